This is an optimization exercise on Yosys and OpenROAD, whose aim is small area, a short achievable clock period and few clock cycles per item, not a production implementation.
RTL that was checked went through simulation tests only; none was proved equivalent to the original.
Order is by start time. A run may have started before the one above it ended, and the first run may already hold edits.
Not every run is shown, and edits may drop behaviour that the tests do not exercise.
Only the layout flow was run in run 1; the RTL was not checked for function there.

File: flow/design.v
module emu10k_mul (
    input  [31:0] x,
    input  [32:0] m,
    input         flip,
    output [63:0] p
);
    wire [15:0] s1, s2, ng;
    wire [32:0] xe = {x, 1'b0};
    assign s1[0] = xe[1] ^ xe[0];
    assign s2[0] = xe[2] ? (~xe[1] & ~xe[0]) : (xe[1] & xe[0]);
    assign ng[0] = xe[2] ^ flip;
    assign s1[1] = xe[3] ^ xe[2];
    assign s2[1] = xe[4] ? (~xe[3] & ~xe[2]) : (xe[3] & xe[2]);
    assign ng[1] = xe[4] ^ flip;
    assign s1[2] = xe[5] ^ xe[4];
    assign s2[2] = xe[6] ? (~xe[5] & ~xe[4]) : (xe[5] & xe[4]);
    assign ng[2] = xe[6] ^ flip;
    assign s1[3] = xe[7] ^ xe[6];
    assign s2[3] = xe[8] ? (~xe[7] & ~xe[6]) : (xe[7] & xe[6]);
    assign ng[3] = xe[8] ^ flip;
    assign s1[4] = xe[9] ^ xe[8];
    assign s2[4] = xe[10] ? (~xe[9] & ~xe[8]) : (xe[9] & xe[8]);
    assign ng[4] = xe[10] ^ flip;
    assign s1[5] = xe[11] ^ xe[10];
    assign s2[5] = xe[12] ? (~xe[11] & ~xe[10]) : (xe[11] & xe[10]);
    assign ng[5] = xe[12] ^ flip;
    assign s1[6] = xe[13] ^ xe[12];
    assign s2[6] = xe[14] ? (~xe[13] & ~xe[12]) : (xe[13] & xe[12]);
    assign ng[6] = xe[14] ^ flip;
    assign s1[7] = xe[15] ^ xe[14];
    assign s2[7] = xe[16] ? (~xe[15] & ~xe[14]) : (xe[15] & xe[14]);
    assign ng[7] = xe[16] ^ flip;
    assign s1[8] = xe[17] ^ xe[16];
    assign s2[8] = xe[18] ? (~xe[17] & ~xe[16]) : (xe[17] & xe[16]);
    assign ng[8] = xe[18] ^ flip;
    assign s1[9] = xe[19] ^ xe[18];
    assign s2[9] = xe[20] ? (~xe[19] & ~xe[18]) : (xe[19] & xe[18]);
    assign ng[9] = xe[20] ^ flip;
    assign s1[10] = xe[21] ^ xe[20];
    assign s2[10] = xe[22] ? (~xe[21] & ~xe[20]) : (xe[21] & xe[20]);
    assign ng[10] = xe[22] ^ flip;
    assign s1[11] = xe[23] ^ xe[22];
    assign s2[11] = xe[24] ? (~xe[23] & ~xe[22]) : (xe[23] & xe[22]);
    assign ng[11] = xe[24] ^ flip;
    assign s1[12] = xe[25] ^ xe[24];
    assign s2[12] = xe[26] ? (~xe[25] & ~xe[24]) : (xe[25] & xe[24]);
    assign ng[12] = xe[26] ^ flip;
    assign s1[13] = xe[27] ^ xe[26];
    assign s2[13] = xe[28] ? (~xe[27] & ~xe[26]) : (xe[27] & xe[26]);
    assign ng[13] = xe[28] ^ flip;
    assign s1[14] = xe[29] ^ xe[28];
    assign s2[14] = xe[30] ? (~xe[29] & ~xe[28]) : (xe[29] & xe[28]);
    assign ng[14] = xe[30] ^ flip;
    assign s1[15] = xe[31] ^ xe[30];
    assign s2[15] = xe[32] ? (~xe[31] & ~xe[30]) : (xe[31] & xe[30]);
    assign ng[15] = xe[32] ^ flip;
    wire [33:0] me1 = {m[32], m};
    wire [33:0] me2 = {m, 1'b0};
    wire [33:0] pp0 = ({34{s1[0]}} & me1 | {34{s2[0]}} & me2) ^ {34{ng[0]}};
    wire [33:0] pp1 = ({34{s1[1]}} & me1 | {34{s2[1]}} & me2) ^ {34{ng[1]}};
    wire [33:0] pp2 = ({34{s1[2]}} & me1 | {34{s2[2]}} & me2) ^ {34{ng[2]}};
    wire [33:0] pp3 = ({34{s1[3]}} & me1 | {34{s2[3]}} & me2) ^ {34{ng[3]}};
    wire [33:0] pp4 = ({34{s1[4]}} & me1 | {34{s2[4]}} & me2) ^ {34{ng[4]}};
    wire [33:0] pp5 = ({34{s1[5]}} & me1 | {34{s2[5]}} & me2) ^ {34{ng[5]}};
    wire [33:0] pp6 = ({34{s1[6]}} & me1 | {34{s2[6]}} & me2) ^ {34{ng[6]}};
    wire [33:0] pp7 = ({34{s1[7]}} & me1 | {34{s2[7]}} & me2) ^ {34{ng[7]}};
    wire [33:0] pp8 = ({34{s1[8]}} & me1 | {34{s2[8]}} & me2) ^ {34{ng[8]}};
    wire [33:0] pp9 = ({34{s1[9]}} & me1 | {34{s2[9]}} & me2) ^ {34{ng[9]}};
    wire [33:0] pp10 = ({34{s1[10]}} & me1 | {34{s2[10]}} & me2) ^ {34{ng[10]}};
    wire [33:0] pp11 = ({34{s1[11]}} & me1 | {34{s2[11]}} & me2) ^ {34{ng[11]}};
    wire [33:0] pp12 = ({34{s1[12]}} & me1 | {34{s2[12]}} & me2) ^ {34{ng[12]}};
    wire [33:0] pp13 = ({34{s1[13]}} & me1 | {34{s2[13]}} & me2) ^ {34{ng[13]}};
    wire [33:0] pp14 = ({34{s1[14]}} & me1 | {34{s2[14]}} & me2) ^ {34{ng[14]}};
    wire [33:0] pp15 = ({34{s1[15]}} & me1 | {34{s2[15]}} & me2) ^ {34{ng[15]}};
    wire hs0, hc0, hs1, hc1, fs0, fc0, hs2, hc2, fs1, fc1, hs3, hc3, fs2, fc2, fs3, fc3;
    wire hs4, hc4, fs4, fc4, fs5, fc5, hs5, hc5, fs6, fc6, fs7, fc7, fs8, fc8, hs6, hc6;
    wire fs9, fc9, fs10, fc10, fs11, fc11, hs7, hc7, fs12, fc12, fs13, fc13, fs14, fc14, hs8, hc8;
    wire fs15, fc15, fs16, fc16, fs17, fc17, fs18, fc18, fs19, fc19, fs20, fc20, fs21, fc21, hs9, hc9;
    wire fs22, fc22, fs23, fc23, fs24, fc24, fs25, fc25, fs26, fc26, hs10, hc10, fs27, fc27, fs28, fc28;
    wire fs29, fc29, hs11, hc11, fs30, fc30, hs12, hc12, hs13, hc13, hs14, hc14, fs31, fc31, hs15, hc15;
    wire fs32, fc32, hs16, hc16, fs33, fc33, fs34, fc34, hs17, hc17, fs35, fc35, fs36, fc36, hs18, hc18;
    wire fs37, fc37, fs38, fc38, fs39, fc39, hs19, hc19, fs40, fc40, fs41, fc41, fs42, fc42, hs20, hc20;
    wire fs43, fc43, fs44, fc44, fs45, fc45, fs46, fc46, fs47, fc47, fs48, fc48, fs49, fc49, fs50, fc50;
    wire fs51, fc51, fs52, fc52, fs53, fc53, fs54, fc54, fs55, fc55, fs56, fc56, fs57, fc57, fs58, fc58;
    wire fs59, fc59, fs60, fc60, fs61, fc61, fs62, fc62, fs63, fc63, fs64, fc64, fs65, fc65, fs66, fc66;
    wire fs67, fc67, fs68, fc68, fs69, fc69, fs70, fc70, fs71, fc71, fs72, fc72, fs73, fc73, fs74, fc74;
    wire fs75, fc75, fs76, fc76, fs77, fc77, fs78, fc78, fs79, fc79, fs80, fc80, fs81, fc81, fs82, fc82;
    wire fs83, fc83, fs84, fc84, fs85, fc85, fs86, fc86, fs87, fc87, fs88, fc88, fs89, fc89, fs90, fc90;
    wire fs91, fc91, fs92, fc92, fs93, fc93, fs94, fc94, fs95, fc95, fs96, fc96, fs97, fc97, fs98, fc98;
    wire fs99, fc99, fs100, fc100, fs101, fc101, fs102, fc102, fs103, fc103, fs104, fc104, fs105, fc105, fs106, fc106;
    wire fs107, fc107, fs108, fc108, fs109, fc109, fs110, fc110, fs111, fc111, fs112, fc112, fs113, fc113, fs114, fc114;
    wire fs115, fc115, fs116, fc116, fs117, fc117, hs21, hc21, fs118, fc118, fs119, fc119, fs120, fc120, fs121, fc121;
    wire fs122, fc122, hs22, hc22, fs123, fc123, fs124, fc124, fs125, fc125, hs23, hc23, fs126, fc126, hs24, hc24;
    wire hs25, hc25, hs26, hc26, fs127, fc127, hs27, hc27, fs128, fc128, hs28, hc28, fs129, fc129, fs130, fc130;
    wire hs29, hc29, fs131, fc131, fs132, fc132, hs30, hc30, fs133, fc133, fs134, fc134, fs135, fc135, fs136, fc136;
    wire fs137, fc137, fs138, fc138, fs139, fc139, fs140, fc140, fs141, fc141, fs142, fc142, fs143, fc143, fs144, fc144;
    wire fs145, fc145, fs146, fc146, fs147, fc147, fs148, fc148, fs149, fc149, fs150, fc150, fs151, fc151, fs152, fc152;
    wire fs153, fc153, fs154, fc154, fs155, fc155, fs156, fc156, fs157, fc157, fs158, fc158, fs159, fc159, fs160, fc160;
    wire fs161, fc161, fs162, fc162, fs163, fc163, fs164, fc164, fs165, fc165, fs166, fc166, fs167, fc167, fs168, fc168;
    wire fs169, fc169, fs170, fc170, fs171, fc171, fs172, fc172, fs173, fc173, fs174, fc174, fs175, fc175, fs176, fc176;
    wire fs177, fc177, fs178, fc178, fs179, fc179, fs180, fc180, fs181, fc181, fs182, fc182, fs183, fc183, fs184, fc184;
    wire fs185, fc185, fs186, fc186, fs187, fc187, fs188, fc188, fs189, fc189, fs190, fc190, fs191, fc191, fs192, fc192;
    wire fs193, fc193, fs194, fc194, fs195, fc195, fs196, fc196, fs197, fc197, fs198, fc198, fs199, fc199, fs200, fc200;
    wire fs201, fc201, fs202, fc202, fs203, fc203, fs204, fc204, fs205, fc205, fs206, fc206, fs207, fc207, fs208, fc208;
    wire fs209, fc209, fs210, fc210, fs211, fc211, fs212, fc212, fs213, fc213, fs214, fc214, fs215, fc215, fs216, fc216;
    wire fs217, fc217, fs218, fc218, fs219, fc219, fs220, fc220, fs221, fc221, fs222, fc222, fs223, fc223, fs224, fc224;
    wire fs225, fc225, fs226, fc226, fs227, fc227, fs228, fc228, fs229, fc229, fs230, fc230, fs231, fc231, fs232, fc232;
    wire fs233, fc233, fs234, fc234, fs235, fc235, fs236, fc236, hs31, hc31, fs237, fc237, fs238, fc238, fs239, fc239;
    wire hs32, hc32, fs240, fc240, hs33, hc33, hs34, hc34, hs35, hc35, fs241, fc241, hs36, hc36, fs242, fc242;
    wire hs37, hc37, fs243, fc243, fs244, fc244, fs245, fc245, fs246, fc246, fs247, fc247, fs248, fc248, fs249, fc249;
    wire fs250, fc250, fs251, fc251, fs252, fc252, fs253, fc253, fs254, fc254, fs255, fc255, fs256, fc256, fs257, fc257;
    wire fs258, fc258, fs259, fc259, fs260, fc260, fs261, fc261, fs262, fc262, fs263, fc263, fs264, fc264, fs265, fc265;
    wire fs266, fc266, fs267, fc267, fs268, fc268, fs269, fc269, fs270, fc270, fs271, fc271, fs272, fc272, fs273, fc273;
    wire fs274, fc274, fs275, fc275, fs276, fc276, fs277, fc277, fs278, fc278, fs279, fc279, fs280, fc280, fs281, fc281;
    wire fs282, fc282, fs283, fc283, fs284, fc284, fs285, fc285, fs286, fc286, fs287, fc287, fs288, fc288, fs289, fc289;
    wire fs290, fc290, fs291, fc291, fs292, fc292, fs293, fc293, fs294, fc294, fs295, fc295, fs296, fc296, fs297, fc297;
    wire fs298, fc298, fs299, fc299, fs300, fc300, fs301, fc301, fs302, fc302, fs303, fc303, fs304, fc304, fs305, fc305;
    wire fs306, fc306, fs307, fc307, fs308, fc308, fs309, fc309, fs310, fc310, fs311, fc311, fs312, fc312, fs313, fc313;
    wire fs314, fc314, fs315, fc315, fs316, fc316, fs317, fc317, fs318, fc318, fs319, fc319, fs320, fc320, fs321, fc321;
    wire fs322, fc322, fs323, fc323, fs324, fc324, fs325, fc325, fs326, fc326, fs327, fc327, fs328, fc328, fs329, fc329;
    wire fs330, fc330, fs331, fc331, fs332, fc332, fs333, fc333, fs334, fc334, fs335, fc335, hs38, hc38, fs336, fc336;
    wire hs39, hc39, hs40, hc40, hs41, hc41, fs337, fc337, fs338, fc338, fs339, fc339, fs340, fc340, fs341, fc341;
    wire fs342, fc342, fs343, fc343, fs344, fc344, fs345, fc345, fs346, fc346, fs347, fc347, fs348, fc348, fs349, fc349;
    wire fs350, fc350, fs351, fc351, fs352, fc352, fs353, fc353, fs354, fc354, fs355, fc355, fs356, fc356, fs357, fc357;
    wire fs358, fc358, fs359, fc359, fs360, fc360, fs361, fc361, fs362, fc362, fs363, fc363, fs364, fc364, fs365, fc365;
    wire fs366, fc366, fs367, fc367, fs368, fc368, fs369, fc369, fs370, fc370, fs371, fc371, fs372, fc372, fs373, fc373;
    wire fs374, fc374, fs375, fc375, fs376, fc376, fs377, fc377, fs378, fc378, fs379, fc379, fs380, fc380, fs381, fc381;
    wire fs382, fc382, fs383, fc383, fs384, fc384, fs385, fc385, fs386, fc386, fs387, fc387, fs388, fc388, fs389, fc389;
    wire fs390, fc390, hs42, hc42, hs43, hc43, hs44, hc44, fs391, fc391, fs392, fc392, fs393, fc393, fs394, fc394;
    wire fs395, fc395, fs396, fc396, fs397, fc397, fs398, fc398, fs399, fc399, fs400, fc400, fs401, fc401, fs402, fc402;
    wire fs403, fc403, fs404, fc404, fs405, fc405, fs406, fc406, fs407, fc407, fs408, fc408, fs409, fc409, fs410, fc410;
    wire fs411, fc411, fs412, fc412, fs413, fc413, fs414, fc414, fs415, fc415, fs416, fc416, fs417, fc417, fs418, fc418;
    wire fs419, fc419, fs420, fc420, fs421, fc421, fs422, fc422, fs423, fc423, fs424, fc424, fs425, fc425, fs426, fc426;
    wire fs427, fc427, fs428, fc428, fs429, fc429, fs430, fc430, fs431, fc431, fs432, fc432, fs433, fc433, fs434, fc434;
    wire fs435, fc435, fs436, fc436, fs437, fc437, fs438, fc438, fs439, fc439, fs440, fc440, fs441, fc441, fs442, fc442;
    wire fs443, fc443, fs444, fc444, fs445, fc445, fs446, fc446, fs447, fc447, fs448, fc448, hs45, hc45;
    assign hs0 = ng[12] ^ pp0[24];
    assign hc0 = ng[12] & pp0[24];
    assign hs1 = pp0[25] ^ pp1[23];
    assign hc1 = pp0[25] & pp1[23];
    assign fs0 = ng[13] ^ pp0[26] ^ pp1[24];
    assign fc0 = (ng[13] & pp0[26]) | (ng[13] & pp1[24]) | (pp0[26] & pp1[24]);
    assign hs2 = pp2[22] ^ pp3[20];
    assign hc2 = pp2[22] & pp3[20];
    assign fs1 = pp0[27] ^ pp1[25] ^ pp2[23];
    assign fc1 = (pp0[27] & pp1[25]) | (pp0[27] & pp2[23]) | (pp1[25] & pp2[23]);
    assign hs3 = pp3[21] ^ pp4[19];
    assign hc3 = pp3[21] & pp4[19];
    assign fs2 = ng[14] ^ pp0[28] ^ pp1[26];
    assign fc2 = (ng[14] & pp0[28]) | (ng[14] & pp1[26]) | (pp0[28] & pp1[26]);
    assign fs3 = pp2[24] ^ pp3[22] ^ pp4[20];
    assign fc3 = (pp2[24] & pp3[22]) | (pp2[24] & pp4[20]) | (pp3[22] & pp4[20]);
    assign hs4 = pp5[18] ^ pp6[16];
    assign hc4 = pp5[18] & pp6[16];
    assign fs4 = pp0[29] ^ pp1[27] ^ pp2[25];
    assign fc4 = (pp0[29] & pp1[27]) | (pp0[29] & pp2[25]) | (pp1[27] & pp2[25]);
    assign fs5 = pp3[23] ^ pp4[21] ^ pp5[19];
    assign fc5 = (pp3[23] & pp4[21]) | (pp3[23] & pp5[19]) | (pp4[21] & pp5[19]);
    assign hs5 = pp6[17] ^ pp7[15];
    assign hc5 = pp6[17] & pp7[15];
    assign fs6 = ng[15] ^ pp0[30] ^ pp1[28];
    assign fc6 = (ng[15] & pp0[30]) | (ng[15] & pp1[28]) | (pp0[30] & pp1[28]);
    assign fs7 = pp2[26] ^ pp3[24] ^ pp4[22];
    assign fc7 = (pp2[26] & pp3[24]) | (pp2[26] & pp4[22]) | (pp3[24] & pp4[22]);
    assign fs8 = pp5[20] ^ pp6[18] ^ pp7[16];
    assign fc8 = (pp5[20] & pp6[18]) | (pp5[20] & pp7[16]) | (pp6[18] & pp7[16]);
    assign hs6 = pp8[14] ^ pp9[12];
    assign hc6 = pp8[14] & pp9[12];
    assign fs9 = pp0[31] ^ pp1[29] ^ pp2[27];
    assign fc9 = (pp0[31] & pp1[29]) | (pp0[31] & pp2[27]) | (pp1[29] & pp2[27]);
    assign fs10 = pp3[25] ^ pp4[23] ^ pp5[21];
    assign fc10 = (pp3[25] & pp4[23]) | (pp3[25] & pp5[21]) | (pp4[23] & pp5[21]);
    assign fs11 = pp6[19] ^ pp7[17] ^ pp8[15];
    assign fc11 = (pp6[19] & pp7[17]) | (pp6[19] & pp8[15]) | (pp7[17] & pp8[15]);
    assign hs7 = pp9[13] ^ pp10[11];
    assign hc7 = pp9[13] & pp10[11];
    assign fs12 = pp0[32] ^ pp1[30] ^ pp2[28];
    assign fc12 = (pp0[32] & pp1[30]) | (pp0[32] & pp2[28]) | (pp1[30] & pp2[28]);
    assign fs13 = pp3[26] ^ pp4[24] ^ pp5[22];
    assign fc13 = (pp3[26] & pp4[24]) | (pp3[26] & pp5[22]) | (pp4[24] & pp5[22]);
    assign fs14 = pp6[20] ^ pp7[18] ^ pp8[16];
    assign fc14 = (pp6[20] & pp7[18]) | (pp6[20] & pp8[16]) | (pp7[18] & pp8[16]);
    assign hs8 = pp9[14] ^ pp10[12];
    assign hc8 = pp9[14] & pp10[12];
    assign fs15 = ~(~pp0[33] ^ pp1[31]);
    assign fc15 = ~pp0[33] | pp1[31];
    assign fs16 = pp2[29] ^ pp3[27] ^ pp4[25];
    assign fc16 = (pp2[29] & pp3[27]) | (pp2[29] & pp4[25]) | (pp3[27] & pp4[25]);
    assign fs17 = pp5[23] ^ pp6[21] ^ pp7[19];
    assign fc17 = (pp5[23] & pp6[21]) | (pp5[23] & pp7[19]) | (pp6[21] & pp7[19]);
    assign fs18 = pp8[17] ^ pp9[15] ^ pp10[13];
    assign fc18 = (pp8[17] & pp9[15]) | (pp8[17] & pp10[13]) | (pp9[15] & pp10[13]);
    assign fs19 = ~(pp1[32] ^ pp2[30]);
    assign fc19 = pp1[32] | pp2[30];
    assign fs20 = pp3[28] ^ pp4[26] ^ pp5[24];
    assign fc20 = (pp3[28] & pp4[26]) | (pp3[28] & pp5[24]) | (pp4[26] & pp5[24]);
    assign fs21 = pp6[22] ^ pp7[20] ^ pp8[18];
    assign fc21 = (pp6[22] & pp7[20]) | (pp6[22] & pp8[18]) | (pp7[20] & pp8[18]);
    assign hs9 = pp9[16] ^ pp10[14];
    assign hc9 = pp9[16] & pp10[14];
    assign fs22 = ~pp1[33] ^ pp2[31] ^ pp3[29];
    assign fc22 = (~pp1[33] & pp2[31]) | (~pp1[33] & pp3[29]) | (pp2[31] & pp3[29]);
    assign fs23 = pp4[27] ^ pp5[25] ^ pp6[23];
    assign fc23 = (pp4[27] & pp5[25]) | (pp4[27] & pp6[23]) | (pp5[25] & pp6[23]);
    assign fs24 = pp7[21] ^ pp8[19] ^ pp9[17];
    assign fc24 = (pp7[21] & pp8[19]) | (pp7[21] & pp9[17]) | (pp8[19] & pp9[17]);
    assign fs25 = ~(pp2[32] ^ pp3[30]);
    assign fc25 = pp2[32] | pp3[30];
    assign fs26 = pp4[28] ^ pp5[26] ^ pp6[24];
    assign fc26 = (pp4[28] & pp5[26]) | (pp4[28] & pp6[24]) | (pp5[26] & pp6[24]);
    assign hs10 = pp7[22] ^ pp8[20];
    assign hc10 = pp7[22] & pp8[20];
    assign fs27 = ~pp2[33] ^ pp3[31] ^ pp4[29];
    assign fc27 = (~pp2[33] & pp3[31]) | (~pp2[33] & pp4[29]) | (pp3[31] & pp4[29]);
    assign fs28 = pp5[27] ^ pp6[25] ^ pp7[23];
    assign fc28 = (pp5[27] & pp6[25]) | (pp5[27] & pp7[23]) | (pp6[25] & pp7[23]);
    assign fs29 = ~(pp3[32] ^ pp4[30]);
    assign fc29 = pp3[32] | pp4[30];
    assign hs11 = pp5[28] ^ pp6[26];
    assign hc11 = pp5[28] & pp6[26];
    assign fs30 = ~pp3[33] ^ pp4[31] ^ pp5[29];
    assign fc30 = (~pp3[33] & pp4[31]) | (~pp3[33] & pp5[29]) | (pp4[31] & pp5[29]);
    assign hs12 = ~pp4[32];
    assign hc12 = pp4[32];
    assign hs13 = ng[8] ^ pp0[16];
    assign hc13 = ng[8] & pp0[16];
    assign hs14 = pp0[17] ^ pp1[15];
    assign hc14 = pp0[17] & pp1[15];
    assign fs31 = ng[9] ^ pp0[18] ^ pp1[16];
    assign fc31 = (ng[9] & pp0[18]) | (ng[9] & pp1[16]) | (pp0[18] & pp1[16]);
    assign hs15 = pp2[14] ^ pp3[12];
    assign hc15 = pp2[14] & pp3[12];
    assign fs32 = pp0[19] ^ pp1[17] ^ pp2[15];
    assign fc32 = (pp0[19] & pp1[17]) | (pp0[19] & pp2[15]) | (pp1[17] & pp2[15]);
    assign hs16 = pp3[13] ^ pp4[11];
    assign hc16 = pp3[13] & pp4[11];
    assign fs33 = ng[10] ^ pp0[20] ^ pp1[18];
    assign fc33 = (ng[10] & pp0[20]) | (ng[10] & pp1[18]) | (pp0[20] & pp1[18]);
    assign fs34 = pp2[16] ^ pp3[14] ^ pp4[12];
    assign fc34 = (pp2[16] & pp3[14]) | (pp2[16] & pp4[12]) | (pp3[14] & pp4[12]);
    assign hs17 = pp5[10] ^ pp6[8];
    assign hc17 = pp5[10] & pp6[8];
    assign fs35 = pp0[21] ^ pp1[19] ^ pp2[17];
    assign fc35 = (pp0[21] & pp1[19]) | (pp0[21] & pp2[17]) | (pp1[19] & pp2[17]);
    assign fs36 = pp3[15] ^ pp4[13] ^ pp5[11];
    assign fc36 = (pp3[15] & pp4[13]) | (pp3[15] & pp5[11]) | (pp4[13] & pp5[11]);
    assign hs18 = pp6[9] ^ pp7[7];
    assign hc18 = pp6[9] & pp7[7];
    assign fs37 = ng[11] ^ pp0[22] ^ pp1[20];
    assign fc37 = (ng[11] & pp0[22]) | (ng[11] & pp1[20]) | (pp0[22] & pp1[20]);
    assign fs38 = pp2[18] ^ pp3[16] ^ pp4[14];
    assign fc38 = (pp2[18] & pp3[16]) | (pp2[18] & pp4[14]) | (pp3[16] & pp4[14]);
    assign fs39 = pp5[12] ^ pp6[10] ^ pp7[8];
    assign fc39 = (pp5[12] & pp6[10]) | (pp5[12] & pp7[8]) | (pp6[10] & pp7[8]);
    assign hs19 = pp8[6] ^ pp9[4];
    assign hc19 = pp8[6] & pp9[4];
    assign fs40 = pp0[23] ^ pp1[21] ^ pp2[19];
    assign fc40 = (pp0[23] & pp1[21]) | (pp0[23] & pp2[19]) | (pp1[21] & pp2[19]);
    assign fs41 = pp3[17] ^ pp4[15] ^ pp5[13];
    assign fc41 = (pp3[17] & pp4[15]) | (pp3[17] & pp5[13]) | (pp4[15] & pp5[13]);
    assign fs42 = pp6[11] ^ pp7[9] ^ pp8[7];
    assign fc42 = (pp6[11] & pp7[9]) | (pp6[11] & pp8[7]) | (pp7[9] & pp8[7]);
    assign hs20 = pp9[5] ^ pp10[3];
    assign hc20 = pp9[5] & pp10[3];
    assign fs43 = pp1[22] ^ pp2[20] ^ pp3[18];
    assign fc43 = (pp1[22] & pp2[20]) | (pp1[22] & pp3[18]) | (pp2[20] & pp3[18]);
    assign fs44 = pp4[16] ^ pp5[14] ^ pp6[12];
    assign fc44 = (pp4[16] & pp5[14]) | (pp4[16] & pp6[12]) | (pp5[14] & pp6[12]);
    assign fs45 = pp7[10] ^ pp8[8] ^ pp9[6];
    assign fc45 = (pp7[10] & pp8[8]) | (pp7[10] & pp9[6]) | (pp8[8] & pp9[6]);
    assign fs46 = pp10[4] ^ pp11[2] ^ pp12[0];
    assign fc46 = (pp10[4] & pp11[2]) | (pp10[4] & pp12[0]) | (pp11[2] & pp12[0]);
    assign fs47 = pp2[21] ^ pp3[19] ^ pp4[17];
    assign fc47 = (pp2[21] & pp3[19]) | (pp2[21] & pp4[17]) | (pp3[19] & pp4[17]);
    assign fs48 = pp5[15] ^ pp6[13] ^ pp7[11];
    assign fc48 = (pp5[15] & pp6[13]) | (pp5[15] & pp7[11]) | (pp6[13] & pp7[11]);
    assign fs49 = pp8[9] ^ pp9[7] ^ pp10[5];
    assign fc49 = (pp8[9] & pp9[7]) | (pp8[9] & pp10[5]) | (pp9[7] & pp10[5]);
    assign fs50 = pp11[3] ^ pp12[1] ^ hc0;
    assign fc50 = (pp11[3] & pp12[1]) | (pp11[3] & hc0) | (pp12[1] & hc0);
    assign fs51 = pp4[18] ^ pp5[16] ^ pp6[14];
    assign fc51 = (pp4[18] & pp5[16]) | (pp4[18] & pp6[14]) | (pp5[16] & pp6[14]);
    assign fs52 = pp7[12] ^ pp8[10] ^ pp9[8];
    assign fc52 = (pp7[12] & pp8[10]) | (pp7[12] & pp9[8]) | (pp8[10] & pp9[8]);
    assign fs53 = pp10[6] ^ pp11[4] ^ pp12[2];
    assign fc53 = (pp10[6] & pp11[4]) | (pp10[6] & pp12[2]) | (pp11[4] & pp12[2]);
    assign fs54 = pp13[0] ^ hc1 ^ hs2;
    assign fc54 = (pp13[0] & hc1) | (pp13[0] & hs2) | (hc1 & hs2);
    assign fs55 = pp5[17] ^ pp6[15] ^ pp7[13];
    assign fc55 = (pp5[17] & pp6[15]) | (pp5[17] & pp7[13]) | (pp6[15] & pp7[13]);
    assign fs56 = pp8[11] ^ pp9[9] ^ pp10[7];
    assign fc56 = (pp8[11] & pp9[9]) | (pp8[11] & pp10[7]) | (pp9[9] & pp10[7]);
    assign fs57 = pp11[5] ^ pp12[3] ^ pp13[1];
    assign fc57 = (pp11[5] & pp12[3]) | (pp11[5] & pp13[1]) | (pp12[3] & pp13[1]);
    assign fs58 = hc2 ^ hs3 ^ fc0;
    assign fc58 = (hc2 & hs3) | (hc2 & fc0) | (hs3 & fc0);
    assign fs59 = pp7[14] ^ pp8[12] ^ pp9[10];
    assign fc59 = (pp7[14] & pp8[12]) | (pp7[14] & pp9[10]) | (pp8[12] & pp9[10]);
    assign fs60 = pp10[8] ^ pp11[6] ^ pp12[4];
    assign fc60 = (pp10[8] & pp11[6]) | (pp10[8] & pp12[4]) | (pp11[6] & pp12[4]);
    assign fs61 = pp13[2] ^ pp14[0] ^ hc3;
    assign fc61 = (pp13[2] & pp14[0]) | (pp13[2] & hc3) | (pp14[0] & hc3);
    assign fs62 = hs4 ^ fc1 ^ fs2;
    assign fc62 = (hs4 & fc1) | (hs4 & fs2) | (fc1 & fs2);
    assign fs63 = pp8[13] ^ pp9[11] ^ pp10[9];
    assign fc63 = (pp8[13] & pp9[11]) | (pp8[13] & pp10[9]) | (pp9[11] & pp10[9]);
    assign fs64 = pp11[7] ^ pp12[5] ^ pp13[3];
    assign fc64 = (pp11[7] & pp12[5]) | (pp11[7] & pp13[3]) | (pp12[5] & pp13[3]);
    assign fs65 = pp14[1] ^ hc4 ^ hs5;
    assign fc65 = (pp14[1] & hc4) | (pp14[1] & hs5) | (hc4 & hs5);
    assign fs66 = fc2 ^ fc3 ^ fs4;
    assign fc66 = (fc2 & fc3) | (fc2 & fs4) | (fc3 & fs4);
    assign fs67 = pp10[10] ^ pp11[8] ^ pp12[6];
    assign fc67 = (pp10[10] & pp11[8]) | (pp10[10] & pp12[6]) | (pp11[8] & pp12[6]);
    assign fs68 = pp13[4] ^ pp14[2] ^ pp15[0];
    assign fc68 = (pp13[4] & pp14[2]) | (pp13[4] & pp15[0]) | (pp14[2] & pp15[0]);
    assign fs69 = hc5 ^ hs6 ^ fc4;
    assign fc69 = (hc5 & hs6) | (hc5 & fc4) | (hs6 & fc4);
    assign fs70 = fc5 ^ fs6 ^ fs7;
    assign fc70 = (fc5 & fs6) | (fc5 & fs7) | (fs6 & fs7);
    assign fs71 = pp11[9] ^ pp12[7] ^ pp13[5];
    assign fc71 = (pp11[9] & pp12[7]) | (pp11[9] & pp13[5]) | (pp12[7] & pp13[5]);
    assign fs72 = pp14[3] ^ pp15[1] ^ hc6;
    assign fc72 = (pp14[3] & pp15[1]) | (pp14[3] & hc6) | (pp15[1] & hc6);
    assign fs73 = hs7 ^ fc6 ^ fc7;
    assign fc73 = (hs7 & fc6) | (hs7 & fc7) | (fc6 & fc7);
    assign fs74 = fc8 ^ fs9 ^ fs10;
    assign fc74 = (fc8 & fs9) | (fc8 & fs10) | (fs9 & fs10);
    assign fs75 = pp11[10] ^ pp12[8] ^ pp13[6];
    assign fc75 = (pp11[10] & pp12[8]) | (pp11[10] & pp13[6]) | (pp12[8] & pp13[6]);
    assign fs76 = pp14[4] ^ pp15[2] ^ hc7;
    assign fc76 = (pp14[4] & pp15[2]) | (pp14[4] & hc7) | (pp15[2] & hc7);
    assign fs77 = hs8 ^ fc9 ^ fc10;
    assign fc77 = (hs8 & fc9) | (hs8 & fc10) | (fc9 & fc10);
    assign fs78 = fc11 ^ fs12 ^ fs13;
    assign fc78 = (fc11 & fs12) | (fc11 & fs13) | (fs12 & fs13);
    assign fs79 = pp11[11] ^ pp12[9] ^ pp13[7];
    assign fc79 = (pp11[11] & pp12[9]) | (pp11[11] & pp13[7]) | (pp12[9] & pp13[7]);
    assign fs80 = pp14[5] ^ pp15[3] ^ fs15;
    assign fc80 = (pp14[5] & pp15[3]) | (pp14[5] & fs15) | (pp15[3] & fs15);
    assign fs81 = hc8 ^ fc12 ^ fc13;
    assign fc81 = (hc8 & fc12) | (hc8 & fc13) | (fc12 & fc13);
    assign fs82 = fc14 ^ fs16 ^ fs17;
    assign fc82 = (fc14 & fs16) | (fc14 & fs17) | (fs16 & fs17);
    assign fs83 = pp11[12] ^ pp12[10] ^ pp13[8];
    assign fc83 = (pp11[12] & pp12[10]) | (pp11[12] & pp13[8]) | (pp12[10] & pp13[8]);
    assign fs84 = pp14[6] ^ pp15[4] ^ fc15;
    assign fc84 = (pp14[6] & pp15[4]) | (pp14[6] & fc15) | (pp15[4] & fc15);
    assign fs85 = fs19 ^ hs9 ^ fc16;
    assign fc85 = (fs19 & hs9) | (fs19 & fc16) | (hs9 & fc16);
    assign fs86 = fc17 ^ fc18 ^ fs20;
    assign fc86 = (fc17 & fc18) | (fc17 & fs20) | (fc18 & fs20);
    assign fs87 = pp10[15] ^ pp11[13] ^ pp12[11];
    assign fc87 = (pp10[15] & pp11[13]) | (pp10[15] & pp12[11]) | (pp11[13] & pp12[11]);
    assign fs88 = pp13[9] ^ pp14[7] ^ pp15[5];
    assign fc88 = (pp13[9] & pp14[7]) | (pp13[9] & pp15[5]) | (pp14[7] & pp15[5]);
    assign fs89 = fc19 ^ hc9 ^ fc20;
    assign fc89 = (fc19 & hc9) | (fc19 & fc20) | (hc9 & fc20);
    assign fs90 = fc21 ^ fs22 ^ fs23;
    assign fc90 = (fc21 & fs22) | (fc21 & fs23) | (fs22 & fs23);
    assign fs91 = pp9[18] ^ pp10[16] ^ pp11[14];
    assign fc91 = (pp9[18] & pp10[16]) | (pp9[18] & pp11[14]) | (pp10[16] & pp11[14]);
    assign fs92 = pp12[12] ^ pp13[10] ^ pp14[8];
    assign fc92 = (pp12[12] & pp13[10]) | (pp12[12] & pp14[8]) | (pp13[10] & pp14[8]);
    assign fs93 = pp15[6] ^ fs25 ^ hs10;
    assign fc93 = (pp15[6] & fs25) | (pp15[6] & hs10) | (fs25 & hs10);
    assign fs94 = fc22 ^ fc23 ^ fc24;
    assign fc94 = (fc22 & fc23) | (fc22 & fc24) | (fc23 & fc24);
    assign fs95 = pp8[21] ^ pp9[19] ^ pp10[17];
    assign fc95 = (pp8[21] & pp9[19]) | (pp8[21] & pp10[17]) | (pp9[19] & pp10[17]);
    assign fs96 = pp11[15] ^ pp12[13] ^ pp13[11];
    assign fc96 = (pp11[15] & pp12[13]) | (pp11[15] & pp13[11]) | (pp12[13] & pp13[11]);
    assign fs97 = pp14[9] ^ pp15[7] ^ fc25;
    assign fc97 = (pp14[9] & pp15[7]) | (pp14[9] & fc25) | (pp15[7] & fc25);
    assign fs98 = hc10 ^ fc26 ^ fs27;
    assign fc98 = (hc10 & fc26) | (hc10 & fs27) | (fc26 & fs27);
    assign fs99 = pp7[24] ^ pp8[22] ^ pp9[20];
    assign fc99 = (pp7[24] & pp8[22]) | (pp7[24] & pp9[20]) | (pp8[22] & pp9[20]);
    assign fs100 = pp10[18] ^ pp11[16] ^ pp12[14];
    assign fc100 = (pp10[18] & pp11[16]) | (pp10[18] & pp12[14]) | (pp11[16] & pp12[14]);
    assign fs101 = pp13[12] ^ pp14[10] ^ pp15[8];
    assign fc101 = (pp13[12] & pp14[10]) | (pp13[12] & pp15[8]) | (pp14[10] & pp15[8]);
    assign fs102 = fs29 ^ hs11 ^ fc27;
    assign fc102 = (fs29 & hs11) | (fs29 & fc27) | (hs11 & fc27);
    assign fs103 = pp6[27] ^ pp7[25] ^ pp8[23];
    assign fc103 = (pp6[27] & pp7[25]) | (pp6[27] & pp8[23]) | (pp7[25] & pp8[23]);
    assign fs104 = pp9[21] ^ pp10[19] ^ pp11[17];
    assign fc104 = (pp9[21] & pp10[19]) | (pp9[21] & pp11[17]) | (pp10[19] & pp11[17]);
    assign fs105 = pp12[15] ^ pp13[13] ^ pp14[11];
    assign fc105 = (pp12[15] & pp13[13]) | (pp12[15] & pp14[11]) | (pp13[13] & pp14[11]);
    assign fs106 = pp15[9] ^ fc29 ^ hc11;
    assign fc106 = (pp15[9] & fc29) | (pp15[9] & hc11) | (fc29 & hc11);
    assign fs107 = pp5[30] ^ pp6[28] ^ pp7[26];
    assign fc107 = (pp5[30] & pp6[28]) | (pp5[30] & pp7[26]) | (pp6[28] & pp7[26]);
    assign fs108 = pp8[24] ^ pp9[22] ^ pp10[20];
    assign fc108 = (pp8[24] & pp9[22]) | (pp8[24] & pp10[20]) | (pp9[22] & pp10[20]);
    assign fs109 = pp11[18] ^ pp12[16] ^ pp13[14];
    assign fc109 = (pp11[18] & pp12[16]) | (pp11[18] & pp13[14]) | (pp12[16] & pp13[14]);
    assign fs110 = pp14[12] ^ pp15[10] ^ hs12;
    assign fc110 = (pp14[12] & pp15[10]) | (pp14[12] & hs12) | (pp15[10] & hs12);
    assign fs111 = ~pp4[33] ^ pp5[31] ^ pp6[29];
    assign fc111 = (~pp4[33] & pp5[31]) | (~pp4[33] & pp6[29]) | (pp5[31] & pp6[29]);
    assign fs112 = pp7[27] ^ pp8[25] ^ pp9[23];
    assign fc112 = (pp7[27] & pp8[25]) | (pp7[27] & pp9[23]) | (pp8[25] & pp9[23]);
    assign fs113 = pp10[21] ^ pp11[19] ^ pp12[17];
    assign fc113 = (pp10[21] & pp11[19]) | (pp10[21] & pp12[17]) | (pp11[19] & pp12[17]);
    assign fs114 = pp13[15] ^ pp14[13] ^ pp15[11];
    assign fc114 = (pp13[15] & pp14[13]) | (pp13[15] & pp15[11]) | (pp14[13] & pp15[11]);
    assign fs115 = ~(pp5[32] ^ pp6[30]);
    assign fc115 = pp5[32] | pp6[30];
    assign fs116 = pp7[28] ^ pp8[26] ^ pp9[24];
    assign fc116 = (pp7[28] & pp8[26]) | (pp7[28] & pp9[24]) | (pp8[26] & pp9[24]);
    assign fs117 = pp10[22] ^ pp11[20] ^ pp12[18];
    assign fc117 = (pp10[22] & pp11[20]) | (pp10[22] & pp12[18]) | (pp11[20] & pp12[18]);
    assign hs21 = pp13[16] ^ pp14[14];
    assign hc21 = pp13[16] & pp14[14];
    assign fs118 = ~pp5[33] ^ pp6[31] ^ pp7[29];
    assign fc118 = (~pp5[33] & pp6[31]) | (~pp5[33] & pp7[29]) | (pp6[31] & pp7[29]);
    assign fs119 = pp8[27] ^ pp9[25] ^ pp10[23];
    assign fc119 = (pp8[27] & pp9[25]) | (pp8[27] & pp10[23]) | (pp9[25] & pp10[23]);
    assign fs120 = pp11[21] ^ pp12[19] ^ pp13[17];
    assign fc120 = (pp11[21] & pp12[19]) | (pp11[21] & pp13[17]) | (pp12[19] & pp13[17]);
    assign fs121 = ~(pp6[32] ^ pp7[30]);
    assign fc121 = pp6[32] | pp7[30];
    assign fs122 = pp8[28] ^ pp9[26] ^ pp10[24];
    assign fc122 = (pp8[28] & pp9[26]) | (pp8[28] & pp10[24]) | (pp9[26] & pp10[24]);
    assign hs22 = pp11[22] ^ pp12[20];
    assign hc22 = pp11[22] & pp12[20];
    assign fs123 = ~pp6[33] ^ pp7[31] ^ pp8[29];
    assign fc123 = (~pp6[33] & pp7[31]) | (~pp6[33] & pp8[29]) | (pp7[31] & pp8[29]);
    assign fs124 = pp9[27] ^ pp10[25] ^ pp11[23];
    assign fc124 = (pp9[27] & pp10[25]) | (pp9[27] & pp11[23]) | (pp10[25] & pp11[23]);
    assign fs125 = ~(pp7[32] ^ pp8[30]);
    assign fc125 = pp7[32] | pp8[30];
    assign hs23 = pp9[28] ^ pp10[26];
    assign hc23 = pp9[28] & pp10[26];
    assign fs126 = ~pp7[33] ^ pp8[31] ^ pp9[29];
    assign fc126 = (~pp7[33] & pp8[31]) | (~pp7[33] & pp9[29]) | (pp8[31] & pp9[29]);
    assign hs24 = ~pp8[32];
    assign hc24 = pp8[32];
    assign hs25 = ng[5] ^ pp0[10];
    assign hc25 = ng[5] & pp0[10];
    assign hs26 = pp0[11] ^ pp1[9];
    assign hc26 = pp0[11] & pp1[9];
    assign fs127 = ng[6] ^ pp0[12] ^ pp1[10];
    assign fc127 = (ng[6] & pp0[12]) | (ng[6] & pp1[10]) | (pp0[12] & pp1[10]);
    assign hs27 = pp2[8] ^ pp3[6];
    assign hc27 = pp2[8] & pp3[6];
    assign fs128 = pp0[13] ^ pp1[11] ^ pp2[9];
    assign fc128 = (pp0[13] & pp1[11]) | (pp0[13] & pp2[9]) | (pp1[11] & pp2[9]);
    assign hs28 = pp3[7] ^ pp4[5];
    assign hc28 = pp3[7] & pp4[5];
    assign fs129 = ng[7] ^ pp0[14] ^ pp1[12];
    assign fc129 = (ng[7] & pp0[14]) | (ng[7] & pp1[12]) | (pp0[14] & pp1[12]);
    assign fs130 = pp2[10] ^ pp3[8] ^ pp4[6];
    assign fc130 = (pp2[10] & pp3[8]) | (pp2[10] & pp4[6]) | (pp3[8] & pp4[6]);
    assign hs29 = pp5[4] ^ pp6[2];
    assign hc29 = pp5[4] & pp6[2];
    assign fs131 = pp0[15] ^ pp1[13] ^ pp2[11];
    assign fc131 = (pp0[15] & pp1[13]) | (pp0[15] & pp2[11]) | (pp1[13] & pp2[11]);
    assign fs132 = pp3[9] ^ pp4[7] ^ pp5[5];
    assign fc132 = (pp3[9] & pp4[7]) | (pp3[9] & pp5[5]) | (pp4[7] & pp5[5]);
    assign hs30 = pp6[3] ^ pp7[1];
    assign hc30 = pp6[3] & pp7[1];
    assign fs133 = pp1[14] ^ pp2[12] ^ pp3[10];
    assign fc133 = (pp1[14] & pp2[12]) | (pp1[14] & pp3[10]) | (pp2[12] & pp3[10]);
    assign fs134 = pp4[8] ^ pp5[6] ^ pp6[4];
    assign fc134 = (pp4[8] & pp5[6]) | (pp4[8] & pp6[4]) | (pp5[6] & pp6[4]);
    assign fs135 = pp7[2] ^ pp8[0] ^ hs13;
    assign fc135 = (pp7[2] & pp8[0]) | (pp7[2] & hs13) | (pp8[0] & hs13);
    assign fs136 = pp2[13] ^ pp3[11] ^ pp4[9];
    assign fc136 = (pp2[13] & pp3[11]) | (pp2[13] & pp4[9]) | (pp3[11] & pp4[9]);
    assign fs137 = pp5[7] ^ pp6[5] ^ pp7[3];
    assign fc137 = (pp5[7] & pp6[5]) | (pp5[7] & pp7[3]) | (pp6[5] & pp7[3]);
    assign fs138 = pp8[1] ^ hc13 ^ hs14;
    assign fc138 = (pp8[1] & hc13) | (pp8[1] & hs14) | (hc13 & hs14);
    assign fs139 = pp4[10] ^ pp5[8] ^ pp6[6];
    assign fc139 = (pp4[10] & pp5[8]) | (pp4[10] & pp6[6]) | (pp5[8] & pp6[6]);
    assign fs140 = pp7[4] ^ pp8[2] ^ pp9[0];
    assign fc140 = (pp7[4] & pp8[2]) | (pp7[4] & pp9[0]) | (pp8[2] & pp9[0]);
    assign fs141 = hc14 ^ hs15 ^ fs31;
    assign fc141 = (hc14 & hs15) | (hc14 & fs31) | (hs15 & fs31);
    assign fs142 = pp5[9] ^ pp6[7] ^ pp7[5];
    assign fc142 = (pp5[9] & pp6[7]) | (pp5[9] & pp7[5]) | (pp6[7] & pp7[5]);
    assign fs143 = pp8[3] ^ pp9[1] ^ hc15;
    assign fc143 = (pp8[3] & pp9[1]) | (pp8[3] & hc15) | (pp9[1] & hc15);
    assign fs144 = hs16 ^ fc31 ^ fs32;
    assign fc144 = (hs16 & fc31) | (hs16 & fs32) | (fc31 & fs32);
    assign fs145 = pp7[6] ^ pp8[4] ^ pp9[2];
    assign fc145 = (pp7[6] & pp8[4]) | (pp7[6] & pp9[2]) | (pp8[4] & pp9[2]);
    assign fs146 = pp10[0] ^ hc16 ^ hs17;
    assign fc146 = (pp10[0] & hc16) | (pp10[0] & hs17) | (hc16 & hs17);
    assign fs147 = fc32 ^ fs33 ^ fs34;
    assign fc147 = (fc32 & fs33) | (fc32 & fs34) | (fs33 & fs34);
    assign fs148 = pp8[5] ^ pp9[3] ^ pp10[1];
    assign fc148 = (pp8[5] & pp9[3]) | (pp8[5] & pp10[1]) | (pp9[3] & pp10[1]);
    assign fs149 = hc17 ^ hs18 ^ fc33;
    assign fc149 = (hc17 & hs18) | (hc17 & fc33) | (hs18 & fc33);
    assign fs150 = fc34 ^ fs35 ^ fs36;
    assign fc150 = (fc34 & fs35) | (fc34 & fs36) | (fs35 & fs36);
    assign fs151 = pp10[2] ^ pp11[0] ^ hc18;
    assign fc151 = (pp10[2] & pp11[0]) | (pp10[2] & hc18) | (pp11[0] & hc18);
    assign fs152 = hs19 ^ fc35 ^ fc36;
    assign fc152 = (hs19 & fc35) | (hs19 & fc36) | (fc35 & fc36);
    assign fs153 = fs37 ^ fs38 ^ fs39;
    assign fc153 = (fs37 & fs38) | (fs37 & fs39) | (fs38 & fs39);
    assign fs154 = pp11[1] ^ hc19 ^ hs20;
    assign fc154 = (pp11[1] & hc19) | (pp11[1] & hs20) | (hc19 & hs20);
    assign fs155 = fc37 ^ fc38 ^ fc39;
    assign fc155 = (fc37 & fc38) | (fc37 & fc39) | (fc38 & fc39);
    assign fs156 = fs40 ^ fs41 ^ fs42;
    assign fc156 = (fs40 & fs41) | (fs40 & fs42) | (fs41 & fs42);
    assign fs157 = hc20 ^ hs0 ^ fc40;
    assign fc157 = (hc20 & hs0) | (hc20 & fc40) | (hs0 & fc40);
    assign fs158 = fc41 ^ fc42 ^ fs43;
    assign fc158 = (fc41 & fc42) | (fc41 & fs43) | (fc42 & fs43);
    assign fs159 = fs44 ^ fs45 ^ fs46;
    assign fc159 = (fs44 & fs45) | (fs44 & fs46) | (fs45 & fs46);
    assign fs160 = hs1 ^ fc43 ^ fc44;
    assign fc160 = (hs1 & fc43) | (hs1 & fc44) | (fc43 & fc44);
    assign fs161 = fc45 ^ fc46 ^ fs47;
    assign fc161 = (fc45 & fc46) | (fc45 & fs47) | (fc46 & fs47);
    assign fs162 = fs48 ^ fs49 ^ fs50;
    assign fc162 = (fs48 & fs49) | (fs48 & fs50) | (fs49 & fs50);
    assign fs163 = fc47 ^ fc48 ^ fc49;
    assign fc163 = (fc47 & fc48) | (fc47 & fc49) | (fc48 & fc49);
    assign fs164 = fs0 ^ fs51 ^ fs52;
    assign fc164 = (fs0 & fs51) | (fs0 & fs52) | (fs51 & fs52);
    assign fs165 = fs53 ^ fc50 ^ fs54;
    assign fc165 = (fs53 & fc50) | (fs53 & fs54) | (fc50 & fs54);
    assign fs166 = fc51 ^ fc52 ^ fc53;
    assign fc166 = (fc51 & fc52) | (fc51 & fc53) | (fc52 & fc53);
    assign fs167 = fs1 ^ fs55 ^ fs56;
    assign fc167 = (fs1 & fs55) | (fs1 & fs56) | (fs55 & fs56);
    assign fs168 = fs57 ^ fc54 ^ fs58;
    assign fc168 = (fs57 & fc54) | (fs57 & fs58) | (fc54 & fs58);
    assign fs169 = fc55 ^ fc56 ^ fc57;
    assign fc169 = (fc55 & fc56) | (fc55 & fc57) | (fc56 & fc57);
    assign fs170 = fs3 ^ fs59 ^ fs60;
    assign fc170 = (fs3 & fs59) | (fs3 & fs60) | (fs59 & fs60);
    assign fs171 = fs61 ^ fc58 ^ fs62;
    assign fc171 = (fs61 & fc58) | (fs61 & fs62) | (fc58 & fs62);
    assign fs172 = fc59 ^ fc60 ^ fs5;
    assign fc172 = (fc59 & fc60) | (fc59 & fs5) | (fc60 & fs5);
    assign fs173 = fs63 ^ fs64 ^ fc61;
    assign fc173 = (fs63 & fs64) | (fs63 & fc61) | (fs64 & fc61);
    assign fs174 = fs65 ^ fc62 ^ fs66;
    assign fc174 = (fs65 & fc62) | (fs65 & fs66) | (fc62 & fs66);
    assign fs175 = fc63 ^ fc64 ^ fs8;
    assign fc175 = (fc63 & fc64) | (fc63 & fs8) | (fc64 & fs8);
    assign fs176 = fs67 ^ fs68 ^ fc65;
    assign fc176 = (fs67 & fs68) | (fs67 & fc65) | (fs68 & fc65);
    assign fs177 = fs69 ^ fc66 ^ fs70;
    assign fc177 = (fs69 & fc66) | (fs69 & fs70) | (fc66 & fs70);
    assign fs178 = fc67 ^ fc68 ^ fs11;
    assign fc178 = (fc67 & fc68) | (fc67 & fs11) | (fc68 & fs11);
    assign fs179 = fs71 ^ fs72 ^ fc69;
    assign fc179 = (fs71 & fs72) | (fs71 & fc69) | (fs72 & fc69);
    assign fs180 = fs73 ^ fc70 ^ fs74;
    assign fc180 = (fs73 & fc70) | (fs73 & fs74) | (fc70 & fs74);
    assign fs181 = fc71 ^ fs14 ^ fs75;
    assign fc181 = (fc71 & fs14) | (fc71 & fs75) | (fs14 & fs75);
    assign fs182 = fc72 ^ fs76 ^ fc73;
    assign fc182 = (fc72 & fs76) | (fc72 & fc73) | (fs76 & fc73);
    assign fs183 = fs77 ^ fc74 ^ fs78;
    assign fc183 = (fs77 & fc74) | (fs77 & fs78) | (fc74 & fs78);
    assign fs184 = fc75 ^ fs18 ^ fs79;
    assign fc184 = (fc75 & fs18) | (fc75 & fs79) | (fs18 & fs79);
    assign fs185 = fc76 ^ fs80 ^ fc77;
    assign fc185 = (fc76 & fs80) | (fc76 & fc77) | (fs80 & fc77);
    assign fs186 = fs81 ^ fc78 ^ fs82;
    assign fc186 = (fs81 & fc78) | (fs81 & fs82) | (fc78 & fs82);
    assign fs187 = fc79 ^ fs21 ^ fs83;
    assign fc187 = (fc79 & fs21) | (fc79 & fs83) | (fs21 & fs83);
    assign fs188 = fc80 ^ fs84 ^ fc81;
    assign fc188 = (fc80 & fs84) | (fc80 & fc81) | (fs84 & fc81);
    assign fs189 = fs85 ^ fc82 ^ fs86;
    assign fc189 = (fs85 & fc82) | (fs85 & fs86) | (fc82 & fs86);
    assign fs190 = fc83 ^ fs24 ^ fs87;
    assign fc190 = (fc83 & fs24) | (fc83 & fs87) | (fs24 & fs87);
    assign fs191 = fs88 ^ fc84 ^ fc85;
    assign fc191 = (fs88 & fc84) | (fs88 & fc85) | (fc84 & fc85);
    assign fs192 = fs89 ^ fc86 ^ fs90;
    assign fc192 = (fs89 & fc86) | (fs89 & fs90) | (fc86 & fs90);
    assign fs193 = fc87 ^ fc88 ^ fs26;
    assign fc193 = (fc87 & fc88) | (fc87 & fs26) | (fc88 & fs26);
    assign fs194 = fs91 ^ fs92 ^ fs93;
    assign fc194 = (fs91 & fs92) | (fs91 & fs93) | (fs92 & fs93);
    assign fs195 = fc89 ^ fs94 ^ fc90;
    assign fc195 = (fc89 & fs94) | (fc89 & fc90) | (fs94 & fc90);
    assign fs196 = fc91 ^ fc92 ^ fs28;
    assign fc196 = (fc91 & fc92) | (fc91 & fs28) | (fc92 & fs28);
    assign fs197 = fs95 ^ fs96 ^ fs97;
    assign fc197 = (fs95 & fs96) | (fs95 & fs97) | (fs96 & fs97);
    assign fs198 = fc93 ^ fc94 ^ fs98;
    assign fc198 = (fc93 & fc94) | (fc93 & fs98) | (fc94 & fs98);
    assign fs199 = fc28 ^ fc95 ^ fc96;
    assign fc199 = (fc28 & fc95) | (fc28 & fc96) | (fc95 & fc96);
    assign fs200 = fs99 ^ fs100 ^ fs101;
    assign fc200 = (fs99 & fs100) | (fs99 & fs101) | (fs100 & fs101);
    assign fs201 = fc97 ^ fs102 ^ fc98;
    assign fc201 = (fc97 & fs102) | (fc97 & fc98) | (fs102 & fc98);
    assign fs202 = fc99 ^ fc100 ^ fc101;
    assign fc202 = (fc99 & fc100) | (fc99 & fc101) | (fc100 & fc101);
    assign fs203 = fs30 ^ fs103 ^ fs104;
    assign fc203 = (fs30 & fs103) | (fs30 & fs104) | (fs103 & fs104);
    assign fs204 = fs105 ^ fs106 ^ fc102;
    assign fc204 = (fs105 & fs106) | (fs105 & fc102) | (fs106 & fc102);
    assign fs205 = fc30 ^ fc103 ^ fc104;
    assign fc205 = (fc30 & fc103) | (fc30 & fc104) | (fc103 & fc104);
    assign fs206 = fc105 ^ fs107 ^ fs108;
    assign fc206 = (fc105 & fs107) | (fc105 & fs108) | (fs107 & fs108);
    assign fs207 = fs109 ^ fc106 ^ fs110;
    assign fc207 = (fs109 & fc106) | (fs109 & fs110) | (fc106 & fs110);
    assign fs208 = hc12 ^ fc107 ^ fc108;
    assign fc208 = (hc12 & fc107) | (hc12 & fc108) | (fc107 & fc108);
    assign fs209 = fc109 ^ fs111 ^ fs112;
    assign fc209 = (fc109 & fs111) | (fc109 & fs112) | (fs111 & fs112);
    assign fs210 = fs113 ^ fs114 ^ fc110;
    assign fc210 = (fs113 & fs114) | (fs113 & fc110) | (fs114 & fc110);
    assign fs211 = pp15[12] ^ fs115 ^ hs21;
    assign fc211 = (pp15[12] & fs115) | (pp15[12] & hs21) | (fs115 & hs21);
    assign fs212 = fc111 ^ fc112 ^ fc113;
    assign fc212 = (fc111 & fc112) | (fc111 & fc113) | (fc112 & fc113);
    assign fs213 = fc114 ^ fs116 ^ fs117;
    assign fc213 = (fc114 & fs116) | (fc114 & fs117) | (fs116 & fs117);
    assign fs214 = pp14[15] ^ pp15[13] ^ fc115;
    assign fc214 = (pp14[15] & pp15[13]) | (pp14[15] & fc115) | (pp15[13] & fc115);
    assign fs215 = hc21 ^ fc116 ^ fc117;
    assign fc215 = (hc21 & fc116) | (hc21 & fc117) | (fc116 & fc117);
    assign fs216 = fs118 ^ fs119 ^ fs120;
    assign fc216 = (fs118 & fs119) | (fs118 & fs120) | (fs119 & fs120);
    assign fs217 = pp13[18] ^ pp14[16] ^ pp15[14];
    assign fc217 = (pp13[18] & pp14[16]) | (pp13[18] & pp15[14]) | (pp14[16] & pp15[14]);
    assign fs218 = fs121 ^ hs22 ^ fc118;
    assign fc218 = (fs121 & hs22) | (fs121 & fc118) | (hs22 & fc118);
    assign fs219 = fc119 ^ fc120 ^ fs122;
    assign fc219 = (fc119 & fc120) | (fc119 & fs122) | (fc120 & fs122);
    assign fs220 = pp12[21] ^ pp13[19] ^ pp14[17];
    assign fc220 = (pp12[21] & pp13[19]) | (pp12[21] & pp14[17]) | (pp13[19] & pp14[17]);
    assign fs221 = pp15[15] ^ fc121 ^ hc22;
    assign fc221 = (pp15[15] & fc121) | (pp15[15] & hc22) | (fc121 & hc22);
    assign fs222 = fc122 ^ fs123 ^ fs124;
    assign fc222 = (fc122 & fs123) | (fc122 & fs124) | (fs123 & fs124);
    assign fs223 = pp11[24] ^ pp12[22] ^ pp13[20];
    assign fc223 = (pp11[24] & pp12[22]) | (pp11[24] & pp13[20]) | (pp12[22] & pp13[20]);
    assign fs224 = pp14[18] ^ pp15[16] ^ fs125;
    assign fc224 = (pp14[18] & pp15[16]) | (pp14[18] & fs125) | (pp15[16] & fs125);
    assign fs225 = hs23 ^ fc123 ^ fc124;
    assign fc225 = (hs23 & fc123) | (hs23 & fc124) | (fc123 & fc124);
    assign fs226 = pp10[27] ^ pp11[25] ^ pp12[23];
    assign fc226 = (pp10[27] & pp11[25]) | (pp10[27] & pp12[23]) | (pp11[25] & pp12[23]);
    assign fs227 = pp13[21] ^ pp14[19] ^ pp15[17];
    assign fc227 = (pp13[21] & pp14[19]) | (pp13[21] & pp15[17]) | (pp14[19] & pp15[17]);
    assign fs228 = fc125 ^ hc23 ^ fs126;
    assign fc228 = (fc125 & hc23) | (fc125 & fs126) | (hc23 & fs126);
    assign fs229 = pp9[30] ^ pp10[28] ^ pp11[26];
    assign fc229 = (pp9[30] & pp10[28]) | (pp9[30] & pp11[26]) | (pp10[28] & pp11[26]);
    assign fs230 = pp12[24] ^ pp13[22] ^ pp14[20];
    assign fc230 = (pp12[24] & pp13[22]) | (pp12[24] & pp14[20]) | (pp13[22] & pp14[20]);
    assign fs231 = pp15[18] ^ hs24 ^ fc126;
    assign fc231 = (pp15[18] & hs24) | (pp15[18] & fc126) | (hs24 & fc126);
    assign fs232 = ~pp8[33] ^ pp9[31] ^ pp10[29];
    assign fc232 = (~pp8[33] & pp9[31]) | (~pp8[33] & pp10[29]) | (pp9[31] & pp10[29]);
    assign fs233 = pp11[27] ^ pp12[25] ^ pp13[23];
    assign fc233 = (pp11[27] & pp12[25]) | (pp11[27] & pp13[23]) | (pp12[25] & pp13[23]);
    assign fs234 = pp14[21] ^ pp15[19] ^ hc24;
    assign fc234 = (pp14[21] & pp15[19]) | (pp14[21] & hc24) | (pp15[19] & hc24);
    assign fs235 = ~(pp9[32] ^ pp10[30]);
    assign fc235 = pp9[32] | pp10[30];
    assign fs236 = pp11[28] ^ pp12[26] ^ pp13[24];
    assign fc236 = (pp11[28] & pp12[26]) | (pp11[28] & pp13[24]) | (pp12[26] & pp13[24]);
    assign hs31 = pp14[22] ^ pp15[20];
    assign hc31 = pp14[22] & pp15[20];
    assign fs237 = ~pp9[33] ^ pp10[31] ^ pp11[29];
    assign fc237 = (~pp9[33] & pp10[31]) | (~pp9[33] & pp11[29]) | (pp10[31] & pp11[29]);
    assign fs238 = pp12[27] ^ pp13[25] ^ pp14[23];
    assign fc238 = (pp12[27] & pp13[25]) | (pp12[27] & pp14[23]) | (pp13[25] & pp14[23]);
    assign fs239 = ~(pp10[32] ^ pp11[30]);
    assign fc239 = pp10[32] | pp11[30];
    assign hs32 = pp12[28] ^ pp13[26];
    assign hc32 = pp12[28] & pp13[26];
    assign fs240 = ~pp10[33] ^ pp11[31] ^ pp12[29];
    assign fc240 = (~pp10[33] & pp11[31]) | (~pp10[33] & pp12[29]) | (pp11[31] & pp12[29]);
    assign hs33 = ~pp11[32];
    assign hc33 = pp11[32];
    assign hs34 = ng[3] ^ pp0[6];
    assign hc34 = ng[3] & pp0[6];
    assign hs35 = pp0[7] ^ pp1[5];
    assign hc35 = pp0[7] & pp1[5];
    assign fs241 = ng[4] ^ pp0[8] ^ pp1[6];
    assign fc241 = (ng[4] & pp0[8]) | (ng[4] & pp1[6]) | (pp0[8] & pp1[6]);
    assign hs36 = pp2[4] ^ pp3[2];
    assign hc36 = pp2[4] & pp3[2];
    assign fs242 = pp0[9] ^ pp1[7] ^ pp2[5];
    assign fc242 = (pp0[9] & pp1[7]) | (pp0[9] & pp2[5]) | (pp1[7] & pp2[5]);
    assign hs37 = pp3[3] ^ pp4[1];
    assign hc37 = pp3[3] & pp4[1];
    assign fs243 = pp1[8] ^ pp2[6] ^ pp3[4];
    assign fc243 = (pp1[8] & pp2[6]) | (pp1[8] & pp3[4]) | (pp2[6] & pp3[4]);
    assign fs244 = pp4[2] ^ pp5[0] ^ hs25;
    assign fc244 = (pp4[2] & pp5[0]) | (pp4[2] & hs25) | (pp5[0] & hs25);
    assign fs245 = pp2[7] ^ pp3[5] ^ pp4[3];
    assign fc245 = (pp2[7] & pp3[5]) | (pp2[7] & pp4[3]) | (pp3[5] & pp4[3]);
    assign fs246 = pp5[1] ^ hc25 ^ hs26;
    assign fc246 = (pp5[1] & hc25) | (pp5[1] & hs26) | (hc25 & hs26);
    assign fs247 = pp4[4] ^ pp5[2] ^ pp6[0];
    assign fc247 = (pp4[4] & pp5[2]) | (pp4[4] & pp6[0]) | (pp5[2] & pp6[0]);
    assign fs248 = hc26 ^ hs27 ^ fs127;
    assign fc248 = (hc26 & hs27) | (hc26 & fs127) | (hs27 & fs127);
    assign fs249 = pp5[3] ^ pp6[1] ^ hc27;
    assign fc249 = (pp5[3] & pp6[1]) | (pp5[3] & hc27) | (pp6[1] & hc27);
    assign fs250 = hs28 ^ fc127 ^ fs128;
    assign fc250 = (hs28 & fc127) | (hs28 & fs128) | (fc127 & fs128);
    assign fs251 = pp7[0] ^ hc28 ^ hs29;
    assign fc251 = (pp7[0] & hc28) | (pp7[0] & hs29) | (hc28 & hs29);
    assign fs252 = fc128 ^ fs129 ^ fs130;
    assign fc252 = (fc128 & fs129) | (fc128 & fs130) | (fs129 & fs130);
    assign fs253 = hc29 ^ hs30 ^ fc129;
    assign fc253 = (hc29 & hs30) | (hc29 & fc129) | (hs30 & fc129);
    assign fs254 = fc130 ^ fs131 ^ fs132;
    assign fc254 = (fc130 & fs131) | (fc130 & fs132) | (fs131 & fs132);
    assign fs255 = hc30 ^ fc131 ^ fc132;
    assign fc255 = (hc30 & fc131) | (hc30 & fc132) | (fc131 & fc132);
    assign fs256 = fs133 ^ fs134 ^ fs135;
    assign fc256 = (fs133 & fs134) | (fs133 & fs135) | (fs134 & fs135);
    assign fs257 = fc133 ^ fc134 ^ fs136;
    assign fc257 = (fc133 & fc134) | (fc133 & fs136) | (fc134 & fs136);
    assign fs258 = fs137 ^ fc135 ^ fs138;
    assign fc258 = (fs137 & fc135) | (fs137 & fs138) | (fc135 & fs138);
    assign fs259 = fc136 ^ fc137 ^ fs139;
    assign fc259 = (fc136 & fc137) | (fc136 & fs139) | (fc137 & fs139);
    assign fs260 = fs140 ^ fc138 ^ fs141;
    assign fc260 = (fs140 & fc138) | (fs140 & fs141) | (fc138 & fs141);
    assign fs261 = fc139 ^ fc140 ^ fs142;
    assign fc261 = (fc139 & fc140) | (fc139 & fs142) | (fc140 & fs142);
    assign fs262 = fs143 ^ fc141 ^ fs144;
    assign fc262 = (fs143 & fc141) | (fs143 & fs144) | (fc141 & fs144);
    assign fs263 = fc142 ^ fs145 ^ fc143;
    assign fc263 = (fc142 & fs145) | (fc142 & fc143) | (fs145 & fc143);
    assign fs264 = fs146 ^ fc144 ^ fs147;
    assign fc264 = (fs146 & fc144) | (fs146 & fs147) | (fc144 & fs147);
    assign fs265 = fc145 ^ fs148 ^ fc146;
    assign fc265 = (fc145 & fs148) | (fc145 & fc146) | (fs148 & fc146);
    assign fs266 = fs149 ^ fc147 ^ fs150;
    assign fc266 = (fs149 & fc147) | (fs149 & fs150) | (fc147 & fs150);
    assign fs267 = fc148 ^ fs151 ^ fc149;
    assign fc267 = (fc148 & fs151) | (fc148 & fc149) | (fs151 & fc149);
    assign fs268 = fs152 ^ fc150 ^ fs153;
    assign fc268 = (fs152 & fc150) | (fs152 & fs153) | (fc150 & fs153);
    assign fs269 = fc151 ^ fs154 ^ fc152;
    assign fc269 = (fc151 & fs154) | (fc151 & fc152) | (fs154 & fc152);
    assign fs270 = fs155 ^ fc153 ^ fs156;
    assign fc270 = (fs155 & fc153) | (fs155 & fs156) | (fc153 & fs156);
    assign fs271 = fc154 ^ fc155 ^ fs157;
    assign fc271 = (fc154 & fc155) | (fc154 & fs157) | (fc155 & fs157);
    assign fs272 = fc156 ^ fs158 ^ fs159;
    assign fc272 = (fc156 & fs158) | (fc156 & fs159) | (fs158 & fs159);
    assign fs273 = fc157 ^ fs160 ^ fc158;
    assign fc273 = (fc157 & fs160) | (fc157 & fc158) | (fs160 & fc158);
    assign fs274 = fc159 ^ fs161 ^ fs162;
    assign fc274 = (fc159 & fs161) | (fc159 & fs162) | (fs161 & fs162);
    assign fs275 = fc160 ^ fs163 ^ fc161;
    assign fc275 = (fc160 & fs163) | (fc160 & fc161) | (fs163 & fc161);
    assign fs276 = fs164 ^ fc162 ^ fs165;
    assign fc276 = (fs164 & fc162) | (fs164 & fs165) | (fc162 & fs165);
    assign fs277 = fc163 ^ fs166 ^ fc164;
    assign fc277 = (fc163 & fs166) | (fc163 & fc164) | (fs166 & fc164);
    assign fs278 = fs167 ^ fc165 ^ fs168;
    assign fc278 = (fs167 & fc165) | (fs167 & fs168) | (fc165 & fs168);
    assign fs279 = fc166 ^ fs169 ^ fc167;
    assign fc279 = (fc166 & fs169) | (fc166 & fc167) | (fs169 & fc167);
    assign fs280 = fs170 ^ fc168 ^ fs171;
    assign fc280 = (fs170 & fc168) | (fs170 & fs171) | (fc168 & fs171);
    assign fs281 = fc169 ^ fc170 ^ fs172;
    assign fc281 = (fc169 & fc170) | (fc169 & fs172) | (fc170 & fs172);
    assign fs282 = fs173 ^ fc171 ^ fs174;
    assign fc282 = (fs173 & fc171) | (fs173 & fs174) | (fc171 & fs174);
    assign fs283 = fc172 ^ fs175 ^ fc173;
    assign fc283 = (fc172 & fs175) | (fc172 & fc173) | (fs175 & fc173);
    assign fs284 = fs176 ^ fc174 ^ fs177;
    assign fc284 = (fs176 & fc174) | (fs176 & fs177) | (fc174 & fs177);
    assign fs285 = fc175 ^ fs178 ^ fc176;
    assign fc285 = (fc175 & fs178) | (fc175 & fc176) | (fs178 & fc176);
    assign fs286 = fs179 ^ fc177 ^ fs180;
    assign fc286 = (fs179 & fc177) | (fs179 & fs180) | (fc177 & fs180);
    assign fs287 = fc178 ^ fs181 ^ fc179;
    assign fc287 = (fc178 & fs181) | (fc178 & fc179) | (fs181 & fc179);
    assign fs288 = fs182 ^ fc180 ^ fs183;
    assign fc288 = (fs182 & fc180) | (fs182 & fs183) | (fc180 & fs183);
    assign fs289 = fc181 ^ fs184 ^ fc182;
    assign fc289 = (fc181 & fs184) | (fc181 & fc182) | (fs184 & fc182);
    assign fs290 = fs185 ^ fc183 ^ fs186;
    assign fc290 = (fs185 & fc183) | (fs185 & fs186) | (fc183 & fs186);
    assign fs291 = fc184 ^ fs187 ^ fc185;
    assign fc291 = (fc184 & fs187) | (fc184 & fc185) | (fs187 & fc185);
    assign fs292 = fs188 ^ fc186 ^ fs189;
    assign fc292 = (fs188 & fc186) | (fs188 & fs189) | (fc186 & fs189);
    assign fs293 = fc187 ^ fs190 ^ fc188;
    assign fc293 = (fc187 & fs190) | (fc187 & fc188) | (fs190 & fc188);
    assign fs294 = fs191 ^ fc189 ^ fs192;
    assign fc294 = (fs191 & fc189) | (fs191 & fs192) | (fc189 & fs192);
    assign fs295 = fc190 ^ fs193 ^ fc191;
    assign fc295 = (fc190 & fs193) | (fc190 & fc191) | (fs193 & fc191);
    assign fs296 = fs194 ^ fc192 ^ fs195;
    assign fc296 = (fs194 & fc192) | (fs194 & fs195) | (fc192 & fs195);
    assign fs297 = fc193 ^ fs196 ^ fs197;
    assign fc297 = (fc193 & fs196) | (fc193 & fs197) | (fs196 & fs197);
    assign fs298 = fc194 ^ fc195 ^ fs198;
    assign fc298 = (fc194 & fc195) | (fc194 & fs198) | (fc195 & fs198);
    assign fs299 = fs199 ^ fc196 ^ fs200;
    assign fc299 = (fs199 & fc196) | (fs199 & fs200) | (fc196 & fs200);
    assign fs300 = fc197 ^ fc198 ^ fs201;
    assign fc300 = (fc197 & fc198) | (fc197 & fs201) | (fc198 & fs201);
    assign fs301 = fc199 ^ fs202 ^ fc200;
    assign fc301 = (fc199 & fs202) | (fc199 & fc200) | (fs202 & fc200);
    assign fs302 = fs203 ^ fc201 ^ fs204;
    assign fc302 = (fs203 & fc201) | (fs203 & fs204) | (fc201 & fs204);
    assign fs303 = fc202 ^ fs205 ^ fc203;
    assign fc303 = (fc202 & fs205) | (fc202 & fc203) | (fs205 & fc203);
    assign fs304 = fs206 ^ fc204 ^ fs207;
    assign fc304 = (fs206 & fc204) | (fs206 & fs207) | (fc204 & fs207);
    assign fs305 = fc205 ^ fs208 ^ fc206;
    assign fc305 = (fc205 & fs208) | (fc205 & fc206) | (fs208 & fc206);
    assign fs306 = fs209 ^ fc207 ^ fs210;
    assign fc306 = (fs209 & fc207) | (fs209 & fs210) | (fc207 & fs210);
    assign fs307 = fs211 ^ fc208 ^ fs212;
    assign fc307 = (fs211 & fc208) | (fs211 & fs212) | (fc208 & fs212);
    assign fs308 = fc209 ^ fs213 ^ fc210;
    assign fc308 = (fc209 & fs213) | (fc209 & fc210) | (fs213 & fc210);
    assign fs309 = fs214 ^ fc211 ^ fc212;
    assign fc309 = (fs214 & fc211) | (fs214 & fc212) | (fc211 & fc212);
    assign fs310 = fs215 ^ fc213 ^ fs216;
    assign fc310 = (fs215 & fc213) | (fs215 & fs216) | (fc213 & fs216);
    assign fs311 = fs217 ^ fc214 ^ fc215;
    assign fc311 = (fs217 & fc214) | (fs217 & fc215) | (fc214 & fc215);
    assign fs312 = fs218 ^ fc216 ^ fs219;
    assign fc312 = (fs218 & fc216) | (fs218 & fs219) | (fc216 & fs219);
    assign fs313 = fc217 ^ fs220 ^ fs221;
    assign fc313 = (fc217 & fs220) | (fc217 & fs221) | (fs220 & fs221);
    assign fs314 = fc218 ^ fc219 ^ fs222;
    assign fc314 = (fc218 & fc219) | (fc218 & fs222) | (fc219 & fs222);
    assign fs315 = fc220 ^ fs223 ^ fc221;
    assign fc315 = (fc220 & fs223) | (fc220 & fc221) | (fs223 & fc221);
    assign fs316 = fs224 ^ fs225 ^ fc222;
    assign fc316 = (fs224 & fs225) | (fs224 & fc222) | (fs225 & fc222);
    assign fs317 = fc223 ^ fs226 ^ fs227;
    assign fc317 = (fc223 & fs226) | (fc223 & fs227) | (fs226 & fs227);
    assign fs318 = fc224 ^ fc225 ^ fs228;
    assign fc318 = (fc224 & fc225) | (fc224 & fs228) | (fc225 & fs228);
    assign fs319 = fc226 ^ fc227 ^ fs229;
    assign fc319 = (fc226 & fc227) | (fc226 & fs229) | (fc227 & fs229);
    assign fs320 = fs230 ^ fs231 ^ fc228;
    assign fc320 = (fs230 & fs231) | (fs230 & fc228) | (fs231 & fc228);
    assign fs321 = fc229 ^ fc230 ^ fs232;
    assign fc321 = (fc229 & fc230) | (fc229 & fs232) | (fc230 & fs232);
    assign fs322 = fs233 ^ fs234 ^ fc231;
    assign fc322 = (fs233 & fs234) | (fs233 & fc231) | (fs234 & fc231);
    assign fs323 = fs235 ^ hs31 ^ fc232;
    assign fc323 = (fs235 & hs31) | (fs235 & fc232) | (hs31 & fc232);
    assign fs324 = fc233 ^ fs236 ^ fc234;
    assign fc324 = (fc233 & fs236) | (fc233 & fc234) | (fs236 & fc234);
    assign fs325 = pp15[21] ^ fc235 ^ hc31;
    assign fc325 = (pp15[21] & fc235) | (pp15[21] & hc31) | (fc235 & hc31);
    assign fs326 = fc236 ^ fs237 ^ fs238;
    assign fc326 = (fc236 & fs237) | (fc236 & fs238) | (fs237 & fs238);
    assign fs327 = pp14[24] ^ pp15[22] ^ fs239;
    assign fc327 = (pp14[24] & pp15[22]) | (pp14[24] & fs239) | (pp15[22] & fs239);
    assign fs328 = hs32 ^ fc237 ^ fc238;
    assign fc328 = (hs32 & fc237) | (hs32 & fc238) | (fc237 & fc238);
    assign fs329 = pp13[27] ^ pp14[25] ^ pp15[23];
    assign fc329 = (pp13[27] & pp14[25]) | (pp13[27] & pp15[23]) | (pp14[25] & pp15[23]);
    assign fs330 = fc239 ^ hc32 ^ fs240;
    assign fc330 = (fc239 & hc32) | (fc239 & fs240) | (hc32 & fs240);
    assign fs331 = pp12[30] ^ pp13[28] ^ pp14[26];
    assign fc331 = (pp12[30] & pp13[28]) | (pp12[30] & pp14[26]) | (pp13[28] & pp14[26]);
    assign fs332 = pp15[24] ^ hs33 ^ fc240;
    assign fc332 = (pp15[24] & hs33) | (pp15[24] & fc240) | (hs33 & fc240);
    assign fs333 = ~pp11[33] ^ pp12[31] ^ pp13[29];
    assign fc333 = (~pp11[33] & pp12[31]) | (~pp11[33] & pp13[29]) | (pp12[31] & pp13[29]);
    assign fs334 = pp14[27] ^ pp15[25] ^ hc33;
    assign fc334 = (pp14[27] & pp15[25]) | (pp14[27] & hc33) | (pp15[25] & hc33);
    assign fs335 = ~(pp12[32] ^ pp13[30]);
    assign fc335 = pp12[32] | pp13[30];
    assign hs38 = pp14[28] ^ pp15[26];
    assign hc38 = pp14[28] & pp15[26];
    assign fs336 = ~pp12[33] ^ pp13[31] ^ pp14[29];
    assign fc336 = (~pp12[33] & pp13[31]) | (~pp12[33] & pp14[29]) | (pp13[31] & pp14[29]);
    assign hs39 = ~pp13[32];
    assign hc39 = pp13[32];
    assign hs40 = ng[2] ^ pp0[4];
    assign hc40 = ng[2] & pp0[4];
    assign hs41 = pp0[5] ^ pp1[3];
    assign hc41 = pp0[5] & pp1[3];
    assign fs337 = pp1[4] ^ pp2[2] ^ pp3[0];
    assign fc337 = (pp1[4] & pp2[2]) | (pp1[4] & pp3[0]) | (pp2[2] & pp3[0]);
    assign fs338 = pp2[3] ^ pp3[1] ^ hc34;
    assign fc338 = (pp2[3] & pp3[1]) | (pp2[3] & hc34) | (pp3[1] & hc34);
    assign fs339 = pp4[0] ^ hc35 ^ hs36;
    assign fc339 = (pp4[0] & hc35) | (pp4[0] & hs36) | (hc35 & hs36);
    assign fs340 = hc36 ^ hs37 ^ fc241;
    assign fc340 = (hc36 & hs37) | (hc36 & fc241) | (hs37 & fc241);
    assign fs341 = hc37 ^ fc242 ^ fs243;
    assign fc341 = (hc37 & fc242) | (hc37 & fs243) | (fc242 & fs243);
    assign fs342 = fc243 ^ fs245 ^ fc244;
    assign fc342 = (fc243 & fs245) | (fc243 & fc244) | (fs245 & fc244);
    assign fs343 = fc245 ^ fs247 ^ fc246;
    assign fc343 = (fc245 & fs247) | (fc245 & fc246) | (fs247 & fc246);
    assign fs344 = fc247 ^ fs249 ^ fc248;
    assign fc344 = (fc247 & fs249) | (fc247 & fc248) | (fs249 & fc248);
    assign fs345 = fc249 ^ fs251 ^ fc250;
    assign fc345 = (fc249 & fs251) | (fc249 & fc250) | (fs251 & fc250);
    assign fs346 = fc251 ^ fs253 ^ fc252;
    assign fc346 = (fc251 & fs253) | (fc251 & fc252) | (fs253 & fc252);
    assign fs347 = fc253 ^ fs255 ^ fc254;
    assign fc347 = (fc253 & fs255) | (fc253 & fc254) | (fs255 & fc254);
    assign fs348 = fc255 ^ fs257 ^ fc256;
    assign fc348 = (fc255 & fs257) | (fc255 & fc256) | (fs257 & fc256);
    assign fs349 = fc257 ^ fs259 ^ fc258;
    assign fc349 = (fc257 & fs259) | (fc257 & fc258) | (fs259 & fc258);
    assign fs350 = fc259 ^ fs261 ^ fc260;
    assign fc350 = (fc259 & fs261) | (fc259 & fc260) | (fs261 & fc260);
    assign fs351 = fc261 ^ fs263 ^ fc262;
    assign fc351 = (fc261 & fs263) | (fc261 & fc262) | (fs263 & fc262);
    assign fs352 = fc263 ^ fs265 ^ fc264;
    assign fc352 = (fc263 & fs265) | (fc263 & fc264) | (fs265 & fc264);
    assign fs353 = fc265 ^ fs267 ^ fc266;
    assign fc353 = (fc265 & fs267) | (fc265 & fc266) | (fs267 & fc266);
    assign fs354 = fc267 ^ fs269 ^ fc268;
    assign fc354 = (fc267 & fs269) | (fc267 & fc268) | (fs269 & fc268);
    assign fs355 = fc269 ^ fc270 ^ fs271;
    assign fc355 = (fc269 & fc270) | (fc269 & fs271) | (fc270 & fs271);
    assign fs356 = fc271 ^ fc272 ^ fs273;
    assign fc356 = (fc271 & fc272) | (fc271 & fs273) | (fc272 & fs273);
    assign fs357 = fc273 ^ fs275 ^ fc274;
    assign fc357 = (fc273 & fs275) | (fc273 & fc274) | (fs275 & fc274);
    assign fs358 = fc275 ^ fs277 ^ fc276;
    assign fc358 = (fc275 & fs277) | (fc275 & fc276) | (fs277 & fc276);
    assign fs359 = fc277 ^ fs279 ^ fc278;
    assign fc359 = (fc277 & fs279) | (fc277 & fc278) | (fs279 & fc278);
    assign fs360 = fc279 ^ fs281 ^ fc280;
    assign fc360 = (fc279 & fs281) | (fc279 & fc280) | (fs281 & fc280);
    assign fs361 = fc281 ^ fs283 ^ fc282;
    assign fc361 = (fc281 & fs283) | (fc281 & fc282) | (fs283 & fc282);
    assign fs362 = fc283 ^ fs285 ^ fc284;
    assign fc362 = (fc283 & fs285) | (fc283 & fc284) | (fs285 & fc284);
    assign fs363 = fc285 ^ fs287 ^ fc286;
    assign fc363 = (fc285 & fs287) | (fc285 & fc286) | (fs287 & fc286);
    assign fs364 = fc287 ^ fs289 ^ fc288;
    assign fc364 = (fc287 & fs289) | (fc287 & fc288) | (fs289 & fc288);
    assign fs365 = fc289 ^ fs291 ^ fc290;
    assign fc365 = (fc289 & fs291) | (fc289 & fc290) | (fs291 & fc290);
    assign fs366 = fc291 ^ fs293 ^ fc292;
    assign fc366 = (fc291 & fs293) | (fc291 & fc292) | (fs293 & fc292);
    assign fs367 = fc293 ^ fs295 ^ fc294;
    assign fc367 = (fc293 & fs295) | (fc293 & fc294) | (fs295 & fc294);
    assign fs368 = fs297 ^ fc295 ^ fc296;
    assign fc368 = (fs297 & fc295) | (fs297 & fc296) | (fc295 & fc296);
    assign fs369 = fs299 ^ fc297 ^ fc298;
    assign fc369 = (fs299 & fc297) | (fs299 & fc298) | (fc297 & fc298);
    assign fs370 = fc299 ^ fs301 ^ fc300;
    assign fc370 = (fc299 & fs301) | (fc299 & fc300) | (fs301 & fc300);
    assign fs371 = fc301 ^ fs303 ^ fc302;
    assign fc371 = (fc301 & fs303) | (fc301 & fc302) | (fs303 & fc302);
    assign fs372 = fc303 ^ fs305 ^ fc304;
    assign fc372 = (fc303 & fs305) | (fc303 & fc304) | (fs305 & fc304);
    assign fs373 = fc305 ^ fs307 ^ fc306;
    assign fc373 = (fc305 & fs307) | (fc305 & fc306) | (fs307 & fc306);
    assign fs374 = fc307 ^ fs309 ^ fs310;
    assign fc374 = (fc307 & fs309) | (fc307 & fs310) | (fs309 & fs310);
    assign fs375 = fc309 ^ fs311 ^ fc310;
    assign fc375 = (fc309 & fs311) | (fc309 & fc310) | (fs311 & fc310);
    assign fs376 = fs313 ^ fc311 ^ fc312;
    assign fc376 = (fs313 & fc311) | (fs313 & fc312) | (fc311 & fc312);
    assign fs377 = fc313 ^ fs315 ^ fc314;
    assign fc377 = (fc313 & fs315) | (fc313 & fc314) | (fs315 & fc314);
    assign fs378 = fs317 ^ fc315 ^ fc316;
    assign fc378 = (fs317 & fc315) | (fs317 & fc316) | (fc315 & fc316);
    assign fs379 = fc317 ^ fs319 ^ fc318;
    assign fc379 = (fc317 & fs319) | (fc317 & fc318) | (fs319 & fc318);
    assign fs380 = fc319 ^ fs321 ^ fc320;
    assign fc380 = (fc319 & fs321) | (fc319 & fc320) | (fs321 & fc320);
    assign fs381 = fs323 ^ fc321 ^ fs324;
    assign fc381 = (fs323 & fc321) | (fs323 & fs324) | (fc321 & fs324);
    assign fs382 = fs325 ^ fc323 ^ fs326;
    assign fc382 = (fs325 & fc323) | (fs325 & fs326) | (fc323 & fs326);
    assign fs383 = fc325 ^ fs327 ^ fs328;
    assign fc383 = (fc325 & fs327) | (fc325 & fs328) | (fs327 & fs328);
    assign fs384 = fs329 ^ fc327 ^ fc328;
    assign fc384 = (fs329 & fc327) | (fs329 & fc328) | (fc327 & fc328);
    assign fs385 = fc329 ^ fs331 ^ fs332;
    assign fc385 = (fc329 & fs331) | (fc329 & fs332) | (fs331 & fs332);
    assign fs386 = fc331 ^ fs333 ^ fs334;
    assign fc386 = (fc331 & fs333) | (fc331 & fs334) | (fs333 & fs334);
    assign fs387 = fs335 ^ hs38 ^ fc333;
    assign fc387 = (fs335 & hs38) | (fs335 & fc333) | (hs38 & fc333);
    assign fs388 = pp15[27] ^ fc335 ^ hc38;
    assign fc388 = (pp15[27] & fc335) | (pp15[27] & hc38) | (fc335 & hc38);
    assign fs389 = pp14[30] ^ pp15[28] ^ hs39;
    assign fc389 = (pp14[30] & pp15[28]) | (pp14[30] & hs39) | (pp15[28] & hs39);
    assign fs390 = ~pp13[33] ^ pp14[31] ^ pp15[29];
    assign fc390 = (~pp13[33] & pp14[31]) | (~pp13[33] & pp15[29]) | (pp14[31] & pp15[29]);
    assign hs42 = ~pp14[32];
    assign hc42 = pp14[32];
    assign hs43 = ng[1] ^ pp0[2];
    assign hc43 = ng[1] & pp0[2];
    assign hs44 = pp0[3] ^ pp1[1];
    assign hc44 = pp0[3] & pp1[1];
    assign fs391 = pp1[2] ^ pp2[0] ^ hs40;
    assign fc391 = (pp1[2] & pp2[0]) | (pp1[2] & hs40) | (pp2[0] & hs40);
    assign fs392 = pp2[1] ^ hc40 ^ hs41;
    assign fc392 = (pp2[1] & hc40) | (pp2[1] & hs41) | (hc40 & hs41);
    assign fs393 = hc41 ^ hs34 ^ fs337;
    assign fc393 = (hc41 & hs34) | (hc41 & fs337) | (hs34 & fs337);
    assign fs394 = hs35 ^ fc337 ^ fs338;
    assign fc394 = (hs35 & fc337) | (hs35 & fs338) | (fc337 & fs338);
    assign fs395 = fs241 ^ fc338 ^ fs339;
    assign fc395 = (fs241 & fc338) | (fs241 & fs339) | (fc338 & fs339);
    assign fs396 = fs242 ^ fc339 ^ fs340;
    assign fc396 = (fs242 & fc339) | (fs242 & fs340) | (fc339 & fs340);
    assign fs397 = fs244 ^ fc340 ^ fs341;
    assign fc397 = (fs244 & fc340) | (fs244 & fs341) | (fc340 & fs341);
    assign fs398 = fs246 ^ fc341 ^ fs342;
    assign fc398 = (fs246 & fc341) | (fs246 & fs342) | (fc341 & fs342);
    assign fs399 = fs248 ^ fc342 ^ fs343;
    assign fc399 = (fs248 & fc342) | (fs248 & fs343) | (fc342 & fs343);
    assign fs400 = fs250 ^ fc343 ^ fs344;
    assign fc400 = (fs250 & fc343) | (fs250 & fs344) | (fc343 & fs344);
    assign fs401 = fs252 ^ fc344 ^ fs345;
    assign fc401 = (fs252 & fc344) | (fs252 & fs345) | (fc344 & fs345);
    assign fs402 = fs254 ^ fc345 ^ fs346;
    assign fc402 = (fs254 & fc345) | (fs254 & fs346) | (fc345 & fs346);
    assign fs403 = fs256 ^ fc346 ^ fs347;
    assign fc403 = (fs256 & fc346) | (fs256 & fs347) | (fc346 & fs347);
    assign fs404 = fs258 ^ fc347 ^ fs348;
    assign fc404 = (fs258 & fc347) | (fs258 & fs348) | (fc347 & fs348);
    assign fs405 = fs260 ^ fc348 ^ fs349;
    assign fc405 = (fs260 & fc348) | (fs260 & fs349) | (fc348 & fs349);
    assign fs406 = fs262 ^ fc349 ^ fs350;
    assign fc406 = (fs262 & fc349) | (fs262 & fs350) | (fc349 & fs350);
    assign fs407 = fs264 ^ fc350 ^ fs351;
    assign fc407 = (fs264 & fc350) | (fs264 & fs351) | (fc350 & fs351);
    assign fs408 = fs266 ^ fc351 ^ fs352;
    assign fc408 = (fs266 & fc351) | (fs266 & fs352) | (fc351 & fs352);
    assign fs409 = fs268 ^ fc352 ^ fs353;
    assign fc409 = (fs268 & fc352) | (fs268 & fs353) | (fc352 & fs353);
    assign fs410 = fs270 ^ fc353 ^ fs354;
    assign fc410 = (fs270 & fc353) | (fs270 & fs354) | (fc353 & fs354);
    assign fs411 = fs272 ^ fc354 ^ fs355;
    assign fc411 = (fs272 & fc354) | (fs272 & fs355) | (fc354 & fs355);
    assign fs412 = fs274 ^ fc355 ^ fs356;
    assign fc412 = (fs274 & fc355) | (fs274 & fs356) | (fc355 & fs356);
    assign fs413 = fs276 ^ fc356 ^ fs357;
    assign fc413 = (fs276 & fc356) | (fs276 & fs357) | (fc356 & fs357);
    assign fs414 = fs278 ^ fc357 ^ fs358;
    assign fc414 = (fs278 & fc357) | (fs278 & fs358) | (fc357 & fs358);
    assign fs415 = fs280 ^ fc358 ^ fs359;
    assign fc415 = (fs280 & fc358) | (fs280 & fs359) | (fc358 & fs359);
    assign fs416 = fs282 ^ fc359 ^ fs360;
    assign fc416 = (fs282 & fc359) | (fs282 & fs360) | (fc359 & fs360);
    assign fs417 = fs284 ^ fc360 ^ fs361;
    assign fc417 = (fs284 & fc360) | (fs284 & fs361) | (fc360 & fs361);
    assign fs418 = fs286 ^ fc361 ^ fs362;
    assign fc418 = (fs286 & fc361) | (fs286 & fs362) | (fc361 & fs362);
    assign fs419 = fs288 ^ fc362 ^ fs363;
    assign fc419 = (fs288 & fc362) | (fs288 & fs363) | (fc362 & fs363);
    assign fs420 = fs290 ^ fc363 ^ fs364;
    assign fc420 = (fs290 & fc363) | (fs290 & fs364) | (fc363 & fs364);
    assign fs421 = fs292 ^ fc364 ^ fs365;
    assign fc421 = (fs292 & fc364) | (fs292 & fs365) | (fc364 & fs365);
    assign fs422 = fs294 ^ fc365 ^ fs366;
    assign fc422 = (fs294 & fc365) | (fs294 & fs366) | (fc365 & fs366);
    assign fs423 = fs296 ^ fc366 ^ fs367;
    assign fc423 = (fs296 & fc366) | (fs296 & fs367) | (fc366 & fs367);
    assign fs424 = fs298 ^ fc367 ^ fs368;
    assign fc424 = (fs298 & fc367) | (fs298 & fs368) | (fc367 & fs368);
    assign fs425 = fs300 ^ fc368 ^ fs369;
    assign fc425 = (fs300 & fc368) | (fs300 & fs369) | (fc368 & fs369);
    assign fs426 = fs302 ^ fc369 ^ fs370;
    assign fc426 = (fs302 & fc369) | (fs302 & fs370) | (fc369 & fs370);
    assign fs427 = fs304 ^ fc370 ^ fs371;
    assign fc427 = (fs304 & fc370) | (fs304 & fs371) | (fc370 & fs371);
    assign fs428 = fs306 ^ fc371 ^ fs372;
    assign fc428 = (fs306 & fc371) | (fs306 & fs372) | (fc371 & fs372);
    assign fs429 = fs308 ^ fc372 ^ fs373;
    assign fc429 = (fs308 & fc372) | (fs308 & fs373) | (fc372 & fs373);
    assign fs430 = fc308 ^ fs374 ^ fc373;
    assign fc430 = (fc308 & fs374) | (fc308 & fc373) | (fs374 & fc373);
    assign fs431 = fs312 ^ fc374 ^ fs375;
    assign fc431 = (fs312 & fc374) | (fs312 & fs375) | (fc374 & fs375);
    assign fs432 = fs314 ^ fc375 ^ fs376;
    assign fc432 = (fs314 & fc375) | (fs314 & fs376) | (fc375 & fs376);
    assign fs433 = fs316 ^ fc376 ^ fs377;
    assign fc433 = (fs316 & fc376) | (fs316 & fs377) | (fc376 & fs377);
    assign fs434 = fs318 ^ fc377 ^ fs378;
    assign fc434 = (fs318 & fc377) | (fs318 & fs378) | (fc377 & fs378);
    assign fs435 = fs320 ^ fc378 ^ fs379;
    assign fc435 = (fs320 & fc378) | (fs320 & fs379) | (fc378 & fs379);
    assign fs436 = fs322 ^ fc379 ^ fs380;
    assign fc436 = (fs322 & fc379) | (fs322 & fs380) | (fc379 & fs380);
    assign fs437 = fc322 ^ fs381 ^ fc380;
    assign fc437 = (fc322 & fs381) | (fc322 & fc380) | (fs381 & fc380);
    assign fs438 = fc324 ^ fs382 ^ fc381;
    assign fc438 = (fc324 & fs382) | (fc324 & fc381) | (fs382 & fc381);
    assign fs439 = fc326 ^ fc382 ^ fs383;
    assign fc439 = (fc326 & fc382) | (fc326 & fs383) | (fc382 & fs383);
    assign fs440 = fs330 ^ fc383 ^ fs384;
    assign fc440 = (fs330 & fc383) | (fs330 & fs384) | (fc383 & fs384);
    assign fs441 = fc330 ^ fc384 ^ fs385;
    assign fc441 = (fc330 & fc384) | (fc330 & fs385) | (fc384 & fs385);
    assign fs442 = fc332 ^ fs386 ^ fc385;
    assign fc442 = (fc332 & fs386) | (fc332 & fc385) | (fs386 & fc385);
    assign fs443 = fc334 ^ fs387 ^ fc386;
    assign fc443 = (fc334 & fs387) | (fc334 & fc386) | (fs387 & fc386);
    assign fs444 = fs336 ^ fs388 ^ fc387;
    assign fc444 = (fs336 & fs388) | (fs336 & fc387) | (fs388 & fc387);
    assign fs445 = fc336 ^ fc388 ^ fs389;
    assign fc445 = (fc336 & fc388) | (fc336 & fs389) | (fc388 & fs389);
    assign fs446 = hc39 ^ fs390 ^ fc389;
    assign fc446 = (hc39 & fs390) | (hc39 & fc389) | (fs390 & fc389);
    assign fs447 = pp15[30] ^ hs42 ^ fc390;
    assign fc447 = (pp15[30] & hs42) | (pp15[30] & fc390) | (hs42 & fc390);
    assign fs448 = ~pp14[33] ^ pp15[31] ^ hc42;
    assign fc448 = (~pp14[33] & pp15[31]) | (~pp14[33] & hc42) | (pp15[31] & hc42);
    assign hs45 = ~pp15[32];
    assign hc45 = pp15[32];
    wire [63:0] vs, vc;
    assign vs[0] = ng[0];
    assign vc[0] = pp0[0];
    assign vs[1] = pp0[1];
    assign vc[1] = 1'b0;
    assign vs[2] = pp1[0];
    assign vc[2] = hs43;
    assign vs[3] = hc43;
    assign vc[3] = hs44;
    assign vs[4] = hc44;
    assign vc[4] = fs391;
    assign vs[5] = fc391;
    assign vc[5] = fs392;
    assign vs[6] = fc392;
    assign vc[6] = fs393;
    assign vs[7] = fc393;
    assign vc[7] = fs394;
    assign vs[8] = fc394;
    assign vc[8] = fs395;
    assign vs[9] = fc395;
    assign vc[9] = fs396;
    assign vs[10] = fc396;
    assign vc[10] = fs397;
    assign vs[11] = fc397;
    assign vc[11] = fs398;
    assign vs[12] = fc398;
    assign vc[12] = fs399;
    assign vs[13] = fc399;
    assign vc[13] = fs400;
    assign vs[14] = fc400;
    assign vc[14] = fs401;
    assign vs[15] = fc401;
    assign vc[15] = fs402;
    assign vs[16] = fc402;
    assign vc[16] = fs403;
    assign vs[17] = fc403;
    assign vc[17] = fs404;
    assign vs[18] = fc404;
    assign vc[18] = fs405;
    assign vs[19] = fc405;
    assign vc[19] = fs406;
    assign vs[20] = fc406;
    assign vc[20] = fs407;
    assign vs[21] = fc407;
    assign vc[21] = fs408;
    assign vs[22] = fc408;
    assign vc[22] = fs409;
    assign vs[23] = fc409;
    assign vc[23] = fs410;
    assign vs[24] = fc410;
    assign vc[24] = fs411;
    assign vs[25] = fc411;
    assign vc[25] = fs412;
    assign vs[26] = fc412;
    assign vc[26] = fs413;
    assign vs[27] = fc413;
    assign vc[27] = fs414;
    assign vs[28] = fc414;
    assign vc[28] = fs415;
    assign vs[29] = fc415;
    assign vc[29] = fs416;
    assign vs[30] = fc416;
    assign vc[30] = fs417;
    assign vs[31] = fc417;
    assign vc[31] = fs418;
    assign vs[32] = fc418;
    assign vc[32] = fs419;
    assign vs[33] = fc419;
    assign vc[33] = fs420;
    assign vs[34] = fc420;
    assign vc[34] = fs421;
    assign vs[35] = fc421;
    assign vc[35] = fs422;
    assign vs[36] = fc422;
    assign vc[36] = fs423;
    assign vs[37] = fc423;
    assign vc[37] = fs424;
    assign vs[38] = fc424;
    assign vc[38] = fs425;
    assign vs[39] = fc425;
    assign vc[39] = fs426;
    assign vs[40] = fc426;
    assign vc[40] = fs427;
    assign vs[41] = fc427;
    assign vc[41] = fs428;
    assign vs[42] = fc428;
    assign vc[42] = fs429;
    assign vs[43] = fc429;
    assign vc[43] = fs430;
    assign vs[44] = fs431;
    assign vc[44] = fc430;
    assign vs[45] = fc431;
    assign vc[45] = fs432;
    assign vs[46] = fc432;
    assign vc[46] = fs433;
    assign vs[47] = fc433;
    assign vc[47] = fs434;
    assign vs[48] = fc434;
    assign vc[48] = fs435;
    assign vs[49] = fc435;
    assign vc[49] = fs436;
    assign vs[50] = fc436;
    assign vc[50] = fs437;
    assign vs[51] = fs438;
    assign vc[51] = fc437;
    assign vs[52] = fs439;
    assign vc[52] = fc438;
    assign vs[53] = fc439;
    assign vc[53] = fs440;
    assign vs[54] = fc440;
    assign vc[54] = fs441;
    assign vs[55] = fc441;
    assign vc[55] = fs442;
    assign vs[56] = fs443;
    assign vc[56] = fc442;
    assign vs[57] = fs444;
    assign vc[57] = fc443;
    assign vs[58] = fc444;
    assign vc[58] = fs445;
    assign vs[59] = fc445;
    assign vc[59] = fs446;
    assign vs[60] = fs447;
    assign vc[60] = fc446;
    assign vs[61] = fs448;
    assign vc[61] = fc447;
    assign vs[62] = hs45;
    assign vc[62] = fc448;
    assign vs[63] = ~pp15[33];
    assign vc[63] = hc45;
    assign p = vs + vc;
endmodule
module emu10k_logexp (
    input      [31:0] a,
    input      [31:0] a_neg,
    input      [4:0]  e_max,
    input      [1:0]  mode,
    input             is_exp,
    output     [30:0] mag,       
    output            s_out      
);
    wire [2:0] wd = e_max[4] ? 3'd5 : e_max[3] ? 3'd4 : e_max[2] ? 3'd3 :
                    e_max[1] ? 3'd2 : e_max[0] ? 3'd1 : 3'd0;
    wire [30:0] lowm = 31'h7FFF_FFFF >> wd;    
    wire [30:0] m = !a[31] ? a[30:0] : a_neg[31] ? 31'h7FFF_FFFF : a_neg[30:0];
    reg [4:0] z;
    integer i;
    always @* begin
        z = 5'd31;
        for (i = 0; i < 31; i = i + 1)
            if (m[i]) z = 5'd30 - i[4:0];
    end
    wire        lt  = z < e_max;                     
    wire [4:0]  lsh = lt ? z + 5'd1 : e_max;
    wire [4:0]  le  = lt ? e_max - z : 5'd0;
    wire [4:0]  ee   = m[30:26] >> (3'd5 - wd);      
    wire        enz  = ee != 5'd0;
    wire        esat = ee > e_max;
    wire [4:0]  esh  = e_max - ee + {4'd0, enz};
    wire [31:0] u    = {1'b0, m & lowm} | ({31'd0, enz} << (5'd31 - {2'b00, wd}));
    reg [30:0] mrev;
    always @* for (i = 0; i < 31; i = i + 1) mrev[i] = m[30 - i];
    wire [31:0] si  = is_exp ? u : {1'b0, mrev};
    wire [5:0]  amt = (is_exp ? {1'b0, esh} : {1'b0, lsh}) + 6'd5 - {3'd0, wd};
    wire [36:0] sw  = {si, 5'd0} >> amt;
    wire [30:0] so  = sw[30:0];
    reg [30:0] sorev;
    always @* for (i = 0; i < 31; i = i + 1) sorev[i] = so[30 - i];
    wire [35:0] letop = {le, 31'd0} >> wd;
    wire [30:0] lmag  = (sorev & lowm) | letop[30:0];
    wire [30:0] emag  = esat ? 31'h7FFF_FFFF : so;
    assign mag   = is_exp ? emag : lmag;
    assign s_out = (a[31] & ~mode[0]) ^ mode[1];
endmodule
module emu10k_exec (
    input             clk,
    input             rst,
    input             in_valid,
    output            in_ready,
    input      [7:0]  in_op,
    input             in_a_acc,
    input      [31:0] in_a,
    input      [31:0] in_x,
    input      [31:0] in_y,
    output reg        out_valid,
    output reg        out_wr,
    output reg [31:0] out_r,
    output     [67:0] out_acc
);
    reg [67:0] acc;
    assign out_acc = acc;
    wire        i_un = |in_op[7:4];
    wire [3:0]  i_o  = in_op[3:0];
    wire [15:0] i_d  = i_un ? 16'd0 : (16'd1 << i_o);
    wire        i_ia = in_valid && i_d[14] && in_a_acc;
    reg        ir_v, ir_aacc;
    reg [31:0] ir_a, ir_x, ir_y;
    reg        c_wrap, c_mintw, c_mint, c_macsn, c_acc3, c_macmv, c_andxor,
               c_tneg, c_limit, c_limitl, c_log, c_exp, c_interp, c_wr, c_accwr;
    reg        c_ia, c_selx, c_selacc;
    reg        busy;             
    reg        pW, pA, pB;       
    assign in_ready = ~busy;
    wire i_wait = ir_v && c_accwr &&
                  (i_ia || (in_valid && in_a_acc && (i_d[12] || i_d[13])));
    always @(posedge clk) begin
        if (rst) begin
            ir_v <= 1'b0;
            busy <= 1'b0;
            pW   <= 1'b0;
            pA   <= 1'b0;
            pB   <= 1'b0;
        end else if (!busy) begin
            ir_v <= in_valid;
            busy <= i_ia | i_wait;
            pW   <= i_wait;
            pA   <= i_ia & ~i_wait;
            pB   <= 1'b0;
        end else if (pW) begin
            busy <= c_ia;
            pW   <= 1'b0;
            pA   <= c_ia;
        end else begin
            busy <= 1'b0;
            pA   <= 1'b0;
            pB   <= pA;
        end
        ir_a <= in_a;
        if (!busy) begin
            ir_aacc  <= in_a_acc;
            ir_x     <= in_x;
            ir_y     <= in_y;
            c_wrap   <= i_d[0] | i_d[1];
            c_mintw  <= i_d[5];
            c_mint   <= i_d[4] | i_d[5];
            c_macsn  <= i_d[1] | i_d[3];
            c_acc3   <= i_d[6];
            c_macmv  <= i_d[7];
            c_andxor <= i_d[8];
            c_tneg   <= i_d[9];
            c_limit  <= i_d[10];
            c_limitl <= i_d[11];
            c_log    <= i_d[12];
            c_exp    <= i_d[13];
            c_interp <= i_d[14];
            c_ia     <= i_d[14] & in_a_acc;
            c_selx   <= i_d[6] | i_d[9];
            c_selacc <= in_a_acc & (i_d[12] | i_d[13] | i_d[14]);
            c_wr     <= !i_un && i_o != 4'hF;
            c_accwr  <= !i_un && (i_o <= 4'h8 || i_o == 4'hE);
        end
    end
    wire        c_cmp = c_tneg | c_limit | c_limitl;
    wire        c_sela = ~c_selx & ~c_selacc;
    wire        d_sub = ~c_acc3;
    wire [63:0] d_opa = {64{~c_tneg & ~c_log & ~c_exp}} & {{32{ir_y[31]}}, ir_y};
    wire [63:0] d_opb = ({64{c_selx}}   & {{32{ir_x[31]}}, ir_x}) |
                        ({64{c_selacc}} & acc[63:0]) |
                        ({64{c_sela}}   & {{32{ir_a[31]}}, ir_a});
    wire [63:0] d     = d_opa + (d_opb ^ {64{d_sub}}) + {63'd0, d_sub};
    wire [31:0] le_a = d_opb[31:0];
    wire [30:0] le_mag;
    wire        le_neg;
    emu10k_logexp u_le (.a(le_a), .a_neg(d[31:0]), .e_max(ir_x[4:0]), .mode(ir_y[1:0]),
                        .is_exp(c_exp), .mag(le_mag), .s_out(le_neg));
    wire [31:0] mx = (c_acc3 | c_cmp) ? 32'h8000_0000 : ir_x;
    reg  [32:0] mm;
    always @* begin
        if (pA)                          mm = {d[63], d[63:32]};
        else if (pB)                     mm = {1'b0, d[31:0]};
        else if (c_acc3 | c_interp)      mm = d[32:0];
        else                             mm = {ir_y[31], ir_y};
    end
    wire [63:0] p;
    emu10k_mul u_mul (.x(mx), .m(mm), .flip(c_macsn | c_acc3), .p(p));
    reg        pr_v, pr_aacc;
    reg [63:0] pr_p;
    reg [31:0] pr_a, pr_rge, pr_rlt;
    reg        pr_wrap, pr_mintw, pr_int, pr_macmv, pr_andxor, pr_cmp, pr_logexp,
               pr_wr, pr_accwr, pr_pA, pr_pB;
    always @(posedge clk) begin
        pr_v      <= ir_v & ~pW & ~rst;
        pr_aacc   <= ir_aacc;
        pr_p      <= p;
        pr_a      <= ir_a;
        pr_rge    <= (c_log | c_exp) ? {le_neg, le_mag} : c_limitl ? ir_y : ir_x;
        pr_rlt    <= c_tneg ? d[31:0] : c_limitl ? ir_x : ir_y;
        pr_wrap   <= c_wrap | pA;
        pr_mintw  <= c_mintw;
        pr_int    <= c_mint | c_macmv | pA;
        pr_macmv  <= c_macmv;
        pr_andxor <= c_andxor;
        pr_cmp    <= c_cmp;
        pr_logexp <= c_log | c_exp;
        pr_wr     <= c_wr;
        pr_accwr  <= c_accwr;
        pr_pA     <= pA;
        pr_pB     <= pB;
    end
    wire [63:0] la  = pr_aacc ? acc[63:0] : {{32{pr_a[31]}}, pr_a};
    wire [31:0] a32 = la[31:0];
    reg  [67:0] base;
    always @* begin
        if (pr_macmv)       base = acc;
        else if (pr_pA)     base = 68'd0;
        else if (pr_pB)     base = {35'd0, out_r, 1'b0};
        else                base = {{4{la[63]}}, la};
    end
    wire [67:0] addend = pr_int ? {{4{pr_p[63]}}, pr_p} : {{35{pr_p[63]}}, pr_p[63:31]};
    wire [68:0] s      = {base[67], base} + {addend[67], addend};
    wire [67:0] v_main = {s[68] & |s[66:0], s[66:0]};      
    wire [67:0] v_fin  = {{4{acc[63]}}, acc[63:0]} + {{35{s[32]}}, s[32:0]};
    wire [67:0] v      = pr_pB ? v_fin : v_main;
    wire        sat_hi = !v[67] && (|v[66:31]);
    wire        sat_lo =  v[67] && !(&v[66:31]);
    wire [31:0] lowsat = sat_hi ? 32'h7FFF_FFFF : sat_lo ? 32'h8000_0000 : v[31:0];
    wire        ge     = !v[67];       
    wire [31:0] andxor = (a32 & pr_rge) ^ pr_rlt;
    wire [31:0] le_r = pr_rge[31] ? -{1'b0, pr_rge[30:0]} : {1'b0, pr_rge[30:0]};
    reg [31:0] r;
    always @* begin
        r = lowsat;
        if (pr_wrap)              r = v[31:0];
        if (pr_mintw)             r = {1'b0, v[30:0]};
        if (pr_macmv)             r = a32;
        if (pr_andxor)            r = andxor;
        if (pr_cmp)               r = ge ? pr_rge : pr_rlt;
        if (pr_logexp)            r = le_r;
    end
    wire fin = pr_v & ~pr_pA;
    always @(posedge clk) begin
        out_r  <= r;
        out_wr <= pr_wr;
        if (rst) begin
            out_valid <= 1'b0;
            acc       <= 68'd0;
        end else begin
            out_valid <= fin;
            if (fin && pr_accwr)
                acc <= pr_andxor ? {{36{andxor[31]}}, andxor} : v;
        end
    end
endmodule
File: flow/flow/run.sh
#!/bin/bash
set -euo pipefail
MARGIN=$(cat flow/margin.txt)
bash standard.sh SETUP_SLACK_MARGIN="$MARGIN" finish > flow_make.log 2>&1
File: flow/flow/margin.txt
34
File: flow/standard.sh
#!/bin/bash
# synth_recipe.tcl (not shown) runs the flow's synth.tcl, then flattens the netlist and writes it again
# the make line also repeats each setting of config.mk as NAME=value (left out here)
make -C /OpenROAD-flow-scripts/flow DESIGN_CONFIG=/design/flow/config.mk WORK_HOME=/design/flow/orfs CLKGATE_MAP_FILE= SYNTH_SCRIPT=/design/flow/synth_recipe.tcl "${@:-finish}"
File: flow/config.mk
export PLATFORM = sky130hd
export DESIGN_NAME = emu10k_exec
export DESIGN_NICKNAME = emu10k_exec
export VERILOG_FILES = /design/flow/design.v
export SDC_FILE = /design/flow/constraint.sdc
export NUM_CORES = 4
export LEC_CHECK = 0
export CAP_MARGIN = 20
export CORE_MARGIN = 2
export CORE_UTILIZATION = 50
export PLACE_DENSITY = 0.7
export SLEW_MARGIN = 20
File: flow/constraint.sdc
create_clock -name core_clock -period 44.0 [get_ports {clk}]
set_input_delay 8.8000 -clock core_clock [delete_from_list [all_inputs] [get_ports {clk}]]
set_output_delay 8.8000 -clock core_clock [all_outputs]
set_load 0.01 [all_outputs]
==> impl_metrics.env, run 1 <==
export IMPL_post_route_period_util=0.2504
export IMPL_worstPathArrival_ns=11.61
export IMPL_period_minus_slack_ns=11.02
export IMPL_num_rows=130
export IMPL_synth_main_ff_cell="dfxtp_1"
export IMPL_portBuffers=210
export IMPL_hp_class="reg2reg"
export IMPL_die_w_um=358.7
export IMPL_hold_viol=0
export IMPL_slew_viol_final=0
export IMPL_fin_setup_tns_ns=0
export IMPL_regArea_um2=9056
export IMPL_max_freq_ghz=0.09076
export IMPL_dr_pass1_iters=7
export IMPL_numCtsBuffers=48
export IMPL_slew_headroom=0.1614
export IMPL_ant_nets=0
export IMPL_die_height_um=358.7
export IMPL_synth_edf_count=83
export IMPL_synth_avg_cell_area_um2=7.940
export IMPL_endpoint_kind="flop"
export IMPL_wl_per_cell_um=32.43
export IMPL_avgViaCountPerCell=6.895
export IMPL_num_nets_final=9104
export IMPL_final_common_cell="nand2_1"
export IMPL_grt_pass1_wl_mm=447.9
export IMPL_core_area_um2=125200
export IMPL_syn_area_um2=62890
export IMPL_synth_seq_cells=395
export IMPL_antenna_found_initial=32
export IMPL_critPathMaxStageDelay_ns=0.60
export IMPL_r2r_start="c_selacc"
export IMPL_drc=0
export IMPL_cts_htree_levels=2
export IMPL_num_io_pins=211
export IMPL_dpl_hpwl_mm=222.6
export IMPL_yosys_warnings=2
export IMPL_clk_latency_ns=0.70
export IMPL_synth_seq_area_share=0.1389
export IMPL_fp_dieArea_um2=128600
export IMPL_worst_path_max_fanout=17
export IMPL_min_from="pr_wr"
export IMPL_cts_max_path_buffers=3
export IMPL_critical_path_class="reg2reg"
export IMPL_drtIter0Drc=10156
export IMPL_grt_pass1_vias=63889
export IMPL_grt_use_total=0.4766
export IMPL_routed_wl_mm=320.8
export IMPL_start_util=0.5022
export IMPL_vias=68210
export IMPL_slowest_stage="fa_2"
export IMPL_startpoint="c_selacc"
export IMPL_place_congestion=1.041
export IMPL_clock_sinks=395
export IMPL_drive_above_1_share=0.2068
export IMPL_final_cell_mix="nand2_1, inv_1, xnor2_1"
export IMPL_ys_async_sr_fraction=0
export IMPL_setup_viol=0
export IMPL_ctsHoldBuffers=0
export IMPL_rsz0062_at_grt="yes"
export IMPL_fill_cells=11147
export IMPL_synth_net_count=8840
export IMPL_outcome="complete, no violations"
export IMPL_cp_required_ns=44.59
export IMPL_cp_start_kind="flop"
export IMPL_cts_tree="done"
export IMPL_netlist_cell_type_count=116
export IMPL_grt_overflow_total=0
export IMPL_area_delta_synth_final_pct=21.23
export IMPL_clk_pin_slew_worst_paths_ns=0.06
export IMPL_grt_max_degree=76
export IMPL_worst_pin_slew_ns=1.253
export IMPL_maxCapViolCount=0
export IMPL_synth_cells=7921
export IMPL_cts_root_buf="clkbuf_16"
export IMPL_multi_input_comb_area_um2=53210
export IMPL_skew_ns=0.06899
-- final timing paths --
path	to	slack, ns	depth (start not counted)
hold / removal	out_wr	0.34	0
hold reg to reg	out_wr	0.34	0
setup / recovery	pr_p[62]	32.98	51
setup reg to reg	pr_p[62]	32.98	51
-- per-stage QoR --
stage	hold WS [ns]	std cells	util	setup slack, ns	instance area [um2]
after floorplan	0.3096	7921	-	33.42	63320
after global placement	0.3149	9370	0.5337	30.97	66840
after detailed placement	0.3175	9370	0.5337	30.76	66850
after CTS	0.3408	9773	0.5897	33.34	73850
after global routing	0.3424	9878	0.6085	32.77	76210
final	0.3380	9892	0.6088	32.98	76240
-- registers in the layout (all words and copies together) (netlist names), 32 cells and up --
name,flops
acc,68
pr_p,64
pr_rlt,32
ir_a,32
out_r,32
pr_rge,32
pr_a,32
ir_x,32
ir_y,32
-- cell type report --
| type | instances | share of cell area |
|---|---|---|
| antenna | 18 | 0.0005908 |
| clock buffer | 58 | 0.01703 |
| clock inverter | 31 | 0.004185 |
| inverter | 641 | 0.03195 |
| multi-input combinational | 6288 | 0.6979 |
| sequential | 395 | 0.1188 |
| tap | 1650 | 0.02708 |
| timing repair buffer | 811 | 0.1025 |
-- timing repair --
item	CTS	global route
endpoints found under the setup margin	220	142
resized for setup	1167	318
gates cloned	26	7
setup buffers	288	94
pin swaps	223	171
-- cell usage after synthesis, drive strengths merged (86+ instances only) --
library cell,n,share of area
a211oi,137,0.017
clkbuf,528,0.032
mux2,102,0.018
nand3,103,0.0082
o211ai,86,0.011
nand2,676,0.040
mux2i,103,0.016
a31oi,96,0.010
xnor2,570,0.079
xor2,289,0.040
o21ai,308,0.025
inv,636,0.038
dfxtp,312,0.099
nor3,125,0.010
a21oi,580,0.046
fa,445,0.14
nor2,505,0.030
a21o,228,0.027
a22oi,540,0.064
ha,366,0.073
-- critical path, delay by kind of cell (launching register included) --
| kind | cells | cell delay [ns] |
|---|---|---|
| adders and majority gates | 8 | 3.32 |
| and+or+nand+nor | 2 | 0.64 |
| DFF | 1 | 0.44 |
| buffers and inverters | 12 | 1.42 |
| AOI/OAI and AO/OA | 25 | 4.46 |
| xor gates and xnor gates | 4 | 0.60 |
-- cells by family after synthesis --
group / Yosys count / share of synthesized area
buffers and inverters: 1241 / 0.07468
DFF: 395 / 0.1389
and+or+nand+nor: 1912 / 0.1414
adders and majority gates: 811 / 0.2145
xor gates and xnor gates: 859 / 0.1197
muxes: 230 / 0.04361
AOI/OAI and AO/OA: 2473 / 0.2671
-- metal layers --
metal	GRT usage	part of all wire	up-vias
met2	0.6807	0.40	5587
met4	0.2584	0.070	24
li1	-	-	28596
met5	0	0.00050	-
met1	0.6285	0.38	32842
met3	0.1643	0.15	1161
Power of run 1 is left out: the tool's default activity adds up to more than one toggle a clock period on the data nets, which glitch-free logic cannot reach.
==> inputs of run 2 (changes only) <==
--- a/flow/design.v
+++ b/flow/design.v
@@ -1352,3 +1352,3 @@
         end
-        ir_a <= in_a;
+        ir_a <= pA ? dh : in_a;
         if (!busy) begin
@@ -1380,8 +1380,12 @@
     wire        d_sub = ~c_acc3;
-    wire [63:0] d_opa = {64{~c_tneg & ~c_log & ~c_exp}} & {{32{ir_y[31]}}, ir_y};
-    wire [63:0] d_opb = ({64{c_selx}}   & {{32{ir_x[31]}}, ir_x}) |
-                        ({64{c_selacc}} & acc[63:0]) |
-                        ({64{c_sela}}   & {{32{ir_a[31]}}, ir_a});
-    wire [63:0] d     = d_opa + (d_opb ^ {64{d_sub}}) + {63'd0, d_sub};
-    wire [31:0] le_a = d_opb[31:0];
+    wire [31:0] d_b   = ({32{c_selx}}   & ir_x) |
+                        ({32{c_selacc}} & acc[31:0]) |
+                        ({32{c_sela}}   & ir_a);
+    wire [32:0] d_opa = {33{~c_tneg & ~c_log & ~c_exp}} & {ir_y[31] & ~c_ia, ir_y};
+    wire [32:0] d_opb = {d_b[31] & ~c_ia, d_b};
+    wire [33:0] d_sum = {d_opa, 1'b1} + {d_opb ^ {33{d_sub}}, d_sub};
+    wire [32:0] d     = d_sum[33:1];
+    wire [32:0] dh_w  = {{32{ir_y[31]}}, 1'b0} - {acc[63:32], d[32]};
+    wire [31:0] dh    = dh_w[32:1];
+    wire [31:0] le_a = d_b;
     wire [30:0] le_mag;
@@ -1393,4 +1397,4 @@
     always @* begin
-        if (pA)                          mm = {d[63], d[63:32]};
-        else if (pB)                     mm = {1'b0, d[31:0]};
+        if (pA)                          mm = {1'b0, d[31:0]};
+        else if (pB)                     mm = {ir_a[31], ir_a};
         else if (c_acc3 | c_interp)      mm = d[32:0];
@@ -1412,5 +1416,5 @@
         pr_rlt    <= c_tneg ? d[31:0] : c_limitl ? ir_x : ir_y;
-        pr_wrap   <= c_wrap | pA;
+        pr_wrap   <= c_wrap;
         pr_mintw  <= c_mintw;
-        pr_int    <= c_mint | c_macmv | pA;
+        pr_int    <= c_mint | c_macmv | pA | pB;
         pr_macmv  <= c_macmv;
@@ -1430,3 +1434,3 @@
         else if (pr_pA)     base = 68'd0;
-        else if (pr_pB)     base = {35'd0, out_r, 1'b0};
+        else if (pr_pB)     base = {{36{out_r[31]}}, out_r};
         else                base = {{4{la[63]}}, la};
@@ -1436,3 +1440,4 @@
     wire [67:0] v_main = {s[68] & |s[66:0], s[66:0]};      
-    wire [67:0] v_fin  = {{4{acc[63]}}, acc[63:0]} + {{35{s[32]}}, s[32:0]};
+    reg         u31;
+    wire [67:0] v_fin  = {{4{acc[63]}}, acc[63:0]} + {{35{s[31]}}, s[31:0], u31};
     wire [67:0] v      = pr_pB ? v_fin : v_main;
@@ -1452,2 +1457,3 @@
         if (pr_cmp)               r = ge ? pr_rge : pr_rlt;
+        if (pr_pA)                r = v[63:32];
         if (pr_logexp)            r = le_r;
@@ -1457,2 +1463,3 @@
         out_r  <= r;
+        u31    <= v[31];
         out_wr <= pr_wr;
--- a/flow/config.mk
+++ b/flow/config.mk
@@ -12 +12,2 @@
 export SLEW_MARGIN = 20
+export TNS_END_PERCENT = 0
==> run 2 against run 1 <==
Effect of this change:
- first-iteration DRC count increased by 3.6%
- critical path depth is 50 lower
- register-to-register slack better by 0.73 ns
- synthesized cell count shrank 2.5%
- final cell count down 4.1%
- clock skew up 0.018 ns
- clock-buffer cell count increased by 4
- non-clock buffer count down 214
- worst hold slack got worse by 0.012 ns
- die area shrank 0.45%
- via count shrank 2.2%
- synthesized area decreased by 0.46%
- critical path type is now reg2out
- critical endpoint is now out_acc[15]
==> impl_metrics.env, run 2 <==
export IMPL_fin_setup_tns_ns=0
export IMPL_vias=66678
export IMPL_cts_tree="done"
export IMPL_cp_start_kind="flop"
export IMPL_drc=0
export IMPL_synthTopCellsByCount="inv_1, a22oi_1, xnor2_1"
export IMPL_rsz0062_at_grt="yes"
export IMPL_grt_pass1_wl_mm=448.7
export IMPL_synth_edf_count=83
export IMPL_maxCapViolCount=0
export IMPL_cp_required_ns=35.20
export IMPL_clk_latency_ns=0.71
export IMPL_cp_num_buf_inv=1
export IMPL_top_regs="acc: 68 flops, pr_p: 64 flops"
export IMPL_clk_pin_slew_worst_paths_ns=0.07
export IMPL_grt_overflow_total=0
export IMPL_period_minus_slack_ns=10.43
export IMPL_post_route_period_util=0.2372
export IMPL_cts_root_buf="clkbuf_16"
export IMPL_use_met3=0.2182
export IMPL_avgViaCountPerCell=7.030
export IMPL_area_delta_synth_final_pct=16.38
export IMPL_num_rows=129
export IMPL_yosys_warnings=2
export IMPL_worst_pin_slew_ns=1.252
export IMPL_slew_viol_final=0
export IMPL_slowest_stage="dfxtp_2"
export IMPL_fill_cells=11278
export IMPL_largest_reg_flops=68
export IMPL_skew_ns=0.08666
export IMPL_regArea_um2=8982
export IMPL_numCtsBuffers=48
export IMPL_synth_top_cell_by_area="fa_1"
export IMPL_synth_net_count=8644
export IMPL_dpl_hpwl_mm=235.8
export IMPL_synth_main_ff_cell="dfxtp_1"
export IMPL_num_nets_final=8713
export IMPL_wl_per_cell_um=34.64
export IMPL_endpoint_kind="output pin"
export IMPL_grt_max_degree=128
export IMPL_die_height_um=357.8
export IMPL_synth_cells=7724
export IMPL_outcome="complete, no violations"
export IMPL_top_register="acc"
export IMPL_synth_avg_cell_area_um2=8.105
export IMPL_num_io_pins=211
export IMPL_antenna_found_initial=32
export IMPL_path_cells="dlygate4sd2_1"
export IMPL_grt_pass1_vias=61319
export IMPL_cp_top_family="flip-flops"
export IMPL_synth_most_common_cell="inv_1"
export IMPL_yosysTopAreaCellShare=0.1423
export IMPL_synth_seq_cells=396
export IMPL_setup_viol=0
export IMPL_ys_async_sr_fraction=0
export IMPL_hold_viol=0
export IMPL_worst_path_max_fanout=6
export IMPL_hp_class="reg2reg"
export IMPL_start_util=0.5050
export IMPL_netlist_cell_type_count=111
export IMPL_final_common_cell="inv_1"
export IMPL_syn_area_um2=62600
export IMPL_routed_wl_mm=328.5
export IMPL_cts_max_path_buffers=3
export IMPL_drive_above_1_share=0.1430
export IMPL_worstPathArrival_ns=1.63
export IMPL_drtIter0Drc=10519
export IMPL_fp_dieArea_um2=128100
export IMPL_final_cell_mix="inv_1, a22oi_1, nand2_1"
export IMPL_portBuffers=210
export IMPL_slew_headroom=0.1651
export IMPL_grt_most_used_layer="met2"
export IMPL_grt_use_total=0.4842
export IMPL_synth_seq_area_share=0.1399
export IMPL_clock_sinks=396
export IMPL_grtUsageMet2=0.6787
export IMPL_cts_htree_levels=2
export IMPL_critPathMaxStageDelay_ns=0.53
export IMPL_die_w_um=357.8
export IMPL_max_freq_ghz=0.09583
export IMPL_synth_area_leaders="fa_1, dfxtp_1, xnor2_1"
export IMPL_ant_nets=0
export IMPL_core_area_um2=124000
export IMPL_multi_input_comb_area_um2=51340
export IMPL_place_congestion=1.104
export IMPL_grt_util_met1=0.6033
export IMPL_dr_pass1_iters=13
export IMPL_critical_path_class="reg2out"
==> run 2: path summary, 6_finish.rpt <==
check / start / to / slack (ns) / cells after the start
hold reg to reg: pr_wr / out_wr / 0.33 / 0
setup / recovery: acc[15] / out_acc[15] / 33.57 / 1
hold / removal: pr_wr / out_wr / 0.33 / 0
setup reg to reg: c_exp / pr_p[63] / 33.71 / 43
==> run 2: layout make-up <==
| cell class | instances | share of cell area |
|---|---|---|
| diodes | 17 | 0.0005839 |
| clock inverters | 26 | 0.004156 |
| well taps | 1637 | 0.02811 |
| repair buffers | 597 | 0.08489 |
| clock buffers | 62 | 0.01832 |
| inverters | 690 | 0.03589 |
| flip-flops and latches | 396 | 0.1233 |
| multi-input cells | 6059 | 0.7047 |
| repair inverters | 1 | 0.00006870 |
==> run 2: metrics by stage <==
step / setup WS (ns) / hold WS, ns / instance area, um2 / cells / utilization
floorplan: 33.41 / 0.3096 / 62630 / 7724 / -
global placement: 31.65 / 0.3118 / 66310 / 9165 / 0.5349
detailed placement: 31.48 / 0.3189 / 66320 / 9166 / 0.5350
CTS: 33.40 / 0.3276 / 69210 / 9298 / 0.5583
global route: 33.50 / 0.3399 / 72820 / 9472 / 0.5875
finish: 33.57 / 0.3261 / 72850 / 9485 / 0.5877
==> run 2: layer usage <==
layer / up-vias / wire length (um)
met3: 1445 / 53100
li1: 27612 / -
met1: 32028 / 117300
met2: 5567 / 128000
met4: 26 / 29570
met5: - / 515
==> run 2: kinds of logic (layout without fill, tap and decap cells) <==
group                    after synthesis  in the layout  share of synthesized area
flip-flops                           396            396                     0.1399
AO/OA/AOI/OAI                       2453           2453                     0.2688
other                                  0             17                          0
adder cells (fa/ha/maj)              812            812                     0.2157
buffers and inverters               1270           1376                    0.07695
AND/OR/NAND/NOR                     1629           1630                     0.1225
multiplexers                         314            314                    0.05716
XOR/XNOR                             850            850                     0.1190
==> run 2: timing repair <==
| action | CTS | global route |
|---|---|---|
| setup buffers | 37 | 149 |
| endpoints found under the setup margin | 219 | 208 |
| resized for setup | 244 | 476 |
| hold buffers | 0 | 0 |
| pin swaps | 20 | 169 |
| endpoints found under the hold margin | 0 | 0 |
| gates cloned | 7 | 20 |
Testbench counts for the RTL of run 2, summed over its fixed seeds: cycles 17,115, items 16,000.
Power of run 2 is left out for the same reason.
==> inputs of run 3 (changes only) <==
--- a/flow/design.v
+++ b/flow/design.v
@@ -1299,2 +1299,28 @@
 endmodule
+module emu10k_add #(parameter N = 64, parameter L = 6) (    
+    input  [N-1:0] a,
+    input  [N-1:0] b,
+    input          ci,
+    output [N-1:0] s
+);
+    wire [N-1:0] p0 = a ^ b;
+    reg  [N-1:0] g, p;
+    integer l, i;
+    always @* begin
+        g = a & b;
+        g[0] = g[0] | (p0[0] & ci);
+        p = p0;
+        for (l = 0; l < L; l = l + 1)
+            for (i = (2 << l) - 1; i < N; i = i + (2 << l)) begin
+                g[i] = g[i] | (p[i] & g[i - (1 << l)]);
+                p[i] = p[i] & p[i - (1 << l)];
+            end
+        for (l = L - 2; l >= 0; l = l - 1)
+            for (i = 3 * (1 << l) - 1; i < N; i = i + (2 << l)) begin
+                g[i] = g[i] | (p[i] & g[i - (1 << l)]);
+                p[i] = p[i] & p[i - (1 << l)];
+            end
+    end
+    assign s = p0 ^ {g[N-2:0], ci};
+endmodule
 module emu10k_exec (
@@ -1326,3 +1352,3 @@
     reg        busy;             
-    reg        pW, pA, pB;       
+    reg        pW, pA, pB, pC;   
     assign in_ready = ~busy;
@@ -1337,2 +1363,3 @@
             pB   <= 1'b0;
+            pC   <= 1'b0;
         end else if (!busy) begin
@@ -1343,2 +1370,3 @@
             pB   <= 1'b0;
+            pC   <= 1'b0;
         end else if (pW) begin
@@ -1348,5 +1376,6 @@
         end else begin
-            busy <= 1'b0;
+            busy <= pA;
             pA   <= 1'b0;
             pB   <= pA;
+            pC   <= pB;
         end
@@ -1387,3 +1416,5 @@
     wire [32:0] d     = d_sum[33:1];
-    wire [32:0] dh_w  = {{32{ir_y[31]}}, 1'b0} - {acc[63:32], d[32]};
+    wire [32:0] dh_w;                
+    emu10k_add #(.N(33), .L(6)) u_dh (.a({{32{ir_y[31]}}, 1'b0}), .b(~{acc[63:32], d[32]}),
+                           .ci(1'b1), .s(dh_w));
     wire [31:0] dh    = dh_w[32:1];
@@ -1408,3 +1439,3 @@
     reg        pr_wrap, pr_mintw, pr_int, pr_macmv, pr_andxor, pr_cmp, pr_logexp,
-               pr_wr, pr_accwr, pr_pA, pr_pB;
+               pr_wr, pr_accwr, pr_pA, pr_pB, pr_pC;
     always @(posedge clk) begin
@@ -1414,7 +1445,8 @@
         pr_a      <= ir_a;
-        pr_rge    <= (c_log | c_exp) ? {le_neg, le_mag} : c_limitl ? ir_y : ir_x;
-        pr_rlt    <= c_tneg ? d[31:0] : c_limitl ? ir_x : ir_y;
+        pr_rge    <= (c_log | c_exp) ? {le_neg, le_mag} : c_limitl ? ir_y :
+                     c_macmv ? 32'hFFFF_FFFF : ir_x;
+        pr_rlt    <= c_tneg ? d[31:0] : c_limitl ? ir_x : c_macmv ? 32'd0 : ir_y;
         pr_wrap   <= c_wrap;
         pr_mintw  <= c_mintw;
-        pr_int    <= c_mint | c_macmv | pA | pB;
+        pr_int    <= c_mint | c_macmv | pA | pB | pC;
         pr_macmv  <= c_macmv;
@@ -1427,2 +1459,3 @@
         pr_pB     <= pB;
+        pr_pC     <= pC;
     end
@@ -1433,3 +1466,3 @@
         if (pr_macmv)       base = acc;
-        else if (pr_pA)     base = 68'd0;
+        else if (pr_pA | pr_logexp) base = 68'd0;
         else if (pr_pB)     base = {{36{out_r[31]}}, out_r};
@@ -1437,8 +1470,11 @@
     end
-    wire [67:0] addend = pr_int ? {{4{pr_p[63]}}, pr_p} : {{35{pr_p[63]}}, pr_p[63:31]};
-    wire [68:0] s      = {base[67], base} + {addend[67], addend};
-    wire [67:0] v_main = {s[68] & |s[66:0], s[66:0]};      
     reg         u31;
-    wire [67:0] v_fin  = {{4{acc[63]}}, acc[63:0]} + {{35{s[31]}}, s[31:0], u31};
-    wire [67:0] v      = pr_pB ? v_fin : v_main;
+    wire        le_s   = pr_logexp & pr_rge[31];
+    wire [67:0] addend = pr_pC  ? {{35{out_r[31]}}, out_r, u31} :
+                         pr_logexp ? {37'd0, pr_rge[30:0]} ^ {68{pr_rge[31]}} :
+                         pr_int ? {{4{pr_p[63]}}, pr_p} : {{35{pr_p[63]}}, pr_p[63:31]};
+    wire [68:0] s;
+    emu10k_add #(.N(69), .L(7)) u_acc (.a({base[67], base}), .b({addend[67], addend}), .ci(le_s), .s(s));
+    wire [67:0] v_main = {s[68] & |s[66:0], s[66:0]};      
+    wire [67:0] v      = v_main;
     wire        sat_hi = !v[67] && (|v[66:31]);
@@ -1448,3 +1484,2 @@
     wire [31:0] andxor = (a32 & pr_rge) ^ pr_rlt;
-    wire [31:0] le_r = pr_rge[31] ? -{1'b0, pr_rge[30:0]} : {1'b0, pr_rge[30:0]};
     reg [31:0] r;
@@ -1452,14 +1487,13 @@
         r = lowsat;
-        if (pr_wrap)              r = v[31:0];
+        if (pr_wrap | pr_logexp)  r = v[31:0];
         if (pr_mintw)             r = {1'b0, v[30:0]};
-        if (pr_macmv)             r = a32;
-        if (pr_andxor)            r = andxor;
+        if (pr_andxor | pr_macmv) r = andxor;
         if (pr_cmp)               r = ge ? pr_rge : pr_rlt;
         if (pr_pA)                r = v[63:32];
-        if (pr_logexp)            r = le_r;
+        if (pr_pB)                r = v[31:0];
     end
-    wire fin = pr_v & ~pr_pA;
+    wire fin = pr_v & ~pr_pA & ~pr_pB;
     always @(posedge clk) begin
         out_r  <= r;
-        u31    <= v[31];
+        if (pr_pA) u31 <= v[31];
         out_wr <= pr_wr;
--- a/flow/config.mk
+++ b/flow/config.mk
@@ -7,2 +7,3 @@
 export LEC_CHECK = 0
+export ABC_AREA = 1
 export CAP_MARGIN = 20
@@ -10,2 +11,4 @@
 export CORE_UTILIZATION = 50
+export CTS_CLUSTER_DIAMETER = 80
+export CTS_CLUSTER_SIZE = 30
 export PLACE_DENSITY = 0.7
==> run 3 against run 2 <==
Effect of this change:
- still clean on timing, DRC and antenna
- final cell count is 5.2% lower
- critical path depth is 1 higher
- cell area is 17% lower
- non-clock buffer count is 205 lower
- die area is 12% lower
- synthesized cell count is 2.0% lower
- via count is 13% lower
- clock-buffer cell count is 32 lower
- sequential cell count is 2 higher
- clock skew is 0.053 ns lower
- register-to-register slack better by 0.40 ns
- synthesized area is 12% lower
==> impl_metrics.env, run 3 <==
export IMPL_grt_pass1_wl_mm=370.2
export IMPL_cp_start_kind="flop"
export IMPL_dr_pass1_iters=9
export IMPL_synth_area_leaders="fa_1, dfxtp_1, xor2_1"
export IMPL_ant_nets=0
export IMPL_synth_comb_area_leader="adder cells"
export IMPL_routed_wl_mm=261.0
export IMPL_antenna_found_initial=10
export IMPL_top_register="acc"
export IMPL_core_area_um2=109200
export IMPL_post_route_period_util=0.2317
export IMPL_synthMuxAreaShare=0.003451
export IMPL_skew_ns=0.03345
export IMPL_cts_root_buf="clkbuf_16"
export IMPL_portBuffers=210
export IMPL_worstPathArrival_ns=1.40
export IMPL_drive_above_1_share=0.07204
export IMPL_maxCapViolCount=0
export IMPL_area_delta_synth_final_pct=9.993
export IMPL_regArea_um2=8972
export IMPL_fin_area_um2=60620
export IMPL_synth_seq_cells=398
export IMPL_cp_required_ns=35.20
export IMPL_place_congestion=1.078
export IMPL_ys_async_sr_fraction=0
export IMPL_wl_per_cell_um=29.04
export IMPL_cts_max_path_buffers=3
export IMPL_num_nets_final=8387
export IMPL_synth_most_common_cell="nand2_1"
export IMPL_multi_input_comb_area_um2=40620
export IMPL_grt_max_degree=75
export IMPL_final_cell_mix="nand2_1, inv_1, xor2_1"
export IMPL_holdPathStages=0
export IMPL_worst_path_max_fanout=2
export IMPL_num_io_pins=211
export IMPL_endpoint_kind="output pin"
export IMPL_setup_viol=0
export IMPL_synth_top_cell_by_area="fa_1"
export IMPL_rsz0062_at_grt="yes"
export IMPL_synth_xor_area_frac=0.1198
export IMPL_synthTopCellsByCount="nand2_1, inv_1, xor2_1"
export IMPL_netlist_cell_type_count=71
export IMPL_slew_headroom=0.2143
export IMPL_outcome="complete, no violations"
export IMPL_ff2ff_setup_slack_ns=34.11
export IMPL_placed_area_um2=58250
export IMPL_cts_htree_levels=1
export IMPL_largest_reg_flops=68
export IMPL_numCtsBuffers=29
export IMPL_r2r_start="ir_x[13]"
export IMPL_ctsHoldBuffers=0
export IMPL_final_common_cell="nand2_1"
export IMPL_grt_overflow_total=0
export IMPL_syn_area_um2=55110
export IMPL_critical_path_class="reg2out"
export IMPL_num_rows=121
export IMPL_synth_avg_cell_area_um2=7.283
export IMPL_slew_viol_final=0
export IMPL_start_util=0.5049
export IMPL_top_regs="acc: 68 flops, pr_p: 64 flops"
export IMPL_synth_edf_count=84
export IMPL_synth_net_count=8466
export IMPL_critPathCapture="in_ready"
export IMPL_reg2reg_to="pr_p[58]"
export IMPL_synth_main_ff_cell="dfxtp_1"
export IMPL_period_minus_slack_ns=10.20
export IMPL_synth_seq_area_share=0.1598
export IMPL_die_w_um=336.0
export IMPL_drc=0
export IMPL_synth_simple_area_share=0.1520
export IMPL_fill_cells=10529
export IMPL_cts_tree="done"
export IMPL_fin_setup_tns_ns=0
export IMPL_synth_compound_area_share=0.2052
export IMPL_synth_adder_area_share=0.2466
export IMPL_drtIter0Drc=8887
export IMPL_yosys_warnings=4
export IMPL_synth_cells=7567
export IMPL_startpoint="busy"
export IMPL_yosysTopAreaCellShare=0.1787
export IMPL_clk_latency_ns=0.68
export IMPL_fin_cells=8989
export IMPL_dpl_hpwl_mm=185.7
export IMPL_clock_sinks=398
export IMPL_die_height_um=336.0
export IMPL_vias=57883
export IMPL_avgViaCountPerCell=6.439
export IMPL_fp_dieArea_um2=112900
export IMPL_clk_pin_slew_worst_paths_ns=0.10
export IMPL_grt_pass1_vias=54006
export IMPL_placed_cells=8884
export IMPL_worst_pin_slew_ns=1.166
export IMPL_hold_viol=0
export IMPL_reg2reg_depth=40
export IMPL_grt_use_total=0.4449
export IMPL_max_freq_ghz=0.09807
export IMPL_hp_class="reg2reg"
-- run 3: cell count changes after synthesis, sizes merged, moves of 396 or more --
cell and delta:
inv +420, xnor2 -493, a22oi -545, o22ai +517, xor2 +396, nand2 +701
-- run 3: metrics by stage --
stage                     hold WS, ns  utilization  setup slack, ns
after floorplan                0.3096            -            33.88
after global placement         0.3210       0.5334            32.59
after detailed placement       0.3178       0.5336            32.56
after CTS                      0.3352       0.5470            33.79
after global routing           0.3471       0.5553            33.73
final                          0.3322       0.5554            33.80
-- run 3: routing by layer --
metal / vias up / share of wire / track usage
li1: 24723 / - / -
met1: 27174 / 0.37 / 0.5816
met2: 4919 / 0.40 / 0.6347
met3: 1055 / 0.15 / 0.1454
met4: 12 / 0.079 / 0.2717
met5: - / 0.00037 / 0
-- run 3: area by class of cell --
type                       count  area share
tap                         1476     0.03046
clock inverter                23    0.007162
multi-input combinational   5532      0.6701
timing repair inverter         2   0.0002064
timing repair buffer         392     0.06066
sequential                   398      0.1480
antenna                        3   0.0001238
inverter                    1133     0.07112
clock buffer                  30     0.01220
-- run 3: worst min path at each step --
stage           from     end  slack (ns)
6_report       pr_wr  out_wr        0.33
5_1_grt        pr_wr  out_wr        0.35
4_1_cts        pr_wr  out_wr        0.34
3_5_place_dp   pr_wr  out_wr        0.32
3_3_place_gp   pr_wr  out_wr        0.32
2_1_floorplan  pr_wr  out_wr        0.31
-- run 3: logic make-up after synthesis --
kind of cell             Yosys count
buffers and inverters           1639
multiplexers                      19
AO/OA/AOI/OAI                   1931
adder cells (fa/ha/maj)          791
flip-flops                       398
XOR/XNOR                         753
AND/OR/NAND/NOR                 2036
-- run 3: repair_timing --
| item | in CTS | in global routing |
|---|---|---|
| gates cloned | 3 | 8 |
| pin swaps | 1 | 12 |
| setup endpoints to repair | 249 | 237 |
| gates resized for setup | 251 | 123 |
| setup buffers | 9 | 28 |
-- run 3: critical path, stage by stage (launching register included) --
cell and delay (ns):
dfxtp_2 0.36, clkinvlp_4 0.20, buf_6 0.19
Testbench counts for the RTL of run 3, summed over its fixed seeds: cycles 17,507, items 16,000.
Power of run 3 is left out for the same reason.
==> inputs of run 4 (changes only) <==
==> flow/flow/run.sh (replaced) <==
#!/bin/bash
# The standard layout (standard synthesis, unchanged), with two ORFS
# settings of its own:
#  - every port still gets its buffer (buffer_ports), but a plain buf_1 that
#    the resizer upsizes where timing needs it, instead of a delay cell.
# The SDC and every other setting are the standard flow's. make's full output goes to
# flow_make.log here; ORFS keeps each tool's own log under orfs/logs/.
set -euo pipefail
MARGIN=$(cat flow/margin.txt)
bash standard.sh SETUP_SLACK_MARGIN="$MARGIN" \
    "BUFFER_PORTS_ARGS=-buffer_cell sky130_fd_sc_hd__buf_1" finish > flow_make.log 2>&1
==> run 4 against run 3 <==
Effect of this change:
- fmax fell by 0.89%
- critical path type unchanged
- cell area fell by 3.0%
- worst hold slack improved by 0.028 ns
- first-iteration DRC count rose by 5.0%
- synthesized cell count did not move
- global-route usage fell by 0.41 points
- still clean
==> impl_metrics.env, run 4 <==
export IMPL_cts_tree="done"
export IMPL_placed_area_um2=56910
export IMPL_hold_viol=0
export IMPL_grt_pass1_vias=54446
export IMPL_cp_start_kind="flop"
export IMPL_regArea_um2=8823
export IMPL_die_height_um=336.0
export IMPL_grt_most_used_layer="met2"
export IMPL_fill_cells=10769
export IMPL_drtIter0Drc=9331
export IMPL_portBuffers=210
export IMPL_num_rows=121
export IMPL_holdWs_ns=0.3599
export IMPL_avgViaCountPerCell=6.490
export IMPL_drive_above_1_share=0.05707
export IMPL_synthTopCellsByCount="nand2_1, inv_1, xor2_1"
export IMPL_placed_cells=8883
export IMPL_yosysTopAreaCellShare=0.1787
export IMPL_cp_required_ns=35.20
export IMPL_hp_class="reg2reg"
export IMPL_fin_cells=8981
export IMPL_synth_main_ff_cell="dfxtp_1"
export IMPL_slowest_stage="dfxtp_1"
export IMPL_synth_area_leaders="fa_1, dfxtp_1, xor2_1"
export IMPL_clock_sinks=398
export IMPL_top_regs="acc: 68 flops, pr_p: 64 flops"
export IMPL_yosys_warnings=4
export IMPL_core_area_um2=109200
export IMPL_slew_headroom=0.2801
export IMPL_grtUsageMet2=0.6266
export IMPL_grt_util_met1=0.5754
export IMPL_cts_htree_levels=1
export IMPL_place_congestion=1.113
export IMPL_synth_seq_cells=398
export IMPL_num_nets_final=8375
export IMPL_clk_latency_ns=0.68
export IMPL_fin_area_um2=58780
export IMPL_num_io_pins=211
export IMPL_start_util=0.5049
export IMPL_routed_wl_mm=256.5
export IMPL_area_delta_synth_final_pct=6.652
export IMPL_drc=0
export IMPL_synth_cells=7567
export IMPL_syn_area_um2=55110
export IMPL_dr_pass1_iters=8
export IMPL_worst_pin_slew_ns=1.069
export IMPL_multi_input_comb_area_um2=40380
export IMPL_fp_dieArea_um2=112900
export IMPL_final_common_cell="nand2_1"
export IMPL_cts_max_path_buffers=3
export IMPL_top_register="acc"
export IMPL_synth_avg_cell_area_um2=7.283
export IMPL_fin_setup_tns_ns=0
export IMPL_grt_pass1_wl_mm=368.2
export IMPL_ys_async_sr_fraction=0
export IMPL_final_cell_mix="nand2_1, inv_1, xor2_1"
export IMPL_wl_per_cell_um=28.57
export IMPL_netlist_cell_type_count=71
export IMPL_ant_nets=0
export IMPL_critPathMaxStageDelay_ns=0.58
export IMPL_grt_max_degree=75
export IMPL_rsz0062_at_grt="yes"
export IMPL_skew_ns=0.04387
export IMPL_grt_use_total=0.4408
export IMPL_vias=58288
export IMPL_critical_path_class="reg2out"
export IMPL_post_route_period_util=0.2338
export IMPL_synth_net_count=8466
export IMPL_use_met3=0.1418
export IMPL_worstPathArrival_ns=1.49
export IMPL_setup_viol=0
export IMPL_cp_top_family="flip-flops"
export IMPL_largest_reg_flops=68
export IMPL_antenna_found_initial=7
export IMPL_cp_num_buf_inv=1
export IMPL_outcome="complete, no violations"
export IMPL_numCtsBuffers=29
export IMPL_path_cells="buf_1"
export IMPL_slew_viol_final=0
export IMPL_maxCapViolCount=0
export IMPL_period_minus_slack_ns=10.29
export IMPL_synth_edf_count=84
export IMPL_max_freq_ghz=0.09720
export IMPL_clk_pin_slew_worst_paths_ns=0.12
export IMPL_synth_most_common_cell="nand2_1"
export IMPL_cts_root_buf="clkbuf_16"
export IMPL_die_w_um=336.0
export IMPL_synth_top_cell_by_area="fa_1"
export IMPL_endpoint_kind="output pin"
export IMPL_worst_path_max_fanout=5
export IMPL_synth_seq_area_share=0.1598
export IMPL_dpl_hpwl_mm=185.1
export IMPL_grt_overflow_total=0
[run 4: per-stage QoR]
stage | utilization | worst slack, ns
floorplan | - | 33.88
global placement | 0.5214 | 33.14
detailed placement | 0.5214 | 33.08
CTS | 0.5327 | 33.71
global route | 0.5384 | 33.69
finish | 0.5385 | 33.71
[run 4: per-layer routing]
layer	up-vias	routed length, um
met5	-	116
met4	8	21270
met3	1119	39020
met2	5002	101800
met1	27507	94300
li1	24652	-
[run 4: area by class of cell]
class                      instances  share of cell area
clock buffer                      33             0.01277
sequential                       398              0.1501
timing repair buffer             380             0.03851
tap                             1476             0.03142
inverter                        1133             0.07301
multi-input combinational       5531              0.6869
antenna                            6           0.0002554
clock inverter                    21            0.006641
timing repair inverter             3           0.0003406
[run 4: path summary, 6_finish.rpt]
check | cells after the start | startpoint | end | slack [ns]
min | 0 | c_andxor | pr_andxor | 0.36
min reg2reg | 0 | c_andxor | pr_andxor | 0.36
max reg2reg | 46 | c_selx | pr_p[60] | 34.06
max | 1 | acc[34] | out_acc[34] | 33.71
[run 4: kinds of logic after synthesis]
logic type,after synthesis,synth area share
buffers and inverters,1639,0.1132
xor gates and xnor gates,753,0.1198
and+or+nand+nor,2036,0.1520
muxes,19,0.003451
adders and majority gates,791,0.2466
AOI/OAI and AO/OA,1931,0.2052
DFF,398,0.1598
[run 4: what timing repair did]
| item | in CTS | in global routing |
|---|---|---|
| endpoints found under the setup margin | 196 | 195 |
| pin swaps | 1 | 5 |
| setup buffers | 4 | 27 |
| gates resized for setup | 21 | 86 |
| gates cloned | 3 | 3 |
| hold buffers | 0 | 0 |
Power of run 4 is left out for the same reason.
==> inputs of run 5 (changes only) <==
==> flow/design.v (replaced) <==
module emu10k_mul (
    input  [31:0] x,
    input  [32:0] m,
    input         flip,
    output [63:0] p
);
    wire [15:0] s1, s2, ng;
    wire [32:0] xe = {x, 1'b0};
    assign s1[0] = xe[1] ^ xe[0];
    assign s2[0] = xe[2] ? (~xe[1] & ~xe[0]) : (xe[1] & xe[0]);
    assign ng[0] = xe[2] ^ flip;
    assign s1[1] = xe[3] ^ xe[2];
    assign s2[1] = xe[4] ? (~xe[3] & ~xe[2]) : (xe[3] & xe[2]);
    assign ng[1] = xe[4] ^ flip;
    assign s1[2] = xe[5] ^ xe[4];
    assign s2[2] = xe[6] ? (~xe[5] & ~xe[4]) : (xe[5] & xe[4]);
    assign ng[2] = xe[6] ^ flip;
    assign s1[3] = xe[7] ^ xe[6];
    assign s2[3] = xe[8] ? (~xe[7] & ~xe[6]) : (xe[7] & xe[6]);
    assign ng[3] = xe[8] ^ flip;
    assign s1[4] = xe[9] ^ xe[8];
    assign s2[4] = xe[10] ? (~xe[9] & ~xe[8]) : (xe[9] & xe[8]);
    assign ng[4] = xe[10] ^ flip;
    assign s1[5] = xe[11] ^ xe[10];
    assign s2[5] = xe[12] ? (~xe[11] & ~xe[10]) : (xe[11] & xe[10]);
    assign ng[5] = xe[12] ^ flip;
    assign s1[6] = xe[13] ^ xe[12];
    assign s2[6] = xe[14] ? (~xe[13] & ~xe[12]) : (xe[13] & xe[12]);
    assign ng[6] = xe[14] ^ flip;
    assign s1[7] = xe[15] ^ xe[14];
    assign s2[7] = xe[16] ? (~xe[15] & ~xe[14]) : (xe[15] & xe[14]);
    assign ng[7] = xe[16] ^ flip;
    assign s1[8] = xe[17] ^ xe[16];
    assign s2[8] = xe[18] ? (~xe[17] & ~xe[16]) : (xe[17] & xe[16]);
    assign ng[8] = xe[18] ^ flip;
    assign s1[9] = xe[19] ^ xe[18];
    assign s2[9] = xe[20] ? (~xe[19] & ~xe[18]) : (xe[19] & xe[18]);
    assign ng[9] = xe[20] ^ flip;
    assign s1[10] = xe[21] ^ xe[20];
    assign s2[10] = xe[22] ? (~xe[21] & ~xe[20]) : (xe[21] & xe[20]);
    assign ng[10] = xe[22] ^ flip;
    assign s1[11] = xe[23] ^ xe[22];
    assign s2[11] = xe[24] ? (~xe[23] & ~xe[22]) : (xe[23] & xe[22]);
    assign ng[11] = xe[24] ^ flip;
    assign s1[12] = xe[25] ^ xe[24];
    assign s2[12] = xe[26] ? (~xe[25] & ~xe[24]) : (xe[25] & xe[24]);
    assign ng[12] = xe[26] ^ flip;
    assign s1[13] = xe[27] ^ xe[26];
    assign s2[13] = xe[28] ? (~xe[27] & ~xe[26]) : (xe[27] & xe[26]);
    assign ng[13] = xe[28] ^ flip;
    assign s1[14] = xe[29] ^ xe[28];
    assign s2[14] = xe[30] ? (~xe[29] & ~xe[28]) : (xe[29] & xe[28]);
    assign ng[14] = xe[30] ^ flip;
    assign s1[15] = xe[31] ^ xe[30];
    assign s2[15] = xe[32] ? (~xe[31] & ~xe[30]) : (xe[31] & xe[30]);
    assign ng[15] = xe[32] ^ flip;
    wire [33:0] me1 = {m[32], m};
    wire [33:0] me2 = {m, 1'b0};
    wire [33:0] pp0 = ({34{s1[0]}} & me1 | {34{s2[0]}} & me2) ^ {34{ng[0]}};
    wire [33:0] pp1 = ({34{s1[1]}} & me1 | {34{s2[1]}} & me2) ^ {34{ng[1]}};
    wire [33:0] pp2 = ({34{s1[2]}} & me1 | {34{s2[2]}} & me2) ^ {34{ng[2]}};
    wire [33:0] pp3 = ({34{s1[3]}} & me1 | {34{s2[3]}} & me2) ^ {34{ng[3]}};
    wire [33:0] pp4 = ({34{s1[4]}} & me1 | {34{s2[4]}} & me2) ^ {34{ng[4]}};
    wire [33:0] pp5 = ({34{s1[5]}} & me1 | {34{s2[5]}} & me2) ^ {34{ng[5]}};
    wire [33:0] pp6 = ({34{s1[6]}} & me1 | {34{s2[6]}} & me2) ^ {34{ng[6]}};
    wire [33:0] pp7 = ({34{s1[7]}} & me1 | {34{s2[7]}} & me2) ^ {34{ng[7]}};
    wire [33:0] pp8 = ({34{s1[8]}} & me1 | {34{s2[8]}} & me2) ^ {34{ng[8]}};
    wire [33:0] pp9 = ({34{s1[9]}} & me1 | {34{s2[9]}} & me2) ^ {34{ng[9]}};
    wire [33:0] pp10 = ({34{s1[10]}} & me1 | {34{s2[10]}} & me2) ^ {34{ng[10]}};
    wire [33:0] pp11 = ({34{s1[11]}} & me1 | {34{s2[11]}} & me2) ^ {34{ng[11]}};
    wire [33:0] pp12 = ({34{s1[12]}} & me1 | {34{s2[12]}} & me2) ^ {34{ng[12]}};
    wire [33:0] pp13 = ({34{s1[13]}} & me1 | {34{s2[13]}} & me2) ^ {34{ng[13]}};
    wire [33:0] pp14 = ({34{s1[14]}} & me1 | {34{s2[14]}} & me2) ^ {34{ng[14]}};
    wire [33:0] pp15 = ({34{s1[15]}} & me1 | {34{s2[15]}} & me2) ^ {34{ng[15]}};
    wire hs0, hc0, hs1, hc1, fs0, fc0, hs2, hc2, fs1, fc1, hs3, hc3, fs2, fc2, fs3, fc3;
    wire hs4, hc4, fs4, fc4, fs5, fc5, hs5, hc5, fs6, fc6, fs7, fc7, fs8, fc8, hs6, hc6;
    wire fs9, fc9, fs10, fc10, fs11, fc11, hs7, hc7, fs12, fc12, fs13, fc13, fs14, fc14, hs8, hc8;
    wire fs15, fc15, fs16, fc16, fs17, fc17, fs18, fc18, fs19, fc19, fs20, fc20, fs21, fc21, hs9, hc9;
    wire fs22, fc22, fs23, fc23, fs24, fc24, fs25, fc25, fs26, fc26, hs10, hc10, fs27, fc27, fs28, fc28;
    wire fs29, fc29, hs11, hc11, fs30, fc30, hs12, hc12, hs13, hc13, hs14, hc14, fs31, fc31, hs15, hc15;
    wire fs32, fc32, hs16, hc16, fs33, fc33, fs34, fc34, hs17, hc17, fs35, fc35, fs36, fc36, hs18, hc18;
    wire fs37, fc37, fs38, fc38, fs39, fc39, hs19, hc19, fs40, fc40, fs41, fc41, fs42, fc42, hs20, hc20;
    wire fs43, fc43, fs44, fc44, fs45, fc45, fs46, fc46, fs47, fc47, fs48, fc48, fs49, fc49, fs50, fc50;
    wire fs51, fc51, fs52, fc52, fs53, fc53, fs54, fc54, fs55, fc55, fs56, fc56, fs57, fc57, fs58, fc58;
    wire fs59, fc59, fs60, fc60, fs61, fc61, fs62, fc62, fs63, fc63, fs64, fc64, fs65, fc65, fs66, fc66;
    wire fs67, fc67, fs68, fc68, fs69, fc69, fs70, fc70, fs71, fc71, fs72, fc72, fs73, fc73, fs74, fc74;
    wire fs75, fc75, fs76, fc76, fs77, fc77, fs78, fc78, fs79, fc79, fs80, fc80, fs81, fc81, fs82, fc82;
    wire fs83, fc83, fs84, fc84, fs85, fc85, fs86, fc86, fs87, fc87, fs88, fc88, fs89, fc89, fs90, fc90;
    wire fs91, fc91, fs92, fc92, fs93, fc93, fs94, fc94, fs95, fc95, fs96, fc96, fs97, fc97, fs98, fc98;
    wire fs99, fc99, fs100, fc100, fs101, fc101, fs102, fc102, fs103, fc103, fs104, fc104, fs105, fc105, fs106, fc106;
    wire fs107, fc107, fs108, fc108, fs109, fc109, fs110, fc110, fs111, fc111, fs112, fc112, fs113, fc113, fs114, fc114;
    wire fs115, fc115, fs116, fc116, fs117, fc117, hs21, hc21, fs118, fc118, fs119, fc119, fs120, fc120, fs121, fc121;
    wire fs122, fc122, hs22, hc22, fs123, fc123, fs124, fc124, fs125, fc125, hs23, hc23, fs126, fc126, hs24, hc24;
    wire hs25, hc25, hs26, hc26, fs127, fc127, hs27, hc27, fs128, fc128, hs28, hc28, fs129, fc129, fs130, fc130;
    wire hs29, hc29, fs131, fc131, fs132, fc132, hs30, hc30, fs133, fc133, fs134, fc134, fs135, fc135, fs136, fc136;
    wire fs137, fc137, fs138, fc138, fs139, fc139, fs140, fc140, fs141, fc141, fs142, fc142, fs143, fc143, fs144, fc144;
    wire fs145, fc145, fs146, fc146, fs147, fc147, fs148, fc148, fs149, fc149, fs150, fc150, fs151, fc151, fs152, fc152;
    wire fs153, fc153, fs154, fc154, fs155, fc155, fs156, fc156, fs157, fc157, fs158, fc158, fs159, fc159, fs160, fc160;
    wire fs161, fc161, fs162, fc162, fs163, fc163, fs164, fc164, fs165, fc165, fs166, fc166, fs167, fc167, fs168, fc168;
    wire fs169, fc169, fs170, fc170, fs171, fc171, fs172, fc172, fs173, fc173, fs174, fc174, fs175, fc175, fs176, fc176;
    wire fs177, fc177, fs178, fc178, fs179, fc179, fs180, fc180, fs181, fc181, fs182, fc182, fs183, fc183, fs184, fc184;
    wire fs185, fc185, fs186, fc186, fs187, fc187, fs188, fc188, fs189, fc189, fs190, fc190, fs191, fc191, fs192, fc192;
    wire fs193, fc193, fs194, fc194, fs195, fc195, fs196, fc196, fs197, fc197, fs198, fc198, fs199, fc199, fs200, fc200;
    wire fs201, fc201, fs202, fc202, fs203, fc203, fs204, fc204, fs205, fc205, fs206, fc206, fs207, fc207, fs208, fc208;
    wire fs209, fc209, fs210, fc210, fs211, fc211, fs212, fc212, fs213, fc213, fs214, fc214, fs215, fc215, fs216, fc216;
    wire fs217, fc217, fs218, fc218, fs219, fc219, fs220, fc220, fs221, fc221, fs222, fc222, fs223, fc223, fs224, fc224;
    wire fs225, fc225, fs226, fc226, fs227, fc227, fs228, fc228, fs229, fc229, fs230, fc230, fs231, fc231, fs232, fc232;
    wire fs233, fc233, fs234, fc234, fs235, fc235, fs236, fc236, hs31, hc31, fs237, fc237, fs238, fc238, fs239, fc239;
    wire hs32, hc32, fs240, fc240, hs33, hc33, hs34, hc34, hs35, hc35, fs241, fc241, hs36, hc36, fs242, fc242;
    wire hs37, hc37, fs243, fc243, fs244, fc244, fs245, fc245, fs246, fc246, fs247, fc247, fs248, fc248, fs249, fc249;
    wire fs250, fc250, fs251, fc251, fs252, fc252, fs253, fc253, fs254, fc254, fs255, fc255, fs256, fc256, fs257, fc257;
    wire fs258, fc258, fs259, fc259, fs260, fc260, fs261, fc261, fs262, fc262, fs263, fc263, fs264, fc264, fs265, fc265;
    wire fs266, fc266, fs267, fc267, fs268, fc268, fs269, fc269, fs270, fc270, fs271, fc271, fs272, fc272, fs273, fc273;
    wire fs274, fc274, fs275, fc275, fs276, fc276, fs277, fc277, fs278, fc278, fs279, fc279, fs280, fc280, fs281, fc281;
    wire fs282, fc282, fs283, fc283, fs284, fc284, fs285, fc285, fs286, fc286, fs287, fc287, fs288, fc288, fs289, fc289;
    wire fs290, fc290, fs291, fc291, fs292, fc292, fs293, fc293, fs294, fc294, fs295, fc295, fs296, fc296, fs297, fc297;
    wire fs298, fc298, fs299, fc299, fs300, fc300, fs301, fc301, fs302, fc302, fs303, fc303, fs304, fc304, fs305, fc305;
    wire fs306, fc306, fs307, fc307, fs308, fc308, fs309, fc309, fs310, fc310, fs311, fc311, fs312, fc312, fs313, fc313;
    wire fs314, fc314, fs315, fc315, fs316, fc316, fs317, fc317, fs318, fc318, fs319, fc319, fs320, fc320, fs321, fc321;
    wire fs322, fc322, fs323, fc323, fs324, fc324, fs325, fc325, fs326, fc326, fs327, fc327, fs328, fc328, fs329, fc329;
    wire fs330, fc330, fs331, fc331, fs332, fc332, fs333, fc333, fs334, fc334, fs335, fc335, hs38, hc38, fs336, fc336;
    wire hs39, hc39, hs40, hc40, hs41, hc41, fs337, fc337, fs338, fc338, fs339, fc339, fs340, fc340, fs341, fc341;
    wire fs342, fc342, fs343, fc343, fs344, fc344, fs345, fc345, fs346, fc346, fs347, fc347, fs348, fc348, fs349, fc349;
    wire fs350, fc350, fs351, fc351, fs352, fc352, fs353, fc353, fs354, fc354, fs355, fc355, fs356, fc356, fs357, fc357;
    wire fs358, fc358, fs359, fc359, fs360, fc360, fs361, fc361, fs362, fc362, fs363, fc363, fs364, fc364, fs365, fc365;
    wire fs366, fc366, fs367, fc367, fs368, fc368, fs369, fc369, fs370, fc370, fs371, fc371, fs372, fc372, fs373, fc373;
    wire fs374, fc374, fs375, fc375, fs376, fc376, fs377, fc377, fs378, fc378, fs379, fc379, fs380, fc380, fs381, fc381;
    wire fs382, fc382, fs383, fc383, fs384, fc384, fs385, fc385, fs386, fc386, fs387, fc387, fs388, fc388, fs389, fc389;
    wire fs390, fc390, hs42, hc42, hs43, hc43, hs44, hc44, fs391, fc391, fs392, fc392, fs393, fc393, fs394, fc394;
    wire fs395, fc395, fs396, fc396, fs397, fc397, fs398, fc398, fs399, fc399, fs400, fc400, fs401, fc401, fs402, fc402;
    wire fs403, fc403, fs404, fc404, fs405, fc405, fs406, fc406, fs407, fc407, fs408, fc408, fs409, fc409, fs410, fc410;
    wire fs411, fc411, fs412, fc412, fs413, fc413, fs414, fc414, fs415, fc415, fs416, fc416, fs417, fc417, fs418, fc418;
    wire fs419, fc419, fs420, fc420, fs421, fc421, fs422, fc422, fs423, fc423, fs424, fc424, fs425, fc425, fs426, fc426;
    wire fs427, fc427, fs428, fc428, fs429, fc429, fs430, fc430, fs431, fc431, fs432, fc432, fs433, fc433, fs434, fc434;
    wire fs435, fc435, fs436, fc436, fs437, fc437, fs438, fc438, fs439, fc439, fs440, fc440, fs441, fc441, fs442, fc442;
    wire fs443, fc443, fs444, fc444, fs445, fc445, fs446, fc446, fs447, fc447, fs448, fc448, hs45, hc45;
    assign {hc0, hs0} = {1'b0, ng[12]} + {1'b0, pp0[24]};
    assign {hc1, hs1} = {1'b0, pp0[25]} + {1'b0, pp1[23]};
    assign {fc0, fs0} = {1'b0, ng[13]} + {1'b0, pp0[26]} + {1'b0, pp1[24]};
    assign {hc2, hs2} = {1'b0, pp2[22]} + {1'b0, pp3[20]};
    assign {fc1, fs1} = {1'b0, pp0[27]} + {1'b0, pp1[25]} + {1'b0, pp2[23]};
    assign {hc3, hs3} = {1'b0, pp3[21]} + {1'b0, pp4[19]};
    assign {fc2, fs2} = {1'b0, ng[14]} + {1'b0, pp0[28]} + {1'b0, pp1[26]};
    assign {fc3, fs3} = {1'b0, pp2[24]} + {1'b0, pp3[22]} + {1'b0, pp4[20]};
    assign {hc4, hs4} = {1'b0, pp5[18]} + {1'b0, pp6[16]};
    assign {fc4, fs4} = {1'b0, pp0[29]} + {1'b0, pp1[27]} + {1'b0, pp2[25]};
    assign {fc5, fs5} = {1'b0, pp3[23]} + {1'b0, pp4[21]} + {1'b0, pp5[19]};
    assign {hc5, hs5} = {1'b0, pp6[17]} + {1'b0, pp7[15]};
    assign {fc6, fs6} = {1'b0, ng[15]} + {1'b0, pp0[30]} + {1'b0, pp1[28]};
    assign {fc7, fs7} = {1'b0, pp2[26]} + {1'b0, pp3[24]} + {1'b0, pp4[22]};
    assign {fc8, fs8} = {1'b0, pp5[20]} + {1'b0, pp6[18]} + {1'b0, pp7[16]};
    assign {hc6, hs6} = {1'b0, pp8[14]} + {1'b0, pp9[12]};
    assign {fc9, fs9} = {1'b0, pp0[31]} + {1'b0, pp1[29]} + {1'b0, pp2[27]};
    assign {fc10, fs10} = {1'b0, pp3[25]} + {1'b0, pp4[23]} + {1'b0, pp5[21]};
    assign {fc11, fs11} = {1'b0, pp6[19]} + {1'b0, pp7[17]} + {1'b0, pp8[15]};
    assign {hc7, hs7} = {1'b0, pp9[13]} + {1'b0, pp10[11]};
    assign {fc12, fs12} = {1'b0, pp0[32]} + {1'b0, pp1[30]} + {1'b0, pp2[28]};
    assign {fc13, fs13} = {1'b0, pp3[26]} + {1'b0, pp4[24]} + {1'b0, pp5[22]};
    assign {fc14, fs14} = {1'b0, pp6[20]} + {1'b0, pp7[18]} + {1'b0, pp8[16]};
    assign {hc8, hs8} = {1'b0, pp9[14]} + {1'b0, pp10[12]};
    assign fs15 = ~(~pp0[33] ^ pp1[31]);
    assign fc15 = ~pp0[33] | pp1[31];
    assign {fc16, fs16} = {1'b0, pp2[29]} + {1'b0, pp3[27]} + {1'b0, pp4[25]};
    assign {fc17, fs17} = {1'b0, pp5[23]} + {1'b0, pp6[21]} + {1'b0, pp7[19]};
    assign {fc18, fs18} = {1'b0, pp8[17]} + {1'b0, pp9[15]} + {1'b0, pp10[13]};
    assign fs19 = ~(pp1[32] ^ pp2[30]);
    assign fc19 = pp1[32] | pp2[30];
    assign {fc20, fs20} = {1'b0, pp3[28]} + {1'b0, pp4[26]} + {1'b0, pp5[24]};
    assign {fc21, fs21} = {1'b0, pp6[22]} + {1'b0, pp7[20]} + {1'b0, pp8[18]};
    assign {hc9, hs9} = {1'b0, pp9[16]} + {1'b0, pp10[14]};
    assign {fc22, fs22} = {1'b0, ~pp1[33]} + {1'b0, pp2[31]} + {1'b0, pp3[29]};
    assign {fc23, fs23} = {1'b0, pp4[27]} + {1'b0, pp5[25]} + {1'b0, pp6[23]};
    assign {fc24, fs24} = {1'b0, pp7[21]} + {1'b0, pp8[19]} + {1'b0, pp9[17]};
    assign fs25 = ~(pp2[32] ^ pp3[30]);
    assign fc25 = pp2[32] | pp3[30];
    assign {fc26, fs26} = {1'b0, pp4[28]} + {1'b0, pp5[26]} + {1'b0, pp6[24]};
    assign {hc10, hs10} = {1'b0, pp7[22]} + {1'b0, pp8[20]};
    assign {fc27, fs27} = {1'b0, ~pp2[33]} + {1'b0, pp3[31]} + {1'b0, pp4[29]};
    assign {fc28, fs28} = {1'b0, pp5[27]} + {1'b0, pp6[25]} + {1'b0, pp7[23]};
    assign fs29 = ~(pp3[32] ^ pp4[30]);
    assign fc29 = pp3[32] | pp4[30];
    assign {hc11, hs11} = {1'b0, pp5[28]} + {1'b0, pp6[26]};
    assign {fc30, fs30} = {1'b0, ~pp3[33]} + {1'b0, pp4[31]} + {1'b0, pp5[29]};
    assign hs12 = ~pp4[32];
    assign hc12 = pp4[32];
    assign {hc13, hs13} = {1'b0, ng[8]} + {1'b0, pp0[16]};
    assign {hc14, hs14} = {1'b0, pp0[17]} + {1'b0, pp1[15]};
    assign {fc31, fs31} = {1'b0, ng[9]} + {1'b0, pp0[18]} + {1'b0, pp1[16]};
    assign {hc15, hs15} = {1'b0, pp2[14]} + {1'b0, pp3[12]};
    assign {fc32, fs32} = {1'b0, pp0[19]} + {1'b0, pp1[17]} + {1'b0, pp2[15]};
    assign {hc16, hs16} = {1'b0, pp3[13]} + {1'b0, pp4[11]};
    assign {fc33, fs33} = {1'b0, ng[10]} + {1'b0, pp0[20]} + {1'b0, pp1[18]};
    assign {fc34, fs34} = {1'b0, pp2[16]} + {1'b0, pp3[14]} + {1'b0, pp4[12]};
    assign {hc17, hs17} = {1'b0, pp5[10]} + {1'b0, pp6[8]};
    assign {fc35, fs35} = {1'b0, pp0[21]} + {1'b0, pp1[19]} + {1'b0, pp2[17]};
    assign {fc36, fs36} = {1'b0, pp3[15]} + {1'b0, pp4[13]} + {1'b0, pp5[11]};
    assign {hc18, hs18} = {1'b0, pp6[9]} + {1'b0, pp7[7]};
    assign {fc37, fs37} = {1'b0, ng[11]} + {1'b0, pp0[22]} + {1'b0, pp1[20]};
    assign {fc38, fs38} = {1'b0, pp2[18]} + {1'b0, pp3[16]} + {1'b0, pp4[14]};
    assign {fc39, fs39} = {1'b0, pp5[12]} + {1'b0, pp6[10]} + {1'b0, pp7[8]};
    assign {hc19, hs19} = {1'b0, pp8[6]} + {1'b0, pp9[4]};
    assign {fc40, fs40} = {1'b0, pp0[23]} + {1'b0, pp1[21]} + {1'b0, pp2[19]};
    assign {fc41, fs41} = {1'b0, pp3[17]} + {1'b0, pp4[15]} + {1'b0, pp5[13]};
    assign {fc42, fs42} = {1'b0, pp6[11]} + {1'b0, pp7[9]} + {1'b0, pp8[7]};
    assign {hc20, hs20} = {1'b0, pp9[5]} + {1'b0, pp10[3]};
    assign {fc43, fs43} = {1'b0, pp1[22]} + {1'b0, pp2[20]} + {1'b0, pp3[18]};
    assign {fc44, fs44} = {1'b0, pp4[16]} + {1'b0, pp5[14]} + {1'b0, pp6[12]};
    assign {fc45, fs45} = {1'b0, pp7[10]} + {1'b0, pp8[8]} + {1'b0, pp9[6]};
    assign {fc46, fs46} = {1'b0, pp10[4]} + {1'b0, pp11[2]} + {1'b0, pp12[0]};
    assign {fc47, fs47} = {1'b0, pp2[21]} + {1'b0, pp3[19]} + {1'b0, pp4[17]};
    assign {fc48, fs48} = {1'b0, pp5[15]} + {1'b0, pp6[13]} + {1'b0, pp7[11]};
    assign {fc49, fs49} = {1'b0, pp8[9]} + {1'b0, pp9[7]} + {1'b0, pp10[5]};
    assign {fc50, fs50} = {1'b0, pp11[3]} + {1'b0, pp12[1]} + {1'b0, hc0};
    assign {fc51, fs51} = {1'b0, pp4[18]} + {1'b0, pp5[16]} + {1'b0, pp6[14]};
    assign {fc52, fs52} = {1'b0, pp7[12]} + {1'b0, pp8[10]} + {1'b0, pp9[8]};
    assign {fc53, fs53} = {1'b0, pp10[6]} + {1'b0, pp11[4]} + {1'b0, pp12[2]};
    assign {fc54, fs54} = {1'b0, pp13[0]} + {1'b0, hc1} + {1'b0, hs2};
    assign {fc55, fs55} = {1'b0, pp5[17]} + {1'b0, pp6[15]} + {1'b0, pp7[13]};
    assign {fc56, fs56} = {1'b0, pp8[11]} + {1'b0, pp9[9]} + {1'b0, pp10[7]};
    assign {fc57, fs57} = {1'b0, pp11[5]} + {1'b0, pp12[3]} + {1'b0, pp13[1]};
    assign {fc58, fs58} = {1'b0, hc2} + {1'b0, hs3} + {1'b0, fc0};
    assign {fc59, fs59} = {1'b0, pp7[14]} + {1'b0, pp8[12]} + {1'b0, pp9[10]};
    assign {fc60, fs60} = {1'b0, pp10[8]} + {1'b0, pp11[6]} + {1'b0, pp12[4]};
    assign {fc61, fs61} = {1'b0, pp13[2]} + {1'b0, pp14[0]} + {1'b0, hc3};
    assign {fc62, fs62} = {1'b0, hs4} + {1'b0, fc1} + {1'b0, fs2};
    assign {fc63, fs63} = {1'b0, pp8[13]} + {1'b0, pp9[11]} + {1'b0, pp10[9]};
    assign {fc64, fs64} = {1'b0, pp11[7]} + {1'b0, pp12[5]} + {1'b0, pp13[3]};
    assign {fc65, fs65} = {1'b0, pp14[1]} + {1'b0, hc4} + {1'b0, hs5};
    assign {fc66, fs66} = {1'b0, fc2} + {1'b0, fc3} + {1'b0, fs4};
    assign {fc67, fs67} = {1'b0, pp10[10]} + {1'b0, pp11[8]} + {1'b0, pp12[6]};
    assign {fc68, fs68} = {1'b0, pp13[4]} + {1'b0, pp14[2]} + {1'b0, pp15[0]};
    assign {fc69, fs69} = {1'b0, hc5} + {1'b0, hs6} + {1'b0, fc4};
    assign {fc70, fs70} = {1'b0, fc5} + {1'b0, fs6} + {1'b0, fs7};
    assign {fc71, fs71} = {1'b0, pp11[9]} + {1'b0, pp12[7]} + {1'b0, pp13[5]};
    assign {fc72, fs72} = {1'b0, pp14[3]} + {1'b0, pp15[1]} + {1'b0, hc6};
    assign {fc73, fs73} = {1'b0, hs7} + {1'b0, fc6} + {1'b0, fc7};
    assign {fc74, fs74} = {1'b0, fc8} + {1'b0, fs9} + {1'b0, fs10};
    assign {fc75, fs75} = {1'b0, pp11[10]} + {1'b0, pp12[8]} + {1'b0, pp13[6]};
    assign {fc76, fs76} = {1'b0, pp14[4]} + {1'b0, pp15[2]} + {1'b0, hc7};
    assign {fc77, fs77} = {1'b0, hs8} + {1'b0, fc9} + {1'b0, fc10};
    assign {fc78, fs78} = {1'b0, fc11} + {1'b0, fs12} + {1'b0, fs13};
    assign {fc79, fs79} = {1'b0, pp11[11]} + {1'b0, pp12[9]} + {1'b0, pp13[7]};
    assign {fc80, fs80} = {1'b0, pp14[5]} + {1'b0, pp15[3]} + {1'b0, fs15};
    assign {fc81, fs81} = {1'b0, hc8} + {1'b0, fc12} + {1'b0, fc13};
    assign {fc82, fs82} = {1'b0, fc14} + {1'b0, fs16} + {1'b0, fs17};
    assign {fc83, fs83} = {1'b0, pp11[12]} + {1'b0, pp12[10]} + {1'b0, pp13[8]};
    assign {fc84, fs84} = {1'b0, pp14[6]} + {1'b0, pp15[4]} + {1'b0, fc15};
    assign {fc85, fs85} = {1'b0, fs19} + {1'b0, hs9} + {1'b0, fc16};
    assign {fc86, fs86} = {1'b0, fc17} + {1'b0, fc18} + {1'b0, fs20};
    assign {fc87, fs87} = {1'b0, pp10[15]} + {1'b0, pp11[13]} + {1'b0, pp12[11]};
    assign {fc88, fs88} = {1'b0, pp13[9]} + {1'b0, pp14[7]} + {1'b0, pp15[5]};
    assign {fc89, fs89} = {1'b0, fc19} + {1'b0, hc9} + {1'b0, fc20};
    assign {fc90, fs90} = {1'b0, fc21} + {1'b0, fs22} + {1'b0, fs23};
    assign {fc91, fs91} = {1'b0, pp9[18]} + {1'b0, pp10[16]} + {1'b0, pp11[14]};
    assign {fc92, fs92} = {1'b0, pp12[12]} + {1'b0, pp13[10]} + {1'b0, pp14[8]};
    assign {fc93, fs93} = {1'b0, pp15[6]} + {1'b0, fs25} + {1'b0, hs10};
    assign {fc94, fs94} = {1'b0, fc22} + {1'b0, fc23} + {1'b0, fc24};
    assign {fc95, fs95} = {1'b0, pp8[21]} + {1'b0, pp9[19]} + {1'b0, pp10[17]};
    assign {fc96, fs96} = {1'b0, pp11[15]} + {1'b0, pp12[13]} + {1'b0, pp13[11]};
    assign {fc97, fs97} = {1'b0, pp14[9]} + {1'b0, pp15[7]} + {1'b0, fc25};
    assign {fc98, fs98} = {1'b0, hc10} + {1'b0, fc26} + {1'b0, fs27};
    assign {fc99, fs99} = {1'b0, pp7[24]} + {1'b0, pp8[22]} + {1'b0, pp9[20]};
    assign {fc100, fs100} = {1'b0, pp10[18]} + {1'b0, pp11[16]} + {1'b0, pp12[14]};
    assign {fc101, fs101} = {1'b0, pp13[12]} + {1'b0, pp14[10]} + {1'b0, pp15[8]};
    assign {fc102, fs102} = {1'b0, fs29} + {1'b0, hs11} + {1'b0, fc27};
    assign {fc103, fs103} = {1'b0, pp6[27]} + {1'b0, pp7[25]} + {1'b0, pp8[23]};
    assign {fc104, fs104} = {1'b0, pp9[21]} + {1'b0, pp10[19]} + {1'b0, pp11[17]};
    assign {fc105, fs105} = {1'b0, pp12[15]} + {1'b0, pp13[13]} + {1'b0, pp14[11]};
    assign {fc106, fs106} = {1'b0, pp15[9]} + {1'b0, fc29} + {1'b0, hc11};
    assign {fc107, fs107} = {1'b0, pp5[30]} + {1'b0, pp6[28]} + {1'b0, pp7[26]};
    assign {fc108, fs108} = {1'b0, pp8[24]} + {1'b0, pp9[22]} + {1'b0, pp10[20]};
    assign {fc109, fs109} = {1'b0, pp11[18]} + {1'b0, pp12[16]} + {1'b0, pp13[14]};
    assign {fc110, fs110} = {1'b0, pp14[12]} + {1'b0, pp15[10]} + {1'b0, hs12};
    assign {fc111, fs111} = {1'b0, ~pp4[33]} + {1'b0, pp5[31]} + {1'b0, pp6[29]};
    assign {fc112, fs112} = {1'b0, pp7[27]} + {1'b0, pp8[25]} + {1'b0, pp9[23]};
    assign {fc113, fs113} = {1'b0, pp10[21]} + {1'b0, pp11[19]} + {1'b0, pp12[17]};
    assign {fc114, fs114} = {1'b0, pp13[15]} + {1'b0, pp14[13]} + {1'b0, pp15[11]};
    assign fs115 = ~(pp5[32] ^ pp6[30]);
    assign fc115 = pp5[32] | pp6[30];
    assign {fc116, fs116} = {1'b0, pp7[28]} + {1'b0, pp8[26]} + {1'b0, pp9[24]};
    assign {fc117, fs117} = {1'b0, pp10[22]} + {1'b0, pp11[20]} + {1'b0, pp12[18]};
    assign {hc21, hs21} = {1'b0, pp13[16]} + {1'b0, pp14[14]};
    assign {fc118, fs118} = {1'b0, ~pp5[33]} + {1'b0, pp6[31]} + {1'b0, pp7[29]};
    assign {fc119, fs119} = {1'b0, pp8[27]} + {1'b0, pp9[25]} + {1'b0, pp10[23]};
    assign {fc120, fs120} = {1'b0, pp11[21]} + {1'b0, pp12[19]} + {1'b0, pp13[17]};
    assign fs121 = ~(pp6[32] ^ pp7[30]);
    assign fc121 = pp6[32] | pp7[30];
    assign {fc122, fs122} = {1'b0, pp8[28]} + {1'b0, pp9[26]} + {1'b0, pp10[24]};
    assign {hc22, hs22} = {1'b0, pp11[22]} + {1'b0, pp12[20]};
    assign {fc123, fs123} = {1'b0, ~pp6[33]} + {1'b0, pp7[31]} + {1'b0, pp8[29]};
    assign {fc124, fs124} = {1'b0, pp9[27]} + {1'b0, pp10[25]} + {1'b0, pp11[23]};
    assign fs125 = ~(pp7[32] ^ pp8[30]);
    assign fc125 = pp7[32] | pp8[30];
    assign {hc23, hs23} = {1'b0, pp9[28]} + {1'b0, pp10[26]};
    assign {fc126, fs126} = {1'b0, ~pp7[33]} + {1'b0, pp8[31]} + {1'b0, pp9[29]};
    assign hs24 = ~pp8[32];
    assign hc24 = pp8[32];
    assign {hc25, hs25} = {1'b0, ng[5]} + {1'b0, pp0[10]};
    assign {hc26, hs26} = {1'b0, pp0[11]} + {1'b0, pp1[9]};
    assign {fc127, fs127} = {1'b0, ng[6]} + {1'b0, pp0[12]} + {1'b0, pp1[10]};
    assign {hc27, hs27} = {1'b0, pp2[8]} + {1'b0, pp3[6]};
    assign {fc128, fs128} = {1'b0, pp0[13]} + {1'b0, pp1[11]} + {1'b0, pp2[9]};
    assign {hc28, hs28} = {1'b0, pp3[7]} + {1'b0, pp4[5]};
    assign {fc129, fs129} = {1'b0, ng[7]} + {1'b0, pp0[14]} + {1'b0, pp1[12]};
    assign {fc130, fs130} = {1'b0, pp2[10]} + {1'b0, pp3[8]} + {1'b0, pp4[6]};
    assign {hc29, hs29} = {1'b0, pp5[4]} + {1'b0, pp6[2]};
    assign {fc131, fs131} = {1'b0, pp0[15]} + {1'b0, pp1[13]} + {1'b0, pp2[11]};
    assign {fc132, fs132} = {1'b0, pp3[9]} + {1'b0, pp4[7]} + {1'b0, pp5[5]};
    assign {hc30, hs30} = {1'b0, pp6[3]} + {1'b0, pp7[1]};
    assign {fc133, fs133} = {1'b0, pp1[14]} + {1'b0, pp2[12]} + {1'b0, pp3[10]};
    assign {fc134, fs134} = {1'b0, pp4[8]} + {1'b0, pp5[6]} + {1'b0, pp6[4]};
    assign {fc135, fs135} = {1'b0, pp7[2]} + {1'b0, pp8[0]} + {1'b0, hs13};
    assign {fc136, fs136} = {1'b0, pp2[13]} + {1'b0, pp3[11]} + {1'b0, pp4[9]};
    assign {fc137, fs137} = {1'b0, pp5[7]} + {1'b0, pp6[5]} + {1'b0, pp7[3]};
    assign {fc138, fs138} = {1'b0, pp8[1]} + {1'b0, hc13} + {1'b0, hs14};
    assign {fc139, fs139} = {1'b0, pp4[10]} + {1'b0, pp5[8]} + {1'b0, pp6[6]};
    assign {fc140, fs140} = {1'b0, pp7[4]} + {1'b0, pp8[2]} + {1'b0, pp9[0]};
    assign {fc141, fs141} = {1'b0, hc14} + {1'b0, hs15} + {1'b0, fs31};
    assign {fc142, fs142} = {1'b0, pp5[9]} + {1'b0, pp6[7]} + {1'b0, pp7[5]};
    assign {fc143, fs143} = {1'b0, pp8[3]} + {1'b0, pp9[1]} + {1'b0, hc15};
    assign {fc144, fs144} = {1'b0, hs16} + {1'b0, fc31} + {1'b0, fs32};
    assign {fc145, fs145} = {1'b0, pp7[6]} + {1'b0, pp8[4]} + {1'b0, pp9[2]};
    assign {fc146, fs146} = {1'b0, pp10[0]} + {1'b0, hc16} + {1'b0, hs17};
    assign {fc147, fs147} = {1'b0, fc32} + {1'b0, fs33} + {1'b0, fs34};
    assign {fc148, fs148} = {1'b0, pp8[5]} + {1'b0, pp9[3]} + {1'b0, pp10[1]};
    assign {fc149, fs149} = {1'b0, hc17} + {1'b0, hs18} + {1'b0, fc33};
    assign {fc150, fs150} = {1'b0, fc34} + {1'b0, fs35} + {1'b0, fs36};
    assign {fc151, fs151} = {1'b0, pp10[2]} + {1'b0, pp11[0]} + {1'b0, hc18};
    assign {fc152, fs152} = {1'b0, hs19} + {1'b0, fc35} + {1'b0, fc36};
    assign {fc153, fs153} = {1'b0, fs37} + {1'b0, fs38} + {1'b0, fs39};
    assign {fc154, fs154} = {1'b0, pp11[1]} + {1'b0, hc19} + {1'b0, hs20};
    assign {fc155, fs155} = {1'b0, fc37} + {1'b0, fc38} + {1'b0, fc39};
    assign {fc156, fs156} = {1'b0, fs40} + {1'b0, fs41} + {1'b0, fs42};
    assign {fc157, fs157} = {1'b0, hc20} + {1'b0, hs0} + {1'b0, fc40};
    assign {fc158, fs158} = {1'b0, fc41} + {1'b0, fc42} + {1'b0, fs43};
    assign {fc159, fs159} = {1'b0, fs44} + {1'b0, fs45} + {1'b0, fs46};
    assign {fc160, fs160} = {1'b0, hs1} + {1'b0, fc43} + {1'b0, fc44};
    assign {fc161, fs161} = {1'b0, fc45} + {1'b0, fc46} + {1'b0, fs47};
    assign {fc162, fs162} = {1'b0, fs48} + {1'b0, fs49} + {1'b0, fs50};
    assign {fc163, fs163} = {1'b0, fc47} + {1'b0, fc48} + {1'b0, fc49};
    assign {fc164, fs164} = {1'b0, fs0} + {1'b0, fs51} + {1'b0, fs52};
    assign {fc165, fs165} = {1'b0, fs53} + {1'b0, fc50} + {1'b0, fs54};
    assign {fc166, fs166} = {1'b0, fc51} + {1'b0, fc52} + {1'b0, fc53};
    assign {fc167, fs167} = {1'b0, fs1} + {1'b0, fs55} + {1'b0, fs56};
    assign {fc168, fs168} = {1'b0, fs57} + {1'b0, fc54} + {1'b0, fs58};
    assign {fc169, fs169} = {1'b0, fc55} + {1'b0, fc56} + {1'b0, fc57};
    assign {fc170, fs170} = {1'b0, fs3} + {1'b0, fs59} + {1'b0, fs60};
    assign {fc171, fs171} = {1'b0, fs61} + {1'b0, fc58} + {1'b0, fs62};
    assign {fc172, fs172} = {1'b0, fc59} + {1'b0, fc60} + {1'b0, fs5};
    assign {fc173, fs173} = {1'b0, fs63} + {1'b0, fs64} + {1'b0, fc61};
    assign {fc174, fs174} = {1'b0, fs65} + {1'b0, fc62} + {1'b0, fs66};
    assign {fc175, fs175} = {1'b0, fc63} + {1'b0, fc64} + {1'b0, fs8};
    assign {fc176, fs176} = {1'b0, fs67} + {1'b0, fs68} + {1'b0, fc65};
    assign {fc177, fs177} = {1'b0, fs69} + {1'b0, fc66} + {1'b0, fs70};
    assign {fc178, fs178} = {1'b0, fc67} + {1'b0, fc68} + {1'b0, fs11};
    assign {fc179, fs179} = {1'b0, fs71} + {1'b0, fs72} + {1'b0, fc69};
    assign {fc180, fs180} = {1'b0, fs73} + {1'b0, fc70} + {1'b0, fs74};
    assign {fc181, fs181} = {1'b0, fc71} + {1'b0, fs14} + {1'b0, fs75};
    assign {fc182, fs182} = {1'b0, fc72} + {1'b0, fs76} + {1'b0, fc73};
    assign {fc183, fs183} = {1'b0, fs77} + {1'b0, fc74} + {1'b0, fs78};
    assign {fc184, fs184} = {1'b0, fc75} + {1'b0, fs18} + {1'b0, fs79};
    assign {fc185, fs185} = {1'b0, fc76} + {1'b0, fs80} + {1'b0, fc77};
    assign {fc186, fs186} = {1'b0, fs81} + {1'b0, fc78} + {1'b0, fs82};
    assign {fc187, fs187} = {1'b0, fc79} + {1'b0, fs21} + {1'b0, fs83};
    assign {fc188, fs188} = {1'b0, fc80} + {1'b0, fs84} + {1'b0, fc81};
    assign {fc189, fs189} = {1'b0, fs85} + {1'b0, fc82} + {1'b0, fs86};
    assign {fc190, fs190} = {1'b0, fc83} + {1'b0, fs24} + {1'b0, fs87};
    assign {fc191, fs191} = {1'b0, fs88} + {1'b0, fc84} + {1'b0, fc85};
    assign {fc192, fs192} = {1'b0, fs89} + {1'b0, fc86} + {1'b0, fs90};
    assign {fc193, fs193} = {1'b0, fc87} + {1'b0, fc88} + {1'b0, fs26};
    assign {fc194, fs194} = {1'b0, fs91} + {1'b0, fs92} + {1'b0, fs93};
    assign {fc195, fs195} = {1'b0, fc89} + {1'b0, fs94} + {1'b0, fc90};
    assign {fc196, fs196} = {1'b0, fc91} + {1'b0, fc92} + {1'b0, fs28};
    assign {fc197, fs197} = {1'b0, fs95} + {1'b0, fs96} + {1'b0, fs97};
    assign {fc198, fs198} = {1'b0, fc93} + {1'b0, fc94} + {1'b0, fs98};
    assign {fc199, fs199} = {1'b0, fc28} + {1'b0, fc95} + {1'b0, fc96};
    assign {fc200, fs200} = {1'b0, fs99} + {1'b0, fs100} + {1'b0, fs101};
    assign {fc201, fs201} = {1'b0, fc97} + {1'b0, fs102} + {1'b0, fc98};
    assign {fc202, fs202} = {1'b0, fc99} + {1'b0, fc100} + {1'b0, fc101};
    assign {fc203, fs203} = {1'b0, fs30} + {1'b0, fs103} + {1'b0, fs104};
    assign {fc204, fs204} = {1'b0, fs105} + {1'b0, fs106} + {1'b0, fc102};
    assign {fc205, fs205} = {1'b0, fc30} + {1'b0, fc103} + {1'b0, fc104};
    assign {fc206, fs206} = {1'b0, fc105} + {1'b0, fs107} + {1'b0, fs108};
    assign {fc207, fs207} = {1'b0, fs109} + {1'b0, fc106} + {1'b0, fs110};
    assign {fc208, fs208} = {1'b0, hc12} + {1'b0, fc107} + {1'b0, fc108};
    assign {fc209, fs209} = {1'b0, fc109} + {1'b0, fs111} + {1'b0, fs112};
    assign {fc210, fs210} = {1'b0, fs113} + {1'b0, fs114} + {1'b0, fc110};
    assign {fc211, fs211} = {1'b0, pp15[12]} + {1'b0, fs115} + {1'b0, hs21};
    assign {fc212, fs212} = {1'b0, fc111} + {1'b0, fc112} + {1'b0, fc113};
    assign {fc213, fs213} = {1'b0, fc114} + {1'b0, fs116} + {1'b0, fs117};
    assign {fc214, fs214} = {1'b0, pp14[15]} + {1'b0, pp15[13]} + {1'b0, fc115};
    assign {fc215, fs215} = {1'b0, hc21} + {1'b0, fc116} + {1'b0, fc117};
    assign {fc216, fs216} = {1'b0, fs118} + {1'b0, fs119} + {1'b0, fs120};
    assign {fc217, fs217} = {1'b0, pp13[18]} + {1'b0, pp14[16]} + {1'b0, pp15[14]};
    assign {fc218, fs218} = {1'b0, fs121} + {1'b0, hs22} + {1'b0, fc118};
    assign {fc219, fs219} = {1'b0, fc119} + {1'b0, fc120} + {1'b0, fs122};
    assign {fc220, fs220} = {1'b0, pp12[21]} + {1'b0, pp13[19]} + {1'b0, pp14[17]};
    assign {fc221, fs221} = {1'b0, pp15[15]} + {1'b0, fc121} + {1'b0, hc22};
    assign {fc222, fs222} = {1'b0, fc122} + {1'b0, fs123} + {1'b0, fs124};
    assign {fc223, fs223} = {1'b0, pp11[24]} + {1'b0, pp12[22]} + {1'b0, pp13[20]};
    assign {fc224, fs224} = {1'b0, pp14[18]} + {1'b0, pp15[16]} + {1'b0, fs125};
    assign {fc225, fs225} = {1'b0, hs23} + {1'b0, fc123} + {1'b0, fc124};
    assign {fc226, fs226} = {1'b0, pp10[27]} + {1'b0, pp11[25]} + {1'b0, pp12[23]};
    assign {fc227, fs227} = {1'b0, pp13[21]} + {1'b0, pp14[19]} + {1'b0, pp15[17]};
    assign {fc228, fs228} = {1'b0, fc125} + {1'b0, hc23} + {1'b0, fs126};
    assign {fc229, fs229} = {1'b0, pp9[30]} + {1'b0, pp10[28]} + {1'b0, pp11[26]};
    assign {fc230, fs230} = {1'b0, pp12[24]} + {1'b0, pp13[22]} + {1'b0, pp14[20]};
    assign {fc231, fs231} = {1'b0, pp15[18]} + {1'b0, hs24} + {1'b0, fc126};
    assign {fc232, fs232} = {1'b0, ~pp8[33]} + {1'b0, pp9[31]} + {1'b0, pp10[29]};
    assign {fc233, fs233} = {1'b0, pp11[27]} + {1'b0, pp12[25]} + {1'b0, pp13[23]};
    assign {fc234, fs234} = {1'b0, pp14[21]} + {1'b0, pp15[19]} + {1'b0, hc24};
    assign fs235 = ~(pp9[32] ^ pp10[30]);
    assign fc235 = pp9[32] | pp10[30];
    assign {fc236, fs236} = {1'b0, pp11[28]} + {1'b0, pp12[26]} + {1'b0, pp13[24]};
    assign {hc31, hs31} = {1'b0, pp14[22]} + {1'b0, pp15[20]};
    assign {fc237, fs237} = {1'b0, ~pp9[33]} + {1'b0, pp10[31]} + {1'b0, pp11[29]};
    assign {fc238, fs238} = {1'b0, pp12[27]} + {1'b0, pp13[25]} + {1'b0, pp14[23]};
    assign fs239 = ~(pp10[32] ^ pp11[30]);
    assign fc239 = pp10[32] | pp11[30];
    assign {hc32, hs32} = {1'b0, pp12[28]} + {1'b0, pp13[26]};
    assign {fc240, fs240} = {1'b0, ~pp10[33]} + {1'b0, pp11[31]} + {1'b0, pp12[29]};
    assign hs33 = ~pp11[32];
    assign hc33 = pp11[32];
    assign {hc34, hs34} = {1'b0, ng[3]} + {1'b0, pp0[6]};
    assign {hc35, hs35} = {1'b0, pp0[7]} + {1'b0, pp1[5]};
    assign {fc241, fs241} = {1'b0, ng[4]} + {1'b0, pp0[8]} + {1'b0, pp1[6]};
    assign {hc36, hs36} = {1'b0, pp2[4]} + {1'b0, pp3[2]};
    assign {fc242, fs242} = {1'b0, pp0[9]} + {1'b0, pp1[7]} + {1'b0, pp2[5]};
    assign {hc37, hs37} = {1'b0, pp3[3]} + {1'b0, pp4[1]};
    assign {fc243, fs243} = {1'b0, pp1[8]} + {1'b0, pp2[6]} + {1'b0, pp3[4]};
    assign {fc244, fs244} = {1'b0, pp4[2]} + {1'b0, pp5[0]} + {1'b0, hs25};
    assign {fc245, fs245} = {1'b0, pp2[7]} + {1'b0, pp3[5]} + {1'b0, pp4[3]};
    assign {fc246, fs246} = {1'b0, pp5[1]} + {1'b0, hc25} + {1'b0, hs26};
    assign {fc247, fs247} = {1'b0, pp4[4]} + {1'b0, pp5[2]} + {1'b0, pp6[0]};
    assign {fc248, fs248} = {1'b0, hc26} + {1'b0, hs27} + {1'b0, fs127};
    assign {fc249, fs249} = {1'b0, pp5[3]} + {1'b0, pp6[1]} + {1'b0, hc27};
    assign {fc250, fs250} = {1'b0, hs28} + {1'b0, fc127} + {1'b0, fs128};
    assign {fc251, fs251} = {1'b0, pp7[0]} + {1'b0, hc28} + {1'b0, hs29};
    assign {fc252, fs252} = {1'b0, fc128} + {1'b0, fs129} + {1'b0, fs130};
    assign {fc253, fs253} = {1'b0, hc29} + {1'b0, hs30} + {1'b0, fc129};
    assign {fc254, fs254} = {1'b0, fc130} + {1'b0, fs131} + {1'b0, fs132};
    assign {fc255, fs255} = {1'b0, hc30} + {1'b0, fc131} + {1'b0, fc132};
    assign {fc256, fs256} = {1'b0, fs133} + {1'b0, fs134} + {1'b0, fs135};
    assign {fc257, fs257} = {1'b0, fc133} + {1'b0, fc134} + {1'b0, fs136};
    assign {fc258, fs258} = {1'b0, fs137} + {1'b0, fc135} + {1'b0, fs138};
    assign {fc259, fs259} = {1'b0, fc136} + {1'b0, fc137} + {1'b0, fs139};
    assign {fc260, fs260} = {1'b0, fs140} + {1'b0, fc138} + {1'b0, fs141};
    assign {fc261, fs261} = {1'b0, fc139} + {1'b0, fc140} + {1'b0, fs142};
    assign {fc262, fs262} = {1'b0, fs143} + {1'b0, fc141} + {1'b0, fs144};
    assign {fc263, fs263} = {1'b0, fc142} + {1'b0, fs145} + {1'b0, fc143};
    assign {fc264, fs264} = {1'b0, fs146} + {1'b0, fc144} + {1'b0, fs147};
    assign {fc265, fs265} = {1'b0, fc145} + {1'b0, fs148} + {1'b0, fc146};
    assign {fc266, fs266} = {1'b0, fs149} + {1'b0, fc147} + {1'b0, fs150};
    assign {fc267, fs267} = {1'b0, fc148} + {1'b0, fs151} + {1'b0, fc149};
    assign {fc268, fs268} = {1'b0, fs152} + {1'b0, fc150} + {1'b0, fs153};
    assign {fc269, fs269} = {1'b0, fc151} + {1'b0, fs154} + {1'b0, fc152};
    assign {fc270, fs270} = {1'b0, fs155} + {1'b0, fc153} + {1'b0, fs156};
    assign {fc271, fs271} = {1'b0, fc154} + {1'b0, fc155} + {1'b0, fs157};
    assign {fc272, fs272} = {1'b0, fc156} + {1'b0, fs158} + {1'b0, fs159};
    assign {fc273, fs273} = {1'b0, fc157} + {1'b0, fs160} + {1'b0, fc158};
    assign {fc274, fs274} = {1'b0, fc159} + {1'b0, fs161} + {1'b0, fs162};
    assign {fc275, fs275} = {1'b0, fc160} + {1'b0, fs163} + {1'b0, fc161};
    assign {fc276, fs276} = {1'b0, fs164} + {1'b0, fc162} + {1'b0, fs165};
    assign {fc277, fs277} = {1'b0, fc163} + {1'b0, fs166} + {1'b0, fc164};
    assign {fc278, fs278} = {1'b0, fs167} + {1'b0, fc165} + {1'b0, fs168};
    assign {fc279, fs279} = {1'b0, fc166} + {1'b0, fs169} + {1'b0, fc167};
    assign {fc280, fs280} = {1'b0, fs170} + {1'b0, fc168} + {1'b0, fs171};
    assign {fc281, fs281} = {1'b0, fc169} + {1'b0, fc170} + {1'b0, fs172};
    assign {fc282, fs282} = {1'b0, fs173} + {1'b0, fc171} + {1'b0, fs174};
    assign {fc283, fs283} = {1'b0, fc172} + {1'b0, fs175} + {1'b0, fc173};
    assign {fc284, fs284} = {1'b0, fs176} + {1'b0, fc174} + {1'b0, fs177};
    assign {fc285, fs285} = {1'b0, fc175} + {1'b0, fs178} + {1'b0, fc176};
    assign {fc286, fs286} = {1'b0, fs179} + {1'b0, fc177} + {1'b0, fs180};
    assign {fc287, fs287} = {1'b0, fc178} + {1'b0, fs181} + {1'b0, fc179};
    assign {fc288, fs288} = {1'b0, fs182} + {1'b0, fc180} + {1'b0, fs183};
    assign {fc289, fs289} = {1'b0, fc181} + {1'b0, fs184} + {1'b0, fc182};
    assign {fc290, fs290} = {1'b0, fs185} + {1'b0, fc183} + {1'b0, fs186};
    assign {fc291, fs291} = {1'b0, fc184} + {1'b0, fs187} + {1'b0, fc185};
    assign {fc292, fs292} = {1'b0, fs188} + {1'b0, fc186} + {1'b0, fs189};
    assign {fc293, fs293} = {1'b0, fc187} + {1'b0, fs190} + {1'b0, fc188};
    assign {fc294, fs294} = {1'b0, fs191} + {1'b0, fc189} + {1'b0, fs192};
    assign {fc295, fs295} = {1'b0, fc190} + {1'b0, fs193} + {1'b0, fc191};
    assign {fc296, fs296} = {1'b0, fs194} + {1'b0, fc192} + {1'b0, fs195};
    assign {fc297, fs297} = {1'b0, fc193} + {1'b0, fs196} + {1'b0, fs197};
    assign {fc298, fs298} = {1'b0, fc194} + {1'b0, fc195} + {1'b0, fs198};
    assign {fc299, fs299} = {1'b0, fs199} + {1'b0, fc196} + {1'b0, fs200};
    assign {fc300, fs300} = {1'b0, fc197} + {1'b0, fc198} + {1'b0, fs201};
    assign {fc301, fs301} = {1'b0, fc199} + {1'b0, fs202} + {1'b0, fc200};
    assign {fc302, fs302} = {1'b0, fs203} + {1'b0, fc201} + {1'b0, fs204};
    assign {fc303, fs303} = {1'b0, fc202} + {1'b0, fs205} + {1'b0, fc203};
    assign {fc304, fs304} = {1'b0, fs206} + {1'b0, fc204} + {1'b0, fs207};
    assign {fc305, fs305} = {1'b0, fc205} + {1'b0, fs208} + {1'b0, fc206};
    assign {fc306, fs306} = {1'b0, fs209} + {1'b0, fc207} + {1'b0, fs210};
    assign {fc307, fs307} = {1'b0, fs211} + {1'b0, fc208} + {1'b0, fs212};
    assign {fc308, fs308} = {1'b0, fc209} + {1'b0, fs213} + {1'b0, fc210};
    assign {fc309, fs309} = {1'b0, fs214} + {1'b0, fc211} + {1'b0, fc212};
    assign {fc310, fs310} = {1'b0, fs215} + {1'b0, fc213} + {1'b0, fs216};
    assign {fc311, fs311} = {1'b0, fs217} + {1'b0, fc214} + {1'b0, fc215};
    assign {fc312, fs312} = {1'b0, fs218} + {1'b0, fc216} + {1'b0, fs219};
    assign {fc313, fs313} = {1'b0, fc217} + {1'b0, fs220} + {1'b0, fs221};
    assign {fc314, fs314} = {1'b0, fc218} + {1'b0, fc219} + {1'b0, fs222};
    assign {fc315, fs315} = {1'b0, fc220} + {1'b0, fs223} + {1'b0, fc221};
    assign {fc316, fs316} = {1'b0, fs224} + {1'b0, fs225} + {1'b0, fc222};
    assign {fc317, fs317} = {1'b0, fc223} + {1'b0, fs226} + {1'b0, fs227};
    assign {fc318, fs318} = {1'b0, fc224} + {1'b0, fc225} + {1'b0, fs228};
    assign {fc319, fs319} = {1'b0, fc226} + {1'b0, fc227} + {1'b0, fs229};
    assign {fc320, fs320} = {1'b0, fs230} + {1'b0, fs231} + {1'b0, fc228};
    assign {fc321, fs321} = {1'b0, fc229} + {1'b0, fc230} + {1'b0, fs232};
    assign {fc322, fs322} = {1'b0, fs233} + {1'b0, fs234} + {1'b0, fc231};
    assign {fc323, fs323} = {1'b0, fs235} + {1'b0, hs31} + {1'b0, fc232};
    assign {fc324, fs324} = {1'b0, fc233} + {1'b0, fs236} + {1'b0, fc234};
    assign {fc325, fs325} = {1'b0, pp15[21]} + {1'b0, fc235} + {1'b0, hc31};
    assign {fc326, fs326} = {1'b0, fc236} + {1'b0, fs237} + {1'b0, fs238};
    assign {fc327, fs327} = {1'b0, pp14[24]} + {1'b0, pp15[22]} + {1'b0, fs239};
    assign {fc328, fs328} = {1'b0, hs32} + {1'b0, fc237} + {1'b0, fc238};
    assign {fc329, fs329} = {1'b0, pp13[27]} + {1'b0, pp14[25]} + {1'b0, pp15[23]};
    assign {fc330, fs330} = {1'b0, fc239} + {1'b0, hc32} + {1'b0, fs240};
    assign {fc331, fs331} = {1'b0, pp12[30]} + {1'b0, pp13[28]} + {1'b0, pp14[26]};
    assign {fc332, fs332} = {1'b0, pp15[24]} + {1'b0, hs33} + {1'b0, fc240};
    assign {fc333, fs333} = {1'b0, ~pp11[33]} + {1'b0, pp12[31]} + {1'b0, pp13[29]};
    assign {fc334, fs334} = {1'b0, pp14[27]} + {1'b0, pp15[25]} + {1'b0, hc33};
    assign fs335 = ~(pp12[32] ^ pp13[30]);
    assign fc335 = pp12[32] | pp13[30];
    assign {hc38, hs38} = {1'b0, pp14[28]} + {1'b0, pp15[26]};
    assign {fc336, fs336} = {1'b0, ~pp12[33]} + {1'b0, pp13[31]} + {1'b0, pp14[29]};
    assign hs39 = ~pp13[32];
    assign hc39 = pp13[32];
    assign {hc40, hs40} = {1'b0, ng[2]} + {1'b0, pp0[4]};
    assign {hc41, hs41} = {1'b0, pp0[5]} + {1'b0, pp1[3]};
    assign {fc337, fs337} = {1'b0, pp1[4]} + {1'b0, pp2[2]} + {1'b0, pp3[0]};
    assign {fc338, fs338} = {1'b0, pp2[3]} + {1'b0, pp3[1]} + {1'b0, hc34};
    assign {fc339, fs339} = {1'b0, pp4[0]} + {1'b0, hc35} + {1'b0, hs36};
    assign {fc340, fs340} = {1'b0, hc36} + {1'b0, hs37} + {1'b0, fc241};
    assign {fc341, fs341} = {1'b0, hc37} + {1'b0, fc242} + {1'b0, fs243};
    assign {fc342, fs342} = {1'b0, fc243} + {1'b0, fs245} + {1'b0, fc244};
    assign {fc343, fs343} = {1'b0, fc245} + {1'b0, fs247} + {1'b0, fc246};
    assign {fc344, fs344} = {1'b0, fc247} + {1'b0, fs249} + {1'b0, fc248};
    assign {fc345, fs345} = {1'b0, fc249} + {1'b0, fs251} + {1'b0, fc250};
    assign {fc346, fs346} = {1'b0, fc251} + {1'b0, fs253} + {1'b0, fc252};
    assign {fc347, fs347} = {1'b0, fc253} + {1'b0, fs255} + {1'b0, fc254};
    assign {fc348, fs348} = {1'b0, fc255} + {1'b0, fs257} + {1'b0, fc256};
    assign {fc349, fs349} = {1'b0, fc257} + {1'b0, fs259} + {1'b0, fc258};
    assign {fc350, fs350} = {1'b0, fc259} + {1'b0, fs261} + {1'b0, fc260};
    assign {fc351, fs351} = {1'b0, fc261} + {1'b0, fs263} + {1'b0, fc262};
    assign {fc352, fs352} = {1'b0, fc263} + {1'b0, fs265} + {1'b0, fc264};
    assign {fc353, fs353} = {1'b0, fc265} + {1'b0, fs267} + {1'b0, fc266};
    assign {fc354, fs354} = {1'b0, fc267} + {1'b0, fs269} + {1'b0, fc268};
    assign {fc355, fs355} = {1'b0, fc269} + {1'b0, fc270} + {1'b0, fs271};
    assign {fc356, fs356} = {1'b0, fc271} + {1'b0, fc272} + {1'b0, fs273};
    assign {fc357, fs357} = {1'b0, fc273} + {1'b0, fs275} + {1'b0, fc274};
    assign {fc358, fs358} = {1'b0, fc275} + {1'b0, fs277} + {1'b0, fc276};
    assign {fc359, fs359} = {1'b0, fc277} + {1'b0, fs279} + {1'b0, fc278};
    assign {fc360, fs360} = {1'b0, fc279} + {1'b0, fs281} + {1'b0, fc280};
    assign {fc361, fs361} = {1'b0, fc281} + {1'b0, fs283} + {1'b0, fc282};
    assign {fc362, fs362} = {1'b0, fc283} + {1'b0, fs285} + {1'b0, fc284};
    assign {fc363, fs363} = {1'b0, fc285} + {1'b0, fs287} + {1'b0, fc286};
    assign {fc364, fs364} = {1'b0, fc287} + {1'b0, fs289} + {1'b0, fc288};
    assign {fc365, fs365} = {1'b0, fc289} + {1'b0, fs291} + {1'b0, fc290};
    assign {fc366, fs366} = {1'b0, fc291} + {1'b0, fs293} + {1'b0, fc292};
    assign {fc367, fs367} = {1'b0, fc293} + {1'b0, fs295} + {1'b0, fc294};
    assign {fc368, fs368} = {1'b0, fs297} + {1'b0, fc295} + {1'b0, fc296};
    assign {fc369, fs369} = {1'b0, fs299} + {1'b0, fc297} + {1'b0, fc298};
    assign {fc370, fs370} = {1'b0, fc299} + {1'b0, fs301} + {1'b0, fc300};
    assign {fc371, fs371} = {1'b0, fc301} + {1'b0, fs303} + {1'b0, fc302};
    assign {fc372, fs372} = {1'b0, fc303} + {1'b0, fs305} + {1'b0, fc304};
    assign {fc373, fs373} = {1'b0, fc305} + {1'b0, fs307} + {1'b0, fc306};
    assign {fc374, fs374} = {1'b0, fc307} + {1'b0, fs309} + {1'b0, fs310};
    assign {fc375, fs375} = {1'b0, fc309} + {1'b0, fs311} + {1'b0, fc310};
    assign {fc376, fs376} = {1'b0, fs313} + {1'b0, fc311} + {1'b0, fc312};
    assign {fc377, fs377} = {1'b0, fc313} + {1'b0, fs315} + {1'b0, fc314};
    assign {fc378, fs378} = {1'b0, fs317} + {1'b0, fc315} + {1'b0, fc316};
    assign {fc379, fs379} = {1'b0, fc317} + {1'b0, fs319} + {1'b0, fc318};
    assign {fc380, fs380} = {1'b0, fc319} + {1'b0, fs321} + {1'b0, fc320};
    assign {fc381, fs381} = {1'b0, fs323} + {1'b0, fc321} + {1'b0, fs324};
    assign {fc382, fs382} = {1'b0, fs325} + {1'b0, fc323} + {1'b0, fs326};
    assign {fc383, fs383} = {1'b0, fc325} + {1'b0, fs327} + {1'b0, fs328};
    assign {fc384, fs384} = {1'b0, fs329} + {1'b0, fc327} + {1'b0, fc328};
    assign {fc385, fs385} = {1'b0, fc329} + {1'b0, fs331} + {1'b0, fs332};
    assign {fc386, fs386} = {1'b0, fc331} + {1'b0, fs333} + {1'b0, fs334};
    assign {fc387, fs387} = {1'b0, fs335} + {1'b0, hs38} + {1'b0, fc333};
    assign {fc388, fs388} = {1'b0, pp15[27]} + {1'b0, fc335} + {1'b0, hc38};
    assign {fc389, fs389} = {1'b0, pp14[30]} + {1'b0, pp15[28]} + {1'b0, hs39};
    assign {fc390, fs390} = {1'b0, ~pp13[33]} + {1'b0, pp14[31]} + {1'b0, pp15[29]};
    assign hs42 = ~pp14[32];
    assign hc42 = pp14[32];
    assign {hc43, hs43} = {1'b0, ng[1]} + {1'b0, pp0[2]};
    assign {hc44, hs44} = {1'b0, pp0[3]} + {1'b0, pp1[1]};
    assign {fc391, fs391} = {1'b0, pp1[2]} + {1'b0, pp2[0]} + {1'b0, hs40};
    assign {fc392, fs392} = {1'b0, pp2[1]} + {1'b0, hc40} + {1'b0, hs41};
    assign {fc393, fs393} = {1'b0, hc41} + {1'b0, hs34} + {1'b0, fs337};
    assign {fc394, fs394} = {1'b0, hs35} + {1'b0, fc337} + {1'b0, fs338};
    assign {fc395, fs395} = {1'b0, fs241} + {1'b0, fc338} + {1'b0, fs339};
    assign {fc396, fs396} = {1'b0, fs242} + {1'b0, fc339} + {1'b0, fs340};
    assign {fc397, fs397} = {1'b0, fs244} + {1'b0, fc340} + {1'b0, fs341};
    assign {fc398, fs398} = {1'b0, fs246} + {1'b0, fc341} + {1'b0, fs342};
    assign {fc399, fs399} = {1'b0, fs248} + {1'b0, fc342} + {1'b0, fs343};
    assign {fc400, fs400} = {1'b0, fs250} + {1'b0, fc343} + {1'b0, fs344};
    assign {fc401, fs401} = {1'b0, fs252} + {1'b0, fc344} + {1'b0, fs345};
    assign {fc402, fs402} = {1'b0, fs254} + {1'b0, fc345} + {1'b0, fs346};
    assign {fc403, fs403} = {1'b0, fs256} + {1'b0, fc346} + {1'b0, fs347};
    assign {fc404, fs404} = {1'b0, fs258} + {1'b0, fc347} + {1'b0, fs348};
    assign {fc405, fs405} = {1'b0, fs260} + {1'b0, fc348} + {1'b0, fs349};
    assign {fc406, fs406} = {1'b0, fs262} + {1'b0, fc349} + {1'b0, fs350};
    assign {fc407, fs407} = {1'b0, fs264} + {1'b0, fc350} + {1'b0, fs351};
    assign {fc408, fs408} = {1'b0, fs266} + {1'b0, fc351} + {1'b0, fs352};
    assign {fc409, fs409} = {1'b0, fs268} + {1'b0, fc352} + {1'b0, fs353};
    assign {fc410, fs410} = {1'b0, fs270} + {1'b0, fc353} + {1'b0, fs354};
    assign {fc411, fs411} = {1'b0, fs272} + {1'b0, fc354} + {1'b0, fs355};
    assign {fc412, fs412} = {1'b0, fs274} + {1'b0, fc355} + {1'b0, fs356};
    assign {fc413, fs413} = {1'b0, fs276} + {1'b0, fc356} + {1'b0, fs357};
    assign {fc414, fs414} = {1'b0, fs278} + {1'b0, fc357} + {1'b0, fs358};
    assign {fc415, fs415} = {1'b0, fs280} + {1'b0, fc358} + {1'b0, fs359};
    assign {fc416, fs416} = {1'b0, fs282} + {1'b0, fc359} + {1'b0, fs360};
    assign {fc417, fs417} = {1'b0, fs284} + {1'b0, fc360} + {1'b0, fs361};
    assign {fc418, fs418} = {1'b0, fs286} + {1'b0, fc361} + {1'b0, fs362};
    assign {fc419, fs419} = {1'b0, fs288} + {1'b0, fc362} + {1'b0, fs363};
    assign {fc420, fs420} = {1'b0, fs290} + {1'b0, fc363} + {1'b0, fs364};
    assign {fc421, fs421} = {1'b0, fs292} + {1'b0, fc364} + {1'b0, fs365};
    assign {fc422, fs422} = {1'b0, fs294} + {1'b0, fc365} + {1'b0, fs366};
    assign {fc423, fs423} = {1'b0, fs296} + {1'b0, fc366} + {1'b0, fs367};
    assign {fc424, fs424} = {1'b0, fs298} + {1'b0, fc367} + {1'b0, fs368};
    assign {fc425, fs425} = {1'b0, fs300} + {1'b0, fc368} + {1'b0, fs369};
    assign {fc426, fs426} = {1'b0, fs302} + {1'b0, fc369} + {1'b0, fs370};
    assign {fc427, fs427} = {1'b0, fs304} + {1'b0, fc370} + {1'b0, fs371};
    assign {fc428, fs428} = {1'b0, fs306} + {1'b0, fc371} + {1'b0, fs372};
    assign {fc429, fs429} = {1'b0, fs308} + {1'b0, fc372} + {1'b0, fs373};
    assign {fc430, fs430} = {1'b0, fc308} + {1'b0, fs374} + {1'b0, fc373};
    assign {fc431, fs431} = {1'b0, fs312} + {1'b0, fc374} + {1'b0, fs375};
    assign {fc432, fs432} = {1'b0, fs314} + {1'b0, fc375} + {1'b0, fs376};
    assign {fc433, fs433} = {1'b0, fs316} + {1'b0, fc376} + {1'b0, fs377};
    assign {fc434, fs434} = {1'b0, fs318} + {1'b0, fc377} + {1'b0, fs378};
    assign {fc435, fs435} = {1'b0, fs320} + {1'b0, fc378} + {1'b0, fs379};
    assign {fc436, fs436} = {1'b0, fs322} + {1'b0, fc379} + {1'b0, fs380};
    assign {fc437, fs437} = {1'b0, fc322} + {1'b0, fs381} + {1'b0, fc380};
    assign {fc438, fs438} = {1'b0, fc324} + {1'b0, fs382} + {1'b0, fc381};
    assign {fc439, fs439} = {1'b0, fc326} + {1'b0, fc382} + {1'b0, fs383};
    assign {fc440, fs440} = {1'b0, fs330} + {1'b0, fc383} + {1'b0, fs384};
    assign {fc441, fs441} = {1'b0, fc330} + {1'b0, fc384} + {1'b0, fs385};
    assign {fc442, fs442} = {1'b0, fc332} + {1'b0, fs386} + {1'b0, fc385};
    assign {fc443, fs443} = {1'b0, fc334} + {1'b0, fs387} + {1'b0, fc386};
    assign {fc444, fs444} = {1'b0, fs336} + {1'b0, fs388} + {1'b0, fc387};
    assign {fc445, fs445} = {1'b0, fc336} + {1'b0, fc388} + {1'b0, fs389};
    assign {fc446, fs446} = {1'b0, hc39} + {1'b0, fs390} + {1'b0, fc389};
    assign {fc447, fs447} = {1'b0, pp15[30]} + {1'b0, hs42} + {1'b0, fc390};
    assign {fc448, fs448} = {1'b0, ~pp14[33]} + {1'b0, pp15[31]} + {1'b0, hc42};
    assign hs45 = ~pp15[32];
    assign hc45 = pp15[32];
    wire [63:0] vs, vc;
    assign vs[0] = ng[0];
    assign vc[0] = pp0[0];
    assign vs[1] = pp0[1];
    assign vc[1] = 1'b0;
    assign vs[2] = pp1[0];
    assign vc[2] = hs43;
    assign vs[3] = hc43;
    assign vc[3] = hs44;
    assign vs[4] = hc44;
    assign vc[4] = fs391;
    assign vs[5] = fc391;
    assign vc[5] = fs392;
    assign vs[6] = fc392;
    assign vc[6] = fs393;
    assign vs[7] = fc393;
    assign vc[7] = fs394;
    assign vs[8] = fc394;
    assign vc[8] = fs395;
    assign vs[9] = fc395;
    assign vc[9] = fs396;
    assign vs[10] = fc396;
    assign vc[10] = fs397;
    assign vs[11] = fc397;
    assign vc[11] = fs398;
    assign vs[12] = fc398;
    assign vc[12] = fs399;
    assign vs[13] = fc399;
    assign vc[13] = fs400;
    assign vs[14] = fc400;
    assign vc[14] = fs401;
    assign vs[15] = fc401;
    assign vc[15] = fs402;
    assign vs[16] = fc402;
    assign vc[16] = fs403;
    assign vs[17] = fc403;
    assign vc[17] = fs404;
    assign vs[18] = fc404;
    assign vc[18] = fs405;
    assign vs[19] = fc405;
    assign vc[19] = fs406;
    assign vs[20] = fc406;
    assign vc[20] = fs407;
    assign vs[21] = fc407;
    assign vc[21] = fs408;
    assign vs[22] = fc408;
    assign vc[22] = fs409;
    assign vs[23] = fc409;
    assign vc[23] = fs410;
    assign vs[24] = fc410;
    assign vc[24] = fs411;
    assign vs[25] = fc411;
    assign vc[25] = fs412;
    assign vs[26] = fc412;
    assign vc[26] = fs413;
    assign vs[27] = fc413;
    assign vc[27] = fs414;
    assign vs[28] = fc414;
    assign vc[28] = fs415;
    assign vs[29] = fc415;
    assign vc[29] = fs416;
    assign vs[30] = fc416;
    assign vc[30] = fs417;
    assign vs[31] = fc417;
    assign vc[31] = fs418;
    assign vs[32] = fc418;
    assign vc[32] = fs419;
    assign vs[33] = fc419;
    assign vc[33] = fs420;
    assign vs[34] = fc420;
    assign vc[34] = fs421;
    assign vs[35] = fc421;
    assign vc[35] = fs422;
    assign vs[36] = fc422;
    assign vc[36] = fs423;
    assign vs[37] = fc423;
    assign vc[37] = fs424;
    assign vs[38] = fc424;
    assign vc[38] = fs425;
    assign vs[39] = fc425;
    assign vc[39] = fs426;
    assign vs[40] = fc426;
    assign vc[40] = fs427;
    assign vs[41] = fc427;
    assign vc[41] = fs428;
    assign vs[42] = fc428;
    assign vc[42] = fs429;
    assign vs[43] = fc429;
    assign vc[43] = fs430;
    assign vs[44] = fs431;
    assign vc[44] = fc430;
    assign vs[45] = fc431;
    assign vc[45] = fs432;
    assign vs[46] = fc432;
    assign vc[46] = fs433;
    assign vs[47] = fc433;
    assign vc[47] = fs434;
    assign vs[48] = fc434;
    assign vc[48] = fs435;
    assign vs[49] = fc435;
    assign vc[49] = fs436;
    assign vs[50] = fc436;
    assign vc[50] = fs437;
    assign vs[51] = fs438;
    assign vc[51] = fc437;
    assign vs[52] = fs439;
    assign vc[52] = fc438;
    assign vs[53] = fc439;
    assign vc[53] = fs440;
    assign vs[54] = fc440;
    assign vc[54] = fs441;
    assign vs[55] = fc441;
    assign vc[55] = fs442;
    assign vs[56] = fs443;
    assign vc[56] = fc442;
    assign vs[57] = fs444;
    assign vc[57] = fc443;
    assign vs[58] = fc444;
    assign vc[58] = fs445;
    assign vs[59] = fc445;
    assign vc[59] = fs446;
    assign vs[60] = fs447;
    assign vc[60] = fc446;
    assign vs[61] = fs448;
    assign vc[61] = fc447;
    assign vs[62] = hs45;
    assign vc[62] = fc448;
    assign vs[63] = ~pp15[33];
    assign vc[63] = hc45;
    assign p = vs + vc;
endmodule
module emu10k_logexp (
    input      [31:0] a,
    input      [31:0] a_neg,
    input      [4:0]  e_max,
    input      [1:0]  mode,
    input             is_exp,
    output     [30:0] mag,       
    output            s_out      
);
    wire [2:0] wd = e_max[4] ? 3'd5 : e_max[3] ? 3'd4 : e_max[2] ? 3'd3 :
                    e_max[1] ? 3'd2 : e_max[0] ? 3'd1 : 3'd0;
    wire [30:0] lowm = 31'h7FFF_FFFF >> wd;    
    wire [30:0] m = !a[31] ? a[30:0] : a_neg[31] ? 31'h7FFF_FFFF : a_neg[30:0];
    reg [4:0] z;
    integer i;
    always @* begin
        z = 5'd31;
        for (i = 0; i < 31; i = i + 1)
            if (m[i]) z = 5'd30 - i[4:0];
    end
    wire        lt  = z < e_max;                     
    wire [4:0]  lsh = lt ? z + 5'd1 : e_max;
    wire [4:0]  le  = lt ? e_max - z : 5'd0;
    wire [4:0]  ee   = m[30:26] >> (3'd5 - wd);      
    wire        enz  = ee != 5'd0;
    wire        esat = ee > e_max;
    wire [4:0]  esh  = e_max - ee + {4'd0, enz};
    wire [31:0] u    = {1'b0, m & lowm} | ({31'd0, enz} << (5'd31 - {2'b00, wd}));
    reg [30:0] mrev;
    always @* for (i = 0; i < 31; i = i + 1) mrev[i] = m[30 - i];
    wire [31:0] si  = is_exp ? u : {1'b0, mrev};
    wire [5:0]  amt = (is_exp ? {1'b0, esh} : {1'b0, lsh}) + 6'd5 - {3'd0, wd};
    wire [36:0] sw  = {si, 5'd0} >> amt;
    wire [30:0] so  = sw[30:0];
    reg [30:0] sorev;
    always @* for (i = 0; i < 31; i = i + 1) sorev[i] = so[30 - i];
    wire [35:0] letop = {le, 31'd0} >> wd;
    wire [30:0] lmag  = (sorev & lowm) | letop[30:0];
    wire [30:0] emag  = esat ? 31'h7FFF_FFFF : so;
    assign mag   = is_exp ? emag : lmag;
    assign s_out = (a[31] & ~mode[0]) ^ mode[1];
endmodule
module emu10k_add #(parameter N = 64, parameter L = 6) (    
    input  [N-1:0] a,
    input  [N-1:0] b,
    input          ci,
    output [N-1:0] s
);
    wire [N-1:0] p0 = a ^ b;
    reg  [N-1:0] g, p;
    integer l, i;
    always @* begin
        g = a & b;
        g[0] = g[0] | (p0[0] & ci);
        p = p0;
        for (l = 0; l < L; l = l + 1)
            for (i = (2 << l) - 1; i < N; i = i + (2 << l)) begin
                g[i] = g[i] | (p[i] & g[i - (1 << l)]);
                p[i] = p[i] & p[i - (1 << l)];
            end
        for (l = L - 2; l >= 0; l = l - 1)
            for (i = 3 * (1 << l) - 1; i < N; i = i + (2 << l)) begin
                g[i] = g[i] | (p[i] & g[i - (1 << l)]);
                p[i] = p[i] & p[i - (1 << l)];
            end
    end
    assign s = p0 ^ {g[N-2:0], ci};
endmodule
module emu10k_exec (
    input             clk,
    input             rst,
    input             in_valid,
    output            in_ready,
    input      [7:0]  in_op,
    input             in_a_acc,
    input      [31:0] in_a,
    input      [31:0] in_x,
    input      [31:0] in_y,
    output reg        out_valid,
    output reg        out_wr,
    output reg [31:0] out_r,
    output     [67:0] out_acc
);
    reg [67:0] acc;
    assign out_acc = acc;
    wire        i_un = |in_op[7:4];
    wire [3:0]  i_o  = in_op[3:0];
    wire [15:0] i_d  = i_un ? 16'd0 : (16'd1 << i_o);
    wire        i_ia = in_valid && i_d[14] && in_a_acc;
    reg        ir_v, ir_aacc;
    reg [31:0] ir_a, ir_x, ir_y;
    reg        c_wrap, c_mintw, c_mint, c_macsn, c_acc3, c_macmv, c_andxor,
               c_tneg, c_limit, c_limitl, c_log, c_exp, c_interp, c_wr, c_accwr;
    reg        c_ia, c_selx, c_selacc;
    reg        busy;             
    reg        pW, pA, pB, pC;   
    assign in_ready = ~busy;
    wire i_wait = ir_v && c_accwr &&
                  (i_ia || (in_valid && in_a_acc && (i_d[12] || i_d[13])));
    always @(posedge clk) begin
        if (rst) begin
            ir_v <= 1'b0;
            busy <= 1'b0;
            pW   <= 1'b0;
            pA   <= 1'b0;
            pB   <= 1'b0;
            pC   <= 1'b0;
        end else if (!busy) begin
            ir_v <= in_valid;
            busy <= i_ia | i_wait;
            pW   <= i_wait;
            pA   <= i_ia & ~i_wait;
            pB   <= 1'b0;
            pC   <= 1'b0;
        end else if (pW) begin
            busy <= c_ia;
            pW   <= 1'b0;
            pA   <= c_ia;
        end else begin
            busy <= pA;
            pA   <= 1'b0;
            pB   <= pA;
            pC   <= pB;
        end
        ir_a <= pA ? dh : in_a;
        if (!busy) begin
            ir_aacc  <= in_a_acc;
            ir_x     <= in_x;
            ir_y     <= in_y;
            c_wrap   <= i_d[0] | i_d[1];
            c_mintw  <= i_d[5];
            c_mint   <= i_d[4] | i_d[5];
            c_macsn  <= i_d[1] | i_d[3];
            c_acc3   <= i_d[6];
            c_macmv  <= i_d[7];
            c_andxor <= i_d[8];
            c_tneg   <= i_d[9];
            c_limit  <= i_d[10];
            c_limitl <= i_d[11];
            c_log    <= i_d[12];
            c_exp    <= i_d[13];
            c_interp <= i_d[14];
            c_ia     <= i_d[14] & in_a_acc;
            c_selx   <= i_d[6] | i_d[9];
            c_selacc <= in_a_acc & (i_d[12] | i_d[13] | i_d[14]);
            c_wr     <= !i_un && i_o != 4'hF;
            c_accwr  <= !i_un && (i_o <= 4'h8 || i_o == 4'hE);
        end
    end
    wire        c_cmp = c_tneg | c_limit | c_limitl;
    wire        c_sela = ~c_selx & ~c_selacc;
    wire        d_sub = ~c_acc3;
    wire [31:0] d_b   = ({32{c_selx}}   & ir_x) |
                        ({32{c_selacc}} & acc[31:0]) |
                        ({32{c_sela}}   & ir_a);
    wire [32:0] d_opa = {33{~c_tneg & ~c_log & ~c_exp}} & {ir_y[31] & ~c_ia, ir_y};
    wire [32:0] d_opb = {d_b[31] & ~c_ia, d_b};
    wire [33:0] d_sum = {d_opa, 1'b1} + {d_opb ^ {33{d_sub}}, d_sub};
    wire [32:0] d     = d_sum[33:1];
    wire [32:0] dh_w;                
    emu10k_add #(.N(33), .L(6)) u_dh (.a({{32{ir_y[31]}}, 1'b0}), .b(~{acc[63:32], d[32]}),
                           .ci(1'b1), .s(dh_w));
    wire [31:0] dh    = dh_w[32:1];
    wire [31:0] le_a = d_b;
    wire [30:0] le_mag;
    wire        le_neg;
    emu10k_logexp u_le (.a(le_a), .a_neg(d[31:0]), .e_max(ir_x[4:0]), .mode(ir_y[1:0]),
                        .is_exp(c_exp), .mag(le_mag), .s_out(le_neg));
    wire [31:0] mx = (c_acc3 | c_cmp) ? 32'h8000_0000 : ir_x;
    reg  [32:0] mm;
    always @* begin
        if (pA)                          mm = {1'b0, d[31:0]};
        else if (pB)                     mm = {ir_a[31], ir_a};
        else if (c_acc3 | c_interp)      mm = d[32:0];
        else                             mm = {ir_y[31], ir_y};
    end
    wire [63:0] p;
    emu10k_mul u_mul (.x(mx), .m(mm), .flip(c_macsn | c_acc3), .p(p));
    reg        pr_v, pr_aacc;
    reg [63:0] pr_p;
    reg [31:0] pr_a, pr_rge, pr_rlt;
    reg        pr_wrap, pr_mintw, pr_int, pr_macmv, pr_andxor, pr_cmp, pr_logexp,
               pr_wr, pr_accwr, pr_pA, pr_pB, pr_pC;
    always @(posedge clk) begin
        pr_v      <= ir_v & ~pW & ~rst;
        pr_aacc   <= ir_aacc;
        pr_p      <= p;
        pr_a      <= ir_a;
        pr_rge    <= (c_log | c_exp) ? {le_neg, le_mag} : c_limitl ? ir_y :
                     c_macmv ? 32'hFFFF_FFFF : ir_x;
        pr_rlt    <= c_tneg ? d[31:0] : c_limitl ? ir_x : c_macmv ? 32'd0 : ir_y;
        pr_wrap   <= c_wrap;
        pr_mintw  <= c_mintw;
        pr_int    <= c_mint | c_macmv | pA | pB | pC;
        pr_macmv  <= c_macmv;
        pr_andxor <= c_andxor;
        pr_cmp    <= c_cmp;
        pr_logexp <= c_log | c_exp;
        pr_wr     <= c_wr;
        pr_accwr  <= c_accwr;
        pr_pA     <= pA;
        pr_pB     <= pB;
        pr_pC     <= pC;
    end
    wire [63:0] la  = pr_aacc ? acc[63:0] : {{32{pr_a[31]}}, pr_a};
    wire [31:0] a32 = la[31:0];
    reg  [67:0] base;
    always @* begin
        if (pr_macmv)       base = acc;
        else if (pr_pA | pr_logexp) base = 68'd0;
        else if (pr_pB)     base = {{36{out_r[31]}}, out_r};
        else                base = {{4{la[63]}}, la};
    end
    reg         u31;
    wire        le_s   = pr_logexp & pr_rge[31];
    wire [67:0] addend = pr_pC  ? {{35{out_r[31]}}, out_r, u31} :
                         pr_logexp ? {37'd0, pr_rge[30:0]} ^ {68{pr_rge[31]}} :
                         pr_int ? {{4{pr_p[63]}}, pr_p} : {{35{pr_p[63]}}, pr_p[63:31]};
    wire [68:0] s;
    emu10k_add #(.N(69), .L(7)) u_acc (.a({base[67], base}), .b({addend[67], addend}), .ci(le_s), .s(s));
    wire [67:0] v_main = {s[68] & |s[66:0], s[66:0]};      
    wire [67:0] v      = v_main;
    wire        sat_hi = !v[67] && (|v[66:31]);
    wire        sat_lo =  v[67] && !(&v[66:31]);
    wire [31:0] lowsat = sat_hi ? 32'h7FFF_FFFF : sat_lo ? 32'h8000_0000 : v[31:0];
    wire        ge     = !v[67];       
    wire [31:0] andxor = (a32 & pr_rge) ^ pr_rlt;
    reg [31:0] r;
    always @* begin
        r = lowsat;
        if (pr_wrap | pr_logexp)  r = v[31:0];
        if (pr_mintw)             r = {1'b0, v[30:0]};
        if (pr_andxor | pr_macmv) r = andxor;
        if (pr_cmp)               r = ge ? pr_rge : pr_rlt;
        if (pr_pA)                r = v[63:32];
        if (pr_pB)                r = v[31:0];
    end
    wire fin = pr_v & ~pr_pA & ~pr_pB;
    always @(posedge clk) begin
        out_r  <= r;
        if (pr_pA) u31 <= v[31];
        out_wr <= pr_wr;
        if (rst) begin
            out_valid <= 1'b0;
            acc       <= 68'd0;
        end else begin
            out_valid <= fin;
            if (fin && pr_accwr)
                acc <= pr_andxor ? {{36{andxor[31]}}, andxor} : v;
        end
    end
endmodule
==> run 5 against run 4 <==
Effect of this change:
- setup slack lost 0.011 ns
- wire length rose by 5.4%
- core utilization increased by 1.2 points
- critical path type unchanged
==> impl_metrics.env, run 5 <==
export IMPL_reg2reg_depth=42
export IMPL_final_common_cell="nand2_1"
export IMPL_maxCapViolCount=0
export IMPL_synth_seq_area_share=0.1651
export IMPL_cp_required_ns=35.20
export IMPL_worstPathArrival_ns=1.50
export IMPL_rsz0062_at_grt="yes"
export IMPL_vias=57263
export IMPL_avgViaCountPerCell=6.750
export IMPL_synth_avg_cell_area_um2=7.534
export IMPL_endpoint_kind="output pin"
export IMPL_hp_class="reg2reg"
export IMPL_reg2reg_to="pr_p[60]"
export IMPL_critical_path_class="reg2out"
export IMPL_hold_viol=0
export IMPL_post_route_period_util=0.2341
export IMPL_num_nets_final=7949
export IMPL_grt_pass1_vias=53324
export IMPL_fill_cells=10190
export IMPL_ff2ff_setup_slack_ns=33.96
export IMPL_die_w_um=330.6
export IMPL_ys_async_sr_fraction=0
export IMPL_cts_max_path_buffers=3
export IMPL_slew_headroom=0.2024
export IMPL_numCtsBuffers=26
export IMPL_skew_ns=0.06313
export IMPL_worst_pin_slew_ns=1.184
export IMPL_place_congestion=1.083
export IMPL_ant_nets=0
export IMPL_synth_seq_cells=398
export IMPL_outcome="complete, no violations"
export IMPL_netlist_cell_type_count=64
export IMPL_cp_num_buf_inv=1
export IMPL_wl_per_cell_um=31.88
export IMPL_num_io_pins=211
export IMPL_fin_setup_tns_ns=0
export IMPL_core_area_um2=105600
export IMPL_syn_area_um2=53340
export IMPL_top_register="acc"
export IMPL_routed_wl_mm=270.4
export IMPL_clk_pin_slew_worst_paths_ns=0.10
export IMPL_cp_top_family="flip-flops"
export IMPL_grt_pass1_wl_mm=380.5
export IMPL_critPathMaxStageDelay_ns=0.64
export IMPL_drc=0
export IMPL_cts_root_buf="clkbuf_16"
export IMPL_dr_pass1_iters=9
export IMPL_cts_htree_levels=1
export IMPL_fp_dieArea_um2=109300
export IMPL_cts_tree="done"
export IMPL_top_regs="acc: 68 flops, pr_p: 64 flops"
export IMPL_largest_reg_flops=68
export IMPL_grt_use_total=0.4799
export IMPL_synth_edf_count=84
export IMPL_yosys_warnings=4
export IMPL_cp_start_kind="flop"
export IMPL_min_from="pr_wr"
export IMPL_synthTopCellsByCount="nand2_1, inv_1, xor2_1"
export IMPL_grt_max_degree=79
export IMPL_synth_net_count=7979
export IMPL_whs_endpoint="out_wr"
export IMPL_synth_most_common_cell="nand2_1"
export IMPL_dpl_hpwl_mm=194.0
export IMPL_slew_viol_final=0
export IMPL_start_util=0.5053
export IMPL_clock_sinks=398
export IMPL_grt_overflow_total=0
export IMPL_area_delta_synth_final_pct=8.920
export IMPL_yosysTopAreaCellShare=0.1846
export IMPL_slowest_stage="dfxtp_1"
export IMPL_setup_viol=0
export IMPL_die_height_um=330.6
export IMPL_period_minus_slack_ns=10.30
export IMPL_path_cells="buf_1"
export IMPL_worst_path_max_fanout=5
export IMPL_synth_cells=7080
export IMPL_holdPathStages=0
export IMPL_drive_above_1_share=0.07185
export IMPL_synth_main_ff_cell="dfxtp_1"
export IMPL_synth_top_cell_by_area="fa_1"
export IMPL_num_rows=119
export IMPL_final_cell_mix="nand2_1, inv_1, xor2_1"
export IMPL_synth_area_leaders="fa_1, dfxtp_1, xor2_1"
export IMPL_max_freq_ghz=0.09709
export IMPL_antenna_found_initial=28
export IMPL_drtIter0Drc=9400
export IMPL_portBuffers=210
export IMPL_clk_latency_ns=0.67
export IMPL_r2r_start="c_selx"
export IMPL_ctsHoldBuffers=0
run 5: cell types whose count changed after synthesis, moves of 50 or more:
cell	previous run	this run
nor2_1	431	353
inv_1	1083	774
nand2_1	1227	1017
a21oi_1	407	480
nand3_1	236	183
o22ai_1	577	627
run 5: logic make-up (layout without fill, tap and decap cells):
family,after synthesis,after routing,synth area share
AOI/OAI and AO/OA,2105,2105,0.2294
xor gates and xnor gates,747,747,0.1227
adders and majority gates,791,791,0.2548
buffers and inverters,1328,1317,0.09413
DFF,398,398,0.1651
muxes,17,17,0.003190
other,0,22,0
and+or+nand+nor,1694,1695,0.1307
run 5: worst max-delay path by stage:
stage / from / to / slack [ns] / cells after the start
6_report: acc[0] / out_acc[0] / 33.70 / 1
5_1_grt: c_selx / pr_p[60] / 33.66 / 48
4_1_cts: busy / in_ready / 33.75 / 2
3_5_place_dp: c_tneg / pr_p[60] / 32.13 / 47
3_3_place_gp: c_exp / pr_p[60] / 32.21 / 48
2_1_floorplan: busy / in_ready / 33.88 / 1
run 5: stage by stage:
step                hold slack, ns  std cells    util  setup slack [ns]  cell area [um2]
floorplan                   0.3096       7080       -             33.88            53350
global placement            0.3119       8328  0.5231             32.21            55220
detailed placement          0.3192       8329  0.5234             32.13            55250
CTS                         0.3423       8387  0.5367             33.75            56650
global route                0.3518       8461  0.5499             33.66            58050
finish                      0.3407       8483  0.5504             33.70            58100
run 5: cell type report:
class	instances	area (um2)	share of cell area
diodes	22	55.05	0.0009475
clock buffers	27	654.4	0.01126
clock inverters	21	356.6	0.006137
inverters	825	3133	0.05392
multi-input cells	5355	40290	0.6934
flip-flops and latches	398	8821	0.1518
well taps	1391	1740	0.02996
repair buffers	441	3034	0.05222
repair inverters	3	20.02	0.0003446
run 5: what timing repair did:
item / CTS / global route
setup endpoints to repair: 191 / 215
setup buffers: 8 / 64
pin swaps: 3 / 26
endpoints found under the hold margin: 0 / 0
cloned: 2 / 10
gates resized for setup: 63 / 163
run 5: per-layer routing:
metal	track usage	vias up	wire, um
li1	-	23867	-
met1	0.6121	27299	98760
met2	0.6691	4837	106700
met3	0.2089	1236	42850
met4	0.2822	24	21570
met5	0.002174	-	507
Testbench counts for the RTL of run 5, summed over its fixed seeds: cycles 17,507, items 16,000.
Power of run 5 is left out for the same reason.

==> separate check: timing with driven ports <==
In the flow no input, the clock included, has a driving cell. The finished layouts below were timed again as built, in two steps.
Step 1 sets driving cells, clkbuf_16 on the clock port and buf_2 on the other inputs (assumed; they add their load-dependent delay and slew).
Step 2 moves the port delays by t, midway between the first and last clock arrival at a register: inputs arrive t later, outputs are due t later. That takes back most of the time a late clock gives input paths.
Three values: no drivers, after step 1, after step 2; two values: the first two.
run | shift t [ns] | setup slack, ns | worst setup path at the end | worst data-port slew with drivers (ns) | pins driven straight from the clock port
run 1 | 0.742 | 32.982 / 32.982 / 32.982 | register to register | 0.08 | 1
run 2 | 0.742 | 33.565 / 33.490 / 32.965 | input to register | 0.06 | 1
run 3 | 0.736 | 33.803 / 33.726 / 33.201 | input to register | 0.10 | 1
run 4 | 0.741 | 33.711 / 33.633 / 33.291 | input to register | 0.07 | 1
run 5 | 0.717 | 33.700 / 33.619 / 33.226 | input to register | 0.11 | 1
After both steps setup and hold are still met in every run listed. For run 3, which loses most, drivers alone change the setup slack by -0.077 ns; drivers and shift together by -0.602 ns.
